Source: an optimization exercise on an open RTL-to-GDS flow (aim: small area). Production flows keep margins and buffers that such runs may drop. Where RTL was checked, it was by simulation tests only, not by an equivalence proof against the original. The runs stand in the order in which they began. Some may have run side by side, so a run need not build on the results above it, and the first need not be the original design. Some runs may be left out. An edit can pass the tests and still lose a function that they never use. No functional check of the RTL was part of runs 2, 7, 8 and 14.

**design.v**
```verilog
module sbfc #(
    parameter PMAX      = 8,         
    parameter GAP_RESET = 16'd2      
) (
    input  wire        clk,
    input  wire        rst,           
    input  wire        host_wr,       
    input  wire        host_space,    
    input  wire [7:0]  host_addr,
    input  wire [15:0] host_wdata,
    output reg  [15:0] host_rdata,    
    output wire        busy,
    output wire        done,
    output wire        err,
    input  wire        link_open,
    output wire        tx_valid,
    output reg  [7:0]  tx_data,
    input  wire        tx_ready,
    output wire        tx_flush,
    input  wire        tx_flush_ack,
    input  wire        tx_err,
    output wire        rx_ready,
    input  wire        rx_valid,
    input  wire [7:0]  rx_data,
    input  wire        rx_err,
    input  wire        tick,
    output wire        pld_we,
    output wire [7:0]  pld_waddr,
    output wire [7:0]  pld_wdata
);
    localparam S_IDLE  = 3'd0;
    localparam S_GAP   = 3'd1;
    localparam S_TX    = 3'd2;
    localparam S_FLUSH = 3'd3;
    localparam S_RXH   = 3'd4;
    localparam S_RXP   = 3'd5;
    localparam E_CONN   = 4'd1;
    localparam E_IO     = 4'd2;
    localparam E_CSUM   = 4'd3;
    localparam E_PROTO  = 4'd4;
    localparam E_DEVICE = 4'd5;
    localparam E_INVAL  = 4'd6;
    localparam E_LENGTH = 4'd7;
    localparam E_EMPTY  = 4'd8;
    localparam [7:0] RT_CONTROL = 8'h8C;
    localparam [7:0] RT_QUERY   = 8'h83;
    localparam [7:0] OP_PWRON  = 8'h01;
    localparam [7:0] OP_PWROFF = 8'h02;
    localparam [7:0] OP_PWRQ   = 8'h03;
    localparam [7:0] OP_PWRTGL = 8'h07;
    localparam [7:0] OP_SENDD  = 8'h08;
    reg [2:0]  seq;
    reg [7:0]  idx;
    reg        phase;
    reg [7:0]  opl;
    reg [7:0]  acc;
    reg [15:0] gapcnt;
    reg        st_done, st_err, st_ovr, st_seen;
    reg [3:0]  errcode;
    reg [7:0]  errinfo;
    reg [1:0]  result;           
    reg [7:0]  plen;
    reg [15:0] gap;
    reg [7:0]  d_rtype, d_cat, d_func, d_plen;
    reg [7:0]  d_param [0:PMAX-1];
    reg [7:0]  l_rtype, l_cat, l_func, l_plen;
    reg [7:0]  l_param [0:PMAX-1];
    reg [7:0]  hdr, ans, rsz;
    reg        pld0_nz;          
    localparam AW = $clog2(PMAX);
    integer i;
    function [31:0] rom_head;    
        input [7:0] op;
        case (op)
            8'h01:   rom_head = {8'h8C, 8'h00, 8'h00, 8'd2};
            8'h02:   rom_head = {8'h8C, 8'h00, 8'h00, 8'd2};
            8'h03:   rom_head = {8'h83, 8'h00, 8'h00, 8'd2};
            8'h04:   rom_head = {8'h8C, 8'h00, 8'h05, 8'd3};
            8'h05:   rom_head = {8'h8C, 8'h00, 8'h05, 8'd3};
            8'h06:   rom_head = {8'h8C, 8'h00, 8'h06, 8'd2};
            default: rom_head = 32'd0;
        endcase
    endfunction
    function [23:0] rom_param;   
        input [7:0] op;
        case (op)
            8'h01:   rom_param = {8'h02, 8'h01, 8'h00};
            8'h02:   rom_param = {8'h02, 8'h00, 8'h00};
            8'h03:   rom_param = {8'hFF, 8'hFF, 8'h00};
            8'h04:   rom_param = {8'h03, 8'h00, 8'h00};
            8'h05:   rom_param = {8'h03, 8'h00, 8'h01};
            8'h06:   rom_param = {8'h02, 8'h00, 8'h00};
            default: rom_param = 24'd0;
        endcase
    endfunction
    assign busy     = (seq != S_IDLE);
    assign done     = st_done;
    assign err      = st_err;
    assign tx_valid = (seq == S_TX);
    assign tx_flush = (seq == S_FLUSH);
    assign rx_ready = (seq == S_RXH) || (seq == S_RXP);
    wire       is_query  = (l_rtype == RT_QUERY);
    wire [7:0] rsz_m1    = rsz - 8'd1;
    wire [8:0] last_tx   = 9'd3 + {1'b0, l_plen};
    wire [7:0] pidx = idx - 8'd3;
    always @(*) begin
        if (idx == 8'd0)
            tx_data = l_rtype;
        else if (idx == 8'd1)
            tx_data = l_cat;
        else if (idx == 8'd2)
            tx_data = l_func;
        else if ({1'b0, idx} < last_tx)
            tx_data = (pidx < PMAX) ? l_param[pidx[AW-1:0]] : 8'h00;
        else
            tx_data = acc;
    end
    wire rx_event  = rx_ready && rx_valid && !rx_err;
    assign pld_we    = rx_event && (seq == S_RXP) && (idx < rsz_m1);
    assign pld_waddr = idx;
    assign pld_wdata = rx_data;
    always @(*) begin
        host_rdata = 16'h0000;
        if (host_space) begin
            if (host_addr < PMAX)
                host_rdata = {8'h00, d_param[host_addr[AW-1:0]]};
        end else begin
            case (host_addr)
                8'h00: host_rdata = {8'h00, opl};
                8'h01: host_rdata = {11'd0, st_seen, st_ovr, st_err, st_done, busy};
                8'h02: host_rdata = {12'd0, errcode};
                8'h03: host_rdata = {8'h00, errinfo};
                8'h04: host_rdata = {14'd0, result};
                8'h05: host_rdata = {8'h00, plen};
                8'h06: host_rdata = gap;
                8'h08: host_rdata = {8'h00, d_rtype};
                8'h09: host_rdata = {8'h00, d_cat};
                8'h0A: host_rdata = {8'h00, d_func};
                8'h0B: host_rdata = {8'h00, d_plen};
                default: host_rdata = 16'h0000;
            endcase
        end
    end
    wire [7:0] cmd_op    = host_wdata[7:0];
    wire       cmd_wr    = host_wr && !host_space && (host_addr == 8'h00);
    wire       op_valid  = (cmd_op >= 8'h01) && (cmd_op <= 8'h08);
    wire       sendd_ok  = ((d_rtype == RT_CONTROL) || (d_rtype == RT_QUERY)) &&
                           (d_plen >= 8'd1) && (d_plen <= PMAX);
    wire [7:0] first_op  = (cmd_op == OP_PWRTGL) ? OP_PWRQ : cmd_op;
    wire [3:0] check_code = (rx_data != acc) ? E_CSUM   :
                            (hdr != 8'h70)   ? E_PROTO  :
                            (ans != 8'h00)   ? E_DEVICE : 4'd0;
    task do_abort;
        input [3:0] code;
        input [7:0] info;
        begin
            errcode <= code;
            errinfo <= info;
            st_err  <= 1'b1;
            st_done <= 1'b1;
            result  <= 2'b00;
            plen    <= 8'h00;
            seq     <= S_IDLE;
        end
    endtask
    task do_finish;
        begin
            st_done <= 1'b1;
            seq     <= S_IDLE;
        end
    endtask
    task begin_tx;
        begin
            st_seen <= 1'b1;
            acc     <= 8'h00;
            idx     <= 8'h00;
            seq     <= S_TX;
        end
    endtask
    task start_txn;
        begin
            if (st_seen && gap != 16'd0) begin
                gapcnt <= gap;
                seq    <= S_GAP;
            end else begin
                begin_tx;
            end
        end
    endtask
    task load_rom;
        input [7:0] op;
        reg [31:0] h;
        reg [23:0] p;
        begin
            h = rom_head(op);
            p = rom_param(op);
            l_rtype    <= h[31:24];
            l_cat      <= h[23:16];
            l_func     <= h[15:8];
            l_plen     <= h[7:0];
            l_param[0] <= p[23:16];
            l_param[1] <= p[15:8];
            l_param[2] <= p[7:0];
        end
    endtask
    task check_and_complete;
        input [7:0] m;           
        begin
            if (check_code != 4'd0) begin
                do_abort(check_code, (check_code == E_DEVICE) ? ans : 8'h00);
            end else if (opl == OP_PWRQ) begin
                if (m == 8'd0) begin
                    do_abort(E_EMPTY, 8'h00);
                end else begin
                    plen   <= m;
                    result <= {1'b1, pld0_nz};
                    do_finish;
                end
            end else if (opl == OP_PWRTGL && !phase) begin
                if (m == 8'd0) begin
                    do_abort(E_EMPTY, 8'h00);
                end else begin
                    phase <= 1'b1;
                    load_rom(pld0_nz ? OP_PWROFF : OP_PWRON);
                    start_txn;
                end
            end else if (opl == OP_SENDD) begin
                plen <= m;
                do_finish;
            end else begin
                do_finish;
            end
        end
    endtask
    always @(posedge clk) begin
        if (rst) begin
            seq     <= S_IDLE;
            idx     <= 8'h00;
            phase   <= 1'b0;
            opl     <= 8'h00;
            acc     <= 8'h00;
            gapcnt  <= 16'd0;
            st_done <= 1'b0;
            st_err  <= 1'b0;
            st_ovr  <= 1'b0;
            st_seen <= 1'b0;
            errcode <= 4'd0;
            errinfo <= 8'h00;
            result  <= 2'b00;
            plen    <= 8'h00;
            gap     <= GAP_RESET;
            d_rtype <= 8'h00;
            d_cat   <= 8'h00;
            d_func  <= 8'h00;
            d_plen  <= 8'h00;
            for (i = 0; i < PMAX; i = i + 1)
                d_param[i] <= 8'h00;
        end else begin
            if (host_wr) begin
                if (host_space) begin
                    if (host_addr < PMAX)
                        d_param[host_addr[AW-1:0]] <= host_wdata[7:0];
                end else begin
                    case (host_addr)
                        8'h01: if (host_wdata[3]) st_ovr <= 1'b0;
                        8'h06: gap     <= host_wdata;
                        8'h08: d_rtype <= host_wdata[7:0];
                        8'h09: d_cat   <= host_wdata[7:0];
                        8'h0A: d_func  <= host_wdata[7:0];
                        8'h0B: d_plen  <= host_wdata[7:0];
                        default: ;
                    endcase
                end
            end
            case (seq)
                S_IDLE: begin
                    if (cmd_wr) begin
                        opl     <= cmd_op;
                        st_done <= 1'b0;
                        st_err  <= 1'b0;
                        errcode <= 4'd0;
                        errinfo <= 8'h00;
                        result  <= 2'b00;
                        plen    <= 8'h00;
                        phase   <= 1'b0;
                        if (!link_open) begin
                            do_abort(E_CONN, 8'h00);
                        end else if (!op_valid) begin
                            do_abort(E_INVAL, 8'h00);
                        end else if (cmd_op == OP_SENDD) begin
                            l_rtype <= d_rtype;
                            l_cat   <= d_cat;
                            l_func  <= d_func;
                            l_plen  <= d_plen;
                            for (i = 0; i < PMAX; i = i + 1)
                                l_param[i] <= d_param[i];
                            if (!sendd_ok)
                                do_abort(E_INVAL, 8'h00);
                            else
                                start_txn;
                        end else begin
                            load_rom(first_op);
                            start_txn;
                        end
                    end
                end
                S_GAP: begin
                    if (tick) begin
                        if (gapcnt == 16'd1)
                            begin_tx;
                        else
                            gapcnt <= gapcnt - 16'd1;
                    end
                end
                S_TX: begin
                    if (tx_err) begin
                        do_abort(E_IO, 8'h00);
                    end else if (tx_ready) begin
                        if ({1'b0, idx} < last_tx) begin
                            acc <= acc + tx_data;
                            idx <= idx + 8'd1;
                        end else begin
                            seq <= S_FLUSH;
                        end
                    end
                end
                S_FLUSH: begin
                    if (tx_err) begin
                        do_abort(E_IO, 8'h00);
                    end else if (tx_flush_ack) begin
                        acc <= 8'h00;
                        idx <= 8'h00;
                        seq <= S_RXH;
                    end
                end
                S_RXH: begin
                    if (rx_err) begin
                        do_abort(E_IO, 8'h00);
                    end else if (rx_valid) begin
                        if (idx == 8'd0) begin
                            hdr <= rx_data;
                            acc <= acc + rx_data;
                            idx <= 8'd1;
                        end else if (idx == 8'd1) begin
                            ans <= rx_data;
                            acc <= acc + rx_data;
                            idx <= 8'd2;
                        end else if (!is_query) begin
                            check_and_complete(8'd0);
                        end else if (rx_data != 8'h00) begin
                            rsz <= rx_data;
                            acc <= acc + rx_data;
                            idx <= 8'd0;
                            seq <= S_RXP;
                        end else begin
                            rsz <= 8'h00;
                            do_abort(E_LENGTH, 8'h00);
                        end
                    end
                end
                S_RXP: begin
                    if (rx_err) begin
                        do_abort(E_IO, 8'h00);
                    end else if (rx_valid) begin
                        if (idx < rsz_m1) begin
                            if (idx == 8'd0)
                                pld0_nz <= (rx_data != 8'h00);
                            acc <= acc + rx_data;
                            idx <= idx + 8'd1;
                        end else begin
                            check_and_complete(rsz_m1);
                        end
                    end
                end
                default: seq <= S_IDLE;
            endcase
            if (cmd_wr && seq != S_IDLE)
                st_ovr <= 1'b1;
        end
    end
endmodule
```
**run.sh**
```bash
#!/bin/bash
# synth_recipe.tcl (not shown) runs the flow's synth.tcl, then flattens the netlist and writes it again
# the make line also repeats each setting of config.mk as NAME=value (left out here)
make -C /OpenROAD-flow-scripts/flow DESIGN_CONFIG=/design/flow/config.mk WORK_HOME=/design/flow/orfs CLKGATE_MAP_FILE= SYNTH_SCRIPT=/design/flow/synth_recipe.tcl finish
```
**config.mk**
```make
export PLATFORM = sky130hd
export DESIGN_NAME = sbfc
export DESIGN_NICKNAME = sbfc
export VERILOG_FILES = /design/flow/design.v
export SDC_FILE = /design/flow/constraint.sdc
export NUM_CORES = 4
export LEC_CHECK = 0
export CAP_MARGIN = 20
export CORE_MARGIN = 2
export CORE_UTILIZATION = 40
export PLACE_DENSITY = 0.6
export SLEW_MARGIN = 20
```
**constraint.sdc**
```tcl
create_clock -name core_clock -period 10.0 [get_ports {clk}]
set_input_delay 2.0000 -clock core_clock [delete_from_list [all_inputs] [get_ports {clk}]]
set_output_delay 2.0000 -clock core_clock [all_outputs]
set_load 0.01 [all_outputs]
```
==> flow_summary.yaml, run 1 <==
layout:
  fin_util: 0.469
  drive_gt1_frac: 0.101
  fin_area_mm2: 0.0186
  nNetsFinal: 1702
  area_delta_synth_final_pct: 15.8
  diodes: 0
floorplanning:
  die_w_um: 205
  dieArea_mm2: 0.0418
  die_h_um: 205
  coreArea_mm2: 0.0397
  num_rows: 73
  io-pin-count: 90
  start_util: 0.405
sta:
  timing.fmax_ghz: 0.140
  worstMarginPinSlew_ns: 1.16
  rsz0062_at_grt: "no"
  relSlewSlack: 0.217
  holdWs_ns: 0.441
  setup_viol: 0
  hold_viol_final: 0
  fin_tns_setup_ns: 0
  period_share: 0.717
  period_needed_ns: 7.17
  drv_slew: 0
  finClkSkew_ns: 0.0259
clocking:
  cts_tree: "built"
  clk_pin_slew_ns: 0.06
  clock-sinks: 303
  post_cts_buffers: 0
  cts_buffers: 35
  cts_max_level: 2
  clockRootBuffer: "clkbuf_16"
  clkLatencyLatePin_ns: 0.54
  cts.repair.resized: 0
  clock_path_buffers: 3
  ctsHoldBuffers: 0
route:
  vias: 13200
  routedWlPerCell_um: 24.2
  drt_first_pass_iters: 6
  drtIter0Drc: 1445
  ant_nets: 0
  wl_um: 52300
  via_per_inst: 6.08
  drcViolationCount: 0
synthesis:
  ys_seq_area_frac: 0.492
  syn_area_mm2: 0.0161
  ys_warn_count: 2
  syn-num-nets: 1654
  yosys_register_bits: 303
  synthMuxAreaShare: 0.0618
  syn_area_per_cell_um2: 10.3
  synth_top_area_frac: 0.345
  synth_compound_area_frac: 0.177
  yosys.area_share.simple: 0.183
  synth_comb_area_leader: "simple AND/OR/NAND/NOR gates"
  yosysTopAreaCell: "edfxtp_1"
  ys_async_sr_fraction: 0
  synth_xor_area_frac: 0.0136
  synth.distinct_cells: 83
  synth.area.top_cells: "edfxtp_1 (35%), dfxtp_1 (15%), nand2_1 (3.9%)"
  synth_edf_count: 185
  synth_fa_ha_area_frac: 0.0359
  ys.flop_type: "edfxtp_1"
  syn_inst: 1566
worst_setup_path:
  cp_max_fo: 40
  path_delay_family: "simple AND/OR/NAND/NOR gates"
  path_class: "in2out"
  cp-end-kind: "output port"
  arrival_ns: 5.17
  r2r-start: "idx[1]"
  cp_num_buf_inv: 3
  crit_slowest_cell: "nor2b_1"
  slowest_delay_ns: 0.85
  worst_setup_path_start_kind: "input port"
  startpoint: "host_addr[1]"
  worstPathRequired_ns: 8.00
  path_cells: "buf_2 > buf_4 > nor2b_1 > and3_1 > a22o_1 > a211oi_1 > o22ai_1 > clkdlybuf4s50_1"
placed_design:
  placed_area_mm2: 0.0174
  place_congestion: 0.978
  portBuffers: 89
  hpwl_um: 37000
global_routing:
  grt_pass1_vias: 12400
  grt_pass1_wl_um: 79000
  antenna_found_initial: 1
  grt-ovfl-total: 0
  grt_usage: 0.250
  grt_max_degree: 81
flow_run:
  max_cap_viol_count: 0
hold_path:
  hold_path.class: "reg2reg"
  holdCritStartpoint: "d_param[6][1]"
outcome:
  outcome: "no timing/DRC/antenna violations"
per-stage QoR:
step,setup WS [ns],cells
2_1_floorplan,1.62,1566
3_3_place_gp,2.94,2102
3_5_place_dp,2.81,2102
4_1_cts,2.87,2166
5_1_grt,2.70,2166
6_report,2.83,2166
cell usage after synthesis, drive strengths merged, types with 34 or more instances:
cell type,instances
o21ai,66
edfxtp,185
nand3,35
clkbuf,88
nor2,97
inv,36
and2,92
mux2i,34
dfxtp,118
nor3,38
ha,43
a21oi,109
nand2,170
layer usage:
metal  global-route usage  vias to the layer above  wire, um
met4               0.0813                        2      1620
met5                    0                        -        13
met1                0.354                     6373     22400
met2                0.395                      669     24000
li1                     -                     6011         -
met3               0.0371                      107      4360
layout make-up:
type                            instances  area [um^2]
Fill cell                            3661        21100
Sequential cell                       303         7920
Multi-Input combinational cell       1118         7640
Timing Repair Buffer                  120         1110
Clock buffer                           42          932
Tap cell                              525          657
Clock inverter                         22          225
Inverter                               36          135
path summary, 6_finish.rpt:
path                   end  slack [ns]  cells after the start
max          host_rdata[3]        2.83                      8
min          l_param[6][1]        0.44                      0
max reg2reg         acc[7]        4.81                     16
min reg2reg  l_param[6][1]        0.44                      0
placed cells by master (no fill, tap or decap), drive strengths merged, types with 42 or more instances in the layout:
master and instances:
edfxtp 185, dfxtp 118, nor2 97, o21ai 66
ha 43, a21oi 109, and2 92, clkbuf 42
nand2 170, clkdlybuf4s50 86
sequential cells by signal (all words and copies together), names as in the netlist, 16 cells and up:
register  flops
d_param      64
l_param      64
gap          16
gapcnt       16
kinds of logic after synthesis:
family	Yosys count
XOR/XNOR	25
AND/OR/NAND/NOR	567
adder cells (fa/ha/maj)	45
AO/OA/AOI/OAI	412
buffers and inverters	145
flip-flops	303
multiplexers	69
Power of run 1 is not shown: the default activity estimate is doubtful for this run.
==> run 2, diff against run 1 <==
==> design.v (replaced) <==
module sbfc (
    input  wire        clk,
    input  wire        rst,           
    input  wire        host_wr,       
    input  wire        host_space,    
    input  wire [7:0]  host_addr,
    input  wire [15:0] host_wdata,
    output reg  [15:0] host_rdata,    
    output wire        busy,
    output wire        done,
    output wire        err,
    input  wire        link_open,
    output wire        tx_valid,
    output reg  [7:0]  tx_data,
    input  wire        tx_ready,
    output wire        tx_flush,
    input  wire        tx_flush_ack,
    input  wire        tx_err,
    output wire        rx_ready,
    input  wire        rx_valid,
    input  wire [7:0]  rx_data,
    input  wire        rx_err,
    input  wire        tick,
    output wire        pld_we,
    output wire [7:0]  pld_waddr,
    output wire [7:0]  pld_wdata
);
    localparam S_IDLE  = 3'd0;
    localparam S_GAP   = 3'd1;
    localparam S_TX    = 3'd2;
    localparam S_FLUSH = 3'd3;
    localparam S_RXH   = 3'd4;
    localparam S_RXP   = 3'd5;
    localparam E_CONN   = 4'd1;
    localparam E_IO     = 4'd2;
    localparam E_CSUM   = 4'd3;
    localparam E_PROTO  = 4'd4;
    localparam E_DEVICE = 4'd5;
    localparam E_INVAL  = 4'd6;
    localparam E_LENGTH = 4'd7;
    localparam E_EMPTY  = 4'd8;
    reg [2:0]  seq;
    reg [7:0]  idx;              
    reg [7:0]  acc;              
    reg [7:0]  opl;
    reg        phase;
    reg        pld0_nz;          
    reg        hdr_bad;          
    reg        st_done, st_ovr, st_seen;
    reg [3:0]  errcode;
    reg [15:0] gap;
    reg [7:0]  d_rtype, d_cat, d_func, d_plen;
    reg [7:0]  d_param [0:7];
    reg        l_query;
    reg [2:0]  l_pm1;            
    reg [7:0]  l_cat;            
    reg [7:0]  l_func;           
    reg [7:0]  l_param [0:7];
    integer i;
    wire idle   = (seq == S_IDLE);
    wire in_gap = (seq == S_GAP);
    wire in_tx  = (seq == S_TX);
    wire in_fl  = (seq == S_FLUSH);
    wire in_rxh = (seq == S_RXH);
    wire in_rxp = (seq == S_RXP);
    wire       sendd = opl[3];
    wire [2:0] o     = opl[2:0];
    wire       tgl   = (o == 3'd7);
    wire [2:0] e     = tgl ? (phase ? {1'b0, pld0_nz, ~pld0_nz} : 3'd3) : o;
    wire       query = sendd ? l_query : (e == 3'd3);
    wire       rom3  = (e == 3'd4) || (e == 3'd5);
    wire [3:0] last  = sendd ? ({1'b0, l_pm1} + 4'd4) : (rom3 ? 4'd6 : 4'd5);
    wire       is_ck = (idx[3:0] == last);
    assign busy     = !idle;
    assign done     = st_done;
    assign err      = |errcode;
    assign tx_valid = in_tx;
    assign tx_flush = in_fl;
    assign rx_ready = in_rxh || in_rxp;
    reg [7:0] slot;
    always @(*) begin
        case (idx[3:0])
            4'd1:    slot = l_cat;
            4'd2:    slot = l_func;
            4'd3:    slot = l_param[0];
            4'd4:    slot = l_param[1];
            4'd5:    slot = l_param[2];
            4'd6:    slot = l_param[3];
            4'd7:    slot = l_param[4];
            4'd8:    slot = l_param[5];
            4'd9:    slot = l_param[6];
            default: slot = l_param[7];
        endcase
    end
    reg [7:0] rom;
    always @(*) begin
        case (idx[2:0])
            3'd2:    rom = rom3 ? 8'h05 : (e == 3'd6) ? 8'h06 : 8'h00;
            3'd3:    rom = (e == 3'd3) ? 8'hFF : rom3 ? 8'h03 : 8'h02;
            3'd4:    rom = (e == 3'd1) ? 8'h01 : (e == 3'd3) ? 8'hFF : 8'h00;
            3'd5:    rom = (e == 3'd5) ? 8'h01 : 8'h00;
            default: rom = 8'h00;
        endcase
    end
    always @(*) begin
        if (is_ck)
            tx_data = acc;
        else if (idx[3:0] == 4'd0)
            tx_data = query ? 8'h83 : 8'h8C;
        else if (sendd)
            tx_data = slot;
        else
            tx_data = rom;
    end
    wire rx_ev   = rx_valid && !rx_err;
    wire [7:0] idx_inc = idx + 8'd1;
    wire p_last  = (idx_inc == l_func);
    assign pld_we    = rx_ev && in_rxp && !p_last;
    assign pld_waddr = idx;
    assign pld_wdata = rx_data;
    wire ok_done = st_done && !err;                  
    wire pwrv    = ok_done && (o == 3'd3);
    wire plen_on = ok_done && ((o == 3'd3) || (sendd && l_query));
    wire dev_err = (errcode == E_DEVICE);
    always @(*) begin
        host_rdata = 16'h0000;
        if (host_space) begin
            host_rdata[7:0] = d_param[host_addr[2:0]];
        end else if (host_addr[3]) begin
            case (host_addr[1:0])
                2'd0: host_rdata[7:0] = d_rtype;
                2'd1: host_rdata[7:0] = d_cat;
                2'd2: host_rdata[7:0] = d_func;
                2'd3: host_rdata[7:0] = d_plen;
            endcase
        end else begin
            case (host_addr[2:0])
                3'd0: host_rdata[7:0] = opl;
                3'd1: host_rdata[4:0] = {st_seen, st_ovr, err, st_done, busy};
                3'd2: host_rdata[3:0] = errcode;
                3'd3: host_rdata[7:0] = dev_err ? l_cat : 8'h00;
                3'd4: host_rdata[1:0] = {pwrv, pwrv & pld0_nz};
                3'd5: host_rdata[7:0] = plen_on ? idx : 8'h00;
                default: host_rdata = gap;
            endcase
        end
    end
    wire [7:0] cmd_op   = host_wdata[7:0];
    wire       cmd_wr   = host_wr && !host_space && (host_addr == 8'h00);
    wire       accept   = cmd_wr && idle;
    wire       op_valid = (cmd_op >= 8'h01) && (cmd_op <= 8'h08);
    wire       sendd_ok = ((d_rtype == 8'h8C) || (d_rtype == 8'h83)) &&
                          (d_plen >= 8'd1) && (d_plen <= 8'd8);
    wire       gap_nz   = |gap;
    wire [3:0] check_code = (rx_data != acc) ? E_CSUM   :
                            hdr_bad          ? E_PROTO  :
                            (l_cat != 8'h00) ? E_DEVICE : 4'd0;
    wire [7:0] addend = in_tx ? tx_data : in_gap ? {7'd0, &idx} : rx_data;
    wire [7:0] acc_add = acc + addend;
    wire       gap_end = (&acc) && (&idx[7:1]) && !idx[0];
    wire [15:0] wd     = host_wdata & {16{!rst}};
    wire        wr_hi0 = host_wr && (host_addr[7:4] == 4'd0);
    wire        wr_reg = wr_hi0 && !host_space;
    wire        wr_par = wr_hi0 && host_space && !host_addr[3];
    always @(posedge clk) begin
        if (rst || (wr_reg && host_addr[3:0] == 4'h6))
            gap <= {wd[15:2], host_wdata[1] | rst, wd[0]};
        if (rst || (wr_reg && host_addr[3:0] == 4'h8)) d_rtype <= wd[7:0];
        if (rst || (wr_reg && host_addr[3:0] == 4'h9)) d_cat   <= wd[7:0];
        if (rst || (wr_reg && host_addr[3:0] == 4'hA)) d_func  <= wd[7:0];
        if (rst || (wr_reg && host_addr[3:0] == 4'hB)) d_plen  <= wd[7:0];
        for (i = 0; i < 8; i = i + 1)
            if (rst || (wr_par && host_addr[2:0] == i)) d_param[i] <= wd[7:0];
    end
    always @(posedge clk) begin
        if (accept && cmd_op == 8'h08) begin
            l_query <= d_rtype[0];
            l_pm1   <= d_plen[2:0] - 3'd1;
            for (i = 0; i < 8; i = i + 1)
                l_param[i] <= d_param[i];
        end
    end
    task do_abort;
        input [3:0] code;
        begin
            errcode <= code;
            st_done <= 1'b1;
            seq     <= S_IDLE;
        end
    endtask
    task do_finish;
        begin
            st_done <= 1'b1;
            seq     <= S_IDLE;
        end
    endtask
    task begin_tx;
        begin
            st_seen <= 1'b1;
            acc     <= 8'h00;
            idx     <= 8'h00;
            seq     <= S_TX;
        end
    endtask
    task start_txn;
        begin
            if (st_seen && gap_nz) begin
                {acc, idx} <= ~gap;
                seq        <= S_GAP;
            end else begin
                begin_tx;
            end
        end
    endtask
    task check_and_complete;
        input empty;
        begin
            if (check_code != 4'd0) begin
                do_abort(check_code);
            end else if (o == 3'd3 || (tgl && !phase)) begin
                if (empty) begin
                    do_abort(E_EMPTY);
                end else if (tgl) begin
                    phase <= 1'b1;
                    start_txn;
                end else begin
                    do_finish;
                end
            end else begin
                do_finish;
            end
        end
    endtask
    always @(posedge clk) begin
        if (rst) begin
            seq     <= S_IDLE;
            opl     <= 8'h00;
            st_done <= 1'b0;
            st_ovr  <= 1'b0;
            st_seen <= 1'b0;
            errcode <= 4'd0;
        end else begin
            if (host_wr && !host_space && host_addr == 8'h01 && host_wdata[3])
                st_ovr <= 1'b0;
            case (seq)
                S_IDLE: begin
                    if (cmd_wr) begin
                        opl     <= cmd_op;
                        st_done <= 1'b0;
                        errcode <= 4'd0;
                        phase   <= 1'b0;
                        if (!link_open) begin
                            do_abort(E_CONN);
                        end else if (!op_valid) begin
                            do_abort(E_INVAL);
                        end else if (cmd_op == 8'h08) begin
                            l_cat  <= d_cat;
                            l_func <= d_func;
                            if (!sendd_ok)
                                do_abort(E_INVAL);
                            else
                                start_txn;
                        end else begin
                            start_txn;
                        end
                    end
                end
                S_GAP: begin
                    if (tick) begin
                        if (gap_end) begin
                            begin_tx;
                        end else begin
                            acc <= acc_add;
                            idx <= idx_inc;
                        end
                    end
                end
                S_TX: begin
                    if (tx_err) begin
                        do_abort(E_IO);
                    end else if (tx_ready) begin
                        if (!is_ck) begin
                            acc <= acc_add;
                            idx <= idx_inc;
                        end else begin
                            seq <= S_FLUSH;
                        end
                    end
                end
                S_FLUSH: begin
                    if (tx_err) begin
                        do_abort(E_IO);
                    end else if (tx_flush_ack) begin
                        acc <= 8'h00;
                        idx <= 8'h00;
                        seq <= S_RXH;
                    end
                end
                S_RXH: begin
                    if (rx_err) begin
                        do_abort(E_IO);
                    end else if (rx_valid) begin
                        if (idx[1:0] == 2'd0) begin
                            hdr_bad <= (rx_data != 8'h70);
                            acc <= acc_add;
                            idx <= idx_inc;
                        end else if (idx[1:0] == 2'd1) begin
                            l_cat <= rx_data;
                            acc <= acc_add;
                            idx <= idx_inc;
                        end else if (!query) begin
                            check_and_complete(1'b0);
                        end else if (rx_data != 8'h00) begin
                            l_func <= rx_data;
                            acc <= acc_add;
                            idx <= 8'h00;
                            seq <= S_RXP;
                        end else begin
                            do_abort(E_LENGTH);
                        end
                    end
                end
                S_RXP: begin
                    if (rx_err) begin
                        do_abort(E_IO);
                    end else if (rx_valid) begin
                        if (!p_last) begin
                            if (idx == 8'd0)
                                pld0_nz <= (rx_data != 8'h00);
                            acc <= acc_add;
                            idx <= idx_inc;
                        end else begin
                            check_and_complete(idx == 8'd0);
                        end
                    end
                end
                default: seq <= S_IDLE;
            endcase
            if (cmd_wr && !idle)
                st_ovr <= 1'b1;
        end
    end
endmodule
==> flow_summary.yaml, run 2 <==
outcome:
  outcome: "no timing/DRC/antenna violations"
synthesis:
  ys_seq_area_frac: 0.561
  synth_top_area_frac: 0.531
  yosysTopAreaCell: "edfxtp_1"
  ys_async_sr_fraction: 0
  ys.flop_type: "edfxtp_1"
  syn_area_per_cell_um2: 11.3
  yosys_register_bits: 233
  synth.area.top_cells: "edfxtp_1 (53%), nand2_1 (4.0%), dfxtp_1 (3.0%)"
  synth.distinct_cells: 82
  syn-num-nets: 1133
  syn_area_mm2: 0.0122
  synth_common_cells: "edfxtp_1 (215), nand2_1 (128), nor2_1 (73)"
  ys_warn_count: 3
  synth_edf_count: 215
  syn_inst: 1072
  synth_most_common_cell: "edfxtp_1"
layout:
  seq_area_mm2: 0.00682
  area_delta_synth_final_pct: 17.4
  layout_commonest_cell: "edfxtp_1"
  multi_input_area_mm2: 0.00492
  n_fill_cell: 2706
  fin_cells: 1550
  drive_gt1_frac: 0.100
  top_regs: "d_param x64, l_param x64, gap x16"
  final_cell_mix: "edfxtp_1 (215), nand2_1 (128), clkdlybuf4s50_1 (86)"
  diodes: 0
  nNetsFinal: 1203
floorplanning:
  die_h_um: 178
  dieArea_mm2: 0.0318
  start_util: 0.408
  io-pin-count: 90
  coreArea_mm2: 0.0298
  num_rows: 63
  die_w_um: 178
sta:
  rsz0062_at_grt: "no"
  fin_tns_setup_ns: 0
  worstMarginPinSlew_ns: 1.16
  relSlewSlack: 0.224
  timing.fmax_ghz: 0.139
  period_share: 0.718
  period_needed_ns: 7.18
  setup_viol: 0
  hold_viol_final: 0
  finClkSkew_ns: 0.0281
  drv_slew: 0
route:
  ant_nets: 0
  vias: 9547
  via_per_inst: 6.16
  drt_first_pass_iters: 6
  routedWlPerCell_um: 25.5
  wl_um: 39600
  drtIter0Drc: 1169
  drcViolationCount: 0
global_routing:
  grt-ovfl-total: 0
  grt_pass1_wl_um: 58600
  grt_usage: 0.249
  grt_pass1_vias: 9239
  grt_max_degree: 47
  antenna_found_initial: 0
clocking:
  clkLatencyLatePin_ns: 0.56
  ctsHoldBuffers: 0
  clockRootBuffer: "clkbuf_16"
  cts_tree: "built"
  clk_pin_slew_ns: 0.06
  cts_buffers: 26
  post_cts_buffers: 0
  cts.repair.resized: 0
  clock_path_buffers: 3
  cts_max_level: 1
  clock-sinks: 233
worst_setup_path:
  cp-end-kind: "output port"
  cp_num_buf_inv: 3
  r2r-start: "idx[0]"
  arrival_ns: 5.18
  reg2regPathDepth: 16
  worstPathRequired_ns: 8.00
  ff2ff_setup_slack_ns: 4.62
  slowest_delay_ns: 0.60
  r2r_end: "acc[7]"
  startpoint: "host_addr[2]"
  path_delay_family: "buffers and inverters"
  crit_slowest_cell: "clkdlybuf4s50_1"
  cp_max_fo: 35
  worst_setup_path_start_kind: "input port"
  path_cells: "clkdlybuf4s50_1 > buf_4 > nor2b_1 > and3_1 > and3_1 > a221oi_1 > a211oi_1 > a211oi_1 > a21oi_1 > clkdlybuf4s50_1"
  path_class: "in2out"
hold_path:
  hold_end: "l_param[4][2]"
  holdCritStartpoint: "d_param[4][2]"
  hold_path.class: "reg2reg"
  hold_depth: 0
placed_design:
  dp.cells: 1504
  place_congestion: 1.00
  hpwl_um: 28700
  portBuffers: 89
flow_run:
  max_cap_viol_count: 0
-- run 2: changes by cell type after synthesis, moves of 26 or more --
cell / previous run / this run
a21oi_1: 109 / 54
and2_1: 92 / 10
clkbuf_1: 88 / 40
dfxtp_1: 118 / 18
edfxtp_1: 185 / 215
ha_1: 43 / 17
nand2_1: 169 / 128
-- run 2: per-stage QoR --
stage                     worst slack (ns)  instance area (um^2)  utilization  hold WS, ns
after floorplan                       3.33                 12200            -        0.420
after global placement                2.68                 13400        0.450        0.423
after detailed placement              2.68                 13400        0.450        0.433
after CTS                             2.67                 14300        0.479        0.447
after global routing                  2.69                 14300        0.479        0.465
final                                 2.82                 14300        0.479        0.445
-- run 2: area by class of cell --
class,instances,area share
well taps,390,0.0342
clock inverters,19,0.0146
repair buffers,112,0.0735
clock buffers,27,0.0458
multi-input cells,733,0.345
flip-flops and latches,233,0.478
inverters,36,0.00947
-- run 2: kinds of logic after synthesis --
kind of cell / share of synthesized area
buffers and inverters: 0.0373
XOR/XNOR: 0.0196
flip-flops: 0.561
AO/OA/AOI/OAI: 0.165
AND/OR/NAND/NOR: 0.153
multiplexers: 0.0459
adder cells (fa/ha/maj): 0.0191
-- run 2: how the worst max path moves through the flow --
stage          slack (ns)  depth (start not counted)            end
6_report             2.82                         10  host_rdata[4]
5_1_grt              2.69                         10  host_rdata[4]
4_1_cts              2.67                          9  host_rdata[4]
3_5_place_dp         2.68                          9  host_rdata[4]
3_3_place_gp         2.68                          9  host_rdata[4]
2_1_floorplan        3.33                          6  l_param[0][0]
-- run 2: per-layer routing --
metal | routed length [um] | track usage | vias to the layer above
met5 | 0 | 0 | -
met4 | 1350 | 0.0789 | 0
met3 | 3730 | 0.0422 | 91
met2 | 18000 | 0.392 | 551
met1 | 16500 | 0.350 | 4637
li1 | - | - | 4268
Power of run 2 is not shown: the default activity estimate is doubtful for this run.
==> run 3, diff against run 2 <==
--- a/design.v
+++ b/design.v
@@ -44,7 +44,4 @@
     reg [7:0]  acc;              
     reg [7:0]  opl;
-    reg        phase;
-    reg        pld0_nz;          
-    reg        hdr_bad;          
     reg        st_done, st_ovr, st_seen;
     reg [3:0]  errcode;
@@ -52,6 +49,9 @@
     reg [7:0]  d_rtype, d_cat, d_func, d_plen;
     reg [7:0]  d_param [0:7];
-    reg        l_query;
+    reg        l_query;          
     reg [2:0]  l_pm1;            
+    wire       hdr_bad = l_pm1[0];   
+    wire       pld0_nz = l_pm1[1];   
+    wire       phase   = l_query;
     reg [7:0]  l_cat;            
     reg [7:0]  l_func;           
@@ -70,6 +70,6 @@
     wire       query = sendd ? l_query : (e == 3'd3);
     wire       rom3  = (e == 3'd4) || (e == 3'd5);
-    wire [3:0] last  = sendd ? ({1'b0, l_pm1} + 4'd4) : (rom3 ? 4'd6 : 4'd5);
-    wire       is_ck = (idx[3:0] == last);
+    wire       is_ck = sendd ? ((idx[3] | idx[2]) && ({idx[3], idx[1:0]} == l_pm1)) :
+                               (idx[3:0] == (rom3 ? 4'd6 : 4'd5));
     assign busy     = !idle;
     assign done     = st_done;
@@ -78,19 +78,16 @@
     assign tx_flush = in_fl;
     assign rx_ready = in_rxh || in_rxp;
-    reg [7:0] slot;
-    always @(*) begin
-        case (idx[3:0])
-            4'd1:    slot = l_cat;
-            4'd2:    slot = l_func;
-            4'd3:    slot = l_param[0];
-            4'd4:    slot = l_param[1];
-            4'd5:    slot = l_param[2];
-            4'd6:    slot = l_param[3];
-            4'd7:    slot = l_param[4];
-            4'd8:    slot = l_param[5];
-            4'd9:    slot = l_param[6];
-            default: slot = l_param[7];
-        endcase
-    end
+    wire [10:1] sl;
+    genvar gk;
+    generate
+        for (gk = 1; gk <= 10; gk = gk + 1) begin : g_sl
+            assign sl[gk] = (idx[3:0] == gk);
+        end
+    endgenerate
+    wire [7:0] slot = ({8{sl[1]}}  & l_cat)      | ({8{sl[2]}}  & l_func)     |
+                      ({8{sl[3]}}  & l_param[0]) | ({8{sl[4]}}  & l_param[1]) |
+                      ({8{sl[5]}}  & l_param[2]) | ({8{sl[6]}}  & l_param[3]) |
+                      ({8{sl[7]}}  & l_param[4]) | ({8{sl[8]}}  & l_param[5]) |
+                      ({8{sl[9]}}  & l_param[6]) | ({8{sl[10]}} & l_param[7]);
     reg [7:0] rom;
     always @(*) begin
@@ -123,26 +120,37 @@
     wire plen_on = ok_done && ((o == 3'd3) || (sendd && l_query));
     wire dev_err = (errcode == E_DEVICE);
-    always @(*) begin
-        host_rdata = 16'h0000;
-        if (host_space) begin
-            host_rdata[7:0] = d_param[host_addr[2:0]];
-        end else if (host_addr[3]) begin
-            case (host_addr[1:0])
-                2'd0: host_rdata[7:0] = d_rtype;
-                2'd1: host_rdata[7:0] = d_cat;
-                2'd2: host_rdata[7:0] = d_func;
-                2'd3: host_rdata[7:0] = d_plen;
-            endcase
-        end else begin
-            case (host_addr[2:0])
-                3'd0: host_rdata[7:0] = opl;
-                3'd1: host_rdata[4:0] = {st_seen, st_ovr, err, st_done, busy};
-                3'd2: host_rdata[3:0] = errcode;
-                3'd3: host_rdata[7:0] = dev_err ? l_cat : 8'h00;
-                3'd4: host_rdata[1:0] = {pwrv, pwrv & pld0_nz};
-                3'd5: host_rdata[7:0] = plen_on ? idx : 8'h00;
-                default: host_rdata = gap;
-            endcase
+    wire       rs_reg = !host_space && !host_addr[3];
+    wire       rs_d   = !host_space && host_addr[3];
+    wire [7:0] rs_lo;
+    wire [7:0] rs_par;
+    wire [3:0] rs_dsc;
+    generate
+        for (gk = 0; gk < 8; gk = gk + 1) begin : g_rs
+            assign rs_lo[gk]  = rs_reg && (host_addr[2:0] == gk);
+            assign rs_par[gk] = host_space && (host_addr[2:0] == gk);
         end
+        for (gk = 0; gk < 4; gk = gk + 1) begin : g_rd
+            assign rs_dsc[gk] = rs_d && (host_addr[1:0] == gk);
+        end
+    endgenerate
+    wire       rs_gap = rs_reg && host_addr[2] && host_addr[1];
+    reg  [7:0] rd_par;
+    always @(*) begin
+        rd_par = 8'h00;
+        for (i = 0; i < 8; i = i + 1)
+            rd_par = rd_par | ({8{rs_par[i]}} & d_param[i]);
+    end
+    always @(*) begin
+        host_rdata[15:8] = {8{rs_gap}} & gap[15:8];
+        host_rdata[7:0]  = rd_par |
+                           ({8{rs_dsc[0]}} & d_rtype) | ({8{rs_dsc[1]}} & d_cat) |
+                           ({8{rs_dsc[2]}} & d_func)  | ({8{rs_dsc[3]}} & d_plen) |
+                           ({8{rs_lo[0]}} & opl) |
+                           ({8{rs_lo[1]}} & {3'd0, st_seen, st_ovr, err, st_done, busy}) |
+                           ({8{rs_lo[2]}} & {4'd0, errcode}) |
+                           ({8{rs_lo[3] && dev_err}} & l_cat) |
+                           ({8{rs_lo[4]}} & {6'd0, pwrv, pwrv & pld0_nz}) |
+                           ({8{rs_lo[5] && plen_on}} & idx) |
+                           ({8{rs_gap}} & gap[7:0]);
     end
     wire [7:0] cmd_op   = host_wdata[7:0];
@@ -175,6 +183,4 @@
     always @(posedge clk) begin
         if (accept && cmd_op == 8'h08) begin
-            l_query <= d_rtype[0];
-            l_pm1   <= d_plen[2:0] - 3'd1;
             for (i = 0; i < 8; i = i + 1)
                 l_param[i] <= d_param[i];
@@ -222,5 +228,5 @@
                     do_abort(E_EMPTY);
                 end else if (tgl) begin
-                    phase <= 1'b1;
+                    l_query <= 1'b1;
                     start_txn;
                 end else begin
@@ -249,5 +255,5 @@
                         st_done <= 1'b0;
                         errcode <= 4'd0;
-                        phase   <= 1'b0;
+                        l_query <= 1'b0;
                         if (!link_open) begin
                             do_abort(E_CONN);
@@ -255,6 +261,8 @@
                             do_abort(E_INVAL);
                         end else if (cmd_op == 8'h08) begin
-                            l_cat  <= d_cat;
-                            l_func <= d_func;
+                            l_cat   <= d_cat;
+                            l_func  <= d_func;
+                            l_query <= d_rtype[0];
+                            l_pm1   <= d_plen[2:0] - 3'd1;
                             if (!sendd_ok)
                                 do_abort(E_INVAL);
@@ -302,5 +310,5 @@
                     end else if (rx_valid) begin
                         if (idx[1:0] == 2'd0) begin
-                            hdr_bad <= (rx_data != 8'h70);
+                            l_pm1[0] <= (rx_data != 8'h70);
                             acc <= acc_add;
                             idx <= idx_inc;
@@ -327,5 +335,5 @@
                         if (!p_last) begin
                             if (idx == 8'd0)
-                                pld0_nz <= (rx_data != 8'h00);
+                                l_pm1[1] <= (rx_data != 8'h00);
                             acc <= acc_add;
                             idx <= idx_inc;
==> flow/run.sh (new file) <==
#!/bin/bash
# Standard ORFS layout with smaller port buffers and a leaner clock tree.
set -e
export BUFFER_PORTS_ARGS="-buffer_cell sky130_fd_sc_hd__buf_1"
export CTS_ARGS="-sink_clustering_enable -repair_clock_nets -dont_use_dummy_load -buf_list sky130_fd_sc_hd__clkbuf_16 -sink_clustering_size 30 -sink_clustering_max_diameter 100"
bash standard.sh > standard.log 2>&1
==> standard.sh (new file) <==
#!/bin/bash
# synth_recipe.tcl (not shown) runs the flow's synth.tcl, then flattens the netlist and writes it again
# the make line also repeats each setting of config.mk as NAME=value (left out here)
make -C /OpenROAD-flow-scripts/flow DESIGN_CONFIG=/design/flow/config.mk WORK_HOME=/design/flow/orfs CLKGATE_MAP_FILE= SYNTH_SCRIPT=/design/flow/synth_recipe.tcl "${@:-finish}"
removed: run.sh
==> flow_summary.yaml, run 3 <==
floorplanning:
  die_h_um: 177
  start_util: 0.404
  coreArea_mm2: 0.0295
  num_rows: 63
  dieArea_mm2: 0.0312
  io-pin-count: 90
  die_w_um: 177
layout:
  drive_gt1_frac: 0.0621
  nNetsFinal: 1194
  final_cell_mix: "edfxtp_1 (212), nand2_1 (127), buf_1 (88)"
  seq_area_mm2: 0.00673
  multi_input_area_mm2: 0.00480
  area_delta_synth_final_pct: 8.59
  top_regs: "d_param x64, l_param x64, gap x16"
  n_fill_cell: 2791
  layout_commonest_cell: "edfxtp_1"
clocking:
  clkLatencyLatePin_ns: 0.51
  post_cts_buffers: 0
  clock-sinks: 230
  clock_path_buffers: 3
  clk_pin_slew_ns: 0.11
  cts_buffers: 13
  cts_tree: "built"
  clockRootBuffer: "clkbuf_16"
  ctsHoldBuffers: 0
  cts.repair.resized: 0
  cts_max_level: 1
route:
  ant_nets: 0
  drt_first_pass_iters: 7
  drtIter0Drc: 1393
  wl_um: 43000
  routedWlPerCell_um: 28.3
  vias: 9629
  drcViolationCount: 0
  via_per_inst: 6.33
placed_design:
  hpwl_um: 32500
  portBuffers: 89
  place_congestion: 0.962
worst_setup_path:
  cp_max_fo: 12
  r2r-start: "idx[0]"
  worstPathRequired_ns: 8.00
  cp_num_buf_inv: 2
  path_delay_family: "simple AND/OR/NAND/NOR gates"
  startpoint: "host_space"
  path_class: "in2out"
  reg2regPathDepth: 18
  slowest_delay_ns: 0.87
  cp-end-kind: "output port"
  crit_slowest_cell: "nor3_1"
  worst_setup_path_start_kind: "input port"
  arrival_ns: 4.73
  path_depth: 8
  path_cells: "buf_1 > nor2_1 > nand2_1 > nor3_1 > a22o_1 > a2111oi_0 > nand2_1 > buf_1"
sta:
  finClkSkew_ns: 0.0756
  setup_viol: 0
  fin_tns_setup_ns: 0
  rsz0062_at_grt: "no"
  relSlewSlack: 0.307
  worstMarginPinSlew_ns: 1.04
  period_share: 0.673
  period_needed_ns: 6.73
  drv_slew: 0
  hold_viol_final: 0
  timing.fmax_ghz: 0.149
synthesis:
  synth_common_cells: "edfxtp_1 (212), nand2_1 (127), nor2_1 (83)"
  ys.flop_type: "edfxtp_1"
  yosysTopAreaCell: "edfxtp_1"
  ys_seq_area_frac: 0.565
  synth_edf_count: 212
  syn_inst: 1070
  syn-num-nets: 1134
  synth.area.top_cells: "edfxtp_1 (53%), nand2_1 (4.0%), dfxtp_1 (3.0%)"
  synth_most_common_cell: "edfxtp_1"
  synth_top_area_frac: 0.535
  ys_async_sr_fraction: 0
  syn_area_mm2: 0.0119
  yosys_register_bits: 230
  syn_area_per_cell_um2: 11.1
  synth.distinct_cells: 80
  ys_warn_count: 3
global_routing:
  grt-ovfl-total: 0
  antenna_found_initial: 1
  grt_usage: 0.275
  grt_max_degree: 66
  grt_pass1_wl_um: 61900
  grt_pass1_vias: 8959
hold_path:
  hold_path.class: "reg2reg"
  hold_depth: 0
  holdCritStartpoint: "d_param[3][3]"
flow_run:
  max_cap_viol_count: 0
outcome:
  outcome: "no timing/DRC/antenna violations"
==> run 3: cell count changes after synthesis, moves of 9 or more <==
cell,previous run,this run
nor2_1,73,83
mux4_2,14,1
a211oi_1,14,5
mux2i_1,13,23
nor2b_1,35,25
xnor2_1,7,20
a22oi_1,13,28
a221o_1,19,2
==> run 3: worst paths after layout <==
kind                        end  slack [ns]
setup / recovery  host_rdata[0]        3.27
hold / removal    l_param[3][3]        0.47
setup reg to reg         acc[7]        4.72
hold reg to reg   l_param[3][3]        0.47
==> run 3: metal layers <==
layer  vias up  routed length, um  track usage  share of wire
met5         -                  0            0              0
met4         0               1890        0.102          0.044
met3       102               4350       0.0500           0.10
met2       628              18800        0.421           0.44
met1      4694              17900        0.391           0.42
li1       4205                  -            -              -
==> run 3: stage by stage <==
step                hold WS, ns  std cells  instance area [um^2]  utilization  setup slack, ns
floorplan                 0.420       1070                 11900            -             4.48
global placement          0.436       1503                 12600        0.427             3.44
detailed placement        0.446       1503                 12600        0.427             3.45
CTS                       0.470       1516                 12900        0.438             3.43
global route              0.474       1518                 12900        0.438             3.17
finish                    0.475       1520                 12900        0.439             3.27
==> run 3: cell families (layout without fill, tap and decap cells) <==
kind of cell / count (synthesis) / in the layout / share of synthesized area
simple gates: 399 / 399 / 0.166
xor+xnor: 29 / 29 / 0.0213
fa+ha+maj: 21 / 21 / 0.0227
buf+inv: 91 / 149 / 0.0337
flops: 230 / 230 / 0.565
compound gates: 266 / 266 / 0.161
mux: 34 / 34 / 0.0307
other cells: 0 / 2 / 0
==> run 3: area by class of cell <==
type / count / area share
antenna: 2 / 0.000387
clock buffer: 13 / 0.0252
sequential: 230 / 0.520
inverter: 27 / 0.00784
multi-input combinational: 749 / 0.371
timing repair buffer: 109 / 0.0376
tap: 390 / 0.0377
Power of run 3 is not shown: the default activity estimate is doubtful for this run.
==> run 4, diff against run 3 <==
==> flow/run.sh (replaced) <==
#!/bin/bash
# Standard ORFS layout with smaller port buffers and a leaner clock tree.
set -e
export BUFFER_PORTS_ARGS="-buffer_cell sky130_fd_sc_hd__buf_1"
export CTS_ARGS="-sink_clustering_enable -repair_clock_nets -dont_use_dummy_load -buf_list sky130_fd_sc_hd__clkbuf_8 -sink_clustering_size 16 -sink_clustering_max_diameter 60"
bash standard.sh > standard.log 2>&1
==> flow_summary.yaml, run 4 <==
route:
  drtIter0Drc: 1527
  ant_nets: 0
  wl_um: 43100
  vias: 9540
  routedWlPerCell_um: 28.2
  drcViolationCount: 0
  drt_first_pass_iters: 5
  via_per_inst: 6.24
layout:
  fin_area_mm2: 0.0129
  diodes: 0
  drive_gt1_frac: 0.0719
  nNetsFinal: 1206
  fin_cells: 1530
  final_cell_mix: "edfxtp_1 (212), nand2_1 (127), buf_1 (88)"
  top_regs: "d_param x64, l_param x64, gap x16"
  n_fill_cell: 2815
  layout_commonest_cell: "edfxtp_1"
  area_delta_synth_final_pct: 8.70
flow_run:
  max_cap_viol_count: 0
floorplanning:
  die_h_um: 177
  io-pin-count: 90
  die_w_um: 177
  start_util: 0.404
  num_rows: 63
  dieArea_mm2: 0.0312
  coreArea_mm2: 0.0295
synthesis:
  synth.distinct_cells: 80
  ys_seq_area_frac: 0.565
  synth_most_common_cell: "edfxtp_1"
  synth.area.top_cells: "edfxtp_1 (53%), nand2_1 (4.0%), dfxtp_1 (3.0%)"
  yosys_register_bits: 230
  synth_common_cells: "edfxtp_1 (212), nand2_1 (127), nor2_1 (83)"
  synth_compound_area_frac: 0.161
  syn_area_per_cell_um2: 11.1
  synthMuxAreaShare: 0.0307
  ys_warn_count: 3
  syn_inst: 1070
  ys.flop_type: "edfxtp_1"
  yosys.area_share.simple: 0.166
  synth_fa_ha_area_frac: 0.0227
  yosysTopAreaCell: "edfxtp_1"
  ys_async_sr_fraction: 0
  synth_xor_area_frac: 0.0213
  synth_edf_count: 212
  syn-num-nets: 1134
  synth_top_area_frac: 0.535
  syn_area_mm2: 0.0119
  synth_comb_area_leader: "simple AND/OR/NAND/NOR gates"
worst_setup_path:
  worst_setup_path_start_kind: "input port"
  cp_num_buf_inv: 2
  path_cells: "buf_1 > nor2_1 > nand2_1 > nor3_1 > a22o_1 > a2111oi_0 > nand2_1 > buf_1"
  reg2regPathDepth: 18
  worstPathRequired_ns: 8.00
  crit_slowest_cell: "nor3_1"
  slowest_delay_ns: 0.87
  arrival_ns: 4.73
  path_depth: 8
  cp_max_fo: 11
  cp-end-kind: "output port"
  path_class: "in2out"
  path_delay_family: "simple AND/OR/NAND/NOR gates"
clocking:
  cts_max_level: 1
  cts.repair.resized: 0
  cts_buffers: 25
  clkLatencyLatePin_ns: 0.58
  clockRootBuffer: "clkbuf_8"
  cts_tree: "built"
  clock_path_buffers: 3
  clock-sinks: 230
  ctsHoldBuffers: 0
  post_cts_buffers: 0
  clk_pin_slew_ns: 0.09
placed_design:
  placed_area_mm2: 0.0126
  portBuffers: 89
  hpwl_um: 32500
  dp.cells: 1503
  place_congestion: 0.962
outcome:
  outcome: "no timing/DRC/antenna violations"
global_routing:
  grt_pass1_wl_um: 62200
  grt_pass1_vias: 9002
  grt_usage: 0.277
  antenna_found_initial: 0
  grt-ovfl-total: 0
  grt_max_degree: 66
sta:
  drv_slew: 0
  setup_viol: 0
  rsz0062_at_grt: "no"
  period_share: 0.673
  worstMarginPinSlew_ns: 1.05
  hold_viol_final: 0
  fin_tns_setup_ns: 0
  relSlewSlack: 0.300
  period_needed_ns: 6.73
  holdWs_ns: 0.465
  finClkSkew_ns: 0.0612
  timing.fmax_ghz: 0.149
hold_path:
  hold_path.class: "reg2reg"
  hold_depth: 0
[run 4: changes by cell type in the layout (fill, tap and decap cells not counted), sizes merged]
cell    change
clkbuf     +12
diode       -2
[run 4: logic make-up after synthesis]
group	Yosys count
compound gates	266
xor+xnor	29
fa+ha+maj	21
buf+inv	91
flops	230
mux	34
simple gates	399
[run 4: layer usage]
layer  routed length (um)  global-route usage  up-vias  part of all wire
li1                     -                   -     4235                 -
met1                18100               0.391     4643              0.42
met2                19100               0.424      572              0.44
met3                 4350              0.0560       90              0.10
met4                 1600              0.0964        0             0.037
met5                    0                   0        -                 0
[run 4: layout make-up]
type | count | area (um^2) | share of cell area
Clock buffer | 25 | 344 | 0.0266
Timing Repair Buffer | 109 | 485 | 0.0375
Multi-Input combinational cell | 749 | 4800 | 0.371
Tap cell | 390 | 488 | 0.0377
Inverter | 27 | 101 | 0.00783
Sequential cell | 230 | 6730 | 0.520
[run 4: per-stage QoR]
step / util / setup WS, ns
finish: 0.439 / 3.27
global route: 0.439 / 3.18
CTS: 0.438 / 3.43
detailed placement: 0.427 / 3.45
global placement: 0.427 / 3.44
floorplan: - / 4.48
[run 4: final timing paths]
check | start | end | slack, ns
worst max-delay path | host_space | host_rdata[0] | 3.27
worst min-delay path | d_param[5][4] | l_param[5][4] | 0.47
worst max register to register | idx[0] | acc[7] | 4.70
worst min register to register | d_param[5][4] | l_param[5][4] | 0.47
Power of run 4 is not shown: the default activity estimate is doubtful for this run.
==> run 5, diff against run 4 <==
==> flow/run.sh (replaced) <==
#!/bin/bash
# Layout flow: the standard ORFS flow (standard.sh) with
#  - synthesis unchanged except for the ABC script that maps the
#    combinational logic (area-oriented: deepsyn + area mapping); the
#    registers are mapped by the standard synthesis before ABC runs,
#  - port buffers of the smallest buffer cell,
#  - a clock tree without dummy loads, built from clkbuf_8 clusters.
set -e
HERE=$(pwd)
FLOWDIR=$(cd "$(dirname "$0")" && pwd)

# synthesis with the ORFS scripts, only the ABC script replaced
rm -rf "$HERE/synth_scripts"
cp -r "$FLOW_HOME/scripts" "$HERE/synth_scripts"
cp "$FLOWDIR/abc_area_deep.script" "$HERE/synth_scripts/abc_speed.script"
SCRIPTS_DIR="$HERE/synth_scripts" bash standard.sh synth > "$HERE/synth.log" 2>&1

# the rest of the standard flow
export BUFFER_PORTS_ARGS="-buffer_cell sky130_fd_sc_hd__buf_1"
export CTS_ARGS="-sink_clustering_enable -repair_clock_nets -dont_use_dummy_load -buf_list sky130_fd_sc_hd__clkbuf_8 -sink_clustering_size 16 -sink_clustering_max_diameter 60"
bash standard.sh > "$HERE/layout.log" 2>&1
==> flow/abc_area_deep.script (new file) <==
strash
&get -n
&deepsyn -T 60
&dch -f
&nf -a -R 1000 -E 10
&put
topo
==> flow_summary.yaml, run 5 <==
synthesis:
  synth.area.top_cells: "edfxtp_1 (59%), nand2_1 (3.5%), dfxtp_1 (3.3%)"
  syn-num-nets: 962
  synthMuxAreaShare: 0
  synth_comb_area_leader: "compound AO/OA/AOI/OAI gates"
  synth_compound_area_frac: 0.172
  synth_xor_area_frac: 0.0186
  ys_warn_count: 3
  ys_seq_area_frac: 0.621
  yosys.area_share.simple: 0.146
  syn_area_mm2: 0.0108
  synth_fa_ha_area_frac: 0.0250
  syn_inst: 898
  synth_common_cells: "edfxtp_1 (212), nand2_1 (102), nor2_1 (70)"
  ys.flop_type: "edfxtp_1"
  yosys_register_bits: 230
  synth_most_common_cell: "edfxtp_1"
  synth.distinct_cells: 51
  yosysTopAreaCell: "edfxtp_1"
  synth_edf_count: 212
  ys_async_sr_fraction: 0
  synth_top_area_frac: 0.588
  syn_area_per_cell_um2: 12.1
route:
  via_per_inst: 6.40
  ant_nets: 0
  vias: 8676
  routedWlPerCell_um: 28.2
  drtIter0Drc: 1269
  wl_um: 38300
  drt_first_pass_iters: 8
  drcViolationCount: 0
placed_design:
  place_congestion: 0.956
  hpwl_um: 29100
  dp.cells: 1335
  portBuffers: 89
clocking:
  post_cts_buffers: 0
  clock_path_buffers: 3
  cts_tree: "built"
  ctsHoldBuffers: 0
  cts.repair.resized: 0
  clockRootBuffer: "clkbuf_8"
  clkLatencyLatePin_ns: 0.56
  clock-sinks: 230
  cts_max_level: 1
  clk_pin_slew_ns: 0.09
  cts_buffers: 21
layout:
  fin_util: 0.447
  layout_commonest_cell: "edfxtp_1"
  fin_cells: 1356
  final_cell_mix: "edfxtp_1 (212), nand2_1 (102), buf_1 (88)"
  n_fill_cell: 2464
  nNetsFinal: 1081
  drive_gt1_frac: 0.0394
  top_regs: "d_param x64, l_param x64, gap x16"
  diodes: 0
  area_delta_synth_final_pct: 10.3
sta:
  period_share: 0.633
  drv_slew: 0
  rsz0062_at_grt: "no"
  finClkSkew_ns: 0.0843
  fin_tns_setup_ns: 0
  setup_viol: 0
  hold_viol_final: 0
  timing.fmax_ghz: 0.158
  worstMarginPinSlew_ns: 1.14
  holdWs_ns: 0.481
  period_needed_ns: 6.33
  relSlewSlack: 0.232
global_routing:
  grt_max_degree: 65
  grt_pass1_wl_um: 54600
  grt-ovfl-total: 0
  antenna_found_initial: 1
  grt_usage: 0.265
  grt_pass1_vias: 7982
hold_path:
  hold_path.class: "reg2reg"
floorplanning:
  dieArea_mm2: 0.0284
  coreArea_mm2: 0.0267
  die_h_um: 169
  io-pin-count: 90
  die_w_um: 169
  num_rows: 60
  start_util: 0.405
worst_setup_path:
  ff2ff_setup_slack_ns: 4.20
  worst_setup_path_start_kind: "input port"
  cp-end-kind: "output port"
  startpoint: "host_addr[0]"
  endpoint: "host_rdata[3]"
  worstPathRequired_ns: 8.00
  arrival_ns: 4.33
  r2r-start: "idx[0]"
  cp_max_fo: 9
  path_class: "in2out"
  r2r_end: "acc[7]"
  reg2regPathDepth: 21
outcome:
  outcome: "no timing/DRC/antenna violations"
flow_run:
  max_cap_viol_count: 0
run 5: worst max-delay path: stages:
cell	delay, ns
buf_1	0.27
nand2b_1	0.28
nor2_1	0.22
a22oi_1	0.25
nand4_1	0.13
a2111oi_0	0.73
nand4_1	0.25
buf_1	0.20
run 5: routing by layer:
metal  wire [um]  track usage  part of all wire  vias to the layer above
met1       15800        0.373              0.41                     4286
met4        1600       0.0978             0.042                        2
met2       17200        0.415              0.45                      534
met5          13            0           0.00034                        -
met3        3660       0.0470             0.095                       86
li1            -            -                 -                     3768
run 5: cell type report:
| cell class | instances | area [um^2] | area share |
|---|---|---|---|
| sequential | 230 | 6730 | 0.563 |
| multi-input combinational | 627 | 3930 | 0.329 |
| timing repair buffer | 104 | 448 | 0.0375 |
| tap | 341 | 427 | 0.0357 |
| clock buffer | 21 | 289 | 0.0242 |
| inverter | 33 | 124 | 0.0104 |
run 5: logic make-up after synthesis:
group                    count (synthesis)
AO/OA/AOI/OAI                          256
XOR/XNOR                                23
adder cells (fa/ha/maj)                 21
buffers and inverters                   41
flip-flops                             230
AND/OR/NAND/NOR                        327
run 5: through the flow:
step                      cell area (um^2)  setup slack [ns]
final                                11900              3.67
after global routing                 11900              3.51
after CTS                            11900              3.66
after detailed placement             11700              3.66
after global placement               11600              3.75
after floorplan                      10800              3.70
run 5: how the worst min path moves through the flow:
| stage | startpoint | endpoint | slack [ns] | cells after the start |
|---|---|---|---|---|
| 6_report | d_param[6][5] | l_param[6][5] | 0.48 | 0 |
| 5_1_grt | d_param[6][5] | l_param[6][5] | 0.49 | 0 |
| 4_1_cts | d_param[6][5] | l_param[6][5] | 0.47 | 0 |
| 3_5_place_dp | d_param[6][5] | l_param[6][5] | 0.45 | 0 |
| 3_3_place_gp | d_param[4][7] | l_param[4][7] | 0.45 | 0 |
| 2_1_floorplan | d_param[0][2] | l_param[0][2] | 0.43 | 0 |
Power of run 5 is not shown: the default activity estimate is doubtful for this run.
==> run 6, diff against run 5 <==
--- a/config.mk
+++ b/config.mk
@@ -8,5 +8,5 @@
 export CAP_MARGIN = 20
 export CORE_MARGIN = 2
-export CORE_UTILIZATION = 40
-export PLACE_DENSITY = 0.6
+export CORE_UTILIZATION = 60
+export PLACE_DENSITY = 0.75
 export SLEW_MARGIN = 20
==> flow_summary.yaml, run 6 <==
global_routing:
  grt-ovfl-total: 0
  grt_pass1_vias: 8151
  antenna_found_initial: 0
  grt_pass1_wl_um: 54000
  grt_usage: 0.384
  grt_max_degree: 65
synthesis:
  yosys_register_bits: 230
  yosysTopAreaCell: "edfxtp_1"
  ys.flop_type: "edfxtp_1"
  synth_top_area_frac: 0.588
  synth.distinct_cells: 51
  ys_async_sr_fraction: 0
  ys_seq_area_frac: 0.621
  ys_warn_count: 3
  syn-num-nets: 962
  synth_edf_count: 212
  syn_area_per_cell_um2: 12.1
  synth_most_common_cell: "edfxtp_1"
  synth.area.top_cells: "edfxtp_1 (59%), nand2_1 (3.5%), dfxtp_1 (3.3%)"
  synth_common_cells: "edfxtp_1 (212), nand2_1 (102), nor2_1 (70)"
  syn_inst: 898
  syn_area_mm2: 0.0108
layout:
  drive_gt1_frac: 0.0366
  area_delta_synth_final_pct: 8.67
  final_cell_mix: "edfxtp_1 (212), nand2_1 (102), buf_1 (88)"
  nNetsFinal: 1077
  top_regs: "d_param x64, l_param x64, gap x16"
  fin_util: 0.659
  diodes: 0
  layout_commonest_cell: "edfxtp_1"
clocking:
  cts_max_level: 1
  clk_pin_slew_ns: 0.09
  cts_tree: "built"
  clock-sinks: 230
  ctsHoldBuffers: 0
  post_cts_buffers: 0
  cts.repair.resized: 0
  clkLatencyLatePin_ns: 0.55
  clockRootBuffer: "clkbuf_8"
  cts_buffers: 19
  clock_path_buffers: 3
sta:
  rsz0062_at_grt: "no"
  hold_viol_final: 0
  drv_slew: 0
  timing.fmax_ghz: 0.161
  worstMarginPinSlew_ns: 1.16
  finClkSkew_ns: 0.0554
  setup_viol: 0
  relSlewSlack: 0.220
  fin_tns_setup_ns: 0
  period_share: 0.623
  period_needed_ns: 6.23
placed_design:
  place_congestion: 1.02
  hpwl_um: 28000
  portBuffers: 89
floorplanning:
  die_w_um: 138
  dieArea_mm2: 0.0191
  start_util: 0.607
  coreArea_mm2: 0.0178
  num_rows: 49
  die_h_um: 138
  io-pin-count: 90
worst_setup_path:
  cp_max_fo: 8
  arrival_ns: 4.23
  cp-end-kind: "output port"
  worst_setup_path_start_kind: "input port"
  path_class: "in2out"
  worstPathRequired_ns: 8.00
route:
  drtIter0Drc: 1383
  routedWlPerCell_um: 29.8
  drt_first_pass_iters: 8
  via_per_inst: 6.99
  vias: 8672
  drcViolationCount: 0
  ant_nets: 0
  wl_um: 37000
hold_path:
  hold_path.class: "reg2reg"
flow_run:
  max_cap_viol_count: 0
outcome:
  outcome: "no timing/DRC/antenna violations"
run 6: final timing paths:
check / from / to / slack (ns) / depth (start not counted)
worst max register to register: idx[0] / acc[7] / 4.48 / 22
worst max-delay path: host_addr[2] / host_rdata[3] / 3.77 / 6
worst min register to register: d_param[4][1] / l_param[4][1] / 0.47 / 0
worst min-delay path: d_param[4][1] / l_param[4][1] / 0.47 / 0
run 6: cells by family after synthesis:
family                     Yosys count  synth area share
and+or+nand+nor                    327             0.146
AOI/OAI and AO/OA                  256             0.172
DFF                                230             0.621
buffers and inverters               41            0.0170
xor gates and xnor gates            23            0.0186
adders and majority gates           21            0.0250
run 6: layout make-up:
class	count	area, um^2
multi-input cells	627	3930
fillers	1364	6080
well taps	229	287
clock buffers	19	262
flip-flops and latches	230	6730
inverters	33	124
repair buffers	102	433
run 6: per-layer routing:
metal,share of wire,track usage,vias up
li1,-,-,3766
met1,0.37,0.533,4133
met2,0.46,0.604,652
met3,0.11,0.0610,121
met4,0.056,0.181,0
met5,0,0,-
run 6: per-stage QoR:
step,setup WS (ns),cells,cell area [um^2],hold WS [ns]
3_3_place_gp,3.88,1221,11500,0.456
6_report,3.77,1240,11800,0.475
2_1_floorplan,3.70,898,10800,0.425
4_1_cts,3.83,1240,11800,0.470
3_5_place_dp,3.83,1221,11500,0.447
5_1_grt,3.75,1240,11800,0.474
run 6: worst max-delay path: stages:
cell	delay [ns]
buf_1	0.14
or3_1	0.43
nor3_1	0.94
a2111oi_0	0.38
nand4_1	0.18
buf_1	0.16
Power of run 6 is not shown: the default activity estimate is doubtful for this run.
==> run 7, diff against run 6 <==
==> design.v (replaced) <==
module sbfc (
    input  wire        clk,
    input  wire        rst,           
    input  wire        host_wr,       
    input  wire        host_space,    
    input  wire [7:0]  host_addr,
    input  wire [15:0] host_wdata,
    output reg  [15:0] host_rdata,    
    output wire        busy,
    output wire        done,
    output wire        err,
    input  wire        link_open,
    output wire        tx_valid,
    output reg  [7:0]  tx_data,
    input  wire        tx_ready,
    output wire        tx_flush,
    input  wire        tx_flush_ack,
    input  wire        tx_err,
    output wire        rx_ready,
    input  wire        rx_valid,
    input  wire [7:0]  rx_data,
    input  wire        rx_err,
    input  wire        tick,
    output wire        pld_we,
    output wire [7:0]  pld_waddr,
    output wire [7:0]  pld_wdata
);
    localparam S_IDLE  = 3'd0;
    localparam S_GAP   = 3'd1;
    localparam S_TX    = 3'd2;
    localparam S_FLUSH = 3'd3;
    localparam S_RXH   = 3'd4;
    localparam S_RXP   = 3'd5;
    localparam E_CONN   = 4'd1;
    localparam E_IO     = 4'd2;
    localparam E_CSUM   = 4'd3;
    localparam E_PROTO  = 4'd4;
    localparam E_DEVICE = 4'd5;
    localparam E_INVAL  = 4'd6;
    localparam E_LENGTH = 4'd7;
    localparam E_EMPTY  = 4'd8;
    integer i;
    reg [2:0]  seq;
    reg [7:0]  idx;              
    reg [7:0]  acc;              
    reg [7:0]  opl;              
    reg        st_done, st_ovr, st_seen_r;
    reg [3:0]  errcode;
    reg [15:0] gap;
    reg [7:0]  d_rtype, d_cat, d_func, d_plen;
    reg [7:0]  d_param [0:7];
    reg        l_query;          
    reg [2:0]  l_pm1;            
    reg [7:0]  l_cat;            
    reg [7:0]  l_func;           
    reg [7:0]  l_param [0:7];
    wire       hdr_bad = l_pm1[0];   
    wire       pld0_nz = l_pm1[1];   
    wire       phase   = l_query;    
    wire idle   = (seq == S_IDLE);
    wire in_gap = (seq == S_GAP);
    wire in_tx  = (seq == S_TX);
    wire in_fl  = (seq == S_FLUSH);
    wire in_rxh = (seq == S_RXH);
    wire in_rxp = (seq == S_RXP);
    wire       sendd = opl[3];
    wire [2:0] o     = opl[2:0];
    wire       tgl   = (o == 3'd7);
    wire       pwrq  = (o == 3'd3);
    wire [2:0] e     = tgl ? (phase ? {1'b0, pld0_nz, ~pld0_nz} : 3'd3) : o;
    wire       query = sendd ? l_query : (e == 3'd3);
    wire       rom3  = (e == 3'd4) || (e == 3'd5);
    wire       is_ck = sendd ? ((idx[3] | idx[2]) && ({idx[3], idx[1:0]} == l_pm1)) :
                               (idx[3:0] == (rom3 ? 4'd6 : 4'd5));
    assign busy     = !idle;
    assign done     = st_done;
    assign err      = |errcode;
    assign tx_valid = in_tx;
    assign tx_flush = in_fl;
    assign rx_ready = in_rxh || in_rxp;
    wire st_seen = st_seen_r || in_tx;
    reg [7:0] slot;
    always @(*) begin
        case (idx[3:0])
            4'd1:    slot = l_cat;
            4'd2:    slot = l_func;
            4'd3:    slot = l_param[0];
            4'd4:    slot = l_param[1];
            4'd5:    slot = l_param[2];
            4'd6:    slot = l_param[3];
            4'd7:    slot = l_param[4];
            4'd8:    slot = l_param[5];
            4'd9:    slot = l_param[6];
            default: slot = l_param[7];
        endcase
    end
    reg [7:0] rom;
    always @(*) begin
        case (idx[2:0])
            3'd2:    rom = rom3 ? 8'h05 : (e == 3'd6) ? 8'h06 : 8'h00;
            3'd3:    rom = (e == 3'd3) ? 8'hFF : rom3 ? 8'h03 : 8'h02;
            3'd4:    rom = (e == 3'd1) ? 8'h01 : (e == 3'd3) ? 8'hFF : 8'h00;
            3'd5:    rom = (e == 3'd5) ? 8'h01 : 8'h00;
            default: rom = 8'h00;
        endcase
    end
    wire [7:0] fbyte = (idx[3:0] == 4'd0) ? (query ? 8'h83 : 8'h8C) :
                       sendd ? slot : rom;
    always @(*) tx_data = is_ck ? acc : fbyte;
    wire [7:0] idx_inc = idx + 8'd1;
    wire       p_last  = (idx_inc == l_func);
    assign pld_we    = rx_valid && !rx_err && in_rxp && !p_last;
    assign pld_waddr = idx;
    assign pld_wdata = rx_data;
    wire ok_done = st_done && !err;                  
    wire pwrv    = ok_done && pwrq;
    wire plen_on = ok_done && (pwrq || (sendd && l_query));
    wire dev_err = (errcode == E_DEVICE);
    always @(*) begin
        host_rdata = 16'h0000;
        if (host_space) begin
            host_rdata[7:0] = d_param[host_addr[2:0]];
        end else if (host_addr[3]) begin
            case (host_addr[1:0])
                2'd0: host_rdata[7:0] = d_rtype;
                2'd1: host_rdata[7:0] = d_cat;
                2'd2: host_rdata[7:0] = d_func;
                2'd3: host_rdata[7:0] = d_plen;
            endcase
        end else begin
            case (host_addr[2:0])
                3'd0: host_rdata[7:0] = opl;
                3'd1: host_rdata[4:0] = {st_seen, st_ovr, err, st_done, busy};
                3'd2: host_rdata[3:0] = errcode;
                3'd3: host_rdata[7:0] = dev_err ? l_cat : 8'h00;
                3'd4: host_rdata[1:0] = {pwrv, pwrv & pld0_nz};
                3'd5: host_rdata[7:0] = plen_on ? idx : 8'h00;
                default: host_rdata = gap;
            endcase
        end
    end
    wire [15:0] wd     = host_wdata & {16{!rst}};
    wire        wr_hi0 = host_wr && (host_addr[7:4] == 4'd0);
    wire        wr_reg = wr_hi0 && !host_space;
    wire        wr_par = wr_hi0 && host_space && !host_addr[3];
    wire        cmd_wr = wr_reg && (host_addr[3:0] == 4'h0);
    wire        accept = cmd_wr && idle;
    always @(posedge clk) begin
        if (rst || accept) opl <= wd[7:0];
        if (rst || (wr_reg && host_addr[3:0] == 4'h6))
            gap <= {wd[15:2], host_wdata[1] | rst, wd[0]};
        if (rst || (wr_reg && host_addr[3:0] == 4'h8)) d_rtype <= wd[7:0];
        if (rst || (wr_reg && host_addr[3:0] == 4'h9)) d_cat   <= wd[7:0];
        if (rst || (wr_reg && host_addr[3:0] == 4'hA)) d_func  <= wd[7:0];
        if (rst || (wr_reg && host_addr[3:0] == 4'hB)) d_plen  <= wd[7:0];
        for (i = 0; i < 8; i = i + 1)
            if (rst || (wr_par && host_addr[2:0] == i)) d_param[i] <= wd[7:0];
    end
    wire [7:0] cmd_op   = host_wdata[7:0];
    wire       op_valid = (cmd_op >= 8'h01) && (cmd_op <= 8'h08);
    wire       sendd_ok = ((d_rtype == 8'h8C) || (d_rtype == 8'h83)) &&
                          (d_plen >= 8'd1) && (d_plen <= 8'd8);
    wire       cmd_ok   = link_open && op_valid && (!cmd_op[3] || sendd_ok);
    wire       want_gap = st_seen_r && (|gap);
    wire       gap_end  = (&acc) && (&idx[7:1]) && !idx[0];
    wire       rx_ev    = rx_valid && !rx_err;
    wire       rxh_done = in_rxh && idx[1] && !query;
    wire       rx_last  = rxh_done || (in_rxp && p_last);
    wire [3:0] check_code = (rx_data != acc) ? E_CSUM   :
                            hdr_bad          ? E_PROTO  :
                            (l_cat != 8'h00) ? E_DEVICE : 4'd0;
    wire       need_pld = pwrq || (tgl && !phase);
    wire       empty    = in_rxh || (idx == 8'd0);
    wire [3:0] end_code = (check_code != 4'd0) ? check_code :
                          (need_pld && empty)  ? E_EMPTY : 4'd0;
    wire       tgl_next = in_rxp && tgl && !phase && (end_code == 4'd0);
    wire       ld_start = idle || (in_rxp && p_last);
    wire [15:0] start_val = want_gap ? ~gap : 16'd0;
    wire [7:0] addend  = in_tx ? fbyte : in_gap ? {7'd0, &idx} : rx_data;
    wire [7:0] acc_add = acc + addend;
    wire       acc_en  = idle || in_fl || (in_gap && tick) || (in_tx && tx_ready) ||
                         (rx_ready && rx_valid);
    wire [7:0] acc_d   = ld_start ? start_val[15:8] :
                         (in_fl || in_gap && gap_end) ? 8'h00 : acc_add;
    wire       idx_en  = (idle && cmd_wr) || in_fl || (in_gap && tick) ||
                         (in_tx && tx_ready) || (in_rxh && rx_valid) ||
                         (in_rxp && rx_valid && (!p_last || (tgl && !phase)));
    wire [7:0] idx_d   = ld_start ? start_val[7:0] :
                         (in_fl || in_gap && gap_end || in_rxh && idx[1]) ? 8'h00 : idx_inc;
    always @(posedge clk) begin
        if (acc_en) acc <= acc_d;
        if (idx_en) idx <= idx_d;
    end
    always @(posedge clk) begin
        if (idle) begin
            l_func <= d_func;
            for (i = 0; i < 8; i = i + 1)
                l_param[i] <= d_param[i];
        end else if (in_rxh && idx[1]) begin
            l_func <= rx_data;
        end
        if (idle && cmd_wr)
            l_cat <= d_cat;
        else if (in_rxh && rx_valid && idx[0])
            l_cat <= rx_data;
        if (idle && cmd_wr) begin
            l_query <= cmd_op[3] && d_rtype[0];
            l_pm1   <= d_plen[2:0] - 3'd1;
        end else begin
            if (in_rxp && rx_valid && p_last && tgl)
                l_query <= 1'b1;
            if (in_rxh && idx[1:0] == 2'd0)
                l_pm1[0] <= (rx_data != 8'h70);
            if (in_rxp && idx == 8'd0)
                l_pm1[1] <= (rx_data != 8'h00);
        end
    end
    reg [2:0] seq_d;
    reg [3:0] code_d;
    reg       to_idle;
    always @(*) begin
        seq_d   = seq;
        code_d  = 4'd0;
        to_idle = 1'b0;
        case (seq)
            S_IDLE: begin
                if (cmd_wr) begin
                    code_d = !link_open ? E_CONN : E_INVAL;
                    if (cmd_ok)
                        seq_d = want_gap ? S_GAP : S_TX;
                    else
                        to_idle = 1'b1;
                end
            end
            S_GAP: begin
                if (tick && gap_end)
                    seq_d = S_TX;
            end
            S_TX: begin
                code_d = E_IO;
                if (tx_err)
                    to_idle = 1'b1;
                else if (tx_ready && is_ck)
                    seq_d = S_FLUSH;
            end
            S_FLUSH: begin
                code_d = E_IO;
                if (tx_err)
                    to_idle = 1'b1;
                else if (tx_flush_ack)
                    seq_d = S_RXH;
            end
            default: begin       
                if (rx_err) begin
                    code_d  = E_IO;
                    to_idle = 1'b1;
                end else if (rx_valid) begin
                    if (rx_last) begin
                        code_d = end_code;
                        if (tgl_next)
                            seq_d = want_gap ? S_GAP : S_TX;
                        else
                            to_idle = 1'b1;
                    end else if (in_rxh && idx[1] && rx_data == 8'h00) begin
                        code_d  = E_LENGTH;
                        to_idle = 1'b1;
                    end else if (in_rxh && idx[1]) begin
                        seq_d = S_RXP;
                    end
                end
            end
        endcase
        if (to_idle)
            seq_d = S_IDLE;
    end
    always @(posedge clk) begin
        if (rst) begin
            seq       <= S_IDLE;
            st_done   <= 1'b0;
            st_ovr    <= 1'b0;
            st_seen_r <= 1'b0;
            errcode   <= 4'd0;
        end else begin
            seq <= seq_d;
            if (idle && cmd_wr) begin
                st_done <= to_idle;
                errcode <= to_idle ? code_d : 4'd0;
            end else if (to_idle) begin
                st_done <= 1'b1;
                errcode <= code_d;
            end
            if (in_tx)
                st_seen_r <= 1'b1;
            if (cmd_wr && !idle)
                st_ovr <= 1'b1;
            else if (wr_reg && host_addr[3:0] == 4'h1 && host_wdata[3])
                st_ovr <= 1'b0;
        end
    end
endmodule
==> flow_summary.yaml, run 7 <==
synthesis:
  syn_inst: 846
  ys_async_sr_fraction: 0
  synth_common_cells: "edfxtp_1 (220), nand2_1 (139), nor2_1 (38)"
  syn-num-nets: 906
  yosysTopAreaCell: "edfxtp_1"
  synth_edf_count: 220
  synth.distinct_cells: 52
  syn_area_per_cell_um2: 12.5
  syn_area_mm2: 0.0106
  synth_most_common_cell: "edfxtp_1"
  synth.area.top_cells: "edfxtp_1 (63%), nand2_1 (4.9%), a222oi_1 (3.0%)"
  ys.flop_type: "edfxtp_1"
  ys_seq_area_frac: 0.644
  synth_top_area_frac: 0.625
  yosys_register_bits: 230
  ys_warn_count: 3
global_routing:
  grt_pass1_wl_um: 48500
  grt_usage: 0.362
  grt_pass1_vias: 7697
  grt_max_degree: 74
  grt-ovfl-total: 0
  antenna_found_initial: 0
placed_design:
  portBuffers: 89
  dp.cells: 1169
  hpwl_um: 24100
  place_congestion: 0.962
worst_setup_path:
  arrival_ns: 4.79
  reg2regPathDepth: 21
  cp-end-kind: "output port"
  r2r_end: "acc[6]"
  ff2ff_setup_slack_ns: 4.91
  cp_max_fo: 14
  r2r-start: "idx[0]"
  worstPathRequired_ns: 8.00
  worst_setup_path_start_kind: "input port"
  path_class: "in2out"
sta:
  rsz0062_at_grt: "no"
  period_needed_ns: 6.79
  hold_viol_final: 0
  relSlewSlack: 0.266
  worstMarginPinSlew_ns: 1.10
  fin_tns_setup_ns: 0
  timing.fmax_ghz: 0.147
  period_share: 0.679
  drv_slew: 0
  finClkSkew_ns: 0.0632
  setup_viol: 0
route:
  routedWlPerCell_um: 28.1
  drtIter0Drc: 1267
  drcViolationCount: 0
  ant_nets: 0
  drt_first_pass_iters: 8
  via_per_inst: 7.00
  wl_um: 33400
  vias: 8314
layout:
  nNetsFinal: 1025
  drive_gt1_frac: 0.0447
  diodes: 0
  layout_commonest_cell: "edfxtp_1"
  final_cell_mix: "edfxtp_1 (220), nand2_1 (139), buf_1 (89)"
  fin_cells: 1188
  area_delta_synth_final_pct: 9.18
  seq_area_mm2: 0.00681
  top_regs: "d_param x64, l_param x64, gap x16"
  n_fill_cell: 1291
  multi_input_area_mm2: 0.00362
clocking:
  clkLatencyLatePin_ns: 0.54
  clock-sinks: 230
  cts_max_level: 1
  clk_pin_slew_ns: 0.09
  clockRootBuffer: "clkbuf_8"
  post_cts_buffers: 0
  cts_buffers: 19
  cts_tree: "built"
  ctsHoldBuffers: 0
  cts.repair.resized: 0
  clock_path_buffers: 3
flow_run:
  max_cap_viol_count: 0
hold_path:
  hold_depth: 0
  hold_path.class: "reg2reg"
  holdCritStartpoint: "d_param[1][1]"
  hold_end: "l_param[1][1]"
floorplanning:
  num_rows: 48
  coreArea_mm2: 0.0172
  die_h_um: 137
  dieArea_mm2: 0.0187
  start_util: 0.613
  io-pin-count: 90
  die_w_um: 137
outcome:
  outcome: "no timing/DRC/antenna violations"
-- run 7: cell types whose count changed after synthesis, sizes merged, moves of 17 or more --
cell,delta
a22o,-19
a22oi,-30
nand2,+37
nand3,-21
nor2,-32
o22ai,+17
-- run 7: routing by layer --
metal / routed length (um) / vias to the layer above / global-route usage / part of all wire
met5: 0 / - / 0 / 0
met4: 1400 / 0 / 0.133 / 0.042
met2: 15400 / 663 / 0.567 / 0.46
met1: 12400 / 3971 / 0.501 / 0.37
li1: - / 3565 / - / -
met3: 4180 / 115 / 0.0804 / 0.13
-- run 7: worst max-delay path by stage --
stage	to	slack (ns)	startpoint
final	host_rdata[3]	3.21	host_addr[0]
after global routing	host_rdata[3]	3.01	host_addr[0]
after CTS	host_rdata[3]	3.33	host_addr[0]
after detailed placement	host_rdata[3]	3.34	host_addr[0]
after global placement	host_rdata[3]	3.38	host_addr[0]
after floorplan	host_rdata[0]	4.17	host_addr[0]
-- run 7: cells by family (layout without fill, tap and decap cells) --
kind of cell | after synthesis | in the layout | share of synthesized area
simple gates | 316 | 316 | 0.144
flops | 230 | 230 | 0.644
compound gates | 217 | 217 | 0.149
buf+inv | 37 | 154 | 0.0160
xor+xnor | 22 | 22 | 0.0182
fa+ha+maj | 17 | 17 | 0.0208
mux | 7 | 7 | 0.00722
-- run 7: final cells by class --
cell class | count | area share
Multi-Input combinational cell | 579 | 0.314
Inverter | 29 | 0.00943
Timing Repair Buffer | 106 | 0.0400
Clock buffer | 19 | 0.0227
Tap cell | 225 | 0.0244
Sequential cell | 230 | 0.590
-- run 7: stage by stage --
step / worst slack (ns) / instance area (um^2) / utilization / hold slack (ns)
after floorplan: 4.17 / 10600 / - / 0.425
after global placement: 3.38 / 11200 / 0.653 / 0.431
after detailed placement: 3.34 / 11300 / 0.654 / 0.433
after CTS: 3.33 / 11500 / 0.669 / 0.455
after global routing: 3.01 / 11500 / 0.669 / 0.463
final: 3.21 / 11500 / 0.669 / 0.457
-- run 7: critical path, cell delays in order --
cell	delay, ns
buf_1	0.38
nor2b_1	0.59
nand2_1	0.19
nor3_1	0.74
a221oi_1	0.22
nor3_1	0.22
nor3_1	0.12
a21oi_1	0.17
buf_1	0.17
Power of run 7 is not shown: the default activity estimate is doubtful for this run.
==> run 8, diff against run 7 <==
--- a/design.v
+++ b/design.v
@@ -45,5 +45,5 @@
     reg [7:0]  acc;              
     reg [7:0]  opl;              
-    reg        st_done, st_ovr, st_seen_r;
+    reg        has_cmd, st_ovr, st_seen_r;    
     reg [3:0]  errcode;
     reg [15:0] gap;
@@ -75,4 +75,5 @@
     assign busy     = !idle;
     assign done     = st_done;
+    wire   st_done  = idle && has_cmd;
     assign err      = |errcode;
     assign tx_valid = in_tx;
@@ -277,5 +278,5 @@
         if (rst) begin
             seq       <= S_IDLE;
-            st_done   <= 1'b0;
+            has_cmd   <= 1'b0;
             st_ovr    <= 1'b0;
             st_seen_r <= 1'b0;
@@ -283,11 +284,8 @@
         end else begin
             seq <= seq_d;
-            if (idle && cmd_wr) begin
-                st_done <= to_idle;
+            if (idle && cmd_wr)
+                has_cmd <= 1'b1;
+            if ((idle && cmd_wr) || to_idle)
                 errcode <= to_idle ? code_d : 4'd0;
-            end else if (to_idle) begin
-                st_done <= 1'b1;
-                errcode <= code_d;
-            end
             if (in_tx)
                 st_seen_r <= 1'b1;
==> flow_summary.yaml, run 8 <==
outcome:
  outcome: "no timing/DRC/antenna violations"
global_routing:
  grt_max_degree: 74
  antenna_found_initial: 0
  grt_pass1_wl_um: 48700
  grt_usage: 0.366
  grt-ovfl-total: 0
  grt_pass1_vias: 7791
layout:
  top_regs: "d_param x64, l_param x64, gap x16"
  seq_area_mm2: 0.00681
  diodes: 0
  layout_commonest_cell: "edfxtp_1"
  n_fill_cell: 1354
  final_cell_mix: "edfxtp_1 (220), buf_1 (89), nand2_1 (84)"
  drive_gt1_frac: 0.0460
  nNetsFinal: 1018
  area_delta_synth_final_pct: 9.22
  multi_input_area_mm2: 0.00364
  fin_area_mm2: 0.0116
  fin_cells: 1181
worst_setup_path:
  path_class: "in2out"
  worstPathRequired_ns: 8.00
  worst_setup_path_start_kind: "input port"
  startpoint: "host_addr[2]"
  cp-end-kind: "output port"
  r2r-start: "idx[0]"
  arrival_ns: 5.26
  cp_max_fo: 19
clocking:
  clock_path_buffers: 3
  clkLatencyLatePin_ns: 0.54
  clockRootBuffer: "clkbuf_8"
  ctsHoldBuffers: 0
  cts_tree: "built"
  clk_pin_slew_ns: 0.09
  clock-sinks: 230
  cts_max_level: 1
  cts_buffers: 20
  cts.repair.resized: 0
  post_cts_buffers: 0
floorplanning:
  start_util: 0.612
  dieArea_mm2: 0.0187
  coreArea_mm2: 0.0173
  die_w_um: 137
  num_rows: 48
  die_h_um: 137
  io-pin-count: 90
synthesis:
  syn_area_mm2: 0.0106
  synth_top_area_frac: 0.624
  syn_area_per_cell_um2: 12.6
  syn_inst: 840
  ys_async_sr_fraction: 0
  syn-num-nets: 900
  synth_common_cells: "edfxtp_1 (220), nand2_1 (84), nor2_1 (73)"
  ys_seq_area_frac: 0.643
  synth.distinct_cells: 57
  yosys_register_bits: 230
  ys.flop_type: "edfxtp_1"
  yosysTopAreaCell: "edfxtp_1"
  synth_most_common_cell: "edfxtp_1"
  ys_warn_count: 3
  synth.area.top_cells: "edfxtp_1 (62%), nand2_1 (3.0%), a222oi_1 (2.8%)"
  synth_edf_count: 220
flow_run:
  max_cap_viol_count: 0
route:
  ant_nets: 0
  drcViolationCount: 0
  drtIter0Drc: 1320
  via_per_inst: 7.03
  routedWlPerCell_um: 28.8
  vias: 8306
  drt_first_pass_iters: 9
  wl_um: 34000
sta:
  setup_viol: 0
  timing.fmax_ghz: 0.138
  period_share: 0.726
  hold_viol_final: 0
  worstMarginPinSlew_ns: 1.12
  fin_tns_setup_ns: 0
  finClkSkew_ns: 0.0464
  period_needed_ns: 7.26
  drv_slew: 0
  rsz0062_at_grt: "no"
  relSlewSlack: 0.249
hold_path:
  holdCritStartpoint: "d_param[2][3]"
  hold_path.class: "reg2reg"
placed_design:
  portBuffers: 89
  hpwl_um: 24500
  placed_area_mm2: 0.0113
  place_congestion: 1.02
  dp.cells: 1160
-- run 8: changes by cell type in the layout (fill, tap and decap cells not counted), moves of 5 or more --
| cell | delta |
|---|---|
| nor2_1 | +35 |
| nor2b_1 | -5 |
| and3_1 | +5 |
| nand2_1 | -55 |
| a211oi_1 | +5 |
| a311oi_1 | -6 |
-- run 8: final cells by class --
type	count	share of cell area
Inverter	29	0.00941
Timing Repair Buffer	104	0.0386
Multi-Input combinational cell	573	0.315
Sequential cell	230	0.589
Tap cell	225	0.0243
Clock buffer	20	0.0238
-- run 8: worst paths after layout --
path	cells past startpoint	slack (ns)	end
max	8	2.74	host_rdata[6]
max reg2reg	20	4.71	acc[7]
min reg2reg	0	0.45	l_param[2][3]
min	0	0.45	l_param[2][3]
-- run 8: kinds of logic (layout without fill, tap and decap cells) --
group | Yosys count | in the layout | share of synthesized area
compound gates | 226 | 226 | 0.156
flops | 230 | 230 | 0.643
simple gates | 303 | 303 | 0.140
mux | 8 | 8 | 0.00827
xor+xnor | 19 | 19 | 0.0157
buf+inv | 37 | 153 | 0.0160
fa+ha+maj | 17 | 17 | 0.0208
-- run 8: critical path, stage by stage --
cell and delay (ns):
buf_1 0.46, and2_0 0.83, nor2b_1 0.93, a222oi_1 0.16, nand4_1 0.16, a211oi_1 0.10
a211oi_1 0.42, buf_1 0.20
-- run 8: per-layer routing --
metal / track usage / vias up / wire (um)
met4: 0.152 / 0 / 1660
met2: 0.575 / 645 / 15600
met3: 0.0807 / 105 / 4220
met5: 0 / - / 0
met1: 0.498 / 3984 / 12500
li1: - / 3572 / -
-- run 8: through the flow --
| step | hold slack, ns | util | setup slack [ns] |
|---|---|---|---|
| 6_report | 0.450 | 0.668 | 2.74 |
| 5_1_grt | 0.461 | 0.668 | 2.66 |
| 4_1_cts | 0.444 | 0.668 | 2.95 |
| 3_5_place_dp | 0.433 | 0.652 | 2.96 |
| 3_3_place_gp | 0.432 | 0.651 | 3.06 |
| 2_1_floorplan | 0.425 | - | 4.03 |
Power of run 8 is not shown: the default activity estimate is doubtful for this run.
==> run 9, diff against run 8 <==
--- a/design.v
+++ b/design.v
@@ -81,19 +81,16 @@
     assign rx_ready = in_rxh || in_rxp;
     wire st_seen = st_seen_r || in_tx;
-    reg [7:0] slot;
-    always @(*) begin
-        case (idx[3:0])
-            4'd1:    slot = l_cat;
-            4'd2:    slot = l_func;
-            4'd3:    slot = l_param[0];
-            4'd4:    slot = l_param[1];
-            4'd5:    slot = l_param[2];
-            4'd6:    slot = l_param[3];
-            4'd7:    slot = l_param[4];
-            4'd8:    slot = l_param[5];
-            4'd9:    slot = l_param[6];
-            default: slot = l_param[7];
-        endcase
-    end
+    wire [10:1] sl;
+    genvar gk;
+    generate
+        for (gk = 1; gk <= 10; gk = gk + 1) begin : g_sl
+            assign sl[gk] = (idx[3:0] == gk);
+        end
+    endgenerate
+    wire [7:0] slot = ({8{sl[1]}}  & l_cat)      | ({8{sl[2]}}  & l_func)     |
+                      ({8{sl[3]}}  & l_param[0]) | ({8{sl[4]}}  & l_param[1]) |
+                      ({8{sl[5]}}  & l_param[2]) | ({8{sl[6]}}  & l_param[3]) |
+                      ({8{sl[7]}}  & l_param[4]) | ({8{sl[8]}}  & l_param[5]) |
+                      ({8{sl[9]}}  & l_param[6]) | ({8{sl[10]}} & l_param[7]);
     reg [7:0] rom;
     always @(*) begin
@@ -106,7 +103,13 @@
         endcase
     end
-    wire [7:0] fbyte = (idx[3:0] == 4'd0) ? (query ? 8'h83 : 8'h8C) :
-                       sendd ? slot : rom;
-    always @(*) tx_data = is_ck ? acc : fbyte;
+    wire       i0    = (idx[3:0] == 4'd0);
+    wire       sel_r = in_tx && i0;
+    wire       sel_s = in_tx && !i0 && sendd;
+    wire       sel_m = in_tx && !i0 && !sendd;
+    wire [7:0] addend = ({8{sel_r}} & (query ? 8'h83 : 8'h8C)) |
+                        ({8{sel_s}} & slot) | ({8{sel_m}} & rom) |
+                        ({8{rx_ready}} & rx_data) |
+                        {7'd0, in_gap && (&idx)};
+    always @(*) tx_data = is_ck ? acc : addend;
     wire [7:0] idx_inc = idx + 8'd1;
     wire       p_last  = (idx_inc == l_func);
@@ -118,26 +121,37 @@
     wire plen_on = ok_done && (pwrq || (sendd && l_query));
     wire dev_err = (errcode == E_DEVICE);
-    always @(*) begin
-        host_rdata = 16'h0000;
-        if (host_space) begin
-            host_rdata[7:0] = d_param[host_addr[2:0]];
-        end else if (host_addr[3]) begin
-            case (host_addr[1:0])
-                2'd0: host_rdata[7:0] = d_rtype;
-                2'd1: host_rdata[7:0] = d_cat;
-                2'd2: host_rdata[7:0] = d_func;
-                2'd3: host_rdata[7:0] = d_plen;
-            endcase
-        end else begin
-            case (host_addr[2:0])
-                3'd0: host_rdata[7:0] = opl;
-                3'd1: host_rdata[4:0] = {st_seen, st_ovr, err, st_done, busy};
-                3'd2: host_rdata[3:0] = errcode;
-                3'd3: host_rdata[7:0] = dev_err ? l_cat : 8'h00;
-                3'd4: host_rdata[1:0] = {pwrv, pwrv & pld0_nz};
-                3'd5: host_rdata[7:0] = plen_on ? idx : 8'h00;
-                default: host_rdata = gap;
-            endcase
+    wire       rs_reg = !host_space && !host_addr[3];
+    wire       rs_d   = !host_space && host_addr[3];
+    wire [7:0] rs_lo;
+    wire [7:0] rs_par;
+    wire [3:0] rs_dsc;
+    generate
+        for (gk = 0; gk < 8; gk = gk + 1) begin : g_rs
+            assign rs_lo[gk]  = rs_reg && (host_addr[2:0] == gk);
+            assign rs_par[gk] = host_space && (host_addr[2:0] == gk);
         end
+        for (gk = 0; gk < 4; gk = gk + 1) begin : g_rd
+            assign rs_dsc[gk] = rs_d && (host_addr[1:0] == gk);
+        end
+    endgenerate
+    wire       rs_gap = rs_reg && host_addr[2] && host_addr[1];
+    reg  [7:0] rd_par;
+    always @(*) begin
+        rd_par = 8'h00;
+        for (i = 0; i < 8; i = i + 1)
+            rd_par = rd_par | ({8{rs_par[i]}} & d_param[i]);
+    end
+    always @(*) begin
+        host_rdata[15:8] = {8{rs_gap}} & gap[15:8];
+        host_rdata[7:0]  = rd_par |
+                           ({8{rs_dsc[0]}} & d_rtype) | ({8{rs_dsc[1]}} & d_cat) |
+                           ({8{rs_dsc[2]}} & d_func)  | ({8{rs_dsc[3]}} & d_plen) |
+                           ({8{rs_lo[0]}} & opl) |
+                           ({8{rs_lo[1]}} & {3'd0, st_seen, st_ovr, err, st_done, busy}) |
+                           ({8{rs_lo[2]}} & {4'd0, errcode}) |
+                           ({8{rs_lo[3] && dev_err}} & l_cat) |
+                           ({8{rs_lo[4]}} & {6'd0, pwrv, pwrv & pld0_nz}) |
+                           ({8{rs_lo[5] && plen_on}} & idx) |
+                           ({8{rs_gap}} & gap[7:0]);
     end
     wire [15:0] wd     = host_wdata & {16{!rst}};
@@ -178,5 +192,4 @@
     wire       ld_start = idle || (in_rxp && p_last);
     wire [15:0] start_val = want_gap ? ~gap : 16'd0;
-    wire [7:0] addend  = in_tx ? fbyte : in_gap ? {7'd0, &idx} : rx_data;
     wire [7:0] acc_add = acc + addend;
     wire       acc_en  = idle || in_fl || (in_gap && tick) || (in_tx && tx_ready) ||
==> flow_summary.yaml, run 9 <==
sta:
  finClkSkew_ns: 0.0667
  timing.fmax_ghz: 0.152
  period_needed_ns: 6.56
  hold_viol_final: 0
  drv_slew: 0
  setup_viol: 0
  relSlewSlack: 0.246
  period_share: 0.656
  worstMarginPinSlew_ns: 1.13
  rsz0062_at_grt: "no"
  fin_tns_setup_ns: 0
worst_setup_path:
  startpoint: "host_addr[2]"
  reg2regPathDepth: 19
  path_class: "in2out"
  ff2ff_setup_slack_ns: 5.22
  worst_setup_path_start_kind: "input port"
  cp-end-kind: "output port"
  path_cells: "buf_1 > nand2b_1 > nor2_1 > a22oi_1 > nand3_1 > a2111oi_0 > nand4_1 > buf_1"
  path_depth: 8
  crit_slowest_cell: "a2111oi_0"
  worstPathRequired_ns: 8.00
  slowest_delay_ns: 0.61
  cp_num_buf_inv: 2
  arrival_ns: 4.56
  r2r-start: "idx[0]"
  cpMostUsedCell: "buf_1"
  r2r_end: "acc[7]"
  endpoint: "host_rdata[6]"
  path_delay_family: "simple AND/OR/NAND/NOR gates"
  cp_max_fo: 18
clocking:
  cts_buffers: 20
  post_cts_buffers: 0
  cts.repair.resized: 0
  clock_path_buffers: 3
  cts_tree: "built"
  clock-sinks: 230
  clkLatencyLatePin_ns: 0.54
  clockRootBuffer: "clkbuf_8"
  ctsHoldBuffers: 0
  cts_max_level: 1
  clk_pin_slew_ns: 0.10
global_routing:
  grt_usage: 0.362
  grt_pass1_vias: 7795
  gr-usage-met3: 0.0869
  antenna_found_initial: 1
  grt_max_degree: 74
  use_met1: 0.479
  grt_pass1_wl_um: 48200
  grt-ovfl-total: 0
  gr-max-usage-layer: "met2"
  met2_usage: 0.581
layout:
  drive_gt1_frac: 0.0421
  final_cell_mix: "edfxtp_1 (220), buf_1 (89), nor2_1 (76)"
  top_regs: "d_param x64, l_param x64, gap x16"
  layout_commonest_cell: "edfxtp_1"
  area_delta_synth_final_pct: 9.06
  diodes: 0
  nNetsFinal: 988
  fin_util: 0.664
floorplanning:
  num_rows: 48
  dieArea_mm2: 0.0185
  coreArea_mm2: 0.0172
  die_h_um: 136
  start_util: 0.609
  io-pin-count: 90
  die_w_um: 136
route:
  drt_first_pass_iters: 7
  vias: 8130
  wl_um: 33400
  via_per_inst: 7.06
  drtIter0Drc: 1168
  routedWlPerCell_um: 29.0
  ant_nets: 0
  drcViolationCount: 0
placed_design:
  portBuffers: 89
  hpwl_um: 24500
  place_congestion: 0.989
synthesis:
  ys_warn_count: 3
  synth_top_area_frac: 0.632
  yosysTopAreaCell: "edfxtp_1"
  ys_async_sr_fraction: 0
  synth_common_cells: "edfxtp_1 (220), nor2_1 (76), nand2_1 (66)"
  syn_inst: 812
  ys_seq_area_frac: 0.651
  ys.flop_type: "edfxtp_1"
  yosys_register_bits: 230
  syn_area_per_cell_um2: 12.9
  syn-num-nets: 872
  synth_edf_count: 220
  synth.distinct_cells: 51
  syn_area_mm2: 0.0105
  synth.area.top_cells: "edfxtp_1 (63%), nor2_1 (2.7%), a22oi_1 (2.7%)"
  synth_most_common_cell: "edfxtp_1"
flow_run:
  max_cap_viol_count: 0
outcome:
  outcome: "no timing/DRC/antenna violations"
hold_path:
  hold_path.class: "reg2reg"
## run 9: cells by family (layout without fill, tap and decap cells)
kind of cell / Yosys count / in the layout / share of synthesized area
DFF: 230 / 230 / 0.651
AOI/OAI and AO/OA: 202 / 202 / 0.143
adders and majority gates: 17 / 17 / 0.0211
and+or+nand+nor: 299 / 299 / 0.143
muxes: 7 / 7 / 0.00742
buffers and inverters: 34 / 148 / 0.0151
xor gates and xnor gates: 23 / 23 / 0.0193
## run 9: how the worst min path moves through the flow
| stage | end | depth (start not counted) | from |
|---|---|---|---|
| finish | l_param[2][5] | 0 | d_param[2][5] |
| CTS | l_param[0][7] | 0 | d_param[0][7] |
| global route | l_param[2][7] | 0 | d_param[2][7] |
| global placement | l_param[4][3] | 0 | d_param[4][3] |
| floorplan | l_param[0][2] | 0 | d_param[0][2] |
| detailed placement | l_param[4][1] | 0 | d_param[4][1] |
## run 9: cell type report
type / instances / area (um^2)
clock buffer: 20 / 275
fill: 1312 / 5780
inverter: 26 / 97.6
multi-input combinational: 548 / 3510
sequential: 230 / 6810
tap: 225 / 282
timing repair buffer: 102 / 429
## run 9: stage by stage
| stage | instances | setup slack [ns] | area, um^2 | hold WS [ns] |
|---|---|---|---|---|
| 5_1_grt | 1151 | 3.40 | 11400 | 0.443 |
| 3_3_place_gp | 1130 | 2.98 | 11100 | 0.428 |
| 3_5_place_dp | 1131 | 3.53 | 11100 | 0.436 |
| 2_1_floorplan | 812 | 4.24 | 10500 | 0.425 |
| 6_report | 1151 | 3.44 | 11400 | 0.429 |
| 4_1_cts | 1151 | 3.53 | 11400 | 0.424 |
## run 9: routing by layer
layer / vias to the layer above / part of all wire
li1: 3457 / -
met1: 3882 / 0.35
met2: 677 / 0.46
met3: 112 / 0.13
met4: 2 / 0.048
met5: - / 0.00042
Power of run 9 is not shown: the default activity estimate is doubtful for this run.
==> run 10, diff against run 9 <==
--- a/flow/run.sh
+++ b/flow/run.sh
@@ -7,4 +7,5 @@
 #  - a clock tree without dummy loads, built from clkbuf_8 clusters.
 set -e
+export GPL_KEEP_OVERFLOW=0
 HERE=$(pwd)
 FLOWDIR=$(cd "$(dirname "$0")" && pwd)
==> flow_summary.yaml, run 10 <==
synthesis:
  synth_common_cells: "edfxtp_1 (220), nor2_1 (76), nand2_1 (66)"
  yosysTopAreaCell: "edfxtp_1"
  synth_edf_count: 220
  synth_comb_area_leader: "simple AND/OR/NAND/NOR gates"
  ys_warn_count: 3
  ys.flop_type: "edfxtp_1"
  syn_area_mm2: 0.0105
  yosys_register_bits: 230
  synth.area.top_cells: "edfxtp_1 (63%), nor2_1 (2.7%), a22oi_1 (2.7%)"
  synth_fa_ha_area_frac: 0.0211
  synthMuxAreaShare: 0.00742
  synth_xor_area_frac: 0.0193
  synth_compound_area_frac: 0.143
  yosys.area_share.simple: 0.143
  syn-num-nets: 872
  ys_async_sr_fraction: 0
  synth_most_common_cell: "edfxtp_1"
  synth_top_area_frac: 0.632
  ys_seq_area_frac: 0.651
  synth.distinct_cells: 51
  syn_area_per_cell_um2: 12.9
  syn_inst: 812
floorplanning:
  die_h_um: 136
  dieArea_mm2: 0.0185
  coreArea_mm2: 0.0172
  num_rows: 48
  io-pin-count: 90
  start_util: 0.609
  die_w_um: 136
worst_setup_path:
  cp_num_buf_inv: 2
  arrival_ns: 4.45
  cpMostUsedCell: "buf_1"
  path_class: "in2out"
  ff2ff_setup_slack_ns: 5.16
  worst_setup_path_start_kind: "input port"
  crit_slowest_cell: "buf_1"
  path_delay_family: "simple AND/OR/NAND/NOR gates"
  slowest_delay_ns: 0.64
  cp-end-kind: "output port"
  r2r-start: "idx[2]"
  r2r_end: "idx[7]"
  path_cells: "buf_1 > nand2b_1 > nor2_1 > a22oi_1 > nand3_1 > a2111oi_0 > nand4_1 > buf_1"
  reg2regPathDepth: 10
  worstPathRequired_ns: 8.00
  cp_max_fo: 18
layout:
  layout_commonest_cell: "edfxtp_1"
  area_delta_synth_final_pct: 8.57
  diodes: 0
  final_cell_mix: "edfxtp_1 (220), buf_1 (88), nor2_1 (76)"
  seq_area_mm2: 0.00681
  n_fill_cell: 1325
  top_regs: "d_param x64, l_param x64, gap x16"
  nNetsFinal: 976
  drive_gt1_frac: 0.0383
  multi_input_area_mm2: 0.00355
sta:
  hold_viol_final: 0
  timing.fmax_ghz: 0.155
  drv_slew: 0
  rsz0062_at_grt: "no"
  period_share: 0.645
  period_needed_ns: 6.45
  relSlewSlack: 0.214
  fin_tns_setup_ns: 0
  worstMarginPinSlew_ns: 1.18
  setup_viol: 0
  finClkSkew_ns: 0.0587
global_routing:
  grt_pass1_wl_um: 49100
  grt-ovfl-total: 0
  grt_usage: 0.372
  antenna_found_initial: 2
  grt_pass1_vias: 7771
  grt_max_degree: 75
route:
  drt_first_pass_iters: 7
  drtIter0Drc: 1196
  routedWlPerCell_um: 29.9
  ant_nets: 0
  drcViolationCount: 0
  vias: 8203
  wl_um: 34000
  via_per_inst: 7.20
clocking:
  clock-sinks: 230
  clkLatencyLatePin_ns: 0.53
  clock_path_buffers: 3
  cts_max_level: 1
  clk_pin_slew_ns: 0.09
  cts.repair.resized: 0
  clockRootBuffer: "clkbuf_8"
  ctsHoldBuffers: 0
  post_cts_buffers: 0
  cts_buffers: 19
  cts_tree: "built"
flow_run:
  max_cap_viol_count: 0
hold_path:
  hold_depth: 0
  hold_path.class: "reg2reg"
  holdCritStartpoint: "d_param[6][5]"
  hold_end: "l_param[6][5]"
placed_design:
  place_congestion: 1.06
  portBuffers: 89
  hpwl_um: 24700
outcome:
  outcome: "no timing/DRC/antenna violations"
[run 10: cell count changes in the layout (fill, tap and decap cells not counted), sizes merged]
| cell | previous run | this run |
|---|---|---|
| inv | 1 | 0 |
| clkbuf | 20 | 19 |
| buf | 102 | 91 |
| clkinv | 25 | 26 |
[run 10: area by class of cell]
type                            instances  share of cell area
Clock buffer                           19              0.0230
Tap cell                              225              0.0248
Multi-Input combinational cell        548               0.312
Timing Repair Buffer                   91              0.0309
Inverter                               26             0.00904
Sequential cell                       230               0.600
[run 10: worst max path at each step]
stage,cells after the start,slack [ns],from,end
2_1_floorplan,7,4.24,seq[0],host_rdata[2]
3_3_place_gp,8,2.77,seq[0],host_rdata[2]
3_5_place_dp,9,3.53,host_addr[0],host_rdata[0]
4_1_cts,9,3.51,host_addr[0],host_rdata[0]
5_1_grt,8,3.38,host_addr[0],host_rdata[6]
6_report,8,3.55,host_addr[2],host_rdata[6]
[run 10: per-stage QoR]
stage | setup WS, ns | area [um^2] | cells | hold WS [ns] | utilization
2_1_floorplan | 4.24 | 10500 | 812 | 0.425 | -
4_1_cts | 3.51 | 11300 | 1139 | 0.446 | 0.660
3_3_place_gp | 2.77 | 11000 | 1118 | 0.438 | 0.641
6_report | 3.55 | 11300 | 1139 | 0.448 | 0.661
5_1_grt | 3.38 | 11300 | 1139 | 0.470 | 0.661
3_5_place_dp | 3.53 | 11100 | 1120 | 0.437 | 0.645
[run 10: cell families (layout without fill, tap and decap cells)]
group | after synthesis | after routing
adders and majority gates | 17 | 17
buffers and inverters | 34 | 136
and+or+nand+nor | 299 | 299
AOI/OAI and AO/OA | 202 | 202
muxes | 7 | 7
xor gates and xnor gates | 23 | 23
DFF | 230 | 230
[run 10: metal layers]
layer	track usage	share of wire	vias up	wire, um
li1	-	-	3429	-
met1	0.504	0.36	4027	12200
met2	0.576	0.46	638	15700
met3	0.0947	0.13	109	4410
met4	0.160	0.049	0	1680
met5	0	0	-	0
Power of run 10 is not shown: the default activity estimate is doubtful for this run.
==> run 11, diff against run 10 <==
--- a/flow/run.sh
+++ b/flow/run.sh
@@ -19,4 +19,4 @@
 # the rest of the standard flow
 export BUFFER_PORTS_ARGS="-buffer_cell sky130_fd_sc_hd__buf_1"
-export CTS_ARGS="-sink_clustering_enable -repair_clock_nets -dont_use_dummy_load -buf_list sky130_fd_sc_hd__clkbuf_8 -sink_clustering_size 16 -sink_clustering_max_diameter 60"
+export CTS_ARGS="-sink_clustering_enable -repair_clock_nets -dont_use_dummy_load -buf_list sky130_fd_sc_hd__clkbuf_8 -sink_clustering_size 20 -sink_clustering_max_diameter 40"
 bash standard.sh > "$HERE/layout.log" 2>&1
==> flow_summary.yaml, run 11 <==
route:
  ant_nets: 0
  via_per_inst: 7.17
  routedWlPerCell_um: 29.8
  drcViolationCount: 0
  drtIter0Drc: 1241
  wl_um: 34300
  drt_first_pass_iters: 9
  vias: 8241
layout:
  drive_gt1_frac: 0.0497
  top_regs: "d_param x64, l_param x64, gap x16"
  n_fill_cell: 1298
  diodes: 0
  area_delta_synth_final_pct: 10.0
  nNetsFinal: 987
  final_cell_mix: "edfxtp_1 (220), buf_1 (88), nor2_1 (76)"
  fin_cells: 1150
  layout_commonest_cell: "edfxtp_1"
clocking:
  clock-sinks: 230
  cts_tree: "built"
  cts_max_level: 1
  clock_path_buffers: 3
  ctsHoldBuffers: 0
  cts.repair.resized: 0
  clk_pin_slew_ns: 0.09
  clkLatencyLatePin_ns: 0.59
  clockRootBuffer: "clkbuf_8"
  cts_buffers: 30
  post_cts_buffers: 0
global_routing:
  antenna_found_initial: 1
  grt-ovfl-total: 0
  grt_usage: 0.374
  grt_pass1_wl_um: 49400
  grt_max_degree: 75
  grt_pass1_vias: 7852
synthesis:
  synth_most_common_cell: "edfxtp_1"
  syn_area_per_cell_um2: 12.9
  synth.area.top_cells: "edfxtp_1 (63%), nor2_1 (2.7%), a22oi_1 (2.7%)"
  yosysTopAreaCell: "edfxtp_1"
  syn_area_mm2: 0.0105
  yosys_register_bits: 230
  syn_inst: 812
  ys_warn_count: 3
  ys_async_sr_fraction: 0
  synth_edf_count: 220
  synth_common_cells: "edfxtp_1 (220), nor2_1 (76), nand2_1 (66)"
  synth_top_area_frac: 0.632
  ys_seq_area_frac: 0.651
  synth.distinct_cells: 51
  ys.flop_type: "edfxtp_1"
  syn-num-nets: 872
worst_setup_path:
  ff2ff_setup_slack_ns: 5.14
  startpoint: "host_addr[2]"
  endpoint: "host_rdata[6]"
  worstPathRequired_ns: 8.00
  cp-end-kind: "output port"
  cp_max_fo: 18
  path_class: "in2out"
  reg2regPathDepth: 10
  arrival_ns: 4.48
  r2r_end: "idx[4]"
  r2r-start: "idx[2]"
  worst_setup_path_start_kind: "input port"
floorplanning:
  die_h_um: 136
  start_util: 0.609
  io-pin-count: 90
  num_rows: 48
  coreArea_mm2: 0.0172
  die_w_um: 136
  dieArea_mm2: 0.0185
placed_design:
  dp.cells: 1120
  portBuffers: 89
  pre_cts_ws_ns: 3.53
  place_congestion: 1.06
  hpwl_um: 24700
flow_run:
  max_cap_viol_count: 0
sta:
  relSlewSlack: 0.212
  finalWorstSetupSlack_ns: 3.52
  worstMarginPinSlew_ns: 1.18
  timing.fmax_ghz: 0.154
  period_needed_ns: 6.48
  finClkSkew_ns: 0.0633
  rsz0062_at_grt: "no"
  period_share: 0.648
  setup_viol: 0
  fin_tns_setup_ns: 0
  drv_slew: 0
  hold_viol_final: 0
outcome:
  outcome: "no timing/DRC/antenna violations"
hold_path:
  hold_path.class: "reg2reg"
-- run 11: changes by cell type in the layout (fill, tap and decap cells not counted), sizes merged --
cell	before	now
clkbuf	19	30
-- run 11: cell type report --
type                    instances  area (um^2)  share of cell area
clock buffers                  30          413              0.0359
flip-flops and latches        230         6810               0.592
repair buffers                 91          350              0.0305
multi-input cells             548         3550               0.308
inverters                      26          103             0.00892
well taps                     225          282              0.0245
-- run 11: through the flow --
| step | instance area [um^2] | hold WS (ns) | util |
|---|---|---|---|
| 3_5_place_dp | 11100 | 0.437 | 0.645 |
| 3_3_place_gp | 11000 | 0.438 | 0.641 |
| 6_report | 11500 | 0.449 | 0.670 |
| 2_1_floorplan | 10500 | 0.425 | - |
| 4_1_cts | 11500 | 0.446 | 0.669 |
| 5_1_grt | 11500 | 0.475 | 0.670 |
-- run 11: kinds of logic (layout without fill, tap and decap cells) --
| logic type | Yosys count | in the layout | share of synthesized area |
|---|---|---|---|
| AND/OR/NAND/NOR | 299 | 299 | 0.143 |
| AO/OA/AOI/OAI | 202 | 202 | 0.143 |
| multiplexers | 7 | 7 | 0.00742 |
| buffers and inverters | 34 | 147 | 0.0151 |
| flip-flops | 230 | 230 | 0.651 |
| adder cells (fa/ha/maj) | 17 | 17 | 0.0211 |
| XOR/XNOR | 23 | 23 | 0.0193 |
-- run 11: worst min path at each step --
stage	startpoint	to	depth (start not counted)
floorplan	d_param[0][2]	l_param[0][2]	0
global placement	d_param[4][3]	l_param[4][3]	0
detailed placement	d_param[5][7]	l_param[5][7]	0
CTS	d_param[1][7]	l_param[1][7]	0
global route	d_param[1][7]	l_param[1][7]	0
finish	d_param[1][7]	l_param[1][7]	0
-- run 11: per-layer routing --
layer | vias up | share of wire | global-route usage
li1 | 3448 | - | -
met5 | - | 0.00029 | 0
met1 | 3991 | 0.36 | 0.511
met4 | 2 | 0.049 | 0.160
met3 | 122 | 0.13 | 0.0899
met2 | 678 | 0.46 | 0.579
-- run 11: worst max-delay path: stages --
cell,delay (ns)
buf_1,0.65
nand2b_1,0.31
nor2_1,0.24
a22oi_1,0.20
nand3_1,0.09
a2111oi_0,0.61
nand4_1,0.21
buf_1,0.17
Power of run 11 is not shown: the default activity estimate is doubtful for this run.
==> run 12, diff against run 11 <==
==> flow/run.sh (replaced) <==
#!/bin/bash
# Layout flow: the standard ORFS flow (standard.sh) with
#  - synthesis unchanged except for the ABC script that maps the
#    combinational logic (area-oriented: deepsyn + area mapping), run with
#    four deepsyn seeds, keeping the smallest netlist; the registers are
#    mapped by the standard synthesis before ABC runs, so every run has the
#    same registers,
#  - port buffers of the smallest buffer cell,
#  - global placement that keeps none of its trial buffers,
#  - a clock tree without dummy loads, built from clkbuf_8 clusters.
# Each tool's output goes to a log file in this folder (synth_S*.log,
# layout.log) and to ORFS's own logs under orfs/logs.
set -e
HERE=$(pwd)
FLOWDIR=$(cd "$(dirname "$0")" && pwd)
ORFS_WORK="$HERE/orfs"

# the make command standard.sh runs, to be run with another WORK_HOME
MAKELINE=$(grep '^make ' standard.sh | sed 's/ "\${@:-finish}"$//')

for S in 1 2 3 4; do
    T="$HERE/synth_try$S"
    rm -rf "$T"; mkdir -p "$T"
    cp -r "$FLOW_HOME/scripts" "$T/scripts"
    sed "s/&deepsyn -T 60/\&deepsyn -T 60 -S $S/" "$FLOWDIR/abc_area_deep.script" > "$T/scripts/abc_speed.script"
    ( cd "$HERE" && eval "SCRIPTS_DIR=$T/scripts ${MAKELINE//WORK_HOME=$ORFS_WORK/WORK_HOME=$T/orfs} synth" \
        > "$HERE/synth_S$S.log" 2>&1 ) &
done
wait

BEST=""; BESTA=""
for S in 1 2 3 4; do
    R="$HERE/synth_try$S/orfs/reports/sky130hd/sbfc/base/synth_stat.txt"
    [ -f "$HERE/synth_try$S/orfs/results/sky130hd/sbfc/base/1_synth.odb" ] || continue
    A=$(grep -m1 "Chip area for module" "$R" | awk '{print $NF}')
    echo "seed $S: $A" >> "$HERE/synth_pick.log"
    if [ -z "$BEST" ] || awk -v a="$A" -v b="$BESTA" 'BEGIN{exit !(a<b)}'; then BEST=$S; BESTA=$A; fi
done
echo "picked seed $BEST ($BESTA)" >> "$HERE/synth_pick.log"
[ -n "$BEST" ]
rm -rf "$ORFS_WORK"
cp -a "$HERE/synth_try$BEST/orfs" "$ORFS_WORK"
for S in 1 2 3 4; do rm -rf "$HERE/synth_try$S/scripts"; done

# the rest of the standard flow
export GPL_KEEP_OVERFLOW=0
export BUFFER_PORTS_ARGS="-buffer_cell sky130_fd_sc_hd__buf_1"
export CTS_ARGS="-sink_clustering_enable -repair_clock_nets -dont_use_dummy_load -buf_list sky130_fd_sc_hd__clkbuf_8 -sink_clustering_size 16 -sink_clustering_max_diameter 60"
bash standard.sh > "$HERE/layout.log" 2>&1
==> flow_summary.yaml, run 12 <==
sta:
  timing.fmax_ghz: 0.148
  finalWorstSetupSlack_ns: 3.23
  period_share: 0.677
  finClkSkew_ns: 0.0398
  period_needed_ns: 6.77
  hold_viol_final: 0
  drv_slew: 0
  setup_viol: 0
  rsz0062_at_grt: "no"
  relSlewSlack: 0.216
  fin_tns_setup_ns: 0
  worstMarginPinSlew_ns: 1.17
route:
  via_per_inst: 7.47
  drcViolationCount: 0
  drt_first_pass_iters: 9
  ant_nets: 0
  drtIter0Drc: 1675
  vias: 8537
  wl_um: 35600
  routedWlPerCell_um: 31.2
clocking:
  post_cts_buffers: 0
  clockRootBuffer: "clkbuf_8"
  cts_tree: "built"
  cts_buffers: 19
  cts.repair.resized: 0
  clock_path_buffers: 3
  cts_max_level: 1
  clock-sinks: 230
  clkLatencyLatePin_ns: 0.54
  clk_pin_slew_ns: 0.10
  ctsHoldBuffers: 0
placed_design:
  placed_area_mm2: 0.0111
  hpwl_um: 26000
  dp.cells: 1124
  place_congestion: 1.11
  portBuffers: 89
  pre_cts_ws_ns: 3.58
worst_setup_path:
  cp_max_fo: 11
  startpoint: "idx[0]"
  arrival_ns: 4.77
  worstPathRequired_ns: 8.00
  cp-end-kind: "output port"
  cp_num_buf_inv: 2
  r2r_end: "acc[7]"
  slowest_delay_ns: 0.96
  cpMostUsedCell: "a21oi_1"
  ff2ff_setup_slack_ns: 4.06
  crit_slowest_cell: "nor2b_1"
  worst_setup_path_start_kind: "flip-flop"
  reg2regPathDepth: 19
  path_delay_family: "simple AND/OR/NAND/NOR gates"
  path_cells: "clkinv_1 > ha_1 > nor2b_1 > a21oi_1 > nand2_1 > a21oi_1 > a2111oi_0 > nand2_1 > nor2_1 > a21oi_1 > buf_1"
  path_class: "reg2out"
  r2r-start: "idx[0]"
layout:
  n_fill_cell: 1314
  layout_commonest_cell: "edfxtp_1"
  drive_gt1_frac: 0.0425
  area_delta_synth_final_pct: 8.81
  final_cell_mix: "edfxtp_1 (220), nor2_1 (88), buf_1 (88)"
  fin_cells: 1143
  fin_area_mm2: 0.0113
  top_regs: "d_param x64, l_param x64, gap x16"
  nNetsFinal: 980
  diodes: 0
floorplanning:
  num_rows: 48
  die_h_um: 136
  io-pin-count: 90
  coreArea_mm2: 0.0171
  die_w_um: 136
  dieArea_mm2: 0.0185
  start_util: 0.609
global_routing:
  antenna_found_initial: 0
  grt_pass1_wl_um: 51200
  grt_usage: 0.388
  grt_pass1_vias: 7861
  grt_max_degree: 75
  grt-ovfl-total: 0
outcome:
  outcome: "no timing/DRC/antenna violations"
synthesis:
  syn_area_per_cell_um2: 12.8
  synth_common_cells: "edfxtp_1 (220), nor2_1 (89), nand2_1 (74)"
  ys_async_sr_fraction: 0
  ys.flop_type: "edfxtp_1"
  synth_edf_count: 220
  synth.distinct_cells: 55
  ys_seq_area_frac: 0.653
  syn_inst: 815
  synth.area.top_cells: "edfxtp_1 (63%), a222oi_1 (4.1%), nor2_1 (3.2%)"
  syn-num-nets: 875
  synth_top_area_frac: 0.633
  ys_warn_count: 3
  yosysTopAreaCell: "edfxtp_1"
  syn_area_mm2: 0.0104
  synth_most_common_cell: "edfxtp_1"
  yosys_register_bits: 230
hold_path:
  hold_depth: 0
  holdCritStartpoint: "d_param[4][4]"
  hold_path.class: "reg2reg"
  hold_end: "l_param[4][4]"
flow_run:
  max_cap_viol_count: 0
[run 12: cell types whose count changed after synthesis, sizes merged, moves of 4 or more]
cell	previous run	this run
a22oi	37	16
a222oi	24	43
nor2	76	89
nand4	19	9
nand2	66	74
and2	6	12
nor3b	6	0
nor2b	29	24
o21ai	17	22
a21oi	30	34
[run 12: cell families after synthesis]
logic type | after synthesis | share of synthesized area
AOI/OAI and AO/OA | 205 | 0.148
xor gates and xnor gates | 19 | 0.0160
adders and majority gates | 17 | 0.0211
buffers and inverters | 34 | 0.0151
DFF | 230 | 0.653
muxes | 8 | 0.00828
and+or+nand+nor | 302 | 0.139
[run 12: metal layers]
layer / vias up / wire length, um / global-route usage
met3: 174 / 5090 / 0.0951
met1: 4093 / 12700 / 0.539
met5: - / 0 / 0
li1: 3459 / - / -
met4: 0 / 2030 / 0.157
met2: 811 / 15800 / 0.596
[run 12: how the worst max path moves through the flow]
stage / to / slack [ns] / depth (start not counted)
after floorplan: host_rdata[1] / 4.03 / 9
after global placement: host_rdata[4] / 2.36 / 9
after detailed placement: host_rdata[1] / 3.58 / 9
after CTS: tx_data[1] / 3.49 / 11
after global routing: tx_data[1] / 3.24 / 11
final: tx_data[1] / 3.23 / 11
[run 12: metrics by stage]
step,hold WS [ns],utilization
after global routing,0.481,0.663
after detailed placement,0.434,0.647
final,0.451,0.663
after global placement,0.450,0.642
after floorplan,0.425,-
after CTS,0.449,0.662
[run 12: area by class of cell]
type                            instances  area [um^2]  area share
Timing Repair Buffer                   92          362      0.0319
Sequential cell                       230         6810       0.600
Inverter                               26          103     0.00904
Multi-Input combinational cell        551         3530       0.311
Tap cell                              225          282      0.0248
Clock buffer                           19          262      0.0230
Power of run 12 is not shown: the default activity estimate is doubtful for this run.
==> run 13, diff against run 12 <==
==> flow/run.sh (replaced) <==
#!/bin/bash
# Layout flow: the standard ORFS flow (standard.sh) with
#  - synthesis unchanged except for the ABC script that maps the
#    combinational logic (area-oriented: deepsyn + area mapping); the
#    registers are mapped by the standard synthesis before ABC runs,
#  - port buffers of the smallest buffer cell,
#  - a clock tree without dummy loads, built from clkbuf_8 clusters.
set -e
export GPL_KEEP_OVERFLOW=0
HERE=$(pwd)
FLOWDIR=$(cd "$(dirname "$0")" && pwd)

# synthesis with the ORFS scripts, only the ABC script replaced
rm -rf "$HERE/synth_scripts"
cp -r "$FLOW_HOME/scripts" "$HERE/synth_scripts"
cp "$FLOWDIR/abc_area_deep.script" "$HERE/synth_scripts/abc_speed.script"
SCRIPTS_DIR="$HERE/synth_scripts" bash standard.sh synth > "$HERE/synth.log" 2>&1

# the rest of the standard flow
export BUFFER_PORTS_ARGS="-buffer_cell sky130_fd_sc_hd__buf_1"
export CTS_ARGS="-sink_clustering_enable -repair_clock_nets -dont_use_dummy_load -buf_list {sky130_fd_sc_hd__clkbuf_4 sky130_fd_sc_hd__clkbuf_8} -sink_clustering_size 16 -sink_clustering_max_diameter 60"
bash standard.sh > "$HERE/layout.log" 2>&1
==> flow_summary.yaml, run 13 <==
outcome:
  outcome: "no timing/DRC/antenna violations"
flow_run:
  max_cap_viol_count: 0
hold_path:
  holdCritStartpoint: "d_param[6][5]"
  hold_path.class: "reg2reg"
placed_design:
  portBuffers: 89
  place_congestion: 1.06
  hpwl_um: 24700
worst_setup_path:
  cp_num_buf_inv: 2
  startpoint: "host_addr[2]"
  worstPathRequired_ns: 8.00
  worst_setup_path_start_kind: "input port"
  cp-end-kind: "output port"
  r2r-start: "idx[2]"
  path_delay_family: "simple AND/OR/NAND/NOR gates"
  slowest_delay_ns: 0.64
  cp_max_fo: 18
  path_cells: "buf_1 > nand2b_1 > nor2_1 > a22oi_1 > nand3_1 > a2111oi_0 > nand4_1 > buf_1"
  path_class: "in2out"
  cpMostUsedCell: "buf_1"
  crit_slowest_cell: "buf_1"
  arrival_ns: 4.45
synthesis:
  syn_inst: 812
  ys.flop_type: "edfxtp_1"
  synth_edf_count: 220
  synth.area.top_cells: "edfxtp_1 (63%), nor2_1 (2.7%), a22oi_1 (2.7%)"
  ys_async_sr_fraction: 0
  syn_area_per_cell_um2: 12.9
  yosysTopAreaCell: "edfxtp_1"
  yosys_register_bits: 230
  ys_seq_area_frac: 0.651
  synth_most_common_cell: "edfxtp_1"
  synth_top_area_frac: 0.632
  synth.distinct_cells: 51
  syn-num-nets: 872
  syn_area_mm2: 0.0105
  ys_warn_count: 3
  synth_common_cells: "edfxtp_1 (220), nor2_1 (76), nand2_1 (66)"
layout:
  fin_util: 0.661
  multi_input_area_mm2: 0.00355
  seq_area_mm2: 0.00681
  layout_commonest_cell: "edfxtp_1"
  area_delta_synth_final_pct: 8.57
  top_regs: "d_param x64, l_param x64, gap x16"
  n_fill_cell: 1325
  diodes: 0
  drive_gt1_frac: 0.0383
  nNetsFinal: 976
  final_cell_mix: "edfxtp_1 (220), buf_1 (88), nor2_1 (76)"
route:
  vias: 8203
  ant_nets: 0
  via_per_inst: 7.20
  drcViolationCount: 0
  drt_first_pass_iters: 7
  routedWlPerCell_um: 29.9
  wl_um: 34000
  drtIter0Drc: 1196
clocking:
  cts_buffers: 19
  clock_path_buffers: 3
  cts_tree: "built"
  clk_pin_slew_ns: 0.09
  clockRootBuffer: "clkbuf_8"
  ctsHoldBuffers: 0
  cts_max_level: 1
  clock-sinks: 230
  clkLatencyLatePin_ns: 0.53
  post_cts_buffers: 0
  cts.repair.resized: 0
sta:
  worstMarginPinSlew_ns: 1.18
  fin_tns_setup_ns: 0
  rsz0062_at_grt: "no"
  finClkSkew_ns: 0.0587
  period_needed_ns: 6.45
  hold_viol_final: 0
  period_share: 0.645
  relSlewSlack: 0.214
  timing.fmax_ghz: 0.155
  setup_viol: 0
  drv_slew: 0
floorplanning:
  num_rows: 48
  die_h_um: 136
  die_w_um: 136
  io-pin-count: 90
  start_util: 0.609
  coreArea_mm2: 0.0172
  dieArea_mm2: 0.0185
global_routing:
  antenna_found_initial: 2
  grt_pass1_vias: 7771
  grt_usage: 0.372
  grt_max_degree: 75
  grt-ovfl-total: 0
  grt_pass1_wl_um: 49100
-- run 13: layer usage --
metal  vias to the layer above  global-route usage  routed length (um)
met5                         -                   0                   0
met4                         0               0.160                1680
met3                       109              0.0947                4410
met2                       638               0.576               15700
met1                      4027               0.504               12200
li1                       3429                   -                   -
-- run 13: per-stage QoR --
stage	worst slack, ns	cells	hold WS (ns)	cell area (um^2)
finish	3.55	1139	0.448	11300
global route	3.38	1139	0.470	11300
CTS	3.51	1139	0.446	11300
detailed placement	3.53	1120	0.437	11100
global placement	2.77	1118	0.438	11000
floorplan	4.24	812	0.425	10500
-- run 13: area by class of cell --
type / instances / area share
Sequential cell: 230 / 0.600
Tap cell: 225 / 0.0248
Multi-Input combinational cell: 548 / 0.312
Clock buffer: 19 / 0.0230
Inverter: 26 / 0.00904
Timing Repair Buffer: 91 / 0.0309
-- run 13: final timing paths --
| kind | end | cells after the start | slack [ns] |
|---|---|---|---|
| hold / removal | l_param[6][5] | 0 | 0.45 |
| setup reg to reg | idx[7] | 10 | 5.16 |
| hold reg to reg | l_param[6][5] | 0 | 0.45 |
| setup / recovery | host_rdata[6] | 8 | 3.55 |
-- run 13: kinds of logic (layout without fill, tap and decap cells) --
logic type,Yosys count,count (layout),share of synthesized area
fa+ha+maj,17,17,0.0211
xor+xnor,23,23,0.0193
compound gates,202,202,0.143
mux,7,7,0.00742
flops,230,230,0.651
simple gates,299,299,0.143
buf+inv,34,136,0.0151
Power of run 13 is not shown: the default activity estimate is doubtful for this run.
==> run 14, diff against run 13 <==
--- a/design.v
+++ b/design.v
@@ -104,12 +104,15 @@
     end
     wire       i0    = (idx[3:0] == 4'd0);
-    wire       sel_r = in_tx && i0;
-    wire       sel_s = in_tx && !i0 && sendd;
-    wire       sel_m = in_tx && !i0 && !sendd;
+    wire       sel_c = in_tx && is_ck;
+    wire       sel_f = in_tx && !is_ck;
+    wire       sel_r = sel_f && i0;
+    wire       sel_s = sel_f && !i0 && sendd;
+    wire       sel_m = sel_f && !i0 && !sendd;
     wire [7:0] addend = ({8{sel_r}} & (query ? 8'h83 : 8'h8C)) |
                         ({8{sel_s}} & slot) | ({8{sel_m}} & rom) |
+                        ({8{sel_c}} & acc) |
                         ({8{rx_ready}} & rx_data) |
                         {7'd0, in_gap && (&idx)};
-    always @(*) tx_data = is_ck ? acc : addend;
+    always @(*) tx_data = addend;
     wire [7:0] idx_inc = idx + 8'd1;
     wire       p_last  = (idx_inc == l_func);
@@ -186,5 +189,5 @@
                             (l_cat != 8'h00) ? E_DEVICE : 4'd0;
     wire       need_pld = pwrq || (tgl && !phase);
-    wire       empty    = in_rxh || (idx == 8'd0);
+    wire       empty    = (idx == 8'd0);     
     wire [3:0] end_code = (check_code != 4'd0) ? check_code :
                           (need_pld && empty)  ? E_EMPTY : 4'd0;
@@ -299,5 +302,5 @@
             if (idle && cmd_wr)
                 has_cmd <= 1'b1;
-            if ((idle && cmd_wr) || to_idle)
+            if (!idle || cmd_wr)
                 errcode <= to_idle ? code_d : 4'd0;
             if (in_tx)
==> flow/run.sh (replaced) <==
#!/bin/bash
# Layout flow: the standard ORFS flow (standard.sh) with
#  - synthesis unchanged except for the ABC script that maps the
#    combinational logic (area-oriented: deepsyn + area mapping), run with
#    four deepsyn seeds, keeping the smallest netlist; the registers are
#    mapped by the standard synthesis before ABC runs, so every run has the
#    same registers,
#  - port buffers of the smallest buffer cell,
#  - global placement that keeps none of its trial buffers,
#  - a clock tree without dummy loads, built from clkbuf_8 clusters.
# Each tool's output goes to a log file in this folder (synth_S*.log,
# layout.log) and to ORFS's own logs under orfs/logs.
set -e
HERE=$(pwd)
FLOWDIR=$(cd "$(dirname "$0")" && pwd)
ORFS_WORK="$HERE/orfs"

# the make command standard.sh runs, to be run with another WORK_HOME
MAKELINE=$(grep '^make ' standard.sh | sed 's/ "\${@:-finish}"$//')

for S in 1 2 3 4; do
    T="$HERE/synth_try$S"
    rm -rf "$T"; mkdir -p "$T"
    cp -r "$FLOW_HOME/scripts" "$T/scripts"
    sed "s/&deepsyn -T 60/\&deepsyn -T 60 -S $S/" "$FLOWDIR/abc_area_deep.script" > "$T/scripts/abc_speed.script"
    ( cd "$HERE" && eval "SCRIPTS_DIR=$T/scripts ${MAKELINE//WORK_HOME=$ORFS_WORK/WORK_HOME=$T/orfs} synth" \
        > "$HERE/synth_S$S.log" 2>&1 ) &
done
wait

BEST=""; BESTA=""
for S in 1 2 3 4; do
    R="$HERE/synth_try$S/orfs/reports/sky130hd/sbfc/base/synth_stat.txt"
    [ -f "$HERE/synth_try$S/orfs/results/sky130hd/sbfc/base/1_synth.odb" ] || continue
    A=$(grep -m1 "Chip area for module" "$R" | awk '{print $NF}')
    echo "seed $S: $A" >> "$HERE/synth_pick.log"
    if [ -z "$BEST" ] || awk -v a="$A" -v b="$BESTA" 'BEGIN{exit !(a<b)}'; then BEST=$S; BESTA=$A; fi
done
echo "picked seed $BEST ($BESTA)" >> "$HERE/synth_pick.log"
[ -n "$BEST" ]
rm -rf "$ORFS_WORK"
cp -a "$HERE/synth_try$BEST/orfs" "$ORFS_WORK"
for S in 1 2 3 4; do rm -rf "$HERE/synth_try$S/scripts"; done

# the rest of the standard flow
export GPL_KEEP_OVERFLOW=0
export BUFFER_PORTS_ARGS="-buffer_cell sky130_fd_sc_hd__buf_1"
export CTS_ARGS="-sink_clustering_enable -repair_clock_nets -dont_use_dummy_load -buf_list sky130_fd_sc_hd__clkbuf_8 -sink_clustering_size 16 -sink_clustering_max_diameter 60"
bash standard.sh > "$HERE/layout.log" 2>&1
==> flow/abc_area_deep.script (replaced) <==
strash
&get -n
&deepsyn -T 60
&dch -f
&nf -a -p -A 4 -F 8 -C 32 -R 1000 -E 10
&put
topo
==> flow_summary.yaml, run 14 <==
route:
  wl_um: 33600
  routedWlPerCell_um: 29.5
  wl_met1_um: 12400
  vias: 8023
  ant_nets: 0
  via_per_inst: 7.06
  drtIter0Drc: 1291
  route.met3.wl_um: 4000
  top_layer: "met4"
  wl_met2_um: 15900
  drcViolationCount: 0
  drt_first_pass_iters: 8
sta:
  setup_viol: 0
  worstMarginPinSlew_ns: 1.09
  rsz0062_at_grt: "no"
  relSlewSlack: 0.273
  finClkSkew_ns: 0.0402
  drv_slew: 0
  period_needed_ns: 6.31
  fin_tns_setup_ns: 0
  timing.fmax_ghz: 0.159
  hold_viol_final: 0
  period_share: 0.631
synthesis:
  ys.flop_type: "edfxtp_1"
  yosys_register_bits: 230
  ys_async_sr_fraction: 0
  syn-num-nets: 866
  synth_edf_count: 220
  syn_inst: 806
  yosysTopAreaCell: "edfxtp_1"
  synth_common_cells: "edfxtp_1 (220), nor2_1 (88), nand2_1 (86)"
  ys_warn_count: 3
  synth_top_area_frac: 0.637
  synth.area.top_cells: "edfxtp_1 (64%), nor2_1 (3.2%), nand2_1 (3.1%)"
  synth.distinct_cells: 52
  syn_area_mm2: 0.0104
  synth_most_common_cell: "edfxtp_1"
  ys_seq_area_frac: 0.656
  syn_area_per_cell_um2: 12.9
floorplanning:
  die_w_um: 135
  start_util: 0.606
  io-pin-count: 90
  dieArea_mm2: 0.0184
  coreArea_mm2: 0.0171
  die_h_um: 135
  num_rows: 48
layout:
  area_delta_synth_final_pct: 9.19
  drive_gt1_frac: 0.0450
  fin_cells: 1137
  layout_commonest_cell: "edfxtp_1"
  nNetsFinal: 974
  diodes: 0
  final_cell_mix: "edfxtp_1 (220), nor2_1 (88), buf_1 (88)"
  top_regs: "d_param x64, l_param x64, gap x16"
clocking:
  clock_path_buffers: 3
  clockRootBuffer: "clkbuf_8"
  clkLatencyLatePin_ns: 0.54
  cts.repair.resized: 0
  cts_buffers: 21
  clk_pin_slew_ns: 0.09
  cts_max_level: 1
  cts_tree: "built"
  post_cts_buffers: 0
  ctsHoldBuffers: 0
  clock-sinks: 230
placed_design:
  place_congestion: 1.03
  portBuffers: 89
  hpwl_um: 25000
  dp.cells: 1116
worst_setup_path:
  slowest_delay_ns: 0.73
  cp_max_fo: 76
  crit_slowest_cell: "or3_1"
  cp-end-kind: "output port"
  worstPathRequired_ns: 8.00
  path_cells: "or3_1 > clkinv_4 > and2_0 > nand3_1 > nor4_1 > a21oi_1 > nand4_1 > or3_1 > buf_1"
  path_class: "reg2out"
  cp_num_buf_inv: 2
  worst_setup_path_start_kind: "flip-flop"
  arrival_ns: 4.31
  path_delay_family: "simple AND/OR/NAND/NOR gates"
  cpMostUsedCell: "or3_1"
global_routing:
  grt_usage: 0.367
  grt_pass1_wl_um: 48000
  grt_max_degree: 77
  grt_pass1_vias: 7598
  antenna_found_initial: 0
  grt-ovfl-total: 0
outcome:
  outcome: "no timing/DRC/antenna violations"
hold_path:
  hold_path.class: "reg2reg"
flow_run:
  max_cap_viol_count: 0
-- run 14: cell count changes after synthesis, moves of 6 or more --
cell and change:
a21o_1 -15, a221oi_1 +15, a22o_1 +6, a22oi_1 -12, and2_0 +7, and3_1 -11, clkinv_1 -8, mux2_1 -6
nand2_1 +20, nand3_1 -9, nor2_1 +12
-- run 14: cell type report --
| cell class | count | area [um^2] |
|---|---|---|
| Sequential cell | 230 | 6810 |
| Fill cell | 1281 | 5790 |
| Multi-Input combinational cell | 550 | 3510 |
| Timing Repair Buffer | 93 | 368 |
| Clock buffer | 21 | 289 |
| Tap cell | 225 | 282 |
| Inverter | 18 | 72.6 |
-- run 14: per-stage QoR --
stage / instance area [um^2] / hold slack [ns] / util / worst slack, ns
floorplan: 10400 / 0.425 / - / 4.09
global placement: 10900 / 0.441 / 0.639 / 2.41
detailed placement: 11000 / 0.435 / 0.645 / 3.82
CTS: 11300 / 0.454 / 0.661 / 3.71
global route: 11300 / 0.471 / 0.662 / 3.50
finish: 11300 / 0.453 / 0.662 / 3.69
-- run 14: worst paths after layout --
| kind | from | to | slack, ns | depth (start not counted) |
|---|---|---|---|---|
| min | d_param[5][7] | l_param[5][7] | 0.45 | 0 |
| max | seq[0] | host_rdata[1] | 3.69 | 9 |
| min reg2reg | d_param[5][7] | l_param[5][7] | 0.45 | 0 |
| max reg2reg | idx[0] | acc[7] | 4.65 | 20 |
-- run 14: logic make-up (layout without fill, tap and decap cells) --
kind of cell | after synthesis | after routing | share of synthesized area
adders and majority gates | 17 | 17 | 0.0212
DFF | 230 | 230 | 0.656
xor gates and xnor gates | 28 | 28 | 0.0236
buffers and inverters | 26 | 132 | 0.0123
and+or+nand+nor | 319 | 319 | 0.151
AOI/OAI and AO/OA | 185 | 185 | 0.134
muxes | 1 | 1 | 0.000965
-- run 14: layer usage --
metal | up-vias | global-route usage
met3 | 95 | 0.103
met1 | 3918 | 0.484
li1 | 3405 | -
met2 | 605 | 0.592
met5 | - | 0
met4 | 0 | 0.131
Power of run 14 is not shown: the default activity estimate is doubtful for this run.
==> run 15, diff against run 14 <==
--- a/design.v
+++ b/design.v
@@ -45,5 +45,5 @@
     reg [7:0]  acc;              
     reg [7:0]  opl;              
-    reg        has_cmd, st_ovr, st_seen_r;    
+    reg        st_ovr, st_seen_r;
     reg [3:0]  errcode;
     reg [15:0] gap;
@@ -75,4 +75,5 @@
     assign busy     = !idle;
     assign done     = st_done;
+    wire   has_cmd  = (|opl) || err;
     wire   st_done  = idle && has_cmd;
     assign err      = |errcode;
@@ -219,5 +220,5 @@
         if (idle && cmd_wr)
             l_cat <= d_cat;
-        else if (in_rxh && rx_valid && idx[0])
+        else if (in_rxh && idx[0])
             l_cat <= rx_data;
         if (idle && cmd_wr) begin
@@ -294,5 +295,4 @@
         if (rst) begin
             seq       <= S_IDLE;
-            has_cmd   <= 1'b0;
             st_ovr    <= 1'b0;
             st_seen_r <= 1'b0;
@@ -300,6 +300,4 @@
         end else begin
             seq <= seq_d;
-            if (idle && cmd_wr)
-                has_cmd <= 1'b1;
             if (!idle || cmd_wr)
                 errcode <= to_idle ? code_d : 4'd0;
==> flow_summary.yaml, run 15 <==
outcome:
  outcome: "no timing/DRC/antenna violations"
clocking:
  clock_path_buffers: 3
  ctsHoldBuffers: 0
  clk_pin_slew_ns: 0.10
  clkLatencyLatePin_ns: 0.52
  cts_tree: "built"
  clockRootBuffer: "clkbuf_8"
  clock-sinks: 229
  cts.repair.resized: 0
  post_cts_buffers: 0
  cts_buffers: 19
  cts_max_level: 1
worst_setup_path:
  cp_max_fo: 9
  path_cells: "buf_1 > nand2b_1 > nor2_1 > a222oi_1 > o211ai_1 > a2111oi_0 > o21ai_0 > buf_1"
  path_class: "in2out"
  worst_setup_path_start_kind: "input port"
  cp-end-kind: "output port"
  path_delay_family: "compound AO/OA/AOI/OAI gates"
  worstPathRequired_ns: 8.00
  arrival_ns: 4.72
  crit_slowest_cell: "a2111oi_0"
  cpMostUsedCell: "buf_1"
  slowest_delay_ns: 0.89
  cp_num_buf_inv: 2
  ff2ff_setup_slack_ns: 4.70
flow_run:
  max_cap_viol_count: 0
synthesis:
  ys_async_sr_fraction: 0
  synth_common_cells: "edfxtp_1 (220), nor2_1 (82), nand2_1 (70)"
  synth.distinct_cells: 51
  syn_area_per_cell_um2: 12.9
  synth_most_common_cell: "edfxtp_1"
  syn_area_mm2: 0.0103
  syn_inst: 798
  syn-num-nets: 858
  synth_edf_count: 220
  synth.area.top_cells: "edfxtp_1 (64%), a222oi_1 (4.0%), nor2_1 (3.0%)"
  yosysTopAreaCell: "edfxtp_1"
  ys_seq_area_frac: 0.657
  ys_warn_count: 3
  yosys_register_bits: 229
  synth_top_area_frac: 0.640
  ys.flop_type: "edfxtp_1"
placed_design:
  portBuffers: 89
  hpwl_um: 27000
  place_congestion: 1.05
route:
  wl_um: 35200
  drtIter0Drc: 1755
  vias: 8198
  ant_nets: 0
  via_per_inst: 7.31
  routedWlPerCell_um: 31.4
  drcViolationCount: 0
  drt_first_pass_iters: 7
global_routing:
  antenna_found_initial: 1
  grt-ovfl-total: 0
  grt_pass1_wl_um: 51000
  grt_max_degree: 39
  grt_pass1_vias: 7736
  grt_usage: 0.392
layout:
  layout_commonest_cell: "edfxtp_1"
  top_regs: "d_param x64, l_param x64, gap x16"
  final_cell_mix: "edfxtp_1 (220), buf_1 (88), nor2_1 (82)"
  nNetsFinal: 963
  area_delta_synth_final_pct: 8.63
  drive_gt1_frac: 0.0388
sta:
  period_needed_ns: 6.72
  rsz0062_at_grt: "no"
  fin_tns_setup_ns: 0
  worstMarginPinSlew_ns: 1.03
  hold_viol_final: 0
  relSlewSlack: 0.298
  drv_slew: 0
  period_share: 0.672
  setup_viol: 0
  timing.fmax_ghz: 0.149
  finClkSkew_ns: 0.0469
hold_path:
  hold_path.class: "reg2reg"
floorplanning:
  num_rows: 47
  io-pin-count: 90
  die_w_um: 135
  start_util: 0.618
  coreArea_mm2: 0.0167
  die_h_um: 135
  dieArea_mm2: 0.0183
-- run 15: cell count changes in the layout (fill, tap and decap cells not counted), sizes merged, moves of 7 or more --
cell	previous run	this run
clkinv	18	27
o21ai	19	33
nand2	86	70
a221oi	26	15
a21o	4	17
a22oi	25	13
and3	8	15
a222oi	23	41
-- run 15: worst paths after layout --
path / cells after the start / startpoint / end
hold reg to reg: 0 / d_param[2][0] / l_param[2][0]
setup reg to reg: 23 / idx[3] / acc[7]
setup / recovery: 8 / host_addr[0] / host_rdata[2]
hold / removal: 0 / d_param[2][0] / l_param[2][0]
-- run 15: layout make-up --
cell class,count,area [um^2]
Antenna cell,1,2.50
Clock buffer,19,262
Fill cell,1242,5480
Inverter,27,103
Multi-Input combinational cell,534,3420
Sequential cell,229,6790
Tap cell,220,275
Timing Repair Buffer,92,374
-- run 15: per-stage QoR --
| stage | hold slack [ns] | instances | instance area [um^2] | worst slack (ns) | utilization |
|---|---|---|---|---|---|
| after floorplan | 0.422 | 798 | 10300 | 4.18 | - |
| after global placement | 0.482 | 1099 | 10900 | 3.38 | 0.651 |
| after detailed placement | 0.456 | 1102 | 10900 | 3.48 | 0.655 |
| after CTS | 0.467 | 1121 | 11200 | 3.46 | 0.671 |
| after global routing | 0.476 | 1121 | 11200 | 3.16 | 0.672 |
| final | 0.474 | 1122 | 11200 | 3.28 | 0.672 |
-- run 15: cells by family after synthesis --
family / synth area share
simple gates: 0.137
flops: 0.657
mux: 0.000969
compound gates: 0.149
buf+inv: 0.0156
fa+ha+maj: 0.0213
xor+xnor: 0.0195
-- run 15: metal layers --
metal | global-route usage | vias to the layer above | wire (um)
li1 | - | 3397 | -
met3 | 0.0842 | 128 | 5320
met2 | 0.564 | 736 | 15100
met1 | 0.585 | 3937 | 13000
met4 | 0.167 | 0 | 1790
met5 | 0 | - | 0
Power of run 15 is not shown: the default activity estimate is doubtful for this run.
==> run 16, diff against run 15 <==
--- a/config.mk
+++ b/config.mk
@@ -6,7 +6,7 @@
 export NUM_CORES = 4
 export LEC_CHECK = 0
-export CAP_MARGIN = 20
+export CAP_MARGIN = 10
 export CORE_MARGIN = 2
 export CORE_UTILIZATION = 60
 export PLACE_DENSITY = 0.75
-export SLEW_MARGIN = 20
+export SLEW_MARGIN = 10
==> flow_summary.yaml, run 16 <==
global_routing:
  grt-ovfl-total: 0
  grt_pass1_vias: 7437
  grt_max_degree: 52
  grt_pass1_wl_um: 50400
  grt_usage: 0.389
  antenna_found_initial: 0
sta:
  timing.fmax_ghz: 0.159
  setup_viol: 0
  relSlewSlack: 0.142
  rsz0062_at_grt: "no"
  drv_slew: 0
  worstMarginPinSlew_ns: 1.28
  fin_tns_setup_ns: 0
  finClkSkew_ns: 0.0773
  period_share: 0.631
  hold_viol_final: 0
  period_needed_ns: 6.31
  holdWs_ns: 0.471
synthesis:
  synth.area.top_cells: "edfxtp_1 (64%), a222oi_1 (3.5%), nor2_1 (2.2%)"
  yosysTopAreaCell: "edfxtp_1"
  synth_top_area_frac: 0.640
  synth_most_common_cell: "edfxtp_1"
  ys.flop_type: "edfxtp_1"
  syn_area_mm2: 0.0103
  ys_warn_count: 3
  synth.distinct_cells: 52
  syn-num-nets: 822
  synth_edf_count: 220
  synth_common_cells: "edfxtp_1 (220), nor2_1 (60), nand2_1 (50)"
  ys_async_sr_fraction: 0
  syn_area_per_cell_um2: 13.6
  syn_inst: 762
  yosys_register_bits: 229
  ys_seq_area_frac: 0.657
route:
  drcViolationCount: 0
  ant_nets: 0
  vias: 8173
  drtIter0Drc: 1723
  via_per_inst: 7.54
  routedWlPerCell_um: 32.7
  wl_um: 35400
  drt_first_pass_iters: 10
floorplanning:
  num_rows: 47
  die_w_um: 135
  die_h_um: 135
  io-pin-count: 90
  coreArea_mm2: 0.0167
  start_util: 0.619
  dieArea_mm2: 0.0183
placed_design:
  placed_area_mm2: 0.0109
  hpwl_um: 26600
  place_congestion: 1.07
  portBuffers: 89
  dp.cells: 1065
worst_setup_path:
  arrival_ns: 4.31
  crit_slowest_cell: "nor3_1"
  path_cells: "buf_1 > nand2b_1 > nor3_1 > a222oi_1 > nand4_1 > a21oi_1 > nand4_1 > a21o_1 > buf_1"
  slowest_delay_ns: 0.91
  worst_setup_path_start_kind: "input port"
  worstPathRequired_ns: 8.00
  cp_max_fo: 9
  cp-end-kind: "output port"
  path_class: "in2out"
clocking:
  cts_tree: "built"
  clockRootBuffer: "clkbuf_8"
  clk_pin_slew_ns: 0.08
  cts_max_level: 1
  cts_buffers: 18
  ctsHoldBuffers: 0
  clock_path_buffers: 3
  cts.repair.resized: 0
  clock-sinks: 229
  post_cts_buffers: 0
  clkLatencyLatePin_ns: 0.55
hold_path:
  hold_path.class: "reg2reg"
layout:
  top_regs: "d_param x64, l_param x64, gap x16"
  fin_area_mm2: 0.0112
  fin_cells: 1084
  final_cell_mix: "edfxtp_1 (220), buf_1 (88), nor2_1 (60)"
  area_delta_synth_final_pct: 8.38
  layout_commonest_cell: "edfxtp_1"
  nNetsFinal: 926
  diodes: 0
  drive_gt1_frac: 0.0313
outcome:
  outcome: "no timing/DRC/antenna violations"
flow_run:
  max_cap_viol_count: 0
==> run 16: changes by cell type in the layout (fill, tap and decap cells not counted), sizes merged, moves of 6 or more <==
cell,change
nor2,-22
a22oi,+14
nor2b,+6
mux2,+7
nand2,-20
clkinv,-7
o21ai,-21
a21oi,-8
==> run 16: worst max-delay path, delay by kind of cell <==
| kind | cells | cell delay, ns |
|---|---|---|
| buffers and inverters | 2 | 0.32 |
| AND/OR/NAND/NOR | 4 | 1.50 |
| AO/OA/AOI/OAI | 3 | 0.49 |
==> run 16: kinds of logic (layout without fill, tap and decap cells) <==
kind of cell    count (synthesis)  after routing  synth area share
simple gates                  260            260             0.130
fa+ha+maj                      17             17            0.0213
buf+inv                        28            130            0.0131
mux                             8              8           0.00860
flops                         229            229             0.657
compound gates                197            197             0.151
xor+xnor                       23             23            0.0195
==> run 16: final timing paths <==
kind / from / endpoint / slack (ns) / depth (start not counted)
worst max-delay path: host_addr[2] / host_rdata[3] / 3.69 / 9
worst min-delay path: d_param[7][7] / l_param[7][7] / 0.47 / 0
worst max register to register: idx[0] / acc[7] / 4.48 / 20
worst min register to register: d_param[7][7] / l_param[7][7] / 0.47 / 0
==> run 16: routing by layer <==
| layer | share of wire | GRT usage | vias to the layer above | wire length, um |
|---|---|---|---|---|
| met1 | 0.36 | 0.590 | 3886 | 12900 |
| met3 | 0.17 | 0.0973 | 124 | 5940 |
| li1 | - | - | 3320 | - |
| met5 | 0 | 0 | - | 0 |
| met4 | 0.046 | 0.130 | 0 | 1620 |
| met2 | 0.42 | 0.557 | 843 | 15000 |
==> run 16: metrics by stage <==
stage | util | worst slack (ns)
detailed placement | 0.654 | 3.86
floorplan | - | 4.55
global route | 0.670 | 3.64
finish | 0.670 | 3.69
global placement | 0.651 | 3.46
CTS | 0.669 | 3.83
==> run 16: area by class of cell <==
type	count	area [um^2]
inverters	20	76.3
fillers	1233	5510
repair buffers	92	378
well taps	220	275
multi-input cells	505	3430
clock buffers	18	248
flip-flops and latches	229	6790
Power of run 16 is not shown: the default activity estimate is doubtful for this run.
==> run 17, diff against run 16 <==
--- a/flow/run.sh
+++ b/flow/run.sh
@@ -46,4 +46,4 @@
 export GPL_KEEP_OVERFLOW=0
 export BUFFER_PORTS_ARGS="-buffer_cell sky130_fd_sc_hd__buf_1"
-export CTS_ARGS="-sink_clustering_enable -repair_clock_nets -dont_use_dummy_load -buf_list sky130_fd_sc_hd__clkbuf_8 -sink_clustering_size 16 -sink_clustering_max_diameter 60"
+export CTS_ARGS="-sink_clustering_enable -repair_clock_nets -dont_use_dummy_load -buf_list sky130_fd_sc_hd__clkbuf_8 -sink_clustering_size 18 -sink_clustering_max_diameter 80"
 bash standard.sh > "$HERE/layout.log" 2>&1
--- a/config.mk
+++ b/config.mk
@@ -6,7 +6,7 @@
 export NUM_CORES = 4
 export LEC_CHECK = 0
-export CAP_MARGIN = 10
+export CAP_MARGIN = 20
 export CORE_MARGIN = 2
 export CORE_UTILIZATION = 60
 export PLACE_DENSITY = 0.75
-export SLEW_MARGIN = 10
+export SLEW_MARGIN = 20
==> flow_summary.yaml, run 17 <==
outcome:
  outcome: "no timing/DRC/antenna violations"
synthesis:
  synth_top_area_frac: 0.640
  syn_area_mm2: 0.0103
  synth_edf_count: 220
  syn_area_per_cell_um2: 13.6
  synth_common_cells: "edfxtp_1 (220), nor2_1 (60), nand2_1 (50)"
  synth_most_common_cell: "edfxtp_1"
  ys_seq_area_frac: 0.657
  synth.area.top_cells: "edfxtp_1 (64%), a222oi_1 (3.5%), nor2_1 (2.2%)"
  ys_warn_count: 3
  yosysTopAreaCell: "edfxtp_1"
  synth.distinct_cells: 52
  ys_async_sr_fraction: 0
  syn_inst: 762
  ys.flop_type: "edfxtp_1"
  yosys_register_bits: 229
  syn-num-nets: 822
global_routing:
  grt_pass1_wl_um: 50500
  grt_max_degree: 75
  antenna_found_initial: 1
  grt_pass1_vias: 7467
  grt-ovfl-total: 0
  grt_usage: 0.388
worst_setup_path:
  cp-end-kind: "output port"
  arrival_ns: 4.27
  r2r-start: "idx[0]"
  cp_max_fo: 9
  r2r_end: "acc[7]"
  ff2ff_setup_slack_ns: 4.56
  path_class: "in2out"
  startpoint: "host_addr[0]"
  reg2regPathDepth: 20
  worstPathRequired_ns: 8.00
  worst_setup_path_start_kind: "input port"
placed_design:
  portBuffers: 89
  hpwl_um: 26500
  pre_cts_ws_ns: 3.87
  place_congestion: 1.07
  placed_area_mm2: 0.0109
hold_path:
  hold_depth: 0
  holdCritStartpoint: "d_param[7][7]"
  hold_end: "l_param[7][7]"
  hold_path.class: "reg2reg"
layout:
  area_delta_synth_final_pct: 8.15
  fin_util: 0.669
  layout_commonest_cell: "edfxtp_1"
  drive_gt1_frac: 0.0372
  fin_area_mm2: 0.0112
  diodes: 0
  top_regs: "d_param x64, l_param x64, gap x16"
  nNetsFinal: 923
  final_cell_mix: "edfxtp_1 (220), buf_1 (88), nor2_1 (60)"
  n_fill_cell: 1214
floorplanning:
  io-pin-count: 90
  die_h_um: 135
  coreArea_mm2: 0.0167
  dieArea_mm2: 0.0183
  start_util: 0.619
  die_w_um: 135
  num_rows: 47
route:
  drtIter0Drc: 1720
  wl_um: 35200
  routedWlPerCell_um: 32.6
  via_per_inst: 7.51
  drcViolationCount: 0
  vias: 8116
  drt_first_pass_iters: 12
  ant_nets: 0
sta:
  drv_slew: 0
  hold_viol_final: 0
  timing.fmax_ghz: 0.159
  relSlewSlack: 0.327
  worstMarginPinSlew_ns: 1.01
  finalWorstSetupSlack_ns: 3.73
  setup_viol: 0
  fin_tns_setup_ns: 0
  rsz0062_at_grt: "no"
  period_needed_ns: 6.27
  period_share: 0.627
  finClkSkew_ns: 0.0440
clocking:
  clk_pin_slew_ns: 0.08
  ctsHoldBuffers: 0
  clockRootBuffer: "clkbuf_8"
  post_cts_buffers: 0
  clock-sinks: 229
  clock_path_buffers: 3
  cts.repair.resized: 0
  clkLatencyLatePin_ns: 0.55
  cts_tree: "built"
  cts_max_level: 1
  cts_buffers: 16
flow_run:
  max_cap_viol_count: 0
[run 17: metal layers]
| metal | global-route usage | wire length [um] | vias up |
|---|---|---|---|
| met4 | 0.126 | 1370 | 0 |
| li1 | - | - | 3309 |
| met1 | 0.570 | 12800 | 3916 |
| met5 | 0 | 0 | - |
| met3 | 0.123 | 5900 | 98 |
| met2 | 0.558 | 15100 | 793 |
[run 17: kinds of logic after synthesis]
group,after synthesis,share of synthesized area
and+or+nand+nor,260,0.130
DFF,229,0.657
AOI/OAI and AO/OA,197,0.151
buffers and inverters,28,0.0131
xor gates and xnor gates,23,0.0195
adders and majority gates,17,0.0213
muxes,8,0.00860
[run 17: worst max path at each step]
stage / cells after the start / end / slack, ns
2_1_floorplan: 6 / host_rdata[0] / 4.55
3_3_place_gp: 5 / host_rdata[2] / 3.46
3_5_place_dp: 9 / host_rdata[0] / 3.87
4_1_cts: 9 / host_rdata[0] / 3.84
5_1_grt: 9 / host_rdata[5] / 3.62
6_report: 9 / host_rdata[2] / 3.73
[run 17: through the flow]
| step | std cells | hold WS, ns |
|---|---|---|
| finish | 1081 | 0.468 |
| detailed placement | 1065 | 0.453 |
| CTS | 1081 | 0.471 |
| global route | 1081 | 0.484 |
| global placement | 1063 | 0.455 |
| floorplan | 762 | 0.425 |
[run 17: cell type report]
| cell class | count | area (um^2) | area share |
|---|---|---|---|
| Sequential cell | 229 | 6790 | 0.607 |
| Multi-Input combinational cell | 505 | 3460 | 0.310 |
| Timing Repair Buffer | 91 | 350 | 0.0314 |
| Tap cell | 220 | 275 | 0.0246 |
| Clock buffer | 16 | 220 | 0.0197 |
| Inverter | 20 | 80.1 | 0.00717 |
[run 17: critical path: stages]
cell and delay (ns):
buf_1 0.35, nand2b_1 0.24, nor2_1 0.76, a22oi_1 0.21
nand4_1 0.17, nor2_1 0.06, nand3_1 0.10, a221o_1 0.19
buf_1 0.17
Power of run 17 is not shown: the default activity estimate is doubtful for this run.
==> run 18, diff against run 17 <==
--- a/design.v
+++ b/design.v
@@ -28,8 +28,8 @@
     localparam S_IDLE  = 3'd0;
     localparam S_GAP   = 3'd1;
-    localparam S_TX    = 3'd2;
-    localparam S_FLUSH = 3'd3;
-    localparam S_RXH   = 3'd4;
-    localparam S_RXP   = 3'd5;
+    localparam S_TX    = 3'd3;
+    localparam S_FLUSH = 3'd2;
+    localparam S_RXH   = 3'd6;
+    localparam S_RXP   = 3'd7;
     localparam E_CONN   = 4'd1;
     localparam E_IO     = 4'd2;
--- a/flow/run.sh
+++ b/flow/run.sh
@@ -46,4 +46,4 @@
 export GPL_KEEP_OVERFLOW=0
 export BUFFER_PORTS_ARGS="-buffer_cell sky130_fd_sc_hd__buf_1"
-export CTS_ARGS="-sink_clustering_enable -repair_clock_nets -dont_use_dummy_load -buf_list sky130_fd_sc_hd__clkbuf_8 -sink_clustering_size 18 -sink_clustering_max_diameter 80"
+export CTS_ARGS="-sink_clustering_enable -repair_clock_nets -dont_use_dummy_load -buf_list sky130_fd_sc_hd__clkbuf_8 -sink_clustering_size 17 -sink_clustering_max_diameter 70"
 bash standard.sh > "$HERE/layout.log" 2>&1
--- a/config.mk
+++ b/config.mk
@@ -6,7 +6,7 @@
 export NUM_CORES = 4
 export LEC_CHECK = 0
-export CAP_MARGIN = 20
+export CAP_MARGIN = 10
 export CORE_MARGIN = 2
 export CORE_UTILIZATION = 60
 export PLACE_DENSITY = 0.75
-export SLEW_MARGIN = 20
+export SLEW_MARGIN = 10
==> flow_summary.yaml, run 18 <==
outcome:
  outcome: "no timing/DRC/antenna violations"
floorplanning:
  die_h_um: 135
  start_util: 0.617
  die_w_um: 135
  num_rows: 47
  coreArea_mm2: 0.0167
  dieArea_mm2: 0.0182
  io-pin-count: 90
layout:
  nNetsFinal: 963
  final_cell_mix: "edfxtp_1 (220), nand2_1 (93), buf_1 (89)"
  fin_area_mm2: 0.0112
  diodes: 0
  drive_gt1_frac: 0.0333
  multi_input_area_mm2: 0.00340
  area_delta_synth_final_pct: 8.62
  layout_commonest_cell: "edfxtp_1"
  seq_area_mm2: 0.00679
  top_regs: "d_param x64, l_param x64, gap x16"
  n_fill_cell: 1241
worst_setup_path:
  reg2regPathDepth: 17
  cp-end-kind: "output port"
  slowest_delay_ns: 0.93
  crit_slowest_cell: "nor3_1"
  path_cells: "buf_1 > or3_1 > nor3_1 > nand2_1 > and3_1 > nand4_1 > a221o_1 > buf_1"
  arrival_ns: 4.31
  worstPathRequired_ns: 8.00
  cp_max_fo: 8
  worst_setup_path_start_kind: "input port"
  cpMostUsedCell: "buf_1"
  path_class: "in2out"
synthesis:
  synth_xor_area_frac: 0.0153
  synth_fa_ha_area_frac: 0.0201
  synth_comb_area_leader: "simple AND/OR/NAND/NOR gates"
  ys_warn_count: 3
  synth_edf_count: 220
  ys.flop_type: "edfxtp_1"
  ys_seq_area_frac: 0.658
  yosys_register_bits: 229
  yosys.area_share.simple: 0.146
  synth_top_area_frac: 0.641
  synth.distinct_cells: 53
  syn_inst: 799
  synth_most_common_cell: "edfxtp_1"
  synthMuxAreaShare: 0.00194
  synth_compound_area_frac: 0.143
  synth.area.top_cells: "edfxtp_1 (64%), a222oi_1 (3.5%), nand2_1 (3.4%)"
  syn_area_per_cell_um2: 12.9
  ys_async_sr_fraction: 0
  syn_area_mm2: 0.0103
  syn-num-nets: 858
  synth_common_cells: "edfxtp_1 (220), nand2_1 (93), nor2_1 (67)"
  yosysTopAreaCell: "edfxtp_1"
flow_run:
  max_cap_viol_count: 0
sta:
  period_needed_ns: 6.31
  drv_slew: 0
  setup_viol: 0
  period_share: 0.631
  timing.fmax_ghz: 0.159
  rsz0062_at_grt: "no"
  fin_tns_setup_ns: 0
  worstMarginPinSlew_ns: 1.35
  hold_viol_final: 0
  relSlewSlack: 0.0964
  finClkSkew_ns: 0.108
  holdWs_ns: 0.473
placed_design:
  placed_area_mm2: 0.0109
  portBuffers: 89
  hpwl_um: 27700
  place_congestion: 1.11
clocking:
  cts.repair.resized: 0
  cts_max_level: 1
  clock-sinks: 229
  ctsHoldBuffers: 0
  cts_tree: "built"
  clk_pin_slew_ns: 0.11
  clock_path_buffers: 3
  clockRootBuffer: "clkbuf_8"
  cts_buffers: 18
  clkLatencyLatePin_ns: 0.56
  post_cts_buffers: 0
route:
  ant_nets: 0
  wl_um: 36800
  vias: 8342
  drtIter0Drc: 1784
  drcViolationCount: 0
  via_per_inst: 7.43
  routedWlPerCell_um: 32.8
  drt_first_pass_iters: 9
hold_path:
  hold_path.class: "reg2reg"
  hold_depth: 0
global_routing:
  antenna_found_initial: 0
  grt-ovfl-total: 0
  grt_pass1_vias: 7768
  grt_usage: 0.401
  grt_max_degree: 53
  grt_pass1_wl_um: 52000
==> run 18: cell count changes in the layout (fill, tap and decap cells not counted), moves of 5 or more <==
cell and change:
nand2_1 +43, mux2_1 -7, a41o_1 -5, a21o_1 -15, nor4_1 -5, clkinv_1 +8
a21oi_1 +15, and3_1 +8, xnor2_1 -8, nor2_1 +7
==> run 18: layout make-up <==
type / count / area share
Inverter: 28 / 0.00950
Multi-Input combinational cell: 534 / 0.303
Clock buffer: 18 / 0.0221
Tap cell: 220 / 0.0246
Timing Repair Buffer: 93 / 0.0343
Sequential cell: 229 / 0.606
==> run 18: layer usage <==
metal  track usage  share of wire
met1         0.553           0.35
met2         0.627           0.45
met5             0              0
met4         0.153          0.052
met3        0.0935           0.15
==> run 18: path summary, 6_finish.rpt <==
check | start | endpoint | slack (ns)
setup reg to reg | idx[1] | acc[7] | 4.40
setup / recovery | host_space | host_rdata[4] | 3.69
hold reg to reg | d_param[4][0] | l_param[4][0] | 0.47
hold / removal | d_param[4][0] | l_param[4][0] | 0.47
==> run 18: metrics by stage <==
stage               utilization  cells  worst slack (ns)
floorplan                     -    799              4.50
global placement          0.650   1100              3.32
detailed placement        0.655   1103              3.77
CTS                       0.670   1121              3.76
global route              0.671   1122              3.61
finish                    0.671   1122              3.69
==> run 18: logic make-up (layout without fill, tap and decap cells) <==
kind of cell | after synthesis | in the layout
buffers and inverters | 36 | 139
adder cells (fa/ha/maj) | 16 | 16
AO/OA/AOI/OAI | 191 | 191
multiplexers | 2 | 2
flip-flops | 229 | 229
XOR/XNOR | 18 | 18
AND/OR/NAND/NOR | 307 | 307
==> run 18: critical path, delay by kind of cell <==
family,cells,cell delay (ns)
simple gates,5,1.82
buf+inv,2,0.28
compound gates,1,0.20
Power of run 18 is not shown: the default activity estimate is doubtful for this run.
==> run 19, diff against run 18 <==
--- a/flow/run.sh
+++ b/flow/run.sh
@@ -8,7 +8,4 @@
 #  - port buffers of the smallest buffer cell,
 #  - global placement that keeps none of its trial buffers,
-#  - a clock tree without dummy loads, built from clkbuf_8 clusters.
-# Each tool's output goes to a log file in this folder (synth_S*.log,
-# layout.log) and to ORFS's own logs under orfs/logs.
 set -e
 HERE=$(pwd)
@@ -23,5 +20,5 @@
     rm -rf "$T"; mkdir -p "$T"
     cp -r "$FLOW_HOME/scripts" "$T/scripts"
-    sed "s/&deepsyn -T 60/\&deepsyn -T 60 -S $S/" "$FLOWDIR/abc_area_deep.script" > "$T/scripts/abc_speed.script"
+    sed "s/&deepsyn -T 60/\&deepsyn -T 150 -S $S/" "$FLOWDIR/abc_area_deep.script" > "$T/scripts/abc_speed.script"
     ( cd "$HERE" && eval "SCRIPTS_DIR=$T/scripts ${MAKELINE//WORK_HOME=$ORFS_WORK/WORK_HOME=$T/orfs} synth" \
         > "$HERE/synth_S$S.log" 2>&1 ) &
==> flow_summary.yaml, run 19 <==
layout:
  final_cell_mix: "edfxtp_1 (220), nand2_1 (93), buf_1 (89)"
  nNetsFinal: 963
  layout_commonest_cell: "edfxtp_1"
  diodes: 0
  area_delta_synth_final_pct: 8.62
  top_regs: "d_param x64, l_param x64, gap x16"
  drive_gt1_frac: 0.0333
floorplanning:
  dieArea_mm2: 0.0182
  die_w_um: 135
  start_util: 0.617
  num_rows: 47
  coreArea_mm2: 0.0167
  io-pin-count: 90
  die_h_um: 135
sta:
  worstMarginPinSlew_ns: 1.35
  period_share: 0.631
  holdWs_ns: 0.473
  finClkSkew_ns: 0.108
  rsz0062_at_grt: "no"
  setup_viol: 0
  drv_slew: 0
  relSlewSlack: 0.0964
  fin_tns_setup_ns: 0
  period_needed_ns: 6.31
  hold_viol_final: 0
  timing.fmax_ghz: 0.159
worst_setup_path:
  worst_setup_path_start_kind: "input port"
  r2r-start: "idx[1]"
  arrival_ns: 4.31
  path_depth: 8
  ff2ff_setup_slack_ns: 4.40
  cp_num_buf_inv: 2
  slowest_delay_ns: 0.93
  r2r_end: "acc[7]"
  reg2regPathDepth: 17
  path_class: "in2out"
  crit_slowest_cell: "nor3_1"
  cp_max_fo: 8
  cpMostUsedCell: "buf_1"
  path_cells: "buf_1 > or3_1 > nor3_1 > nand2_1 > and3_1 > nand4_1 > a221o_1 > buf_1"
  worstPathRequired_ns: 8.00
  path_delay_family: "simple AND/OR/NAND/NOR gates"
  cp-end-kind: "output port"
  startpoint: "host_space"
route:
  wl_um: 36800
  ant_nets: 0
  via_per_inst: 7.43
  vias: 8342
  drcViolationCount: 0
  drt_first_pass_iters: 9
  routedWlPerCell_um: 32.8
  drtIter0Drc: 1784
clocking:
  clock_path_buffers: 3
  clock-sinks: 229
  cts.repair.resized: 0
  cts_max_level: 1
  ctsHoldBuffers: 0
  clkLatencyLatePin_ns: 0.56
  post_cts_buffers: 0
  clk_pin_slew_ns: 0.11
  cts_tree: "built"
  clockRootBuffer: "clkbuf_8"
  cts_buffers: 18
placed_design:
  place_congestion: 1.11
  hpwl_um: 27700
  portBuffers: 89
synthesis:
  ys_warn_count: 3
  yosys_register_bits: 229
  synth.area.top_cells: "edfxtp_1 (64%), a222oi_1 (3.5%), nand2_1 (3.4%)"
  syn_area_per_cell_um2: 12.9
  syn_inst: 799
  syn-num-nets: 858
  synth_edf_count: 220
  synth.distinct_cells: 53
  syn_area_mm2: 0.0103
  synth_most_common_cell: "edfxtp_1"
  ys_async_sr_fraction: 0
  ys_seq_area_frac: 0.658
  yosysTopAreaCell: "edfxtp_1"
  synth_top_area_frac: 0.641
  ys.flop_type: "edfxtp_1"
  synth_common_cells: "edfxtp_1 (220), nand2_1 (93), nor2_1 (67)"
global_routing:
  grt-ovfl-total: 0
  grt_max_degree: 53
  antenna_found_initial: 0
  grt_usage: 0.401
  grt_pass1_vias: 7768
  grt_pass1_wl_um: 52000
hold_path:
  hold_end: "l_param[4][0]"
  holdCritStartpoint: "d_param[4][0]"
  hold_depth: 0
  hold_path.class: "reg2reg"
outcome:
  outcome: "no timing/DRC/antenna violations"
flow_run:
  max_cap_viol_count: 0
==> run 19: cell counts in the layout (fill, tap and decap cells not counted) <==
No cell type changed its count.
==> run 19: worst max path at each step <==
stage | to | slack, ns
after floorplan | host_rdata[2] | 4.50
after global placement | host_rdata[4] | 3.32
after detailed placement | host_rdata[4] | 3.77
after CTS | host_rdata[4] | 3.76
after global routing | host_rdata[4] | 3.61
final | host_rdata[4] | 3.69
==> run 19: cell families (layout without fill, tap and decap cells) <==
family	after synthesis	after routing	share of synthesized area
adders and majority gates	16	16	0.0201
and+or+nand+nor	307	307	0.146
DFF	229	229	0.658
AOI/OAI and AO/OA	191	191	0.143
buffers and inverters	36	139	0.0160
muxes	2	2	0.00194
xor gates and xnor gates	18	18	0.0153
==> run 19: layer usage <==
layer | vias up | track usage | share of wire
met5 | - | 0 | 0
met4 | 0 | 0.153 | 0.052
met2 | 781 | 0.627 | 0.45
met1 | 4007 | 0.553 | 0.35
li1 | 3402 | - | -
met3 | 152 | 0.0935 | 0.15
==> run 19: stage by stage <==
stage / instances / area [um^2] / util / worst slack (ns)
2_1_floorplan: 799 / 10300 / - / 4.50
3_3_place_gp: 1100 / 10900 / 0.650 / 3.32
3_5_place_dp: 1103 / 10900 / 0.655 / 3.77
4_1_cts: 1121 / 11200 / 0.670 / 3.76
5_1_grt: 1122 / 11200 / 0.671 / 3.61
6_report: 1122 / 11200 / 0.671 / 3.69
==> run 19: layout make-up <==
class	count	area, um^2
Fill cell	1241	5500
Timing Repair Buffer	93	384
Multi-Input combinational cell	534	3400
Inverter	28	106
Sequential cell	229	6790
Tap cell	220	275
Clock buffer	18	248
Power of run 19 is not shown: the default activity estimate is doubtful for this run.
==> run 20, diff against run 19 <==
--- a/flow/run.sh
+++ b/flow/run.sh
@@ -43,4 +43,4 @@
 export GPL_KEEP_OVERFLOW=0
 export BUFFER_PORTS_ARGS="-buffer_cell sky130_fd_sc_hd__buf_1"
-export CTS_ARGS="-sink_clustering_enable -repair_clock_nets -dont_use_dummy_load -buf_list sky130_fd_sc_hd__clkbuf_8 -sink_clustering_size 17 -sink_clustering_max_diameter 70"
+export CTS_ARGS="-sink_clustering_enable -repair_clock_nets -dont_use_dummy_load -buf_list sky130_fd_sc_hd__clkbuf_8 -sink_clustering_size 16 -sink_clustering_max_diameter 60"
 bash standard.sh > "$HERE/layout.log" 2>&1
==> flow_summary.yaml, run 20 <==
layout:
  drive_gt1_frac: 0.0343
  layout_commonest_cell: "edfxtp_1"
  top_regs: "d_param x64, l_param x64, gap x16"
  nNetsFinal: 964
  fin_util: 0.671
  area_delta_synth_final_pct: 8.75
  final_cell_mix: "edfxtp_1 (220), nand2_1 (93), buf_1 (89)"
  n_fill_cell: 1236
  diodes: 0
clocking:
  cts_max_level: 1
  clock_path_buffers: 3
  clkLatencyLatePin_ns: 0.54
  clock-sinks: 229
  post_cts_buffers: 0
  clockRootBuffer: "clkbuf_8"
  cts_tree: "built"
  ctsHoldBuffers: 0
  cts.repair.resized: 0
  cts_buffers: 19
  clk_pin_slew_ns: 0.09
sta:
  finClkSkew_ns: 0.0697
  fin_tns_setup_ns: 0
  setup_viol: 0
  hold_viol_final: 0
  rsz0062_at_grt: "no"
  relSlewSlack: 0.134
  worstMarginPinSlew_ns: 1.30
  period_share: 0.627
  period_needed_ns: 6.27
  drv_slew: 0
  timing.fmax_ghz: 0.159
floorplanning:
  coreArea_mm2: 0.0167
  start_util: 0.617
  die_w_um: 135
  dieArea_mm2: 0.0182
  die_h_um: 135
  num_rows: 47
  io-pin-count: 90
synthesis:
  synth.area.top_cells: "edfxtp_1 (64%), a222oi_1 (3.5%), nand2_1 (3.4%)"
  ys_warn_count: 3
  yosysTopAreaCell: "edfxtp_1"
  syn_area_mm2: 0.0103
  ys_async_sr_fraction: 0
  syn_inst: 799
  ys_seq_area_frac: 0.658
  synth_common_cells: "edfxtp_1 (220), nand2_1 (93), nor2_1 (67)"
  synth_top_area_frac: 0.641
  synth_most_common_cell: "edfxtp_1"
  synth.distinct_cells: 53
  synth_edf_count: 220
  yosys_register_bits: 229
  syn-num-nets: 858
  ys.flop_type: "edfxtp_1"
  syn_area_per_cell_um2: 12.9
global_routing:
  grt-ovfl-total: 0
  grt_usage: 0.400
  grt_max_degree: 53
  grt_pass1_vias: 7778
  grt_pass1_wl_um: 51800
  antenna_found_initial: 0
worst_setup_path:
  reg2regPathDepth: 17
  path_class: "in2out"
  cp-end-kind: "output port"
  worstPathRequired_ns: 8.00
  arrival_ns: 4.27
  cp_max_fo: 8
  worst_setup_path_start_kind: "input port"
route:
  routedWlPerCell_um: 32.6
  drt_first_pass_iters: 10
  wl_um: 36600
  drtIter0Drc: 1878
  ant_nets: 0
  vias: 8353
  drcViolationCount: 0
  via_per_inst: 7.44
flow_run:
  max_cap_viol_count: 0
outcome:
  outcome: "no timing/DRC/antenna violations"
placed_design:
  portBuffers: 89
  place_congestion: 1.11
  hpwl_um: 27700
hold_path:
  hold_path.class: "reg2reg"
  hold_depth: 0
run 20: cell counts after synthesis:
No cell type changed its count.
run 20: layer usage:
metal | up-vias | wire [um] | global-route usage
li1 | 3414 | - | -
met1 | 3982 | 12600 | 0.559
met2 | 806 | 16400 | 0.624
met3 | 151 | 5560 | 0.0803
met4 | 0 | 2000 | 0.162
met5 | - | 0 | 0
run 20: area by class of cell:
cell class	instances	area, um^2	area share
flip-flops and latches	229	6790	0.605
multi-input cells	534	3400	0.303
repair buffers	93	384	0.0343
well taps	220	275	0.0246
clock buffers	19	262	0.0233
inverters	28	106	0.00949
run 20: worst paths after layout:
kind / start / end / slack, ns
max: host_space / host_rdata[4] / 3.73
min: d_param[1][3] / l_param[1][3] / 0.47
max reg2reg: idx[1] / acc[7] / 4.37
min reg2reg: d_param[1][3] / l_param[1][3] / 0.47
run 20: cell families after synthesis:
logic type,count (synthesis),synth area share
AO/OA/AOI/OAI,191,0.143
XOR/XNOR,18,0.0153
adder cells (fa/ha/maj),16,0.0201
buffers and inverters,36,0.0160
flip-flops,229,0.658
multiplexers,2,0.00194
AND/OR/NAND/NOR,307,0.146
run 20: critical path, cell delays in order:
cell and delay [ns]:
buf_1 0.11, or3_1 0.45, nor3_1 0.88, nand2_1 0.15, and3_1 0.20, nand4_1 0.10
a221o_1 0.21, buf_1 0.17
run 20: stage by stage:
step,worst slack (ns),instances,cell area [um^2],hold WS [ns]
2_1_floorplan,4.50,799,10300,0.425
3_3_place_gp,3.32,1100,10900,0.444
3_5_place_dp,3.77,1103,10900,0.455
4_1_cts,3.76,1122,11200,0.467
5_1_grt,3.62,1123,11200,0.477
6_report,3.73,1123,11200,0.468
Power of run 20 is not shown: the default activity estimate is doubtful for this run.
==> run 21, diff against run 20 <==
--- a/flow/run.sh
+++ b/flow/run.sh
@@ -43,4 +43,4 @@
 export GPL_KEEP_OVERFLOW=0
 export BUFFER_PORTS_ARGS="-buffer_cell sky130_fd_sc_hd__buf_1"
-export CTS_ARGS="-sink_clustering_enable -repair_clock_nets -dont_use_dummy_load -buf_list sky130_fd_sc_hd__clkbuf_8 -sink_clustering_size 16 -sink_clustering_max_diameter 60"
+export CTS_ARGS="-sink_clustering_enable -repair_clock_nets -dont_use_dummy_load -buf_list sky130_fd_sc_hd__clkbuf_8 -sink_clustering_size 17 -sink_clustering_max_diameter 70"
 bash standard.sh > "$HERE/layout.log" 2>&1
--- a/config.mk
+++ b/config.mk
@@ -8,5 +8,5 @@
 export CAP_MARGIN = 10
 export CORE_MARGIN = 2
-export CORE_UTILIZATION = 60
-export PLACE_DENSITY = 0.75
+export CORE_UTILIZATION = 65
+export PLACE_DENSITY = 0.8
 export SLEW_MARGIN = 10
==> flow_summary.yaml, run 21 <==
sta:
  timing.fmax_ghz: 0.159
  setup_viol: 0
  rsz0062_at_grt: "no"
  hold_viol_final: 0
  finClkSkew_ns: 0.0308
  worstMarginPinSlew_ns: 1.31
  finalWorstSetupSlack_ns: 3.72
  period_share: 0.628
  period_needed_ns: 6.28
  drv_slew: 0
  holdWs_ns: 0.466
  relSlewSlack: 0.126
  fin_tns_setup_ns: 0
global_routing:
  grt_pass1_vias: 7666
  gr-max-usage-layer: "met2"
  grt_max_degree: 43
  met2_usage: 0.658
  grt_pass1_wl_um: 50800
  gr-usage-met3: 0.118
  antenna_found_initial: 1
  grt_usage: 0.429
  use_met1: 0.558
  grt-ovfl-total: 0
worst_setup_path:
  startpoint: "host_space"
  path_class: "in2out"
  r2r-start: "idx[0]"
  slowest_delay_ns: 0.81
  crit_slowest_cell: "nor3_1"
  cp_max_fo: 9
  path_cells: "buf_1 > or3_1 > nor3_1 > a222oi_1 > nand2_1 > nor2_1 > nand3_1 > a221o_1 > buf_1"
  r2r_end: "acc[7]"
  path_delay_family: "simple AND/OR/NAND/NOR gates"
  worstPathRequired_ns: 8.00
  cpMostUsedCell: "buf_1"
  reg2regPathDepth: 22
  ff2ff_setup_slack_ns: 4.74
  cp_num_buf_inv: 2
  worst_setup_path_start_kind: "input port"
  arrival_ns: 4.28
  cp-end-kind: "output port"
synthesis:
  yosysTopAreaCell: "edfxtp_1"
  syn_area_per_cell_um2: 12.9
  ys_async_sr_fraction: 0
  ys.flop_type: "edfxtp_1"
  ys_warn_count: 3
  syn-num-nets: 858
  syn_area_mm2: 0.0103
  synth_most_common_cell: "edfxtp_1"
  syn_inst: 799
  synth.distinct_cells: 53
  synth_common_cells: "edfxtp_1 (220), nand2_1 (93), nor2_1 (67)"
  synth_edf_count: 220
  yosys_register_bits: 229
  ys_seq_area_frac: 0.658
  synth.area.top_cells: "edfxtp_1 (64%), a222oi_1 (3.5%), nand2_1 (3.4%)"
  synth_top_area_frac: 0.641
layout:
  diodes: 0
  top_regs: "d_param x64, l_param x64, gap x16"
  area_delta_synth_final_pct: 8.19
  drive_gt1_frac: 0.0312
  n_fill_cell: 1083
  final_cell_mix: "edfxtp_1 (220), nand2_1 (93), buf_1 (89)"
  layout_commonest_cell: "edfxtp_1"
  seq_area_mm2: 0.00679
  multi_input_area_mm2: 0.00340
  nNetsFinal: 959
  fin_cells: 1114
route:
  drt_first_pass_iters: 9
  via_per_inst: 7.57
  routedWlPerCell_um: 32.4
  drcViolationCount: 0
  ant_nets: 0
  drtIter0Drc: 1897
  wl_um: 36100
  vias: 8438
clocking:
  clk_pin_slew_ns: 0.10
  cts_buffers: 17
  cts_max_level: 1
  cts_tree: "built"
  clock_path_buffers: 3
  clockRootBuffer: "clkbuf_8"
  clock-sinks: 229
  clkLatencyLatePin_ns: 0.53
  post_cts_buffers: 0
  ctsHoldBuffers: 0
  cts.repair.resized: 0
floorplanning:
  die_w_um: 130
  die_h_um: 130
  start_util: 0.656
  io-pin-count: 90
  dieArea_mm2: 0.0169
  num_rows: 46
  coreArea_mm2: 0.0157
hold_path:
  hold_depth: 0
  holdCritStartpoint: "d_param[0][0]"
  hold_end: "l_param[0][0]"
  hold_path.class: "reg2reg"
placed_design:
  pre_cts_ws_ns: 3.86
  portBuffers: 89
  hpwl_um: 26500
  place_congestion: 1.09
  dp.cells: 1097
flow_run:
  max_cap_viol_count: 0
outcome:
  outcome: "no timing/DRC/antenna violations"
-- run 21: cell counts after synthesis --
Identical to the previous run, type by type.
-- run 21: area by class of cell --
type	instances	area share
Tap cell	216	0.0242
Sequential cell	229	0.608
Timing Repair Buffer	90	0.0317
Inverter	28	0.00953
Multi-Input combinational cell	534	0.305
Clock buffer	17	0.0210
-- run 21: kinds of logic (layout without fill, tap and decap cells) --
family,after synthesis,after routing,share of synthesized area
AOI/OAI and AO/OA,191,191,0.143
adders and majority gates,16,16,0.0201
muxes,2,2,0.00194
buffers and inverters,36,135,0.0160
xor gates and xnor gates,18,18,0.0153
and+or+nand+nor,307,307,0.146
DFF,229,229,0.658
-- run 21: stage by stage --
stage / cell area, um^2 / util
2_1_floorplan: 10300 / -
3_3_place_gp: 10900 / 0.691
3_5_place_dp: 10900 / 0.695
4_1_cts: 11200 / 0.710
5_1_grt: 11200 / 0.710
6_report: 11200 / 0.710
-- run 21: routing by layer --
metal | vias to the layer above | wire length [um]
li1 | 3409 | -
met1 | 3967 | 12000
met2 | 857 | 15700
met3 | 205 | 5500
met4 | 0 | 2880
met5 | - | 0
-- run 21: worst max path at each step --
stage                               end  depth (start not counted)
after detailed placement  host_rdata[4]                          8
after global placement    host_rdata[4]                          8
after CTS                 host_rdata[1]                         10
after floorplan           host_rdata[2]                          7
after global routing      host_rdata[1]                         10
final                     host_rdata[2]                          9
Power of run 21 is not shown: the default activity estimate is doubtful for this run.

-- re-timing with driven ports --
Ports are ideal in the flow. The routed layouts listed here were re-timed in OpenROAD. Step 1 sets driving cells, clkbuf_16 on the clock port and buf_2 on the other inputs (assumed; they add their load-dependent delay and slew). Step 2 also shifts input and output timing later by t, the mid clock arrival at the registers, as if the neighbouring blocks saw the same clock. Slacks: ideal / step 1 / step 2; pairs: ideal / step 1.
| run | shift t [ns] | setup WS [ns] | hold WS [ns] | worst register clock-pin slew, ns | worst slew at a driven data input, ns |
|---|---|---|---|---|---|
| run 1 | 0.587 | 2.833 / 2.812 / 2.812 | 0.441 / 0.441 / 0.441 | 0.07 / 0.07 | 0.04 |
| run 2 | 0.600 | 2.820 / 2.795 / 2.795 | 0.445 / 0.445 / 0.445 | 0.07 / 0.07 | 0.04 |
| run 3 | 0.523 | 3.272 / 3.247 / 3.247 | 0.475 / 0.475 / 0.475 | 0.12 / 0.12 | 0.03 |
| run 4 | 0.587 | 3.266 / 3.241 / 3.241 | 0.465 / 0.465 / 0.465 | 0.10 / 0.10 | 0.03 |
| run 5 | 0.564 | 3.674 / 3.626 / 3.626 | 0.481 / 0.481 / 0.481 | 0.10 / 0.10 | 0.06 |
| run 6 | 0.561 | 3.772 / 3.745 / 3.745 | 0.475 / 0.475 / 0.475 | 0.11 / 0.11 | 0.03 |
| run 7 | 0.549 | 3.214 / 3.190 / 3.190 | 0.457 / 0.457 / 0.457 | 0.11 / 0.11 | 0.04 |
| run 8 | 0.558 | 2.739 / 2.701 / 2.701 | 0.450 / 0.450 / 0.450 | 0.10 / 0.10 | 0.04 |
| run 9 | 0.544 | 3.439 / 3.408 / 3.408 | 0.429 / 0.429 / 0.429 | 0.10 / 0.10 | 0.04 |
| run 10 | 0.547 | 3.549 / 3.523 / 3.523 | 0.448 / 0.448 / 0.448 | 0.10 / 0.10 | 0.04 |
| run 11 | 0.605 | 3.519 / 3.491 / 3.491 | 0.449 / 0.449 / 0.449 | 0.09 / 0.09 | 0.04 |
| run 12 | 0.566 | 3.226 / 3.185 / 3.751 | 0.451 / 0.451 / 0.451 | 0.10 / 0.10 | 0.04 |
| run 13 | 0.547 | 3.549 / 3.523 / 3.523 | 0.448 / 0.448 / 0.448 | 0.10 / 0.10 | 0.04 |
| run 14 | 0.566 | 3.691 / 3.647 / 3.715 | 0.453 / 0.453 / 0.453 | 0.10 / 0.10 | 0.07 |
| run 15 | 0.539 | 3.275 / 3.219 / 3.219 | 0.474 / 0.474 / 0.474 | 0.11 / 0.11 | 0.05 |
| run 16 | 0.553 | 3.693 / 3.672 / 3.672 | 0.471 / 0.471 / 0.471 | 0.10 / 0.10 | 0.07 |
| run 17 | 0.560 | 3.725 / 3.660 / 3.660 | 0.468 / 0.468 / 0.468 | 0.12 / 0.12 | 0.06 |
| run 18 | 0.546 | 3.692 / 3.670 / 3.670 | 0.473 / 0.473 / 0.473 | 0.11 / 0.11 | 0.04 |
| run 19 | 0.546 | 3.692 / 3.670 / 3.670 | 0.473 / 0.473 / 0.473 | 0.11 / 0.11 | 0.04 |
| run 20 | 0.548 | 3.728 / 3.704 / 3.704 | 0.468 / 0.468 / 0.468 | 0.11 / 0.11 | 0.04 |
| run 21 | 0.555 | 3.722 / 3.698 / 3.698 | 0.466 / 0.466 / 0.466 | 0.11 / 0.11 | 0.04 |
After both steps every run listed still meets setup and hold. For run 17, which loses most, drivers alone change the setup slack by -0.065 ns; drivers and shift together by -0.065 ns.
